Source: an optimization exercise on an open RTL-to-GDS flow (aim: small area, a short achievable clock period and few clock cycles). Production flows keep margins and buffers that such runs may drop.
At most, simulation tests tie the RTL to the original design; equivalence was not proved.
The runs stand in the order in which they began. Some may have run side by side, so a run need not build on the results above it, and the first need not be the original design.
Not every run is shown, and edits may drop behaviour that the tests do not exercise.
Only the layout flow was run in runs 2 to 6, 8 to 15 and 23; the RTL was not checked for function there.

File: flow/constraint.sdc
create_clock -name core_clock -period 12.0 [get_ports {clk}]
set_input_delay 2.4000 -clock core_clock [delete_from_list [all_inputs] [get_ports {clk}]]
set_output_delay 2.4000 -clock core_clock [all_outputs]
set_load 0.01 [all_outputs]
File: flow/config.mk
export PLATFORM = sky130hd
export DESIGN_NAME = hlfc_tx
export DESIGN_NICKNAME = hlfc_tx
export VERILOG_FILES = /design/flow/design.v
export SDC_FILE = /design/flow/constraint.sdc
export NUM_CORES = 4
export LEC_CHECK = 0
export CAP_MARGIN = 20
export CORE_MARGIN = 2
export CORE_UTILIZATION = 40
export SLEW_MARGIN = 20
File: flow/design.v
module hlfc_tx (
    input  wire        clk,
    input  wire        rst,
    input  wire        cmd_valid,
    output wire        cmd_ready,
    input  wire        cmd_write,
    input  wire [7:0]  cmd_unit,
    input  wire [3:0]  cmd_area,
    input  wire [7:0]  cmd_bank,
    input  wire [15:0] cmd_begin,
    input  wire [15:0] cmd_count,
    output reg         sts_valid,
    output reg  [7:0]  sts_code,
    input  wire        wd_valid,
    output wire        wd_ready,
    input  wire [15:0] wd_data,
    output wire        tx_valid,
    input  wire        tx_ready,
    output reg  [7:0]  tx_data,
    output wire        tx_last
);
    localparam CAP_FIRST = 29;
    localparam CAP_CONT  = 31;
    localparam [7:0] ST_OK          = 8'h00;
    localparam [7:0] ST_OUTOFRANGE  = 8'h10;
    localparam [7:0] ST_UNKNOWNAREA = 8'h11;
    localparam S_IDLE = 1'b0;
    localparam S_SEND = 1'b1;
    localparam [3:0] P_AT    = 4'd0;
    localparam [3:0] P_UNIT  = 4'd1;
    localparam [3:0] P_HDR   = 4'd2;
    localparam [3:0] P_BANK  = 4'd3;
    localparam [3:0] P_BEGIN = 4'd4;
    localparam [3:0] P_COUNT = 4'd5;
    localparam [3:0] P_DATA  = 4'd6;
    localparam [3:0] P_FCS   = 4'd7;
    localparam [3:0] P_TERM  = 4'd8;
    localparam [3:0] P_DELIM = 4'd9;
    function [15:0] max_address;
        input [2:0] tag;
        case (tag)
            3'd0: max_address = 16'd6143;
            3'd1: max_address = 16'd199;
            3'd2: max_address = 16'd511;
            3'd3: max_address = 16'd4095;
            3'd4: max_address = 16'd4095;
            3'd5: max_address = 16'd9999;
            3'd6: max_address = 16'd959;
            default: max_address = 16'd9999;
        endcase
    endfunction
    function [15:0] max_quantity;
        input [2:0] tag;
        case (tag)
            3'd0: max_quantity = 16'd6144;
            3'd1: max_quantity = 16'd200;
            3'd2: max_quantity = 16'd512;
            3'd3: max_quantity = 16'd2048;
            3'd4: max_quantity = 16'd2048;
            3'd5: max_quantity = 16'd9999;
            3'd6: max_quantity = 16'd960;
            default: max_quantity = 16'd9999;
        endcase
    endfunction
    function [7:0] area_letter;
        input [2:0] tag;
        case (tag)
            3'd0: area_letter = "R";
            3'd1: area_letter = "L";
            3'd2: area_letter = "H";
            3'd3: area_letter = "C";
            3'd4: area_letter = "G";
            3'd5: area_letter = "D";
            3'd6: area_letter = "J";
            default: area_letter = "E";
        endcase
    endfunction
    function [7:0] hexdigit;
        input [3:0] d;
        hexdigit = (d < 4'd10) ? (8'h30 + {4'd0, d}) : (8'h37 + {4'd0, d});
    endfunction
    reg [7:0] chk_code;
    always @(*) begin
        if (cmd_area > 4'd7)
            chk_code = ST_UNKNOWNAREA;
        else if (cmd_unit > 8'd31 ||
                 (cmd_area == 4'd7 && cmd_bank > 8'd12) ||
                 cmd_begin > max_address(cmd_area[2:0]) ||
                 cmd_count == 16'd0 ||
                 cmd_count > max_quantity(cmd_area[2:0]))
            chk_code = ST_OUTOFRANGE;
        else
            chk_code = ST_OK;
    end
    reg        state;
    reg [3:0]  phase;
    reg [1:0]  idx;           
    reg        first;         
    reg        d_write;
    reg [2:0]  d_area;
    reg [7:0]  d_bank;
    reg [3:0]  unit_dig  [0:1];
    reg [3:0]  begin_dig [0:3];
    reg [3:0]  count_dig [0:3];
    reg [15:0] words_left;    
    reg [15:0] fetch_left;    
    reg [4:0]  chunk_left;    
    reg [15:0] wbuf;
    reg        wbuf_full;
    reg [7:0]  fcs;
    wire cmd_fire = cmd_valid && cmd_ready;
    wire fire     = tx_valid && tx_ready;
    wire word_out = fire && phase == P_DATA && idx == 2'd3;
    assign cmd_ready = (state == S_IDLE);
    assign tx_valid  = (state == S_SEND) && (phase != P_DATA || wbuf_full);
    assign tx_last   = (phase == P_DELIM);
    assign wd_ready  = (fetch_left != 16'd0) && (!wbuf_full || word_out);
    wire wd_fire = wd_valid && wd_ready;
    always @(*) begin
        case (phase)
            P_AT:    tx_data = 8'h40;
            P_UNIT:  tx_data = 8'h30 + {4'd0, unit_dig[idx[0]]};
            P_HDR:   tx_data = idx[0] ? area_letter(d_area) : (d_write ? "W" : "R");
            P_BANK:  tx_data = hexdigit(idx[0] ? d_bank[3:0] : d_bank[7:4]);
            P_BEGIN: tx_data = 8'h30 + {4'd0, begin_dig[idx]};
            P_COUNT: tx_data = 8'h30 + {4'd0, count_dig[idx]};
            P_DATA: begin
                case (idx)
                    2'd0: tx_data = hexdigit(wbuf[15:12]);
                    2'd1: tx_data = hexdigit(wbuf[11:8]);
                    2'd2: tx_data = hexdigit(wbuf[7:4]);
                    default: tx_data = hexdigit(wbuf[3:0]);
                endcase
            end
            P_FCS:   tx_data = hexdigit(idx[0] ? fcs[3:0] : fcs[7:4]);
            P_TERM:  tx_data = 8'h2A;
            default: tx_data = 8'h0D;
        endcase
    end
    wire in_body = (phase == P_UNIT) || (phase == P_HDR) || (phase == P_BANK) ||
                   (phase == P_BEGIN) || (phase == P_COUNT) || (phase == P_DATA);
    always @(posedge clk) begin
        if (rst) begin
            state      <= S_IDLE;
            sts_valid  <= 1'b0;
            wbuf_full  <= 1'b0;
            fetch_left <= 16'd0;
        end else begin
            sts_valid <= cmd_fire;
            if (cmd_fire) begin
                sts_code <= chk_code;
                d_write  <= cmd_write;
                d_area   <= cmd_area[2:0];
                d_bank   <= cmd_bank;
                unit_dig[0]  <= cmd_unit / 10;
                unit_dig[1]  <= cmd_unit % 10;
                begin_dig[0] <= cmd_begin / 1000;
                begin_dig[1] <= (cmd_begin / 100) % 10;
                begin_dig[2] <= (cmd_begin / 10) % 10;
                begin_dig[3] <= cmd_begin % 10;
                count_dig[0] <= cmd_count / 1000;
                count_dig[1] <= (cmd_count / 100) % 10;
                count_dig[2] <= (cmd_count / 10) % 10;
                count_dig[3] <= cmd_count % 10;
                phase <= P_AT;
                idx   <= 2'd0;
                first <= 1'b1;
                if (chk_code == ST_OK) begin
                    state <= S_SEND;
                    if (cmd_write) begin
                        words_left <= cmd_count;
                        fetch_left <= cmd_count;
                        chunk_left <= (cmd_count > CAP_FIRST) ? CAP_FIRST[4:0] : cmd_count[4:0];
                    end else begin
                        words_left <= 16'd0;
                        fetch_left <= 16'd0;
                        chunk_left <= 5'd0;
                    end
                end
            end
            if (wd_fire) begin
                wbuf       <= wd_data;
                wbuf_full  <= 1'b1;
                fetch_left <= fetch_left - 16'd1;
            end else if (word_out) begin
                wbuf_full <= 1'b0;
            end
            if (state == S_SEND && fire) begin
                if (phase == P_AT)
                    fcs <= 8'h40;
                else if (in_body)
                    fcs <= fcs ^ tx_data;
                idx <= idx + 2'd1;
                case (phase)
                    P_AT: begin
                        idx   <= 2'd0;
                        phase <= first ? P_UNIT : P_DATA;
                    end
                    P_UNIT:
                        if (idx == 2'd1) begin
                            idx   <= 2'd0;
                            phase <= P_HDR;
                        end
                    P_HDR:
                        if (idx == 2'd1) begin
                            idx   <= 2'd0;
                            phase <= (d_area == 3'd7) ? P_BANK : P_BEGIN;
                        end
                    P_BANK:
                        if (idx == 2'd1) begin
                            idx   <= 2'd0;
                            phase <= P_BEGIN;
                        end
                    P_BEGIN:
                        if (idx == 2'd3) begin
                            idx   <= 2'd0;
                            phase <= d_write ? P_DATA : P_COUNT;
                        end
                    P_COUNT:
                        if (idx == 2'd3) begin
                            idx   <= 2'd0;
                            phase <= P_FCS;
                        end
                    P_DATA:
                        if (idx == 2'd3) begin
                            idx        <= 2'd0;
                            words_left <= words_left - 16'd1;
                            chunk_left <= chunk_left - 5'd1;
                            if (chunk_left == 5'd1)
                                phase <= P_FCS;
                        end
                    P_FCS:
                        if (idx == 2'd1) begin
                            idx   <= 2'd0;
                            phase <= (words_left == 16'd0) ? P_TERM : P_DELIM;
                        end
                    P_TERM: begin
                        idx   <= 2'd0;
                        phase <= P_DELIM;
                    end
                    default: begin
                        idx   <= 2'd0;
                        phase <= P_AT;
                        first <= 1'b0;
                        if (words_left == 16'd0)
                            state <= S_IDLE;
                        else
                            chunk_left <= (words_left > CAP_CONT) ? CAP_CONT[4:0] : words_left[4:0];
                    end
                endcase
            end
        end
    end
endmodule
File: flow/run.sh
#!/bin/bash
# synth_recipe.tcl (not shown) runs the flow's synth.tcl, then flattens the netlist and writes it again
# the make line also repeats each setting of config.mk as NAME=value (left out here)
make -C /OpenROAD-flow-scripts/flow DESIGN_CONFIG=/design/flow/config.mk WORK_HOME=/design/flow/orfs CLKGATE_MAP_FILE= SYNTH_SCRIPT=/design/flow/synth_recipe.tcl finish
==> results of run 1 <==
-- cells by family after synthesis --
kind of cell / Yosys count
xor gates and xnor gates: 201
other: 1
DFF: 124
muxes: 70
adders and majority gates: 97
buffers and inverters: 346
and+or+nand+nor: 1526
AOI/OAI and AO/OA: 1305
-- flip-flops by register name (all words and copies together), names as in the netlist, 2 cells and up --
| name | cells |
|---|---|
| fcs | 7 |
| idx | 2 |
| sts_code | 2 |
| chunk_left | 5 |
| phase | 4 |
| fetch_left | 16 |
| d_area | 3 |
| wbuf | 16 |
| begin_dig | 16 |
| count_dig | 16 |
| unit_dig | 8 |
| words_left | 16 |
| d_bank | 8 |
-- final timing paths --
path / end / slack [ns] / cells after the start
setup reg to reg: fetch_left[8]$_SDFFE_PP0P_ / 7.00 / 17
hold / removal: wbuf_full$_SDFFE_PP0P_ / 0.48 / 2
setup / recovery: begin_dig[2][3]$_DFFE_PP_ / 0.35 / 43
hold reg to reg: wbuf_full$_SDFFE_PP0P_ / 0.48 / 2
-- cell type report --
class | instances | area, sq um | share of cell area, %
Timing Repair Buffer | 590 | 4750 | 15.3
Inverter | 121 | 454 | 1.47
Sequential cell | 124 | 3530 | 11.4
Antenna cell | 1 | 2.50 | 0.00808
Tap cell | 837 | 1050 | 3.38
Clock inverter | 12 | 148 | 0.477
Clock buffer | 20 | 437 | 1.41
Multi-Input combinational cell | 3206 | 20600 | 66.5
-- metal layers --
metal,vias to the layer above,share of wire [%]
li1,14700,-
met1,13800,47
met2,904,46
met3,123,4.9
met4,2,2.2
met5,-,0.015
-- repair_timing --
action                                  CTS  global route
setup buffers                             0            32
endpoints found under the setup margin    0            21
hold endpoints to repair                  0             0
gates resized for setup                   0            95
-- worst min-delay path, stage by stage (launching register included) --
cell	delay, ns
dfxtp_1	0.32
nand2_1	0.06
a21oi_1	0.05
-- through the flow --
stage | std cells | cell area [sq um] | TNS, ns | worst slack, ns | util, %
after CTS | 4878 | 30200 | 0 | 0.0256 | 48.9
after floorplan | 3676 | 25100 | 0 | 0.00607 | -
after detailed placement | 4846 | 29600 | -2.69 | -0.401 | 48.0
after global placement | 4846 | 29600 | -1.11 | -0.167 | 48.0
final | 4911 | 31000 | 0 | 0.348 | 50.2
after global routing | 4910 | 31000 | -0.0986 | -0.0986 | 50.2
-- cell usage after synthesis (all sizes together) (26+ instances only) --
| master | instances |
|---|---|
| nor2b | 38 |
| a221oi | 26 |
| o21ai | 300 |
| and2 | 50 |
| o22ai | 36 |
| maj3 | 42 |
| a311oi | 28 |
| ha | 55 |
| nand3 | 118 |
| xnor2 | 156 |
| inv | 115 |
| mux2i | 58 |
| nand4 | 45 |
| nand2 | 360 |
| nor3 | 156 |
| or3 | 35 |
| o31ai | 44 |
| clkbuf | 158 |
| nor4 | 54 |
| edfxtp | 105 |
| a211oi | 60 |
| buf | 67 |
| nand2b | 52 |
| o211ai | 53 |
| o21a | 36 |
| a21o | 37 |
| xor2 | 45 |
| a21oi | 321 |
| a31oi | 70 |
| and3 | 36 |
| or2 | 38 |
| nor2 | 468 |
==> notes.md, run 1 <==
via count of the routed design=29500; share of the synthesized netlist area taken by xor and xnor gates=7.09%; routability cong.=0.961; number of vias per cell after detailed routing=6.00; kind of start point of the critical path=input pin; mean post-synth cell area=6.80 sq um; pins over their slew limit=0; portion of the post-synthesis area used by sequential elements=14.2%; share of Yosys cell area claimed by the top area cell type=12.6%; fillcell total=6246; die height=254 microns; fin crit period=11.65 ns; number of top-level design ports=95; clock-pin slew reported for the worst setup and hold paths after clock tree synthesis=0.06 ns; maximum number of pins on one net before global-route repair=55; Pre-Repair DR Iteration Count=7; fraction of final layout cells sized beyond drive strength 1=18.5%; DPL Wire Length=65400 microns; Synth Instances=3670; async set-reset flop share out of synthesis=0%; critical hold path startpoint=wbuf_full$_SDFFE_PP0P_; Total GRT Usage=25.5%; Post-layout nets=4189; RSZ-0062 raised after global routing=yes; Critical Path Most Common Cell=buf_4; count of buffer and inverter cells on the critical path=7; arrival time at the worst endpoint=11.83 ns; first-pass GRT wire length=138000 microns; residual overflow from global routing=0; buffer depth of the longest clock path=2; residual DRC count=0; Worst R2R Start=phase[2]$_DFFE_PN_; share of synthesized cell area in and, or, nand and nor gates=30.0%; share of the cycle needed by the critical path after routing=97.1%; top area cells in the synthesized netlist=edfxtp_1 (13%), nor2_1 (7.0%), a21oi_1 (6.3%), o21ai_0 (5.5%), xnor2_1 (5.4%); Slowest cell on crit path=or4b_4; number of DRC markers after the initial detailed-route iteration=2474; number of global-route vias before repair=26700; Yosys top cell by area=edfxtp_1; endpoint required time on the critical path=12.17 ns; Syn. warnings=4; latest clock arrival within the worst-skew pair=0.42 ns; max-capacitance violation count=0; max_slew headroom=27.2%; final number of hold-violating endpoints=0; most common cell after layout, fill and taps aside=buf_4; cts hold-fix bufs=0; adder-cell area share of the yosys netlist=4.45%; run status=finished clean; transition time of the tightest slew-check pin=1.08 ns; main combinational cell family by area after synthesis=compound AO/OA/AOI/OAI gates; Total Wirelength=85200 microns; source of the critical timing path=cmd_begin[14]; count of state elements after synthesis=124; TritonCTS Sinks=124; TritonCTS buffer count=17; highest-count cells in the layout ignoring fill and taps=buf_4 (490), nor2_1 (459), nand2_1 (357); number of cell rows=91; die footprint=64400 sq um; top_reg_cell synth=edfxtp_1; met1 usage=35.9%; largest fanout of any net on the critical path=8; count of antenna-violating nets left after detailed routing=0; CTS H-tree depth=4; CTS tree=built; type of the most critical hold path=reg2reg; crit path kind=in2reg; CORE AREA=61700 sq um; CP max stage delay=0.50 ns; effective utilization at floorplan=40.4%; type of element capturing the critical path=flop; Wirelength per Cell=17.4 microns; Min Hold Slack=0.483 ns; post-route clock skew=0.00830 ns; post-synthesis cell type count=135; met3 demand-to-capacity share in global routing=1.93%; cell family contributing the most delay on the critical path=simple AND/OR/NAND/NOR gates; number of buffers inserted by port buffering=87; signed area change from the synthesized netlist to the final layout=24.1%; busiest layer in global routing=met2; Die Width=254 microns; fraction of the mapped netlist area in compound gates=35.6%; netlist area before placement=25000 sq um; number of enable-type register cells in the synthesized netlist=105; maximum operating frequency=0.0858 GHz; root buffer selected by CTS=clkbuf_16; mux cell area share after synthesis=2.95%; antenna violations before repair=2; Final setup violation count=0; met2 capacity usage during global routing=42.0%
Testbench counts, summed over its fixed seeds: cycles 65,758.
Power of run 1 is not shown: the default activity estimate is doubtful for this run.
==> run 2, diff against run 1 <==
==> flow/design.v (replaced) <==
module hlfc_tx (
    input  wire        clk,
    input  wire        rst,
    input  wire        cmd_valid,
    output wire        cmd_ready,
    input  wire        cmd_write,
    input  wire [7:0]  cmd_unit,
    input  wire [3:0]  cmd_area,
    input  wire [7:0]  cmd_bank,
    input  wire [15:0] cmd_begin,
    input  wire [15:0] cmd_count,
    output wire        sts_valid,
    output wire [7:0]  sts_code,
    input  wire        wd_valid,
    output wire        wd_ready,
    input  wire [15:0] wd_data,
    output wire        tx_valid,
    input  wire        tx_ready,
    output wire [7:0]  tx_data,
    output wire        tx_last
);
    localparam [3:0] S_IDLE = 4'd0;
    localparam [3:0] S_AT   = 4'd1;
    localparam [3:0] S_U1   = 4'd2;
    localparam [3:0] S_U0   = 4'd3;
    localparam [3:0] S_RW   = 4'd4;
    localparam [3:0] S_LET  = 4'd5;
    localparam [3:0] S_BK1  = 4'd6;
    localparam [3:0] S_BK0  = 4'd7;
    localparam [3:0] S_BG   = 4'd8;
    localparam [3:0] S_CT   = 4'd9;
    localparam [3:0] S_DAT  = 4'd10;
    localparam [3:0] S_F1   = 4'd11;
    localparam [3:0] S_F0   = 4'd12;
    localparam [3:0] S_STAR = 4'd13;
    localparam [3:0] S_CR   = 4'd14;
    function [6:0] hexc;
        input [3:0] d;
        hexc = (d < 4'd10) ? (7'h30 + {3'd0, d}) : (7'h37 + {3'd0, d});
    endfunction
    function [3:0] add3;
        input [3:0] d;
        add3 = (d >= 4'd5) ? d + 4'd3 : d;
    endfunction
    function [15:0] bcd_dec4;
        input [15:0] v;
        reg b;
        integer k;
        begin
            b = 1'b1;
            for (k = 0; k < 4; k = k + 1) begin
                if (b) begin
                    if (v[4*k +: 4] == 4'd0) begin
                        bcd_dec4[4*k +: 4] = 4'd9;
                    end else begin
                        bcd_dec4[4*k +: 4] = v[4*k +: 4] - 4'd1;
                        b = 1'b0;
                    end
                end else
                    bcd_dec4[4*k +: 4] = v[4*k +: 4];
            end
        end
    endfunction
    function [13:0] max_addr;
        input [2:0] tag;
        case (tag)
            3'd0: max_addr = 14'd6143;
            3'd1: max_addr = 14'd199;
            3'd2: max_addr = 14'd511;
            3'd3: max_addr = 14'd4095;
            3'd4: max_addr = 14'd4095;
            3'd5: max_addr = 14'd9999;
            3'd6: max_addr = 14'd959;
            default: max_addr = 14'd9999;
        endcase
    endfunction
    function [13:0] max_qty;
        input [2:0] tag;
        case (tag)
            3'd0: max_qty = 14'd6144;
            3'd1: max_qty = 14'd200;
            3'd2: max_qty = 14'd512;
            3'd3: max_qty = 14'd2048;
            3'd4: max_qty = 14'd2048;
            3'd5: max_qty = 14'd9999;
            3'd6: max_qty = 14'd960;
            default: max_qty = 14'd9999;
        endcase
    endfunction
    function [6:0] letter;
        input [2:0] tag;
        case (tag)
            3'd0: letter = 7'h52;    
            3'd1: letter = 7'h4C;    
            3'd2: letter = 7'h48;    
            3'd3: letter = 7'h43;    
            3'd4: letter = 7'h47;    
            3'd5: letter = 7'h44;    
            3'd6: letter = 7'h4A;    
            default: letter = 7'h45;  
        endcase
    endfunction
    reg        tx_v, tx_l;
    reg [6:0]  tx_d;
    reg [7:0]  fcs;
    reg [3:0]  st;
    reg [1:0]  idx;
    reg        first, last;
    reg [5:0]  chunk;           
    reg        freeq;           
    reg        c_write;
    reg [2:0]  c_area;
    reg [3:0]  c_bank;
    reg [4:0]  c_unit;
    reg [15:0] bg;              
    reg [15:0] ct;              
    reg [15:0] wbuf;
    reg        wfull;
    reg        wrdy;
    reg [1:0]  sc;              
    reg [3:0]  sbit;
    reg        gt_b, eq_b, gt_c, eq_c, nz;
    reg        bad, unk;
    reg        crdy;
    reg        sv;
    reg [1:0]  scode;
    assign cmd_ready = crdy;
    assign sts_valid = sv;
    assign sts_code  = {3'b000, scode[1], 3'b000, scode[0]};
    assign wd_ready  = wrdy;
    assign tx_valid  = tx_v;
    assign tx_data   = {1'b0, tx_d};
    assign tx_last   = tx_l;
    wire bb = cmd_begin[sbit];
    wire cb = cmd_count[sbit];
    wire [13:0] ka = max_addr(c_area);
    wire [13:0] kq = max_qty(c_area);
    wire ka_b = ka[sbit];
    wire kq_b = kq[sbit];
    wire first_step = (sbit == 4'd9);
    wire [3:0] top_b = bg[3:0];
    wire [3:0] top_c = ct[3:0];
    wire gtb_in = first_step ? (top_b > ka[13:10]) : gt_b;
    wire eqb_in = first_step ? (top_b == ka[13:10]) : eq_b;
    wire gtc_in = first_step ? (top_c > kq[13:10]) : gt_c;
    wire eqc_in = first_step ? (top_c == kq[13:10]) : eq_c;
    wire nz_in  = first_step ? (top_c != 4'd0) : nz;
    wire rejected = unk | bad | gt_b | gt_c | ~nz;
    wire take     = crdy;
    wire take_ok = take & ~rejected;
    wire [3:0] stc = take_ok ? S_AT : st;
    wire tx_free = ~tx_v | tx_ready;
    wire wd_fire = wd_valid & wrdy;
    wire [3:0] u_tens = (c_unit >= 5'd30) ? 4'd3 : (c_unit >= 5'd20) ? 4'd2 :
                        (c_unit >= 5'd10) ? 4'd1 : 4'd0;
    wire [4:0] u_ones5 = c_unit - {u_tens[1:0], 3'b000} - {u_tens[2:0], 1'b0};
    wire [3:0] u_ones = u_ones5[3:0];
    wire [7:0] fcs_x = fcs ^ {1'b0, tx_d};
    wire [15:0] wsrc = wfull ? wbuf : wd_data;
    wire fst    = first | take_ok;
    wire cap31  = ~fst;
    wire lastd  = (ct[15:8] == 8'd0) &&
                  ((ct[7:4] <= 4'd2) || (cap31 && ct[7:4] == 4'd3 && ct[3:1] == 3'd0));
    wire [5:0] chunkd = lastd ? ct[5:0] : (cap31 ? 6'h31 : 6'h29);
    reg        have;
    reg [6:0]  nb;
    reg [3:0]  nst;
    reg [1:0]  nidx;
    reg        fx;         
    reg        fz;         
    reg        set_chunk, word_done;
    always @(*) begin
        have = 1'b1;
        nb   = 7'h0D;
        nst  = stc;
        nidx = 2'd0;
        fx = 1'b0; fz = 1'b0;
        set_chunk = 1'b0; word_done = 1'b0;
        case (stc)
            S_IDLE: have = 1'b0;
            S_AT: begin
                nb = 7'h40; fz = 1'b1;
                nst = fst ? S_U1 : S_DAT;
                set_chunk = ~fst;
            end
            S_U1:  begin nb = {3'b011, u_tens}; fx = 1'b1; nst = S_U0; end
            S_U0:  begin nb = {3'b011, u_ones}; fx = 1'b1; nst = S_RW; end
            S_RW:  begin nb = c_write ? 7'h57 : 7'h52; fx = 1'b1; nst = S_LET; end
            S_LET: begin nb = letter(c_area); fx = 1'b1;
                         nst = (c_area == 3'd7) ? S_BK1 : S_BG; end
            S_BK1: begin nb = 7'h30; fx = 1'b1; nst = S_BK0; end
            S_BK0: begin nb = hexc(c_bank); fx = 1'b1; nst = S_BG; end
            S_BG: begin
                nb = {3'b011, bg[4*(3-idx) +: 4]}; fx = 1'b1;
                nidx = idx + 2'd1;
                if (idx == 2'd3) begin
                    nst = c_write ? S_DAT : S_CT;
                    set_chunk = c_write;
                end
            end
            S_CT: begin
                nb = {3'b011, ct[4*(3-idx) +: 4]}; fx = 1'b1;
                nidx = idx + 2'd1;
                if (idx == 2'd3) nst = S_F1;
            end
            S_DAT: begin
                have = wfull | wd_fire;
                nb = hexc(wsrc[4*(3-idx) +: 4]); fx = 1'b1;
                nidx = idx + 2'd1;
                if (idx == 2'd3) begin
                    word_done = 1'b1;
                    if (chunk == 6'h01) nst = S_F1;
                end
            end
            S_F1:   begin nb = hexc(fcs_x[7:4]); fx = 1'b1; nst = S_F0; end
            S_F0:   begin nb = hexc(fcs[3:0]); nst = last ? S_STAR : S_CR; end
            S_STAR: begin nb = 7'h2A; nst = S_CR; end
            default: begin nb = 7'h0D; nst = last ? S_IDLE : S_AT; end
        endcase
    end
    wire adv = tx_free & have;
    wire [3:0] st_n = adv ? nst : stc;
    wire idle_next = (st_n == S_IDLE);
    always @(posedge clk) begin
        if (rst) begin
            st    <= S_IDLE;
            tx_v  <= 1'b0;
            freeq <= 1'b1;
            wfull <= 1'b0;
            wrdy  <= 1'b0;
            sc    <= 2'd0;
            crdy  <= 1'b0;
            sv    <= 1'b0;
        end else begin
            if (tx_free) begin
                tx_v <= have;
                if (have) begin
                    tx_d <= nb;
                    tx_l <= (stc == S_CR);
                end
            end
            if (adv) begin
                st  <= nst;
                idx <= nidx;
                if (fz) fcs <= 8'h00;
                else if (fx) fcs <= fcs_x;
                if (stc == S_CR) first <= 1'b0;
                if (set_chunk) begin
                    last  <= lastd;
                    chunk <= chunkd;
                    if (lastd) freeq <= 1'b1;
                end
                if (stc == S_CT && idx == 2'd3) freeq <= 1'b1;
                if (word_done) begin
                    chunk <= (chunk[3:0] == 4'd0) ? {chunk[5:4] - 2'd1, 4'd9}
                                                  : {chunk[5:4], chunk[3:0] - 4'd1};
                    if (!last) ct <= bcd_dec4(ct);
                end
            end else begin
                st <= stc;
            end
            if (take_ok) begin
                first <= 1'b1;
                last  <= 1'b1;
                freeq <= 1'b0;
            end
            if (wd_fire) begin
                wbuf  <= wd_data;
                wfull <= 1'b1;
            end else if (adv && word_done) begin
                wfull <= 1'b0;
            end
            wrdy <= (st_n == S_DAT) && ((adv ? nidx : idx) == 2'd0) &&
                    !(wd_fire || (wfull && !(adv && word_done)));
            sv   <= take;
            crdy <= 1'b0;
            if (take) begin
                scode <= {rejected, unk};
                sc    <= 2'd0;
            end else if (sc == 2'd0) begin
                if (freeq && cmd_valid) begin
                    sc      <= 2'd1;
                    sbit    <= 4'd9;
                    c_write <= cmd_write;
                    c_area  <= cmd_area[2:0];
                    c_bank  <= cmd_bank[3:0];
                    c_unit  <= cmd_unit[4:0];
                    unk     <= cmd_area[3];
                    bad     <= (cmd_unit[7:5] != 3'd0) || (cmd_begin[15:14] != 2'd0) ||
                               (cmd_count[15:14] != 2'd0) ||
                               (cmd_area == 4'd7 && cmd_bank > 8'd12);
                    bg      <= {12'd0, cmd_begin[13:10]};
                    ct      <= {12'd0, cmd_count[13:10]};
                end
            end else if (sc == 2'd1) begin
                bg <= {bg[14:12], add3(bg[11:8]), add3(bg[7:4]), add3(bg[3:0]), bb};
                ct <= {ct[14:12], add3(ct[11:8]), add3(ct[7:4]), add3(ct[3:0]), cb};
                gt_b <= gtb_in | (eqb_in & bb & ~ka_b);
                eq_b <= eqb_in & (bb == ka_b);
                gt_c <= gtc_in | (eqc_in & cb & ~kq_b);
                eq_c <= eqc_in & (cb == kq_b);
                nz   <= nz_in | cb;
                sbit <= sbit - 4'd1;
                if (sbit == 4'd0) sc <= 2'd2;
            end else begin
                crdy <= !crdy && (rejected || idle_next);
            end
        end
    end
endmodule
==> run 2 against run 1 <==
Net effect: register-to-register slack improved by 1.8 ns; maximum frequency up 150%; worst setup slack gained 7.0 ns; routed wire length fell by 77%; sequential share of layout area is 24 points higher; core utilization shrank 2.6 points; die area down 68%.
==> notes.md, run 2 <==
run status=finished clean; most common cell after layout, fill and taps aside=edfxtp_1; type of element capturing the critical path=flop; final number of hold-violating endpoints=0 (unchanged); met3 WL=1280 microns (-69%); maximum operating frequency=0.214 GHz (+150%); Synth Instances=814 (-78%); pins over their slew limit=0 (unchanged); Die Width=144 microns (-43%); TritonCTS Sinks=111 (-10%); Diodes inserted=0 (-1); residual overflow from global routing=0 (unchanged); count of antenna-violating nets left after detailed routing=0 (unchanged); max layer used=met4; antenna violations before repair=0 (-2); routability cong.=0.874 (-9.1%); number of global-route vias before repair=5925 (-78%); routed length on met2=9290 microns (-76%); Post-layout nets=985 (-76%); Final setup violation count=0 (unchanged); CTS H-tree depth=3 (-1); effective utilization at floorplan=40.4% (about the same); number of enable-type register cells in the synthesized netlist=99 (-5.7%); clock-pin slew reported for the worst setup and hold paths after clock tree synthesis=0.08 ns (+0.02 ns); top area cells in the synthesized netlist=edfxtp_1 (38%), mux4_2 (6.4%), ha_1 (5.8%), a21oi_1 (4.2%), nor2_1 (4.1%); wire length on met1=9150 microns (-77%); latest clock arrival within the worst-skew pair=0.37 ns (-0.05 ns); highest-count cells in the layout ignoring fill and taps=edfxtp_1 (99), clkdlybuf4s50_1 (87), nor2_1 (86); buffer depth of the longest clock path=2 (unchanged); number of top-level design ports=95 (unchanged); Slowest cell on crit path=a31oi_1; Syn. warnings=1 (-3); Pre-Repair DR Iteration Count=6 (-1); Synth top cells by count=edfxtp_1 (99), nor2_1 (86), nand2_1 (69); signed area change from the synthesized netlist to the final layout=17.7%; library cell with the highest instance count after synthesis=edfxtp_1; max_slew headroom=36.4% (+9.2 points); crit path kind=in2reg; Total Wirelength=20000 microns (-77%); CP max stage delay=0.66 ns (+0.16 ns); mean post-synth cell area=9.57 sq um (+41%); top_reg_cell synth=edfxtp_1; die height=144 microns (-43%); count of buffer and inverter cells on the critical path=3 (-4); largest fanout of any net on the critical path=20 (+12); netlist area before placement=7790 sq um (-69%); endpoint required time on the critical path=12.00 ns (-0.17 ns); portion of the post-synthesis area used by sequential elements=41.3% (+27 points); Total GRT Usage=19.8% (-5.7 points); Sum Neg Setup Slack=0 ns (unchanged); cell family contributing the most delay on the critical path=buffers and inverters; number of cells upsized or downsized after cts=0 (unchanged); kind of start point of the critical path=input pin; post-synthesis cell type count=70 (-48%); share of the cycle needed by the critical path after routing=39.0% (-58 points); fin crit period=4.68 ns (-6.97 ns); number of vias per cell after detailed routing=5.61 (-6.7%); postcts setup bufs=0 (unchanged); via count of the routed design=6418 (-78%); maximum number of pins on one net before global-route repair=31 (-44%); CTS tree=built; die footprint=20600 sq um (-68%); Wirelength per Cell=17.5 microns (+0.70%); transition time of the tightest slew-check pin=0.949 ns (-0.133 ns); ordered cell list for the critical path=clkdlybuf4s50_1, buf_4, inv_1, nand2_1, a31oi_1; CORE AREA=19300 sq um (-69%); number of DRC markers after the initial detailed-route iteration=643 (-74%); async set-reset flop share out of synthesis=0% (unchanged); post-route clock skew=0.0114 ns (+0.00307 ns); residual DRC count=0 (unchanged); count of state elements after synthesis=111 (-10%); share of Yosys cell area claimed by the top area cell type=38.2% (+26 points); number of cell rows=51 (-44%); number of buffers inserted by port buffering=87 (unchanged); Largest regs=bg: 16 flops, ct: 16 flops, wbuf: 16 flops; first-pass GRT wire length=31600 microns (-77%); fraction of final layout cells sized beyond drive strength 1=7.16% (-11 points); Yosys top cell by area=edfxtp_1; RSZ-0062 raised after global routing=no; cts hold-fix bufs=0 (unchanged); DPL Wire Length=14800 microns (-77%); root buffer selected by CTS=clkbuf_16; TritonCTS buffer count=9 (-8); type of the most critical hold path=reg2reg; max-capacitance violation count=0 (unchanged); arrival time at the worst endpoint=4.68 ns (-7.15 ns)
[run 2: cell types whose count changed after synthesis, moves of 132 or more]
cell	previous run	this run
xnor2_1	155	23
o21ai_0	274	43
nor2_1	465	86
a21oi_1	315	66
nand2_1	358	69
[run 2: cell families after synthesis]
group                    Yosys count  synth area share, %
buffers and inverters             97                 5.08
XOR/XNOR                          33                 3.71
multiplexers                      48                 9.79
adder cells (fa/ha/maj)           36                 5.78
flip-flops                       111                 41.3
AND/OR/NAND/NOR                  277                 17.4
other                              1               0.0482
AO/OA/AOI/OAI                    211                 17.0
[run 2: final timing paths]
check	cells after the start	slack [ns]	to	startpoint
worst max-delay path	5	7.32	fcs[4]$_SDFFCE_PP0P_	rst
worst min-delay path	0	0.48	scode[0]$_DFFE_PP_	unk$_DFFE_PP_
worst max register to register	8	8.79	ct[15]$_DFFE_PN_	idx[0]$_DFFE_PN_
worst min register to register	0	0.48	scode[0]$_DFFE_PP_	unk$_DFFE_PP_
[run 2: cell type report]
cell class                      count  area [sq um]
Inverter                           46           173
Clock inverter                      7          75.1
Tap cell                          265           332
Sequential cell                   111          3210
Fill cell                        1845         10100
Multi-Input combinational cell    612          4220
Timing Repair Buffer               95           931
Clock buffer                        9           225
[run 2: routing by layer]
metal | global-route usage, % | vias to the layer above
met1 | 28.2 | 3044
met5 | 0 | -
met3 | 3.90 | 26
met2 | 30.8 | 226
li1 | - | 3122
met4 | 5.31 | 0
[run 2: worst register-to-register path, stage by stage, from the launching register on]
cell	delay (ns)
edfxtp_1	0.77
ha_1	0.36
nand2_1	0.09
nor3_1	0.38
nand3_2	0.23
nor4_4	0.50
and3_2	0.30
mux2i_1	0.20
o22ai_1	0.09
[run 2: per-stage QoR]
stage	instances	util (%)	setup WS, ns	hold slack, ns	area [sq um]
after global routing	1145	47.6	7.16	0.483	9170
after detailed placement	1129	46.0	6.91	0.449	8860
after global placement	1129	46.0	6.96	0.454	8860
after floorplan	820	-	7.78	0.427	7810
final	1145	47.6	7.32	0.479	9170
after CTS	1145	47.5	7.31	0.468	9160
Power of run 2 is not shown: the default activity estimate is doubtful for this run.
==> run 3, diff against run 2 <==
==> flow/design.v (replaced) <==
module hlfc_tx (
    input  wire        clk,
    input  wire        rst,
    input  wire        cmd_valid,
    output wire        cmd_ready,
    input  wire        cmd_write,
    input  wire [7:0]  cmd_unit,
    input  wire [3:0]  cmd_area,
    input  wire [7:0]  cmd_bank,
    input  wire [15:0] cmd_begin,
    input  wire [15:0] cmd_count,
    output wire        sts_valid,
    output wire [7:0]  sts_code,
    input  wire        wd_valid,
    output wire        wd_ready,
    input  wire [15:0] wd_data,
    output wire        tx_valid,
    input  wire        tx_ready,
    output wire [7:0]  tx_data,
    output wire        tx_last
);
    localparam [4:0] S_IDLE = 5'b000_00;
    localparam [4:0] S_AT   = 5'b000_01;
    localparam [4:0] S_U1   = 5'b000_10;
    localparam [4:0] S_U0   = 5'b000_11;
    localparam [4:0] S_RW   = 5'b001_00;
    localparam [4:0] S_LET  = 5'b001_01;
    localparam [4:0] S_BK1  = 5'b001_10;
    localparam [4:0] S_BK0  = 5'b001_11;
    localparam [2:0] G_BG   = 3'b010;
    localparam [2:0] G_CT   = 3'b011;
    localparam [2:0] G_DAT  = 3'b100;
    localparam [4:0] S_F1   = 5'b101_00;
    localparam [4:0] S_F0   = 5'b101_01;
    localparam [4:0] S_STAR = 5'b101_10;
    localparam [4:0] S_CR   = 5'b101_11;
    function [3:0] hexlo;
        input [3:0] x;
        hexlo = ({4{x == 4'd1}} & 4'd1)
            | ({4{x == 4'd2}} & 4'd2)
            | ({4{x == 4'd3}} & 4'd3)
            | ({4{x == 4'd4}} & 4'd4)
            | ({4{x == 4'd5}} & 4'd5)
            | ({4{x == 4'd6}} & 4'd6)
            | ({4{x == 4'd7}} & 4'd7)
            | ({4{x == 4'd8}} & 4'd8)
            | ({4{x == 4'd9}} & 4'd9)
            | ({4{x == 4'd10}} & 4'd1)
            | ({4{x == 4'd11}} & 4'd2)
            | ({4{x == 4'd12}} & 4'd3)
            | ({4{x == 4'd13}} & 4'd4)
            | ({4{x == 4'd14}} & 4'd5)
            | ({4{x == 4'd15}} & 4'd6);
    endfunction
    function [3:0] add3;
        input [3:0] d;
        input en;
        reg f;
        begin
            f = en & (d[3] | (d[2] & (d[1] | d[0])));
            add3[3] = f | d[3];
            add3[2] = f ? (d[3] & d[0]) : d[2];
            add3[1] = f ? (d[1] & d[0]) | (d[3] & ~d[0]) : d[1];
            add3[0] = f ? ~d[0] : d[0];
        end
    endfunction
    function begin_over;
        input [2:0] a;
        input [15:0] x;
        case (a)
            3'd0: begin_over = (x[15:13] != 3'd0) | (x[12] & x[11]);
            3'd1: begin_over = (x[15:8] != 8'd0) | (x[7] & x[6] & (x[5] | x[4] | x[3]));
            3'd2: begin_over = (x[15:9] != 7'd0);
            3'd6: begin_over = (x[15:10] != 6'd0) | (x[9] & x[8] & x[7] & x[6]);
            3'd5, 3'd7:
                  begin_over = (x[15:14] != 2'd0) |
                               (x[13] & (x[12] | x[11] | (x[10] & x[9] & x[8] & (x[7:4] != 4'd0))));
            default: begin_over = (x[15:12] != 4'd0);
        endcase
    endfunction
    function count_bad;
        input [2:0] a;
        input [15:0] x;
        case (a)
            3'd0: count_bad = (x[15:13] != 3'd0) | (x[12] & x[11] & (x[10:0] != 11'd0));
            3'd1: count_bad = (x[15:8] != 8'd0) | (x[7] & x[6] & (x[5] | x[4] | (x[3] & (x[2:0] != 3'd0))));
            3'd2: count_bad = (x[15:10] != 6'd0) | (x[9] & (x[8:0] != 9'd0));
            3'd6: count_bad = (x[15:10] != 6'd0) | (x[9] & x[8] & x[7] & x[6] & (x[5:0] != 6'd0));
            3'd5, 3'd7:
                  count_bad = (x[15:14] != 2'd0) |
                              (x[13] & (x[12] | x[11] | (x[10] & x[9] & x[8] & (x[7:4] != 4'd0))));
            default: count_bad = (x[15:12] != 4'd0) | (x[11] & (x[10:0] != 11'd0));
        endcase
        count_bad = count_bad | (x == 16'd0);
    endfunction
    function [6:0] letter;
        input [2:0] x;
        letter = ({7{x == 3'd0}} & 7'd82)
            | ({7{x == 3'd1}} & 7'd76)
            | ({7{x == 3'd2}} & 7'd72)
            | ({7{x == 3'd3}} & 7'd67)
            | ({7{x == 3'd4}} & 7'd71)
            | ({7{x == 3'd5}} & 7'd68)
            | ({7{x == 3'd6}} & 7'd74)
            | ({7{x == 3'd7}} & 7'd69);
    endfunction
    function [5:0] unit_bcd;
        input [4:0] x;
        unit_bcd = ({6{x == 5'd1}} & 6'd1)
            | ({6{x == 5'd2}} & 6'd2)
            | ({6{x == 5'd3}} & 6'd3)
            | ({6{x == 5'd4}} & 6'd4)
            | ({6{x == 5'd5}} & 6'd5)
            | ({6{x == 5'd6}} & 6'd6)
            | ({6{x == 5'd7}} & 6'd7)
            | ({6{x == 5'd8}} & 6'd8)
            | ({6{x == 5'd9}} & 6'd9)
            | ({6{x == 5'd10}} & 6'd16)
            | ({6{x == 5'd11}} & 6'd17)
            | ({6{x == 5'd12}} & 6'd18)
            | ({6{x == 5'd13}} & 6'd19)
            | ({6{x == 5'd14}} & 6'd20)
            | ({6{x == 5'd15}} & 6'd21)
            | ({6{x == 5'd16}} & 6'd22)
            | ({6{x == 5'd17}} & 6'd23)
            | ({6{x == 5'd18}} & 6'd24)
            | ({6{x == 5'd19}} & 6'd25)
            | ({6{x == 5'd20}} & 6'd32)
            | ({6{x == 5'd21}} & 6'd33)
            | ({6{x == 5'd22}} & 6'd34)
            | ({6{x == 5'd23}} & 6'd35)
            | ({6{x == 5'd24}} & 6'd36)
            | ({6{x == 5'd25}} & 6'd37)
            | ({6{x == 5'd26}} & 6'd38)
            | ({6{x == 5'd27}} & 6'd39)
            | ({6{x == 5'd28}} & 6'd40)
            | ({6{x == 5'd29}} & 6'd41)
            | ({6{x == 5'd30}} & 6'd48)
            | ({6{x == 5'd31}} & 6'd49);
    endfunction
    reg        tx_v, tx_l;
    reg [6:0]  tx_d;
    reg [7:0]  fcs;
    reg [4:0]  st;
    reg        first, last;
    reg [4:0]  fw;              
    reg        freeq;           
    reg        c_write;
    reg [2:0]  c_area;
    reg [3:0]  c_bank;
    reg [4:0]  c_unit;
    reg [15:0] bg;              
    reg [15:0] ct;              
    reg [3:0]  pn;              
    reg        wfull;
    reg        wrdy;
    reg [3:0]  scnt;            
    reg        bad, unk;
    reg        crdy;
    reg        sv;
    reg [1:0]  scode;
    assign cmd_ready = crdy;
    assign sts_valid = sv;
    assign sts_code  = {3'b000, scode[1], 3'b000, scode[0]};
    assign wd_ready  = wrdy;
    assign tx_valid  = tx_v;
    assign tx_data   = {1'b0, tx_d};
    assign tx_last   = tx_l;
    wire s_idle = (scnt == 4'd0);
    wire s_done = (scnt == 4'd15);
    wire s_run  = !s_idle && !s_done;
    wire s_top  = (scnt == 4'd10);
    wire s_last = (scnt == 4'd1);
    reg bb, cb;
    reg [3:0] scnt_dec;
    always @(*) begin
        case (scnt)
            4'd10: begin bb = cmd_begin[9]; cb = cmd_count[9]; scnt_dec = 4'd9; end
            4'd9:  begin bb = cmd_begin[8]; cb = cmd_count[8]; scnt_dec = 4'd8; end
            4'd8:  begin bb = cmd_begin[7]; cb = cmd_count[7]; scnt_dec = 4'd7; end
            4'd7:  begin bb = cmd_begin[6]; cb = cmd_count[6]; scnt_dec = 4'd6; end
            4'd6:  begin bb = cmd_begin[5]; cb = cmd_count[5]; scnt_dec = 4'd5; end
            4'd5:  begin bb = cmd_begin[4]; cb = cmd_count[4]; scnt_dec = 4'd4; end
            4'd4:  begin bb = cmd_begin[3]; cb = cmd_count[3]; scnt_dec = 4'd3; end
            4'd3:  begin bb = cmd_begin[2]; cb = cmd_count[2]; scnt_dec = 4'd2; end
            4'd2:  begin bb = cmd_begin[1]; cb = cmd_count[1]; scnt_dec = 4'd1; end
            default: begin bb = cmd_begin[0]; cb = cmd_count[0]; scnt_dec = 4'd15; end
        endcase
    end
    wire chk = (scnt == 4'd10) ? begin_over(c_area, cmd_begin) :
               (scnt == 4'd9)  ? count_bad(c_area, cmd_count) : 1'b0;
    wire rejected = unk | bad;
    wire take     = crdy;
    wire take_ok  = take & ~rejected;
    wire [4:0] stc = take_ok ? S_AT : st;
    wire fst = first | take_ok;
    wire tx_free = ~tx_v | tx_ready;
    wire [5:0] ubcd = unit_bcd(c_unit);
    wire [7:0] fcs_x = fcs ^ {1'b0, tx_d};
    wire cap_hit = (fw == 5'd1);    
    wire more = (ct != 16'd0);           
    reg        have;
    reg        isnib;
    reg [3:0]  nib;
    reg [6:0]  cbyte;
    reg [4:0]  nst;
    reg        fx, fz;
    always @(*) begin
        have  = 1'b1;
        isnib = 1'b1;
        nib   = 4'd0;
        cbyte = 7'h0D;
        nst   = stc;
        fx = 1'b1; fz = 1'b0;
        case (stc[4:2])
            3'b000: begin
                case (stc[1:0])
                    2'd0: begin have = 1'b0; fx = 1'b0; end
                    2'd1: begin isnib = 1'b0; cbyte = 7'h40; fx = 1'b0; fz = 1'b1;
                                nst = fst ? S_U1 : {G_DAT, 2'd0}; end
                    2'd2: begin nib = {2'b00, ubcd[5:4]}; nst = S_U0; end
                    default: begin nib = ubcd[3:0]; nst = S_RW; end
                endcase
            end
            3'b001: begin
                case (stc[1:0])
                    2'd0: begin isnib = 1'b0; cbyte = c_write ? 7'h57 : 7'h52; nst = S_LET; end
                    2'd1: begin isnib = 1'b0; cbyte = letter(c_area);
                                nst = (c_area == 3'd7) ? S_BK1 : {G_BG, 2'd0}; end
                    2'd2: begin nib = 4'd0; nst = S_BK0; end
                    default: begin nib = c_bank; nst = {G_BG, 2'd0}; end
                endcase
            end
            G_BG: begin
                case (stc[1:0])
                    2'd0: nib = bg[15:12];
                    2'd1: nib = bg[11:8];
                    2'd2: nib = bg[7:4];
                    default: nib = pn;
                endcase
                nst = {G_BG, stc[1] ^ stc[0], ~stc[0]};
                if (stc[1:0] == 2'd3) nst = c_write ? {G_DAT, 2'd0} : {G_CT, 2'd0};
            end
            G_CT: begin
                case (stc[1:0])
                    2'd0: nib = ct[15:12];
                    2'd1: nib = ct[11:8];
                    2'd2: nib = ct[7:4];
                    default: nib = pn;
                endcase
                nst = {G_CT, stc[1] ^ stc[0], ~stc[0]};
                if (stc[1:0] == 2'd3) nst = S_F1;
            end
            G_DAT: begin
                case (stc[1:0])
                    2'd0: begin nib = bg[15:12]; have = wfull; end
                    2'd1: nib = bg[11:8];
                    2'd2: nib = bg[7:4];
                    default: nib = pn;
                endcase
                nst = {G_DAT, stc[1] ^ stc[0], ~stc[0]};
                if (stc[1:0] == 2'd3 && (last || cap_hit)) nst = S_F1;
            end
            default: begin
                case (stc[1:0])
                    2'd0: begin nib = fcs_x[7:4]; nst = S_F0; end
                    2'd1: begin nib = fcs[3:0]; fx = 1'b0; nst = last ? S_STAR : S_CR; end
                    2'd2: begin isnib = 1'b0; cbyte = 7'h2A; fx = 1'b0; nst = S_CR; end
                    default: begin isnib = 1'b0; cbyte = 7'h0D; fx = 1'b0;
                                   nst = last ? S_IDLE : S_AT; end
                endcase
            end
        endcase
    end
    wire nib_af = nib[3] & (nib[2] | nib[1]);
    wire [6:0] nb = isnib ? {nib_af, ~nib_af, ~nib_af, hexlo(nib)} : cbyte;
    wire adv = tx_free & have;
    wire in_bgct = (stc[4:2] == G_BG) || (stc[4:2] == G_CT) || (stc[4:2] == G_DAT);
    wire at2  = in_bgct && (stc[1:0] == 2'd2);           
    wire at3  = (stc[4:2] == G_DAT) && (stc[1:0] == 2'd3);
    wire is_cr = (stc == S_CR);
    wire idle_next = adv ? (is_cr && last) : (stc == S_IDLE);
    wire wd_fire = wd_valid & wrdy;
    always @(posedge clk) begin
        if (rst) begin
            st    <= S_IDLE;
            tx_v  <= 1'b0;
            freeq <= 1'b1;
            wfull <= 1'b0;
            wrdy  <= 1'b0;
            scnt  <= 4'd0;
            crdy  <= 1'b0;
            sv    <= 1'b0;
        end else begin
            if (tx_free)
                tx_v <= have;
            st <= stc;
            if (adv) begin
                tx_d <= nb;
                tx_l <= is_cr;
                st   <= nst;
                if (fz) fcs <= 8'h00;
                else if (fx) fcs <= fcs_x;
                if (is_cr) first <= 1'b0;
                if (stc == S_AT) fw <= fst ? 5'd9 : 5'd2;
                if (at3) fw <= {fw[3:0], fw[4] ^ fw[2]};
                if (at2) begin
                    pn <= (stc[4:2] == G_CT) ? ct[3:0] : bg[3:0];
                    if (stc[4:2] == G_DAT) last <= !more;
                    if (stc[4:2] == G_CT || (stc[4:2] == G_DAT && !more))
                        freeq <= 1'b1;
                end
            end
            if (take_ok) begin
                first <= 1'b1;
                last  <= ~c_write;
                freeq <= 1'b0;
            end
            if (wd_fire) begin
                bg    <= wd_data;
                ct    <= {2'b00, ct[13:0] - 14'd1};
                wfull <= 1'b1;
                wrdy  <= 1'b0;
            end else if (adv && at2 && stc[4:2] != G_CT) begin
                wfull <= 1'b0;
                wrdy  <= (stc[4:2] == G_BG) ? c_write : more;
            end
            sv   <= take;
            crdy <= 1'b0;
            if (take) begin
                scode <= {rejected, unk};
                scnt  <= 4'd0;
            end else if (s_idle) begin
                if (freeq && cmd_valid) begin
                    scnt    <= 4'd10;
                    c_write <= cmd_write;
                    c_area  <= cmd_area[2:0];
                    c_bank  <= cmd_bank[3:0];
                    c_unit  <= cmd_unit[4:0];
                    unk     <= cmd_area[3];
                    bad     <= (cmd_unit[7:5] != 3'd0) || (cmd_begin[15:14] != 2'd0) ||
                               (cmd_count[15:14] != 2'd0) ||
                               (cmd_area[2:0] == 3'd7 && (cmd_bank[7:4] != 4'd0 ||
                                (cmd_bank[3] && cmd_bank[2] && (cmd_bank[1] || cmd_bank[0]))));
                    bg      <= {12'd0, cmd_begin[13:10]};
                    ct      <= {12'd0, cmd_count[13:10]};
                end
            end else if (s_run) begin
                bg <= {bg[14:12], add3(bg[11:8], 1'b1), add3(bg[7:4], 1'b1), add3(bg[3:0], 1'b1), bb};
                ct <= {ct[14:12], add3(ct[11:8], ~c_write), add3(ct[7:4], ~c_write),
                       add3(ct[3:0], ~c_write), cb};
                bad <= bad | chk;
                if (s_last) begin
                    scnt <= 4'd15;
                    crdy <= idle_next;
                end else
                    scnt <= scnt_dec;
            end else begin
                crdy <= !crdy && (rejected || idle_next);
            end
        end
    end
endmodule
--- a/flow/config.mk
+++ b/flow/config.mk
@@ -6,4 +6,5 @@
 export NUM_CORES = 4
 export LEC_CHECK = 0
+export ABC_AREA = 1
 export CAP_MARGIN = 20
 export CORE_MARGIN = 2
==> run 3 against run 2 <==
Net effect: largest cell class unchanged; critical path depth rose by 2; routed wire length fell by 1.0%; worst setup slack got worse by 0.027 ns; clock skew fell by 0.0026 ns; critical endpoint is now fcs[6]$_SDFFCE_PP0P_; sequential share of layout area fell by 2.9 points; register-to-register slack got worse by 1.0 ns.
==> notes.md, run 3 <==
post-synthesis cell type count=47 (-33%); max-capacitance violation count=0 (unchanged); pins over their slew limit=0 (unchanged); final number of hold-violating endpoints=0 (unchanged); Pre-Repair DR Iteration Count=5 (-1); kind of start point of the critical path=input pin; signed area change from the synthesized netlist to the final layout=20.5%; Diodes inserted=0 (unchanged); maximum number of pins on one net before global-route repair=38 (+23%); TritonCTS buffer count=9 (unchanged); Final setup violation count=0 (unchanged); post-detailed-placement cell area=7600 sq um (-14%); post-route clock skew=0.00875 ns (-0.00262 ns); Post-layout nets=1091 (+11%); fin crit period=4.71 ns (+0.0274 ns); arrival time at the worst endpoint=4.69 ns (about the same); mean post-synth cell area=7.06 sq um (-26%); die height=132 microns (-7.8%); antenna violations before repair=0 (unchanged); number of cell rows=46 (-9.8%); largest fanout of any net on the critical path=9 (-55%); Total Wirelength=19800 microns (-1.0%); top_reg_cell synth=edfxtp_1; postcts setup bufs=0 (unchanged); Syn. warnings=1 (unchanged); number of DRC markers after the initial detailed-route iteration=561 (-13%); Register-to-Register Path Depth=9 (+1); number of vias per cell after detailed routing=5.35 (-4.6%); effective utilization at floorplan=41.2% (+0.80 points); DPL Wire Length=15200 microns (+3.0%); endpoint required time on the critical path=11.98 ns (-0.02 ns); residual DRC count=0 (unchanged); CORE AREA=16000 sq um (-17%); count of buffer and inverter cells on the critical path=3 (unchanged); residual overflow from global routing=0 (unchanged); CP max stage delay=0.66 ns (about the same); Worst R2R Start=crdy$_SDFF_PP0_; crit path kind=in2reg; FF-to-FF setup slack=7.79 ns (-1.00 ns); cts hold-fix bufs=0 (unchanged); netlist area before placement=6590 sq um (-15%); Synth Instances=934 (+15%); CTS H-tree depth=3 (unchanged); critical hold path startpoint=wfull$_SDFFE_PP0P_; capture endpoint of the worst hold path=wfull$_SDFFE_PP0P_; top area cells in the synthesized netlist=edfxtp_1 (34%), nand2_1 (12%), inv_1 (7.7%), nor2_1 (6.8%), o21ai_0 (6.0%); number of global-route vias before repair=6263 (+5.7%); maximum operating frequency=0.212 GHz (-0.58%); number of top-level design ports=95 (unchanged); latest clock arrival within the worst-skew pair=0.35 ns (-0.02 ns); first-pass GRT wire length=32000 microns (+1.2%); type of the most critical hold path=reg2reg; portion of the post-synthesis area used by sequential elements=38.7% (-2.5 points); Slowest cell on crit path=nor2_1; root buffer selected by CTS=clkbuf_16; count of state elements after synthesis=90 (-19%); share of the cycle needed by the critical path after routing=39.3% (+0.23 points); Sum Neg Setup Slack=0 ns (unchanged); via count of the routed design=6576 (+2.5%); CTS tree=built; library cell with the highest instance count after synthesis=nand2_1; cell family contributing the most delay on the critical path=simple AND/OR/NAND/NOR gates; highest-count cells in the layout ignoring fill and taps=nand2_1 (208), inv_1 (135), nor2_1 (118); type of element capturing the critical path=flop; die footprint=17500 sq um (-15%); share of Yosys cell area claimed by the top area cell type=34.2% (-4.0 points); depth of the worst hold-timing path=2 (+2); Die Width=132 microns (-7.8%); run status=finished clean; RSZ-0062 raised after global routing=no; number of enable-type register cells in the synthesized netlist=75 (-24%); most common cell after layout, fill and taps aside=nand2_1; max_slew headroom=38.9% (+2.5 points); Largest regs=bg: 16 flops, ct: 16 flops; number of buffers inserted by port buffering=87 (unchanged); fraction of final layout cells sized beyond drive strength 1=5.23% (-1.9 points); TritonCTS Sinks=90 (-19%); Total GRT Usage=23.0% (+3.2 points); Wirelength per Cell=16.1 microns (-7.9%); count of antenna-violating nets left after detailed routing=0 (unchanged); Yosys top cell by area=edfxtp_1; fillcell total=1671 (-9.4%); routability cong.=0.960 (+9.9%); number of cells upsized or downsized after cts=0 (unchanged); async set-reset flop share out of synthesis=0% (unchanged); Synth top cells by count=nand2_1 (208), inv_1 (136), nor2_1 (119); clock-pin slew reported for the worst setup and hold paths after clock tree synthesis=0.07 ns (about the same); final instance area=7950 sq um (-13%); transition time of the tightest slew-check pin=0.916 ns (-0.0325 ns); ordered cell list for the critical path=clkdlybuf4s50_1, inv_1, nand2_1, nand2_1, nor2_1, inv_1, a21oi_1; buffer depth of the longest clock path=2 (unchanged); capturing point of the worst reg2reg path=fcs[6]$_SDFFCE_PP0P_
-- run 3: kinds of logic after synthesis --
kind of cell	Yosys count	synth area share (%)
flip-flops	90	38.7
other	1	0.0569
AND/OR/NAND/NOR	443	29.3
XOR/XNOR	12	1.59
buffers and inverters	174	10.8
adder cells (fa/ha/maj)	8	1.52
AO/OA/AOI/OAI	206	18.0
-- run 3: area by class of cell --
type / count / area, sq um / share of cell area (%)
well taps: 216 / 270 / 3.40
repair buffers: 89 / 886 / 11.1
multi-input cells: 676 / 3350 / 42.2
clock inverters: 2 / 38.8 / 0.488
clock buffers: 14 / 305 / 3.84
flip-flops and latches: 90 / 2550 / 32.1
inverters: 143 / 539 / 6.79
-- run 3: worst max-delay path by stage --
stage,end,startpoint,slack [ns],cells after the start
floorplan,fcs[0]$_SDFFCE_PP0P_,tx_ready,7.98,6
global placement,fcs[5]$_SDFFCE_PP0P_,tx_ready,7.03,7
detailed placement,fcs[5]$_SDFFCE_PP0P_,tx_ready,6.93,7
CTS,fcs[6]$_SDFFCE_PP0P_,tx_ready,7.30,7
global route,fcs[6]$_SDFFCE_PP0P_,tx_ready,7.01,7
finish,fcs[6]$_SDFFCE_PP0P_,tx_ready,7.29,7
-- run 3: per-layer routing --
layer	vias up	GRT usage, %	share of wire [%]
li1	3288	-	-
met1	3044	30.5	45
met2	210	37.6	47
met3	34	3.46	5.2
met4	0	9.50	2.6
met5	-	0	0
-- run 3: worst register-to-register path, stage by stage (launching register included) --
cell     delay [ns]
dfxtp_1        0.78
nand2_4        0.29
inv_1          0.17
nor2_1         0.12
ha_1           0.50
nand3_1        0.23
nand2_1        0.20
nor2_1         0.67
inv_1          0.26
a21oi_1        0.61
-- run 3: through the flow --
| stage | cells | hold WS, ns | setup WS, ns | util (%) |
|---|---|---|---|---|
| detailed placement | 1214 | 0.474 | 6.93 | 47.5 |
| floorplan | 940 | 0.441 | 7.98 | - |
| CTS | 1230 | 0.484 | 7.30 | 49.6 |
| global route | 1230 | 0.510 | 7.01 | 49.7 |
| global placement | 1214 | 0.470 | 7.03 | 47.5 |
| finish | 1230 | 0.491 | 7.29 | 49.7 |
Power of run 3 is not shown: the default activity estimate is doubtful for this run.
==> run 4, diff against run 3 <==
--- a/flow/config.mk
+++ b/flow/config.mk
@@ -6,5 +6,4 @@
 export NUM_CORES = 4
 export LEC_CHECK = 0
-export ABC_AREA = 1
 export CAP_MARGIN = 20
 export CORE_MARGIN = 2
==> run 4 against run 3 <==
Net effect: first-iteration DRC count rose by 7.5%; global-route usage shrank 0.34 points; via count decreased by 9.6%; count of clock-buffer cells in the layout down 3; maximum frequency rose by 1.1%; worst setup slack gained 0.052 ns; critical endpoint is now bad$_DFFE_PP_; clock skew is 0.0021 ns higher; critical path depth increased by 1; flip-flop and latch count stayed put.
==> notes.md, run 4 <==
fin crit period=4.66 ns (-0.0516 ns); max_slew headroom=34.1% (-4.8 points); Synth top cells by count=edfxtp_1 (75), nand2_1 (72), a21oi_1 (59); number of buffers inserted by port buffering=87 (unchanged); maximum number of pins on one net before global-route repair=24 (-37%); RSZ-0062 raised after global routing=no; run status=finished clean; Diodes inserted=0 (unchanged); number of enable-type register cells in the synthesized netlist=75 (unchanged); Register-to-Register Path Depth=9 (unchanged); die height=129 microns (-2.2%); TritonCTS Sinks=90 (unchanged); async set-reset flop share out of synthesis=0% (unchanged); largest fanout of any net on the critical path=4 (-5); residual overflow from global routing=0 (unchanged); Layout Cells excl Fill=991 (-19%); fraction of final layout cells sized beyond drive strength 1=5.38% (+0.16 points); kind of start point of the critical path=input pin; mean post-synth cell area=8.76 sq um (+24%); pins over their slew limit=0 (unchanged); die footprint=16700 sq um (-4.4%); maximum operating frequency=0.215 GHz (+1.1%); count of state elements after synthesis=90 (unchanged); smallest setup slack after layout=7.34 ns (+0.0516 ns); Largest regs=bg: 16 flops, ct: 16 flops; count of antenna-violating nets left after detailed routing=0 (unchanged); number of vias per cell after detailed routing=6.00 (+12%); area used by multi-input combinational logic=3410 sq um (+1.6%); first-pass GRT wire length=29700 microns (-7.1%); library cell with the highest instance count after synthesis=edfxtp_1; post-layout util=49.9% (+0.22 points); clock-pin slew reported for the worst setup and hold paths after clock tree synthesis=0.07 ns (about the same); root buffer selected by CTS=clkbuf_16; buffer depth of the longest clock path=2 (unchanged); Syn. warnings=1 (unchanged); fillcell total=1415 (-15%); DPL Wire Length=13900 microns (-8.3%); CTS tree=built; endpoint required time on the critical path=12.08 ns (+0.10 ns); arrival time at the worst endpoint=4.74 ns (+0.05 ns); cts hold-fix bufs=0 (unchanged); highest-count cells in the layout ignoring fill and taps=clkdlybuf4s50_1 (87), edfxtp_1 (75), nand2_1 (72); signed area change from the synthesized netlist to the final layout=21.0%; final number of hold-violating endpoints=0 (unchanged); post-route clock skew=0.0109 ns (+0.00212 ns); netlist area before placement=6290 sq um (-4.6%); number of DRC markers after the initial detailed-route iteration=603 (+7.5%); Synth Instances=718 (-23%); TritonCTS buffer count=9 (unchanged); share of Yosys cell area claimed by the top area cell type=35.8% (+1.6 points); CORE AREA=15300 sq um (-4.6%); type of the most critical hold path=reg2reg; top_reg_cell synth=edfxtp_1; Total Wirelength=18800 microns (-5.0%); via count of the routed design=5946 (-9.6%); CTS H-tree depth=3 (unchanged); postcts setup bufs=0 (unchanged); Sum Neg Setup Slack=0 ns (unchanged); post-synthesis cell type count=72 (+53%); most common cell after layout, fill and taps aside=clkdlybuf4s50_1; number of cells upsized or downsized after cts=0 (unchanged); number of top-level design ports=95 (unchanged); Die Width=129 microns (-2.2%); worst setup slack after placement=7.01 ns (+0.0831 ns); effective utilization at floorplan=41.2% (about the same); max-capacitance violation count=0 (unchanged); residual DRC count=0 (unchanged); Total GRT Usage=22.7% (-0.34 points); Post-layout nets=857 (-21%); number of global-route vias before repair=5619 (-10%); number of cells in the design after placement=974 (-20%); routability cong.=0.907 (-5.5%); Yosys top cell by area=edfxtp_1; antenna violations before repair=0 (unchanged); type of element capturing the critical path=flop; depth of the worst hold-timing path=2 (unchanged); top area cells in the synthesized netlist=edfxtp_1 (36%), dfxtp_1 (4.8%), a21oi_1 (4.7%), o21ai_0 (4.4%), nand2_1 (4.3%); latest clock arrival within the worst-skew pair=0.35 ns (about the same); number of cell rows=45 (-2.2%); Wirelength per Cell=19.0 microns (+18%); share of the cycle needed by the critical path after routing=38.8% (-0.43 points); Final setup violation count=0 (unchanged); crit path kind=in2reg; Pre-Repair DR Iteration Count=5 (unchanged); area used by sequential logic in the layout=2550 sq um (unchanged); transition time of the tightest slew-check pin=0.984 ns (+0.0679 ns); portion of the post-synthesis area used by sequential elements=40.6% (+1.9 points)
[run 4: changes by cell type after synthesis, sizes merged, moves of 11 or more]
cell	change
nand2b	+14
a211oi	+11
xnor2	+17
inv	-119
a22oi	+14
nor2	-70
o21ai	-29
nand2	-147
mux2i	+16
nor2b	+12
o22ai	+13
nand3	-31
nand4	-14
clkbuf	+26
[run 4: cell families after synthesis]
| logic type | Yosys count | synth area share, % |
|---|---|---|
| AND/OR/NAND/NOR | 249 | 19.2 |
| buffers and inverters | 80 | 5.73 |
| adder cells (fa/ha/maj) | 9 | 1.75 |
| XOR/XNOR | 23 | 3.20 |
| other | 1 | 0.0596 |
| flip-flops | 90 | 40.6 |
| multiplexers | 20 | 3.44 |
| AO/OA/AOI/OAI | 246 | 26.1 |
[run 4: per-layer routing]
| metal | GRT usage, % | vias up | routed length, microns |
|---|---|---|---|
| met5 | 0 | - | 0 |
| met4 | 7.59 | 0 | 389 |
| met3 | 4.29 | 23 | 1270 |
| met2 | 35.9 | 266 | 8670 |
| met1 | 31.3 | 2844 | 8490 |
| li1 | - | 2813 | - |
[run 4: final timing paths]
check,from,to,slack (ns)
setup / recovery,cmd_begin[15],bad$_DFFE_PP_,7.34
hold reg to reg,wfull$_SDFFE_PP0P_,wfull$_SDFFE_PP0P_,0.46
hold / removal,wfull$_SDFFE_PP0P_,wfull$_SDFFE_PP0P_,0.46
setup reg to reg,crdy$_SDFF_PP0_,pn[1]$_DFFE_PP_,7.72
[run 4: per-stage QoR]
step                hold slack [ns]  area [sq um]
finish                        0.458          7610
global route                  0.487          7610
CTS                           0.457          7600
detailed placement            0.448          7240
global placement              0.448          7240
floorplan                     0.437          6310
[run 4: worst max-delay path, stage by stage]
cell	delay (ns)
clkdlybuf4s50_1	0.48
or4_4	0.57
or4_1	0.44
o31a_1	0.30
o22ai_1	0.12
o21ai_0	0.10
a311oi_1	0.23
o22ai_1	0.10
[run 4: layout make-up]
class	instances	share of cell area [%]
Clock buffer	11	3.32
Clock inverter	5	1.41
Inverter	26	1.35
Multi-Input combinational cell	554	44.8
Sequential cell	90	33.5
Tap cell	211	3.47
Timing Repair Buffer	94	12.1
Power of run 4 is not shown: the default activity estimate is doubtful for this run.
==> run 5, diff against run 4 <==
==> flow/flow/run.sh (new file) <==
#!/bin/bash
# Own layout flow: the standard ORFS flow (standard.sh), with two changes to how
# the layout is made:
#  - the port buffers that ORFS inserts on every input and output are buf_2 cells
#    instead of the default choice (a slow delay buffer);
#  - repair_timing (floorplan, CTS and global-route stages) works towards a setup
#    slack margin, so it sizes up the gates of paths that are far slower than they
#    need to be.
# The clock period, the SDC, synthesis, floorplan, power grid and tap cells are the
# standard flow's. Every tool's output goes to a log in this folder (and ORFS keeps
# its own per-step logs under orfs/logs).
set -euo pipefail
export BUFFER_PORTS_ARGS="-buffer_cell sky130_fd_sc_hd__buf_2"
export SETUP_SLACK_MARGIN="${OWN_SETUP_MARGIN:-8.4}"
bash standard.sh > standard_flow.log 2>&1
==> flow/standard.sh (new file) <==
#!/bin/bash
# synth_recipe.tcl (not shown) runs the flow's synth.tcl, then flattens the netlist and writes it again
# the make line also repeats each setting of config.mk as NAME=value (left out here)
make -C /OpenROAD-flow-scripts/flow DESIGN_CONFIG=/design/flow/config.mk WORK_HOME=/design/flow/orfs CLKGATE_MAP_FILE= SYNTH_SCRIPT=/design/flow/synth_recipe.tcl "${@:-finish}"
--- a/flow/config.mk
+++ b/flow/config.mk
@@ -6,4 +6,5 @@
 export NUM_CORES = 4
 export LEC_CHECK = 0
+export ABC_AREA = 1
 export CAP_MARGIN = 20
 export CORE_MARGIN = 2
removed: flow/run.sh
==> run 5 against run 4 <==
Net effect: still clean on timing, DRC and antenna; flip-flop and latch count did not move; first-iteration DRC count rose by 19%; count of clock-buffer cells in the layout fell by 1; non-clock buffer count rose by 12; final area rose by 2.2%; worst setup slack improved by 1.1 ns; highest routed layer unchanged.
==> notes.md, run 5 <==
run status=finished clean; max_slew headroom=48.9% (+15 points); Syn. warnings=1 (unchanged); capturing point of the worst reg2reg path=tx_d[1]$_DFFE_PP_; number of enable-type register cells in the synthesized netlist=75 (unchanged); latest clock arrival within the worst-skew pair=0.35 ns (about the same); Min Hold Slack=0.490 ns (+0.0318 ns); root buffer selected by CTS=clkbuf_16; DPL Wire Length=15100 microns (+8.7%); final instance area=7780 sq um (+2.2%); share of the synthesized netlist area taken by xor and xnor gates=1.59% (-1.6 points); kind of start point of the critical path=flop; Synth top cells by count=nand2_1 (208), inv_1 (136), nor2_1 (119); fin crit period=3.57 ns (-1.09 ns); Synth Instances=934 (+30%); clock-pin slew reported for the worst setup and hold paths after clock tree synthesis=0.07 ns (about the same); share of Yosys cell area claimed by the top area cell type=34.2% (-1.6 points); Post-layout nets=1111 (+30%); portion of the post-synthesis area used by sequential elements=38.7% (-1.9 points); effective utilization at floorplan=41.2% (about the same); Largest regs=bg: 16 flops, ct: 16 flops; residual DRC count=0 (unchanged); FF-to-FF setup slack=8.69 ns (+0.97 ns); fillcell total=1712 (+21%); number of top-level design ports=95 (unchanged); type of the most critical hold path=reg2reg; top_reg_cell synth=edfxtp_1; source of the critical timing path=crdy$_SDFF_PP0_; post-layout util=48.6% (-1.3 points); arrival time at the worst endpoint=1.17 ns (-3.57 ns); share of the cycle needed by the critical path after routing=29.7% (-9.1 points); critical hold path startpoint=tx_v$_SDFFE_PP0P_; post-synthesis cell type count=47 (-35%); most common cell after layout, fill and taps aside=nand2_1; fraction of the mapped netlist area in compound gates=18.0% (-8.0 points); crit path kind=reg2out; signed area change from the synthesized netlist to the final layout=18.0%; count of antenna-violating nets left after detailed routing=0 (unchanged); CORE AREA=16000 sq um (+4.9%); count of state elements after synthesis=90 (unchanged); cts hold-fix bufs=0 (unchanged); die height=132 microns (+2.3%); Yosys top cell by area=edfxtp_1; pins over their slew limit=0 (unchanged); post-route clock skew=0.0106 ns (-0.000245 ns); Sum Neg Setup Slack=0 ns (unchanged); number of vias per cell after detailed routing=5.34 (-11%); async set-reset flop share out of synthesis=0% (unchanged); maximum number of pins on one net before global-route repair=23 (-4.2%); CTS tree=built; CTS H-tree depth=3 (unchanged); highest-count cells in the layout ignoring fill and taps=nand2_1 (205), inv_1 (132), nor2_1 (112); Register-to-Register Path Depth=18 (+9); RSZ-0062 raised after global routing=yes; library cell with the highest instance count after synthesis=nand2_1; antenna violations before repair=0 (unchanged); number of buffers inserted by port buffering=87 (unchanged); routability cong.=0.923 (+1.8%); final number of hold-violating endpoints=0 (unchanged); max-capacitance violation count=0 (unchanged); top area cells in the synthesized netlist=edfxtp_1 (34%), nand2_1 (12%), inv_1 (7.7%), nor2_1 (6.8%), o21ai_0 (6.0%); post-detailed-placement cell area=7220 sq um (-0.24%); TritonCTS Sinks=90 (unchanged); die footprint=17500 sq um (+4.6%); mux cell area share after synthesis=0% (-3.4 points); adder-cell area share of the yosys netlist=1.52% (-0.23 points); largest fanout of any net on the critical path=14 (+10); residual overflow from global routing=0 (unchanged); transition time of the tightest slew-check pin=0.767 ns (-0.217 ns); Worst R2R Start=unk$_DFFE_PP_; Final setup violation count=0 (unchanged); Total Wirelength=20300 microns (+7.8%); Pre-Repair DR Iteration Count=5 (unchanged); buffer depth of the longest clock path=2 (unchanged); type of element capturing the critical path=output port; TritonCTS buffer count=9 (unchanged); netlist area before placement=6590 sq um (+4.8%); via count of the routed design=6675 (+12%); Die Width=132 microns (+2.3%); main combinational cell family by area after synthesis=simple AND/OR/NAND/NOR gates; fraction of final layout cells sized beyond drive strength 1=17.7% (+12 points); endpoint required time on the critical path=9.60 ns (-2.48 ns); Total GRT Usage=22.6% (-0.028 points); first-pass GRT wire length=31500 microns (+6.0%); number of cell rows=46 (+2.2%); crit path to=cmd_ready; mean post-synth cell area=7.06 sq um (-19%); share of synthesized cell area in and, or, nand and nor gates=29.3% (+10 points); maximum operating frequency=0.280 GHz (+31%); number of global-route vias before repair=6072 (+8.1%); Wirelength per Cell=16.2 microns (-15%); number of DRC markers after the initial detailed-route iteration=715 (+19%); Diodes inserted=0 (unchanged)
-- run 5: per-stage QoR --
stage / setup WS (ns) / cells
2_1_floorplan: 8.35 / 940
3_3_place_gp: 7.72 / 1213
3_5_place_dp: 7.67 / 1213
4_1_cts: 8.40 / 1232
5_1_grt: 8.34 / 1250
6_report: 8.43 / 1250
-- run 5: logic make-up (layout without fill, tap and decap cells) --
family	Yosys count	count (layout)
other	1	7
DFF	90	90
AOI/OAI and AO/OA	206	206
adders and majority gates	8	8
buffers and inverters	174	267
and+or+nand+nor	443	444
xor gates and xnor gates	12	12
-- run 5: critical path: stages (launching register included) --
cell	delay [ns]
dfxtp_1	0.37
buf_4	0.27
buf_2	0.18
-- run 5: metal layers --
metal | up-vias | routed length (microns) | global-route usage [%]
met3 | 41 | 1200 | 2.88
met5 | - | 0 | 0
met2 | 248 | 9340 | 36.6
li1 | 3306 | - | -
met4 | 0 | 635 | 8.90
met1 | 3080 | 9120 | 30.9
-- run 5: cell type report --
| cell class | count | area [sq um] | area share, % |
|---|---|---|---|
| Clock buffer | 10 | 239 | 3.07 |
| Clock inverter | 6 | 72.6 | 0.933 |
| Inverter | 143 | 551 | 7.08 |
| Multi-Input combinational cell | 677 | 3500 | 45.0 |
| Sequential cell | 90 | 2550 | 32.8 |
| Tap cell | 216 | 270 | 3.47 |
| Timing Repair Buffer | 106 | 581 | 7.46 |
| Timing Repair inverter | 2 | 15.0 | 0.193 |
-- run 5: timing repair --
action	4_1_cts	5_1_grt
setup endpoints to repair	63	35
gates resized for setup	11	15
pin swaps	0	7
setup buffers	0	18
gates cloned	3	0
-- run 5: worst min path at each step --
stage                               endpoint  slack (ns)  cells past startpoint
after floorplan           wfull$_SDFFE_PP0P_        0.44                      2
after global placement     tx_v$_SDFFE_PP0P_        0.48                      2
after detailed placement   tx_v$_SDFFE_PP0P_        0.49                      2
after CTS                  tx_v$_SDFFE_PP0P_        0.50                      2
after global routing      scode[0]$_DFFE_PP_        0.52                      0
final                      tx_v$_SDFFE_PP0P_        0.49                      2
Power of run 5 is not shown: the default activity estimate is doubtful for this run.
==> run 6, diff against run 5 <==
--- a/flow/design.v
+++ b/flow/design.v
@@ -21,5 +21,6 @@
 );
     localparam [4:0] S_IDLE = 5'b000_00;
-    localparam [4:0] S_AT   = 5'b000_01;
+    localparam [4:0] S_AT   = 5'b000_01;    
+    localparam [4:0] S_ATC  = 5'b100_01;    
     localparam [4:0] S_U1   = 5'b000_10;
     localparam [4:0] S_U0   = 5'b000_11;
@@ -28,7 +29,7 @@
     localparam [4:0] S_BK1  = 5'b001_10;
     localparam [4:0] S_BK0  = 5'b001_11;
-    localparam [2:0] G_BG   = 3'b010;
-    localparam [2:0] G_CT   = 3'b011;
-    localparam [2:0] G_DAT  = 3'b100;
+    localparam [2:0] G_BG   = 3'b010;    
+    localparam [2:0] G_DAT  = 3'b110;    
+    localparam [2:0] G_CT   = 3'b011;    
     localparam [4:0] S_F1   = 5'b101_00;
     localparam [4:0] S_F0   = 5'b101_01;
@@ -139,11 +140,10 @@
             | ({6{x == 5'd31}} & 6'd49);
     endfunction
-    reg        tx_v, tx_l;
+    reg        tx_v;
     reg [6:0]  tx_d;
     reg [7:0]  fcs;
     reg [4:0]  st;
-    reg        first, last;
+    reg        last;
     reg [4:0]  fw;              
-    reg        freeq;           
     reg        c_write;
     reg [2:0]  c_area;
@@ -155,16 +155,15 @@
     reg        wfull;
     reg        wrdy;
+    reg        wtaken;
     reg [3:0]  scnt;            
     reg        bad, unk;
     reg        crdy;
-    reg        sv;
-    reg [1:0]  scode;
     assign cmd_ready = crdy;
-    assign sts_valid = sv;
-    assign sts_code  = {3'b000, scode[1], 3'b000, scode[0]};
+    assign sts_valid = crdy;
+    assign sts_code  = {3'b000, unk | bad, 3'b000, unk};
     assign wd_ready  = wrdy;
     assign tx_valid  = tx_v;
     assign tx_data   = {1'b0, tx_d};
-    assign tx_last   = tx_l;
+    assign tx_last   = ~(tx_d[6] | tx_d[5]);    
     wire s_idle = (scnt == 4'd0);
     wire s_done = (scnt == 4'd15);
@@ -192,7 +191,5 @@
     wire rejected = unk | bad;
     wire take     = crdy;
-    wire take_ok  = take & ~rejected;
-    wire [4:0] stc = take_ok ? S_AT : st;
-    wire fst = first | take_ok;
+    wire [4:0] stc = st;
     wire tx_free = ~tx_v | tx_ready;
     wire [5:0] ubcd = unit_bcd(c_unit);
@@ -200,76 +197,55 @@
     wire cap_hit = (fw == 5'd1);    
     wire more = (ct != 16'd0);           
-    reg        have;
-    reg        isnib;
-    reg [3:0]  nib;
-    reg [6:0]  cbyte;
-    reg [4:0]  nst;
-    reg        fx, fz;
+    wire freeq = (st == S_IDLE) ||
+                 (last && ((st == {G_CT, 2'd3}) || (st == {G_DAT, 2'd3}) || (st[4:2] == 3'b101)));
+    wire [1:0] ix = st[1:0];
+    wire g_hdr0 = (st[4:2] == 3'b000);
+    wire g_hdr1 = (st[4:2] == 3'b001);
+    wire g_bgd  = (st[3:2] == 2'b10);           
+    wire g_ct   = (st[4:2] == G_CT);
+    wire g_dat  = (st[4:2] == G_DAT);
+    wire g_bg   = (st[4:2] == G_BG);
+    wire g_f    = (st[4:2] == 3'b101);
+    wire g_dig  = g_bgd | g_ct;
+    wire [3:0] nib =
+          ({4{g_bgd & ix == 2'd0}} & bg[15:12])
+        | ({4{g_bgd & ix == 2'd1}} & bg[11:8])
+        | ({4{g_bgd & ix == 2'd2}} & bg[7:4])
+        | ({4{g_ct  & ix == 2'd0}} & ct[15:12])
+        | ({4{g_ct  & ix == 2'd1}} & ct[11:8])
+        | ({4{g_ct  & ix == 2'd2}} & ct[7:4])
+        | ({4{g_dig & ix == 2'd3}} & pn)
+        | ({4{g_hdr0 & ix == 2'd2}} & {2'b00, ubcd[5:4]})
+        | ({4{g_hdr0 & ix == 2'd3}} & ubcd[3:0])
+        | ({4{g_hdr1 & ix == 2'd3}} & c_bank)
+        | ({4{g_f & ix == 2'd0}} & fcs_x[7:4])
+        | ({4{g_f & ix == 2'd1}} & fcs[3:0]);
+    wire isnib = g_dig | (g_hdr0 & ix[1]) | (g_hdr1 & ix[1]) | (g_f & ~ix[1]);
+    wire [6:0] cbyte =
+          ({7{g_hdr0 | (st == S_ATC)}} & 7'h40)
+        | ({7{g_hdr1 & ~ix[0]}} & (c_write ? 7'h57 : 7'h52))
+        | ({7{g_hdr1 &  ix[0]}} & letter(c_area))
+        | ({7{g_f & ~ix[0]}} & 7'h2A)
+        | ({7{g_f &  ix[0]}} & 7'h0D);
+    wire have = !(st == S_IDLE) && !(g_dat && ix == 2'd0 && !wfull);
+    wire fz = (st == S_AT) | (st == S_ATC);
+    wire fx = !g_hdr0 & !(g_f & (ix != 2'd0)) | (st == S_U1) | (st == S_U0);
+    reg [4:0] nst;
     always @(*) begin
-        have  = 1'b1;
-        isnib = 1'b1;
-        nib   = 4'd0;
-        cbyte = 7'h0D;
-        nst   = stc;
-        fx = 1'b1; fz = 1'b0;
-        case (stc[4:2])
-            3'b000: begin
-                case (stc[1:0])
-                    2'd0: begin have = 1'b0; fx = 1'b0; end
-                    2'd1: begin isnib = 1'b0; cbyte = 7'h40; fx = 1'b0; fz = 1'b1;
-                                nst = fst ? S_U1 : {G_DAT, 2'd0}; end
-                    2'd2: begin nib = {2'b00, ubcd[5:4]}; nst = S_U0; end
-                    default: begin nib = ubcd[3:0]; nst = S_RW; end
-                endcase
-            end
-            3'b001: begin
-                case (stc[1:0])
-                    2'd0: begin isnib = 1'b0; cbyte = c_write ? 7'h57 : 7'h52; nst = S_LET; end
-                    2'd1: begin isnib = 1'b0; cbyte = letter(c_area);
-                                nst = (c_area == 3'd7) ? S_BK1 : {G_BG, 2'd0}; end
-                    2'd2: begin nib = 4'd0; nst = S_BK0; end
-                    default: begin nib = c_bank; nst = {G_BG, 2'd0}; end
-                endcase
-            end
-            G_BG: begin
-                case (stc[1:0])
-                    2'd0: nib = bg[15:12];
-                    2'd1: nib = bg[11:8];
-                    2'd2: nib = bg[7:4];
-                    default: nib = pn;
-                endcase
-                nst = {G_BG, stc[1] ^ stc[0], ~stc[0]};
-                if (stc[1:0] == 2'd3) nst = c_write ? {G_DAT, 2'd0} : {G_CT, 2'd0};
-            end
-            G_CT: begin
-                case (stc[1:0])
-                    2'd0: nib = ct[15:12];
-                    2'd1: nib = ct[11:8];
-                    2'd2: nib = ct[7:4];
-                    default: nib = pn;
-                endcase
-                nst = {G_CT, stc[1] ^ stc[0], ~stc[0]};
-                if (stc[1:0] == 2'd3) nst = S_F1;
-            end
-            G_DAT: begin
-                case (stc[1:0])
-                    2'd0: begin nib = bg[15:12]; have = wfull; end
-                    2'd1: nib = bg[11:8];
-                    2'd2: nib = bg[7:4];
-                    default: nib = pn;
-                endcase
-                nst = {G_DAT, stc[1] ^ stc[0], ~stc[0]};
-                if (stc[1:0] == 2'd3 && (last || cap_hit)) nst = S_F1;
-            end
-            default: begin
-                case (stc[1:0])
-                    2'd0: begin nib = fcs_x[7:4]; nst = S_F0; end
-                    2'd1: begin nib = fcs[3:0]; fx = 1'b0; nst = last ? S_STAR : S_CR; end
-                    2'd2: begin isnib = 1'b0; cbyte = 7'h2A; fx = 1'b0; nst = S_CR; end
-                    default: begin isnib = 1'b0; cbyte = 7'h0D; fx = 1'b0;
-                                   nst = last ? S_IDLE : S_AT; end
-                endcase
-            end
+        nst = {st[4:2], ix[1] ^ ix[0], ~ix[0]};
+        case (st)
+            S_AT:  nst = S_U1;
+            S_ATC: nst = {G_DAT, 2'd0};
+            S_U0:  nst = S_RW;
+            S_LET: nst = (c_area == 3'd7) ? S_BK1 : {G_BG, 2'd0};
+            S_BK0: nst = {G_BG, 2'd0};
+            S_F0:  nst = last ? S_STAR : S_CR;
+            S_CR:  nst = last ? S_IDLE : S_ATC;
+            default: ;
         endcase
+        if (g_bg && ix == 2'd3) nst = c_write ? {G_DAT, 2'd0} : {G_CT, 2'd0};
+        if (g_ct && ix == 2'd3) nst = S_F1;
+        if (g_dat && ix == 2'd3 && !(last || cap_hit)) nst = {G_DAT, 2'd0};
+        if (g_dat && ix == 2'd3 && (last || cap_hit)) nst = S_F1;
     end
     wire nib_af = nib[3] & (nib[2] | nib[1]);
@@ -282,42 +258,41 @@
     wire idle_next = adv ? (is_cr && last) : (stc == S_IDLE);
     wire wd_fire = wd_valid & wrdy;
+    wire ready_pt = s_last | (s_done & ~crdy);
+    wire go = ready_pt & ~rejected & idle_next;
     always @(posedge clk) begin
         if (rst) begin
             st    <= S_IDLE;
             tx_v  <= 1'b0;
-            freeq <= 1'b1;
             wfull <= 1'b0;
             wrdy  <= 1'b0;
+            wtaken <= 1'b0;
             scnt  <= 4'd0;
             crdy  <= 1'b0;
-            sv    <= 1'b0;
         end else begin
             if (tx_free)
                 tx_v <= have;
-            st <= stc;
             if (adv) begin
                 tx_d <= nb;
-                tx_l <= is_cr;
                 st   <= nst;
                 if (fz) fcs <= 8'h00;
                 else if (fx) fcs <= fcs_x;
-                if (is_cr) first <= 1'b0;
-                if (stc == S_AT) fw <= fst ? 5'd9 : 5'd2;
+                if (stc == S_AT) fw <= 5'd9;
+                if (stc == S_ATC) fw <= 5'd2;
                 if (at3) fw <= {fw[3:0], fw[4] ^ fw[2]};
                 if (at2) begin
                     pn <= (stc[4:2] == G_CT) ? ct[3:0] : bg[3:0];
                     if (stc[4:2] == G_DAT) last <= !more;
-                    if (stc[4:2] == G_CT || (stc[4:2] == G_DAT && !more))
-                        freeq <= 1'b1;
                 end
             end
-            if (take_ok) begin
-                first <= 1'b1;
+            if (go) begin
+                st    <= S_AT;
                 last  <= ~c_write;
-                freeq <= 1'b0;
             end
+            if (wrdy)
+                bg <= wd_data;
+            wtaken <= wd_fire;
+            if (wtaken)
+                ct <= {2'b00, ct[13:0] - 14'd1};
             if (wd_fire) begin
-                bg    <= wd_data;
-                ct    <= {2'b00, ct[13:0] - 14'd1};
                 wfull <= 1'b1;
                 wrdy  <= 1'b0;
@@ -326,12 +301,11 @@
                 wrdy  <= (stc[4:2] == G_BG) ? c_write : more;
             end
-            sv   <= take;
             crdy <= 1'b0;
             if (take) begin
-                scode <= {rejected, unk};
                 scnt  <= 4'd0;
             end else if (s_idle) begin
-                if (freeq && cmd_valid) begin
-                    scnt    <= 4'd10;
+                if (cmd_valid && freeq)
+                    scnt <= 4'd10;
+                if (freeq) begin
                     c_write <= cmd_write;
                     c_area  <= cmd_area[2:0];
@@ -351,12 +325,9 @@
                        add3(ct[3:0], ~c_write), cb};
                 bad <= bad | chk;
-                if (s_last) begin
-                    scnt <= 4'd15;
-                    crdy <= idle_next;
-                end else
-                    scnt <= scnt_dec;
-            end else begin
-                crdy <= !crdy && (rejected || idle_next);
+                if (s_last) scnt <= 4'd15;
+                else scnt <= scnt_dec;
             end
+            if (!take && ready_pt)
+                crdy <= rejected || idle_next;
         end
     end
--- a/flow/config.mk
+++ b/flow/config.mk
@@ -6,7 +6,7 @@
 export NUM_CORES = 4
 export LEC_CHECK = 0
-export ABC_AREA = 1
 export CAP_MARGIN = 20
 export CORE_MARGIN = 2
-export CORE_UTILIZATION = 40
+export CORE_UTILIZATION = 60
+export CTS_BUF_LIST = sky130_fd_sc_hd__clkbuf_8
 export SLEW_MARGIN = 20
==> run 6 against run 5 <==
Net effect: still clean; via count down 11%; sequential share of layout area grew 1.9 points; core utilization rose by 22 points; register-to-register slack lost 0.07 ns; die area decreased by 37%; critical path depth is 6 higher; area after synthesis decreased by 7.1%; synthesized cell count is 25% lower; count of clock-buffer cells in the layout is 1 lower; maximum frequency fell by 8.8%; highest routed layer unchanged.
==> notes.md, run 6 <==
run status=finished clean; share of Yosys cell area claimed by the top area cell type=34.8% (+0.66 points); most common cell after layout, fill and taps aside=buf_2; residual overflow from global routing=0 (unchanged); number of enable-type register cells in the synthesized netlist=71 (-5.3%); routability cong.=1.02 (+11%); via count of the routed design=5954 (-11%); library cell with the highest instance count after synthesis=edfxtp_1; number of global-route vias before repair=5499 (-9.4%); post-synthesis cell type count=80 (+70%); final number of hold-violating endpoints=0 (unchanged); top_reg_cell synth=edfxtp_1; RSZ-0062 raised after global routing=yes; Diodes inserted=0 (unchanged); CORE AREA=9820 sq um (-39%); Final setup violation count=0 (unchanged); maximum operating frequency=0.256 GHz (-8.8%); async set-reset flop share out of synthesis=0% (unchanged); highest-count cells in the layout ignoring fill and taps=buf_2 (84), edfxtp_1 (71), nand2_1 (56); Largest regs=bg: 16 flops, ct: 16 flops; TritonCTS Sinks=85 (-5.6%); fraction of the mapped netlist area in compound gates=23.2% (+5.2 points); post-layout util=70.8% (+22 points); transition time of the tightest slew-check pin=0.867 ns (+0.0998 ns); number of vias per cell after detailed routing=6.65 (+24%); largest fanout of any net on the critical path=3 (-11); share of the cycle needed by the critical path after routing=32.6% (+2.9 points); post-detailed-placement cell area=6560 sq um (-9.2%); kind of start point of the critical path=input pin; crit path kind=in2reg; DPL Wire Length=12600 microns (-17%); main combinational cell family by area after synthesis=compound AO/OA/AOI/OAI gates; max-capacitance violation count=0 (unchanged); Die Width=105 microns (-21%); type of element capturing the critical path=flop; endpoint required time on the critical path=12.13 ns (+2.53 ns); TritonCTS buffer count=9 (unchanged); mean post-synth cell area=8.75 sq um (+24%); residual DRC count=0 (unchanged); number of buffers inserted by port buffering=87 (unchanged); Sum Neg Setup Slack=0 ns (unchanged); clock-pin slew reported for the worst setup and hold paths after clock tree synthesis=0.09 ns (+0.02 ns); max_slew headroom=41.8% (-7.1 points); antenna violations before repair=0 (unchanged); die height=105 microns (-21%); cts hold-fix bufs=0 (unchanged); CTS tree=built; Total Wirelength=17600 microns (-14%); number of cells in the design after placement=869 (-28%); Yosys top cell by area=edfxtp_1; Post-layout nets=838 (-25%); post-route clock skew=0.00909 ns (-0.00154 ns); mux cell area share after synthesis=4.31% (+4.3 points); Layout Cells excl Fill=896 (-28%); count of antenna-violating nets left after detailed routing=0 (unchanged); Pre-Repair DR Iteration Count=6 (+1); Synth top cells by count=edfxtp_1 (71), nand2_1 (56), a21oi_1 (54); share of the synthesized netlist area taken by xor and xnor gates=4.15% (+2.6 points); fin crit period=3.91 ns (+0.344 ns); count of state elements after synthesis=85 (-5.6%); first-pass GRT wire length=27900 microns (-11%); die footprint=11000 sq um (-37%); Wirelength per Cell=19.6 microns (+21%); top area cells in the synthesized netlist=edfxtp_1 (35%), dfxtp_1 (4.6%), a21oi_1 (4.4%), mux2i_1 (3.8%), o21ai_0 (3.6%); number of top-level design ports=95 (unchanged); number of DRC markers after the initial detailed-route iteration=647 (-9.5%); final instance area=6950 sq um (-11%); arrival time at the worst endpoint=4.04 ns (+2.87 ns); number of cell rows=36 (-22%); share of synthesized cell area in and, or, nand and nor gates=21.2% (-8.1 points); fillcell total=818 (-52%); signed area change from the synthesized netlist to the final layout=13.6%; Synth Instances=700 (-25%); buffer depth of the longest clock path=2 (unchanged); latest clock arrival within the worst-skew pair=0.37 ns (+0.02 ns); root buffer selected by CTS=clkbuf_8; portion of the post-synthesis area used by sequential elements=39.4% (+0.69 points); pins over their slew limit=0 (unchanged); type of the most critical hold path=reg2reg; fraction of final layout cells sized beyond drive strength 1=20.6% (+2.9 points); CTS H-tree depth=3 (unchanged); netlist area before placement=6120 sq um (-7.1%); Total GRT Usage=31.6% (+9.0 points); maximum number of pins on one net before global-route repair=26 (+13%); effective utilization at floorplan=62.3% (+21 points); adder-cell area share of the yosys netlist=1.39% (-0.13 points); Syn. warnings=1 (unchanged)
run 6: cell types whose count changed in the layout (fill, tap and decap cells not counted), moves of 10 or more:
cell,previous run,this run
nor2b_1,0,12
o21ai_0,77,43
xnor2_1,0,20
inv_1,132,25
mux2i_1,0,23
nand3_1,54,18
nor2_1,112,50
nand2_1,205,56
nand2_2,10,0
a21oi_1,63,53
nand2b_1,0,10
o22ai_1,9,27
run 6: routing by layer:
layer  share of wire (%)  global-route usage [%]  wire length (microns)  vias up
met1                  40                    43.5                   7100     2787
li1                    -                       -                      -     2727
met5                   0                       0                      0        -
met2                  47                    52.2                   8180      398
met4                 1.8                    8.57                    324        0
met3                  11                    4.62                   1940       42
run 6: cells by family after synthesis:
family / Yosys count
and+or+nand+nor: 246
adders and majority gates: 7
muxes: 26
buffers and inverters: 89
xor gates and xnor gates: 29
other: 1
DFF: 85
AOI/OAI and AO/OA: 217
run 6: cell type report:
class | count | area (sq um) | area share (%)
Clock buffer | 9 | 124 | 1.78
Clock inverter | 7 | 73.8 | 1.06
Inverter | 29 | 113 | 1.62
Multi-Input combinational cell | 532 | 3500 | 50.4
Tap cell | 133 | 166 | 2.39
Timing Repair Buffer | 100 | 552 | 7.94
Sequential cell | 85 | 2410 | 34.7
Timing Repair inverter | 1 | 7.51 | 0.108
run 6: metrics by stage:
step                hold slack, ns  setup slack, ns
finish                       0.495             8.09
global route                 0.513             8.01
CTS                          0.495             8.14
detailed placement           0.479             7.54
global placement             0.465             7.61
floorplan                    0.445             7.90
run 6: what timing repair did:
| action | in CTS | in global routing |
|---|---|---|
| setup buffers | 4 | 6 |
| endpoints found under the setup margin | 28 | 25 |
| gates resized for setup | 12 | 10 |
| endpoints found under the hold margin | 0 | 0 |
| pin swaps | 11 | 8 |
| gates cloned | 1 | 0 |
run 6: path summary, 6_finish.rpt:
| path | startpoint | to | slack, ns | cells after the start |
|---|---|---|---|---|
| max reg2reg | st[0]$_SDFFE_PP0P_ | c_bank[0]$_DFFE_PP_ | 8.62 | 5 |
| min reg2reg | wfull$_SDFFE_PP0P_ | wfull$_SDFFE_PP0P_ | 0.50 | 2 |
| max | cmd_count[1] | bad$_DFFE_PP_ | 8.09 | 8 |
| min | wfull$_SDFFE_PP0P_ | wfull$_SDFFE_PP0P_ | 0.50 | 2 |
run 6: critical path: stages:
cell       delay (ns)
buf_2            0.14
nor4_4           0.32
a2111oi_0        0.18
nor3_1           0.25
a21oi_1          0.13
nor4b_2          0.26
nor3_1           0.09
a311o_1          0.26
Power of run 6 is not shown: the default activity estimate is doubtful for this run.
==> run 7, diff against run 6 <==
--- a/flow/design.v
+++ b/flow/design.v
@@ -258,5 +258,6 @@
     wire idle_next = adv ? (is_cr && last) : (stc == S_IDLE);
     wire wd_fire = wd_valid & wrdy;
-    wire ready_pt = s_last | (s_done & ~crdy);
+    wire ready_pt = ((scnt == 4'd2) | s_last | s_done) & ~crdy;
+    wire free_now = freeq | (adv & ((stc == {G_CT, 2'd2}) | ((stc == {G_DAT, 2'd2}) & !more)));
     wire go = ready_pt & ~rejected & idle_next;
     always @(posedge clk) begin
@@ -302,7 +303,5 @@
             end
             crdy <= 1'b0;
-            if (take) begin
-                scnt  <= 4'd0;
-            end else if (s_idle) begin
+            if (s_idle) begin
                 if (cmd_valid && freeq)
                     scnt <= 4'd10;
@@ -328,5 +327,7 @@
                 else scnt <= scnt_dec;
             end
-            if (!take && ready_pt)
+            if (take)
+                scnt <= 4'd0;
+            if (ready_pt)
                 crdy <= rejected || idle_next;
         end
--- a/flow/config.mk
+++ b/flow/config.mk
@@ -8,5 +8,4 @@
 export CAP_MARGIN = 20
 export CORE_MARGIN = 2
-export CORE_UTILIZATION = 60
-export CTS_BUF_LIST = sky130_fd_sc_hd__clkbuf_8
+export CORE_UTILIZATION = 40
 export SLEW_MARGIN = 20
==> run 7 against run 6 <==
Net effect: maximum frequency rose by 3.1%; flip-flop and latch count did not move; clock skew fell by 0.0018 ns; count of clock-buffer cells in the layout rose by 2; synthesized cell count fell by 3.9%; core utilization fell by 24 points; critical path depth fell by 1; worst setup slack improved by 0.12 ns; area after synthesis fell by 1.6%; via count fell by 6.2%; die area rose by 46%; highest routed layer unchanged; global-route usage fell by 9.5 points.
==> notes.md, run 7 <==
routability cong.=0.969 (-5.1%); Die Width=127 microns (+21%); first-pass GRT wire length=28200 microns (+0.96%); fraction of final layout cells sized beyond drive strength 1=18.1% (-2.4 points); CTS tree=built; cts hold-fix bufs=0 (unchanged); type of element capturing the critical path=flop; final number of hold-violating endpoints=0 (unchanged); number of top-level design ports=95 (unchanged); endpoint required time on the critical path=12.10 ns (-0.03 ns); critical hold path startpoint=wfull$_SDFFE_PP0P_; clock-pin slew reported for the worst setup and hold paths after clock tree synthesis=0.07 ns (-0.02 ns); number of vias per cell after detailed routing=6.09 (-8.3%); Wirelength per Cell=19.4 microns (-0.81%); root buffer selected by CTS=clkbuf_16; TritonCTS Sinks=85 (unchanged); top_reg_cell synth=edfxtp_1; portion of the post-synthesis area used by sequential elements=40.1% (+0.65 points); maximum operating frequency=0.264 GHz (+3.1%); kind of start point of the critical path=input pin; number of global-route vias before repair=5393 (-1.9%); depth of the worst hold-timing path=2 (unchanged); number of DRC markers after the initial detailed-route iteration=567 (-12%); buffer depth of the longest clock path=2 (unchanged); largest fanout of any net on the critical path=3 (unchanged); transition time of the tightest slew-check pin=1.05 ns (+0.187 ns); antenna violations before repair=1 (+1); number of enable-type register cells in the synthesized netlist=71 (unchanged); library cell with the highest instance count after synthesis=edfxtp_1; TritonCTS buffer count=9 (unchanged); mean post-synth cell area=8.95 sq um (+2.3%); residual DRC count=0 (unchanged); share of the cycle needed by the critical path after routing=31.6% (-0.98 points); type of the most critical hold path=reg2reg; signed area change from the synthesized netlist to the final layout=13.8%; maximum number of pins on one net before global-route repair=33 (+27%); highest-count cells in the layout ignoring fill and taps=buf_2 (86), edfxtp_1 (71), nor2_1 (57); async set-reset flop share out of synthesis=0% (unchanged); die footprint=16100 sq um (+46%); Register-to-Register Path Depth=9 (+4); via count of the routed design=5587 (-6.2%); netlist area before placement=6020 sq um (-1.6%); CTS H-tree depth=3 (unchanged); Final setup violation count=0 (unchanged); run status=finished clean; latest clock arrival within the worst-skew pair=0.35 ns (-0.02 ns); Syn. warnings=1 (unchanged); Synth Instances=673 (-3.9%); post-route clock skew=0.00730 ns (-0.00179 ns); count of state elements after synthesis=85 (unchanged); Synth top cells by count=edfxtp_1 (71), nor2_1 (57), a21oi_1 (54); pins over their slew limit=0 (unchanged); Largest regs=bg: 16 flops, ct: 16 flops; RSZ-0062 raised after global routing=yes; count of antenna-violating nets left after detailed routing=0 (unchanged); CORE AREA=14600 sq um (+49%); die height=127 microns (+21%); most common cell after layout, fill and taps aside=buf_2; source of the critical timing path=cmd_begin[4]; share of Yosys cell area claimed by the top area cell type=35.4% (+0.58 points); max_slew headroom=29.6% (-12 points); crit path kind=in2reg; number of cell rows=44 (+22%); max-capacitance violation count=0 (unchanged); FF-to-FF setup slack=8.62 ns (about the same); effective utilization at floorplan=41.1% (-21 points); number of buffers inserted by port buffering=87 (unchanged); arrival time at the worst endpoint=3.89 ns (-0.15 ns); fin crit period=3.79 ns (-0.117 ns); Sum Neg Setup Slack=0 ns (unchanged); Yosys top cell by area=edfxtp_1; post-synthesis cell type count=76 (-5.0%); capture endpoint of the worst hold path=wfull$_SDFFE_PP0P_; DPL Wire Length=12800 microns (+2.0%); Total Wirelength=17800 microns (+1.5%); Total GRT Usage=22.2% (-9.5 points); top area cells in the synthesized netlist=edfxtp_1 (35%), dfxtp_1 (4.7%), a21oi_1 (4.5%), mux2i_1 (4.5%), nor2_1 (3.6%); Diodes inserted=0 (unchanged); Post-layout nets=808 (-3.6%); capturing point of the worst reg2reg path=tx_d[6]$_DFFE_PP_; residual overflow from global routing=0 (unchanged); Worst R2R Start=st[0]$_SDFFE_PP0P_; Pre-Repair DR Iteration Count=7 (+1)
run 7: per-stage QoR:
stage               setup WS, ns  utilization [%]  instances  cell area [sq um]  hold slack (ns)
detailed placement          7.77             44.4        897               6510            0.467
CTS                         8.24             46.6        915               6820            0.478
global route                8.09             46.8        917               6860            0.498
finish                      8.21             46.8        917               6860            0.482
global placement            7.79             44.4        897               6510            0.466
floorplan                   8.01                -        679               6090            0.447
run 7: how the worst max path moves through the flow:
| stage | slack (ns) | to | cells after the start |
|---|---|---|---|
| floorplan | 8.01 | bad$_DFFE_PP_ | 6 |
| global placement | 7.79 | c_unit[1]$_DFFE_PP_ | 3 |
| detailed placement | 7.77 | c_area[2]$_DFFE_PP_ | 3 |
| CTS | 8.24 | bad$_DFFE_PP_ | 7 |
| global route | 8.09 | bad$_DFFE_PP_ | 7 |
| finish | 8.21 | bad$_DFFE_PP_ | 7 |
run 7: layout make-up:
cell class	count	area [sq um]
clock inverters	5	51.3
fillers	1431	7790
flip-flops and latches	85	2410
repair buffers	94	507
multi-input cells	517	3340
well taps	184	230
repair inverters	1	7.51
clock buffers	11	233
inverters	20	78.8
run 7: routing by layer:
layer | GRT usage, % | wire length [microns] | vias up
met5 | 0 | 0 | -
met4 | 10.5 | 623 | 0
met3 | 4.22 | 1220 | 41
met2 | 35.5 | 8380 | 256
met1 | 29.1 | 7590 | 2657
li1 | - | - | 2633
run 7: cells by family after synthesis:
family,share of synthesized area [%]
buffers and inverters,5.53
adder cells (fa/ha/maj),1.58
AO/OA/AOI/OAI,22.5
multiplexers,5.24
flip-flops,40.1
XOR/XNOR,4.22
other,0.0623
AND/OR/NAND/NOR,20.8
run 7: worst max-delay path: stages:
cell      delay [ns]
buf_2           0.11
or4_1           0.51
a41o_1          0.21
a221oi_2        0.22
a31oi_1         0.11
o32ai_1         0.23
o21ai_1         0.09
run 7: repair_timing:
item | in CTS | in global routing
setup buffers | 1 | 2
cloned | 1 | 0
endpoints found under the setup margin | 27 | 31
gates resized for setup | 1 | 6
hold endpoints to repair | 0 | 0
pin swaps | 1 | 1
Testbench counts for the RTL of run 7, summed over its fixed seeds: cycles 67,426.
Power of run 7 is not shown: the default activity estimate is doubtful for this run.
==> run 8, diff against run 7 <==
--- a/flow/design.v
+++ b/flow/design.v
@@ -93,5 +93,4 @@
             default: count_bad = (x[15:12] != 4'd0) | (x[11] & (x[10:0] != 11'd0));
         endcase
-        count_bad = count_bad | (x == 16'd0);
     endfunction
     function [6:0] letter;
@@ -188,5 +187,6 @@
     end
     wire chk = (scnt == 4'd10) ? begin_over(c_area, cmd_begin) :
-               (scnt == 4'd9)  ? count_bad(c_area, cmd_count) : 1'b0;
+               (scnt == 4'd9)  ? count_bad(c_area, cmd_count) :
+               (scnt == 4'd8)  ? (cmd_count == 16'd0) : 1'b0;
     wire rejected = unk | bad;
     wire take     = crdy;
--- a/flow/config.mk
+++ b/flow/config.mk
@@ -8,4 +8,5 @@
 export CAP_MARGIN = 20
 export CORE_MARGIN = 2
-export CORE_UTILIZATION = 40
+export CORE_UTILIZATION = 50
+export CTS_BUF_LIST = sky130_fd_sc_hd__clkbuf_8
 export SLEW_MARGIN = 20
==> run 8 against run 7 <==
Net effect: clock skew grew 0.0091 ns; first-iteration DRC count decreased by 9.7%; via count up 1.2%.
==> notes.md, run 8 <==
CTS H-tree depth=3 (unchanged); top area cells in the synthesized netlist=edfxtp_1 (35%), a21oi_1 (4.9%), dfxtp_1 (4.7%), o21ai_0 (3.7%), mux2i_1 (3.5%); Sum Neg Setup Slack=0 ns (unchanged); portion of the post-synthesis area used by sequential elements=40.1% (+0.075 points); clock-pin slew reported for the worst setup and hold paths after clock tree synthesis=0.08 ns (about the same); Total GRT Usage=27.8% (+5.7 points); count of antenna-violating nets left after detailed routing=0 (unchanged); capturing point of the worst reg2reg path=bg[1]$_DFFE_PN_; library cell with the highest instance count after synthesis=edfxtp_1; Die Width=114 microns (-10%); type of the most critical hold path=reg2reg; Worst R2R Start=st[4]$_SDFFE_PP0P_; transition time of the tightest slew-check pin=1.04 ns (-0.0120 ns); residual DRC count=0 (unchanged); endpoint required time on the critical path=12.13 ns (+0.03 ns); Pre-Repair DR Iteration Count=6 (-1); root buffer selected by CTS=clkbuf_8; Syn. warnings=1 (unchanged); count of state elements after synthesis=85 (unchanged); effective utilization at floorplan=50.7% (+9.6 points); Final setup violation count=0 (unchanged); CTS tree=built; DPL Wire Length=12900 microns (+0.49%); FF-to-FF setup slack=8.58 ns (-0.04 ns); post-layout util=57.3% (+10 points); fin crit period=4.02 ns (+0.231 ns); latest clock arrival within the worst-skew pair=0.39 ns (+0.04 ns); CP max stage delay=0.43 ns (-0.08 ns); netlist area before placement=6010 sq um (-0.19%); signed area change from the synthesized netlist to the final layout=13.1%; highest-count cells in the layout ignoring fill and taps=buf_2 (86), edfxtp_1 (71), a21oi_1 (58); Synth Instances=673 (unchanged); fraction of final layout cells sized beyond drive strength 1=20.2% (+2.0 points); run status=finished clean; Yosys top cell by area=edfxtp_1; Synth top cells by count=edfxtp_1 (71), a21oi_1 (59), nand2_1 (56); Slowest cell on crit path=or4_4; largest fanout of any net on the critical path=3 (unchanged); routability cong.=0.934 (-3.7%); crit path kind=in2reg; type of element capturing the critical path=flop; most common cell after layout, fill and taps aside=buf_2; pins over their slew limit=0 (unchanged); number of global-route vias before repair=5324 (-1.3%); first-pass GRT wire length=28000 microns (-0.47%); share of Yosys cell area claimed by the top area cell type=35.5% (+0.066 points); Wirelength per Cell=20.1 microns (+3.2%); Largest regs=bg: 16 flops, ct: 16 flops; die height=114 microns (-10%); final number of hold-violating endpoints=0 (unchanged); Critical Path Most Common Cell=or3_4; share of the cycle needed by the critical path after routing=33.5% (+1.9 points); number of cell rows=40 (-9.1%); RSZ-0062 raised after global routing=yes; number of top-level design ports=95 (unchanged); Diodes inserted=0 (unchanged); capture endpoint of the worst hold path=wfull$_SDFFE_PP0P_; number of buffers inserted by port buffering=87 (unchanged); antenna violations before repair=0 (-1); mean post-synth cell area=8.93 sq um (-0.19%); post-route clock skew=0.0164 ns (+0.00914 ns); buffer depth of the longest clock path=2 (unchanged); via count of the routed design=5656 (+1.2%); die footprint=12900 sq um (-20%); post-synthesis cell type count=78 (+2.6%); async set-reset flop share out of synthesis=0% (unchanged); number of vias per cell after detailed routing=6.38 (+4.8%); maximum operating frequency=0.249 GHz (-5.7%); arrival time at the worst endpoint=4.16 ns (+0.27 ns); Total Wirelength=17800 microns (-0.25%); TritonCTS buffer count=9 (unchanged); CORE AREA=11900 sq um (-19%); max_slew headroom=30.5% (+0.87 points); critical hold path startpoint=wfull$_SDFFE_PP0P_; residual overflow from global routing=0 (unchanged); number of enable-type register cells in the synthesized netlist=71 (unchanged); maximum number of pins on one net before global-route repair=32 (-3.0%); Register-to-Register Path Depth=7 (-2); number of DRC markers after the initial detailed-route iteration=512 (-9.7%); ordered cell list for the critical path=buf_2, or3_4, or4_4, or3_4, o21ai_2, nor4b_4, o22ai_1; cts hold-fix bufs=0 (unchanged); Post-layout nets=814 (+0.74%); top_reg_cell synth=edfxtp_1; depth of the worst hold-timing path=2 (unchanged); TritonCTS Sinks=85 (unchanged); max-capacitance violation count=0 (unchanged); kind of start point of the critical path=input pin
-- run 8: repair_timing --
item                       in CTS  in global routing
setup buffers                   3                  0
gates resized for setup         5                 12
setup endpoints to repair       3                 23
pin swaps                       4                  3
cloned                          1                  0
-- run 8: cell type report --
type	count	area (sq um)
Clock inverter	7	61.3
Inverter	22	86.3
Clock buffer	9	124
Multi-Input combinational cell	520	3420
Timing Repair Buffer	95	502
Sequential cell	85	2410
Timing Repair inverter	1	7.51
Fill cell	1087	5060
Tap cell	147	184
-- run 8: how the worst max path moves through the flow --
stage	start	endpoint	slack (ns)
floorplan	cmd_begin[12]	bad$_DFFE_PP_	7.78
global placement	cmd_count[13]	bad$_DFFE_PP_	7.58
detailed placement	cmd_count[13]	bad$_DFFE_PP_	7.51
CTS	cmd_count[13]	bad$_DFFE_PP_	8.03
global route	cmd_begin[12]	bad$_DFFE_PP_	7.92
finish	cmd_count[13]	bad$_DFFE_PP_	7.98
-- run 8: per-layer routing --
metal  vias up  global-route usage, %  routed length, microns
met3        36                   3.77                    1130
met5         -                      0                       0
met1      2702                   37.5                    7640
met2       256                   45.0                    8450
li1       2662                      -                       -
met4         0                   12.5                     555
-- run 8: critical path, delay by kind of cell --
kind / cells / cell delay (ns)
AO/OA/AOI/OAI: 2 / 0.24
AND/OR/NAND/NOR: 4 / 1.39
buffers and inverters: 1 / 0.12
-- run 8: cells by family after synthesis --
family                     share of synthesized area, %
buffers and inverters                              5.52
DFF                                                40.1
other                                            0.0624
xor gates and xnor gates                           4.08
and+or+nand+nor                                    19.4
AOI/OAI and AO/OA                                  24.6
adders and majority gates                          1.58
muxes                                              4.62
-- run 8: metrics by stage --
stage,hold WS [ns],setup WS (ns),instances,cell area (sq um)
after floorplan,0.442,7.78,679,6110
after global placement,0.456,7.58,866,6500
after detailed placement,0.466,7.51,866,6500
after CTS,0.478,8.03,886,6730
after global routing,0.502,7.92,886,6800
final,0.477,7.98,886,6800
Power of run 8 is not shown: the default activity estimate is doubtful for this run.
==> run 9, diff against run 8 <==
--- a/flow/design.v
+++ b/flow/design.v
@@ -66,30 +66,50 @@
         end
     endfunction
-    function begin_over;
+    function begin_hi;       
         input [2:0] a;
         input [15:0] x;
         case (a)
-            3'd0: begin_over = (x[15:13] != 3'd0) | (x[12] & x[11]);
-            3'd1: begin_over = (x[15:8] != 8'd0) | (x[7] & x[6] & (x[5] | x[4] | x[3]));
-            3'd2: begin_over = (x[15:9] != 7'd0);
-            3'd6: begin_over = (x[15:10] != 6'd0) | (x[9] & x[8] & x[7] & x[6]);
-            3'd5, 3'd7:
-                  begin_over = (x[15:14] != 2'd0) |
-                               (x[13] & (x[12] | x[11] | (x[10] & x[9] & x[8] & (x[7:4] != 4'd0))));
-            default: begin_over = (x[15:12] != 4'd0);
+            3'd0: begin_hi = (x[15:13] != 3'd0);
+            3'd1: begin_hi = (x[15:8] != 8'd0);
+            3'd2: begin_hi = (x[15:9] != 7'd0);
+            3'd6: begin_hi = (x[15:10] != 6'd0);
+            3'd5, 3'd7: begin_hi = (x[15:14] != 2'd0);
+            default: begin_hi = (x[15:12] != 4'd0);
         endcase
     endfunction
-    function count_bad;
+    function begin_lo;       
         input [2:0] a;
         input [15:0] x;
         case (a)
-            3'd0: count_bad = (x[15:13] != 3'd0) | (x[12] & x[11] & (x[10:0] != 11'd0));
-            3'd1: count_bad = (x[15:8] != 8'd0) | (x[7] & x[6] & (x[5] | x[4] | (x[3] & (x[2:0] != 3'd0))));
-            3'd2: count_bad = (x[15:10] != 6'd0) | (x[9] & (x[8:0] != 9'd0));
-            3'd6: count_bad = (x[15:10] != 6'd0) | (x[9] & x[8] & x[7] & x[6] & (x[5:0] != 6'd0));
-            3'd5, 3'd7:
-                  count_bad = (x[15:14] != 2'd0) |
-                              (x[13] & (x[12] | x[11] | (x[10] & x[9] & x[8] & (x[7:4] != 4'd0))));
-            default: count_bad = (x[15:12] != 4'd0) | (x[11] & (x[10:0] != 11'd0));
+            3'd0: begin_lo = x[12] & x[11];                           
+            3'd1: begin_lo = x[7] & x[6] & (x[5] | x[4] | x[3]);       
+            3'd6: begin_lo = x[9] & x[8] & x[7] & x[6];               
+            3'd5, 3'd7: begin_lo = x[13] & (x[12] | x[11] |
+                                   (x[10] & x[9] & x[8] & (x[7:4] != 4'd0)));    
+            default: begin_lo = 1'b0;                                 
+        endcase
+    endfunction
+    function count_hi;       
+        input [2:0] a;
+        input [15:0] x;
+        case (a)
+            3'd0: count_hi = (x[15:13] != 3'd0);
+            3'd1: count_hi = (x[15:8] != 8'd0);
+            3'd2, 3'd6: count_hi = (x[15:10] != 6'd0);
+            3'd5, 3'd7: count_hi = (x[15:14] != 2'd0);
+            default: count_hi = (x[15:12] != 4'd0);
+        endcase
+    endfunction
+    function count_lo;       
+        input [2:0] a;
+        input [15:0] x;
+        case (a)
+            3'd0: count_lo = x[12] & x[11] & (x[10:0] != 11'd0);                  
+            3'd1: count_lo = x[7] & x[6] & (x[5] | x[4] | (x[3] & (x[2:0] != 3'd0)));   
+            3'd2: count_lo = x[9] & (x[8:0] != 9'd0);                            
+            3'd6: count_lo = x[9] & x[8] & x[7] & x[6] & (x[5:0] != 6'd0);        
+            3'd5, 3'd7: count_lo = x[13] & (x[12] | x[11] |
+                                   (x[10] & x[9] & x[8] & (x[7:4] != 4'd0)));    
+            default: count_lo = x[11] & (x[10:0] != 11'd0);                      
         endcase
     endfunction
@@ -145,14 +165,9 @@
     reg        last;
     reg [4:0]  fw;              
-    reg        c_write;
-    reg [2:0]  c_area;
-    reg [3:0]  c_bank;
-    reg [4:0]  c_unit;
     reg [15:0] bg;              
     reg [15:0] ct;              
     reg [3:0]  pn;              
-    reg        wfull;
+    reg        wfull;           
     reg        wrdy;
-    reg        wtaken;
     reg [3:0]  scnt;            
     reg        bad, unk;
@@ -186,15 +201,19 @@
         endcase
     end
-    wire chk = (scnt == 4'd10) ? begin_over(c_area, cmd_begin) :
-               (scnt == 4'd9)  ? count_bad(c_area, cmd_count) :
-               (scnt == 4'd8)  ? (cmd_count == 16'd0) : 1'b0;
+    wire chk = (scnt == 4'd10) ? begin_hi(cmd_area[2:0], cmd_begin) :
+               (scnt == 4'd9)  ? begin_lo(cmd_area[2:0], cmd_begin) :
+               (scnt == 4'd8)  ? count_hi(cmd_area[2:0], cmd_count) :
+               (scnt == 4'd7)  ? count_lo(cmd_area[2:0], cmd_count) :
+               (scnt == 4'd6)  ? (cmd_count == 16'd0) : 1'b0;
     wire rejected = unk | bad;
+    wire [2:0] h_area = {wfull, bad, unk};
     wire take     = crdy;
     wire [4:0] stc = st;
     wire tx_free = ~tx_v | tx_ready;
-    wire [5:0] ubcd = unit_bcd(c_unit);
+    wire [5:0] ubcd = unit_bcd(fw);
+    wire wr = ~last;                      
     wire [7:0] fcs_x = fcs ^ {1'b0, tx_d};
     wire cap_hit = (fw == 5'd1);    
-    wire more = (ct != 16'd0);           
+    wire more = (ct[13:0] != 14'd1);
     wire freeq = (st == S_IDLE) ||
                  (last && ((st == {G_CT, 2'd3}) || (st == {G_DAT, 2'd3}) || (st[4:2] == 3'b101)));
@@ -215,8 +234,7 @@
         | ({4{g_ct  & ix == 2'd1}} & ct[11:8])
         | ({4{g_ct  & ix == 2'd2}} & ct[7:4])
-        | ({4{g_dig & ix == 2'd3}} & pn)
+        | ({4{(g_dig | g_hdr1) & ix == 2'd3}} & pn)
         | ({4{g_hdr0 & ix == 2'd2}} & {2'b00, ubcd[5:4]})
         | ({4{g_hdr0 & ix == 2'd3}} & ubcd[3:0])
-        | ({4{g_hdr1 & ix == 2'd3}} & c_bank)
         | ({4{g_f & ix == 2'd0}} & fcs_x[7:4])
         | ({4{g_f & ix == 2'd1}} & fcs[3:0]);
@@ -224,6 +242,6 @@
     wire [6:0] cbyte =
           ({7{g_hdr0 | (st == S_ATC)}} & 7'h40)
-        | ({7{g_hdr1 & ~ix[0]}} & (c_write ? 7'h57 : 7'h52))
-        | ({7{g_hdr1 &  ix[0]}} & letter(c_area))
+        | ({7{g_hdr1 & ~ix[0]}} & (wr ? 7'h57 : 7'h52))
+        | ({7{g_hdr1 &  ix[0]}} & letter(h_area))
         | ({7{g_f & ~ix[0]}} & 7'h2A)
         | ({7{g_f &  ix[0]}} & 7'h0D);
@@ -238,5 +256,5 @@
             S_ATC: nst = {G_DAT, 2'd0};
             S_U0:  nst = S_RW;
-            S_LET: nst = (c_area == 3'd7) ? S_BK1 : {G_BG, 2'd0};
+            S_LET: nst = (h_area == 3'd7) ? S_BK1 : {G_BG, 2'd0};
             S_BK0: nst = {G_BG, 2'd0};
             S_F0:  nst = last ? S_STAR : S_CR;
@@ -244,5 +262,5 @@
             default: ;
         endcase
-        if (g_bg && ix == 2'd3) nst = c_write ? {G_DAT, 2'd0} : {G_CT, 2'd0};
+        if (g_bg && ix == 2'd3) nst = wr ? {G_DAT, 2'd0} : {G_CT, 2'd0};
         if (g_ct && ix == 2'd3) nst = S_F1;
         if (g_dat && ix == 2'd3 && !(last || cap_hit)) nst = {G_DAT, 2'd0};
@@ -259,5 +277,4 @@
     wire wd_fire = wd_valid & wrdy;
     wire ready_pt = ((scnt == 4'd2) | s_last | s_done) & ~crdy;
-    wire free_now = freeq | (adv & ((stc == {G_CT, 2'd2}) | ((stc == {G_DAT, 2'd2}) & !more)));
     wire go = ready_pt & ~rejected & idle_next;
     always @(posedge clk) begin
@@ -267,5 +284,4 @@
             wfull <= 1'b0;
             wrdy  <= 1'b0;
-            wtaken <= 1'b0;
             scnt  <= 4'd0;
             crdy  <= 1'b0;
@@ -278,21 +294,23 @@
                 if (fz) fcs <= 8'h00;
                 else if (fx) fcs <= fcs_x;
-                if (stc == S_AT) fw <= 5'd9;
+                if (stc == S_RW) fw <= 5'd9;
                 if (stc == S_ATC) fw <= 5'd2;
                 if (at3) fw <= {fw[3:0], fw[4] ^ fw[2]};
                 if (at2) begin
                     pn <= (stc[4:2] == G_CT) ? ct[3:0] : bg[3:0];
-                    if (stc[4:2] == G_DAT) last <= !more;
+                    if (stc[4:2] == G_DAT) begin
+                        last <= !more;
+                        ct   <= {2'b00, ct[13:0] - 14'd1};
+                    end
                 end
             end
             if (go) begin
                 st    <= S_AT;
-                last  <= ~c_write;
+                last  <= ~cmd_write;
+                fw    <= cmd_unit[4:0];
+                pn    <= cmd_bank[3:0];
             end
             if (wrdy)
                 bg <= wd_data;
-            wtaken <= wd_fire;
-            if (wtaken)
-                ct <= {2'b00, ct[13:0] - 14'd1};
             if (wd_fire) begin
                 wfull <= 1'b1;
@@ -300,5 +318,5 @@
             end else if (adv && at2 && stc[4:2] != G_CT) begin
                 wfull <= 1'b0;
-                wrdy  <= (stc[4:2] == G_BG) ? c_write : more;
+                wrdy  <= (stc[4:2] == G_BG) ? wr : more;
             end
             crdy <= 1'b0;
@@ -307,8 +325,4 @@
                     scnt <= 4'd10;
                 if (freeq) begin
-                    c_write <= cmd_write;
-                    c_area  <= cmd_area[2:0];
-                    c_bank  <= cmd_bank[3:0];
-                    c_unit  <= cmd_unit[4:0];
                     unk     <= cmd_area[3];
                     bad     <= (cmd_unit[7:5] != 3'd0) || (cmd_begin[15:14] != 2'd0) ||
@@ -321,12 +335,14 @@
             end else if (s_run) begin
                 bg <= {bg[14:12], add3(bg[11:8], 1'b1), add3(bg[7:4], 1'b1), add3(bg[3:0], 1'b1), bb};
-                ct <= {ct[14:12], add3(ct[11:8], ~c_write), add3(ct[7:4], ~c_write),
-                       add3(ct[3:0], ~c_write), cb};
+                ct <= {ct[14:12], add3(ct[11:8], ~cmd_write), add3(ct[7:4], ~cmd_write),
+                       add3(ct[3:0], ~cmd_write), cb};
                 bad <= bad | chk;
                 if (s_last) scnt <= 4'd15;
                 else scnt <= scnt_dec;
             end
-            if (take)
+            if (take) begin
                 scnt <= 4'd0;
+                {wfull, bad, unk} <= cmd_area[2:0];
+            end
             if (ready_pt)
                 crdy <= rejected || idle_next;
==> run 9 against run 8 <==
Net effect: sequential share of layout area decreased by 5.7 points; final area decreased by 1.0%; maximum frequency up 2.0%; count of clock-buffer cells in the layout did not move; area after synthesis grew 0.94%; die area is 0.91% higher; first-iteration DRC count is 8.6% lower; synthesized cell count grew 8.5%; via count rose by 6.9%; routed wire length up 6.9%; worst setup slack gained 0.079 ns; critical path type unchanged; largest cell class unchanged; highest routed layer unchanged.
==> notes.md, run 9 <==
run status=finished clean; fin crit period=3.94 ns (-0.0794 ns); final number of hold-violating endpoints=0 (unchanged); endpoint required time on the critical path=12.13 ns (about the same); source of the critical timing path=cmd_area[2]; post-layout util=56.5% (-0.82 points); post-detailed-placement cell area=6470 sq um (-0.50%); Wirelength per Cell=20.4 microns (+1.9%); highest-count cells in the layout ignoring fill and taps=buf_2 (85), nor2_1 (62), edfxtp_1 (58); most common cell after layout, fill and taps aside=buf_2; number of cell rows=40 (unchanged); final instance area=6730 sq um (-1.0%); number of top-level design ports=95 (unchanged); post-synthesis cell type count=81 (+3.8%); first-pass GRT wire length=30100 microns (+7.5%); smallest setup slack after layout=8.06 ns (+0.0794 ns); critical hold path startpoint=st[1]$_SDFFE_PP0P_; maximum number of pins on one net before global-route repair=36 (+13%); Post-layout nets=859 (+5.5%); share of the cycle needed by the critical path after routing=32.9% (-0.66 points); die footprint=13000 sq um (+0.91%); number of DRC markers after the initial detailed-route iteration=468 (-8.6%); DPL Wire Length=13700 microns (+6.2%); effective utilization at floorplan=50.9% (+0.26 points); buffer depth of the longest clock path=2 (unchanged); via count of the routed design=6045 (+6.9%); die height=114 microns (+0.45%); clock-pin slew reported for the worst setup and hold paths after clock tree synthesis=0.08 ns (about the same); antenna violations before repair=0 (unchanged); count of antenna-violating nets left after detailed routing=0 (unchanged); cell family contributing the most delay on the critical path=simple AND/OR/NAND/NOR gates; fraction of final layout cells sized beyond drive strength 1=18.6% (-1.5 points); Sum Neg Setup Slack=0 ns (unchanged); netlist area before placement=6070 sq um (+0.94%); number of global-route vias before repair=5606 (+5.3%); max_slew headroom=29.7% (-0.75 points); crit path kind=in2reg; async set-reset flop share out of synthesis=0% (unchanged); CP max stage delay=0.51 ns (+0.08 ns); worst setup slack after placement=7.66 ns (+0.143 ns); Largest regs=bg: 16 flops, ct: 16 flops; kind of start point of the critical path=input pin; pins over their slew limit=0 (unchanged); maximum operating frequency=0.254 GHz (+2.0%); Die Width=114 microns (+0.45%); number of vias per cell after detailed routing=6.50 (+1.8%); signed area change from the synthesized netlist to the final layout=10.9%; residual DRC count=0 (unchanged); max-capacitance violation count=0 (unchanged); number of enable-type register cells in the synthesized netlist=58 (-18%); portion of the post-synthesis area used by sequential elements=33.0% (-7.1 points); number of buffers inserted by port buffering=87 (unchanged); transition time of the tightest slew-check pin=1.05 ns (+0.0102 ns); root buffer selected by CTS=clkbuf_8; routability cong.=0.974 (+4.3%); Total GRT Usage=29.5% (+1.7 points); Pre-Repair DR Iteration Count=7 (+1); count of state elements after synthesis=71 (-16%); count of buffer and inverter cells on the critical path=1 (unchanged); post-route clock skew=0.0146 ns (-0.00187 ns); cts hold-fix bufs=0 (unchanged); CTS tree=built; library cell with the highest instance count after synthesis=nor2_1; RSZ-0062 raised after global routing=yes; share of Yosys cell area claimed by the top area cell type=28.7% (-6.8 points); Slowest cell on crit path=or4_1; Worst R2R Start=scnt[2]$_SDFFE_PP0P_; residual overflow from global routing=0 (unchanged); Yosys top cell by area=edfxtp_1; CORE AREA=11900 sq um (+0.42%); latest clock arrival within the worst-skew pair=0.37 ns (-0.02 ns); Synth Instances=730 (+8.5%); Total Wirelength=19000 microns (+6.9%); top_reg_cell synth=edfxtp_1; TritonCTS buffer count=9 (unchanged); top area cells in the synthesized netlist=edfxtp_1 (29%), a21oi_1 (4.4%), dfxtp_1 (4.3%), nor2_1 (4.0%), o21ai_0 (3.9%); Final setup violation count=0 (unchanged); mean post-synth cell area=8.31 sq um (-6.9%); Syn. warnings=1 (unchanged); ordered cell list for the critical path=buf_4, or4_1, a211o_1, nand4_1, a31oi_1, or3_1, o31a_1; Diodes inserted=0 (unchanged); TritonCTS Sinks=71 (-16%); type of element capturing the critical path=flop; largest fanout of any net on the critical path=12 (+9); type of the most critical hold path=reg2reg; arrival time at the worst endpoint=4.07 ns (-0.09 ns); CTS H-tree depth=3 (unchanged); Synth top cells by count=nor2_1 (64), edfxtp_1 (58), a21oi_1 (53)
[run 9: cell count changes in the layout (fill, tap and decap cells not counted), moves of 6 or more]
cell / delta
edfxtp_1: -13
nor2_1: +11
nor3_1: +10
o211ai_1: +8
a21oi_1: -7
nand4_1: +7
a222oi_1: -6
and3b_1: +6
nand3_1: +6
o22ai_1: -6
[run 9: worst paths after layout]
check / endpoint / slack, ns / cells after the start
worst max-delay path: bad$_DFFE_PP_ / 8.06 / 7
worst min register to register: st[1]$_SDFFE_PP0P_ / 0.53 / 2
worst min-delay path: st[1]$_SDFFE_PP0P_ / 0.53 / 2
worst max register to register: ct[2]$_DFFE_PN_ / 8.77 / 6
[run 9: final cells by class]
cell class | instances | area (sq um)
repair buffers | 98 | 527
fillers | 1131 | 5180
clock buffers | 9 | 124
inverters | 24 | 93.8
multi-input cells | 573 | 3730
clock inverters | 7 | 58.8
well taps | 147 | 184
flip-flops and latches | 71 | 2000
repair inverters | 1 | 7.51
[run 9: kinds of logic after synthesis]
group | count (synthesis) | synth area share [%]
simple gates | 271 | 24.3
compound gates | 237 | 26.1
xor+xnor | 23 | 3.32
mux | 27 | 4.56
fa+ha+maj | 8 | 1.61
other cells | 1 | 0.0618
flops | 71 | 33.0
buf+inv | 92 | 7.01
[run 9: what timing repair did]
item                       in CTS  in global routing
setup endpoints to repair      54                  9
gates resized for setup         7                  4
setup buffers                   5                  0
pin swaps                       2                  1
cloned                          1                  0
[run 9: tightest hold or removal path: cells and delay by family, from the launching register on]
family          cells  cell delay, ns
simple gates        1            0.08
compound gates      1            0.06
flops               1            0.35
[run 9: per-stage QoR]
stage / instances / hold slack, ns
after detailed placement: 908 / 0.517
after floorplan: 736 / 0.481
after global routing: 930 / 0.582
after CTS: 930 / 0.527
after global placement: 908 / 0.528
final: 930 / 0.535
[run 9: metal layers]
metal	track usage [%]	up-vias	share of wire (%)
met4	11.0	0	2.7
met1	41.6	2902	44
met5	0	-	0
met3	4.34	41	7.0
met2	46.2	247	46
li1	-	2855	-
Power of run 9 is not shown: the default activity estimate is doubtful for this run.
==> run 10, diff against run 9 <==
==> flow/flow/run.sh (replaced) <==
#!/bin/bash
# Own layout flow: the standard ORFS flow (standard.sh), with these changes to
# how the layout is made:
#  - the port buffers that ORFS inserts on every input and output are buf_2 cells
#    instead of the default choice (a slow delay buffer);
#  - repair_timing (floorplan, CTS and global-route stages) works towards a setup
#    slack margin, so it sizes up the gates of paths that are far slower than they
#    need to be, and may size a cell to one with another footprint.
# The clock period, the SDC, synthesis, floorplan, power grid and tap cells are the
# standard flow's. Every tool's output goes to a log in this folder (and ORFS keeps
# its own per-step logs under orfs/logs).
set -euo pipefail
export BUFFER_PORTS_ARGS="-buffer_cell sky130_fd_sc_hd__buf_2"
export SETUP_SLACK_MARGIN="8.6"
bash standard.sh MATCH_CELL_FOOTPRINT=0 finish > standard_flow.log 2>&1
==> run 10 against run 9 <==
Net effect: register-to-register slack worse by 0.11 ns; worst setup slack worse by 0.022 ns; sequential share of layout area down 1.2 points; synthesized cell count unchanged; first-iteration DRC count up 32%; final area up 4.3%; global-route usage up 0.55 points; via count up 2.2%; core utilization up 2.4 points; maximum frequency down 0.56%; worst hold slack worse by 0.0036 ns.
==> notes.md, run 10 <==
signed area change from the synthesized netlist to the final layout=15.7%; top_reg_cell synth=edfxtp_1; Total GRT Usage=30.1% (+0.55 points); root buffer selected by CTS=clkbuf_8; post-route clock skew=0.00931 ns (-0.00526 ns); clock-pin slew reported for the worst setup and hold paths after clock tree synthesis=0.08 ns (about the same); Final setup violation count=0 (unchanged); final number of hold-violating endpoints=0 (unchanged); smallest setup slack after layout=8.03 ns (-0.0223 ns); Total Wirelength=19800 microns (+4.0%); first-pass GRT wire length=30500 microns (+1.3%); Sum Neg Setup Slack=0 ns (unchanged); type of element capturing the critical path=flop; Synth Instances=730 (unchanged); Die Width=114 microns (unchanged); effective utilization at floorplan=50.9% (unchanged); TritonCTS Sinks=71 (unchanged); CTS H-tree depth=3 (unchanged); worst setup slack after placement=7.64 ns (-0.0178 ns); source of the critical timing path=cmd_area[2]; top area cells in the synthesized netlist=edfxtp_1 (29%), a21oi_1 (4.4%), dfxtp_1 (4.3%), nor2_1 (4.0%), o21ai_0 (3.9%); FF-to-FF setup slack=8.66 ns (-0.11 ns); Yosys top cell by area=edfxtp_1; via count of the routed design=6181 (+2.2%); Wirelength per Cell=20.9 microns (+2.3%); CORE AREA=11900 sq um (unchanged); library cell with the highest instance count after synthesis=nor2_1; Slowest cell on crit path=or4_1; netlist area before placement=6070 sq um (unchanged); Post-layout nets=874 (+1.7%); count of antenna-violating nets left after detailed routing=0 (unchanged); share of Yosys cell area claimed by the top area cell type=28.7% (unchanged); number of global-route vias before repair=5707 (+1.8%); share of the cycle needed by the critical path after routing=33.1% (+0.19 points); maximum number of pins on one net before global-route repair=36 (unchanged); mean post-synth cell area=8.31 sq um (unchanged); antenna violations before repair=0 (unchanged); residual overflow from global routing=0 (unchanged); transition time of the tightest slew-check pin=1.03 ns (-0.0251 ns); Diodes inserted=0 (unchanged); number of DRC markers after the initial detailed-route iteration=617 (+32%); endpoint required time on the critical path=12.12 ns (about the same); maximum operating frequency=0.252 GHz (-0.56%); Synth top cells by count=nor2_1 (64), edfxtp_1 (58), a21oi_1 (53); Syn. warnings=1 (unchanged); buffer depth of the longest clock path=2 (unchanged); type of the most critical hold path=reg2reg; number of vias per cell after detailed routing=6.54 (+0.63%); number of buffers inserted by port buffering=87 (unchanged); number of enable-type register cells in the synthesized netlist=58 (unchanged); number of cell rows=40 (unchanged); arrival time at the worst endpoint=4.09 ns (+0.02 ns); die footprint=13000 sq um (unchanged); routability cong.=0.970 (-0.36%); Pre-Repair DR Iteration Count=5 (-2); critical hold path startpoint=st[1]$_SDFFE_PP0P_; number of top-level design ports=95 (unchanged); Min Hold Slack=0.531 ns (-0.00358 ns); RSZ-0062 raised after global routing=yes; most common cell after layout, fill and taps aside=buf_2; CTS tree=built; Register-to-Register Path Depth=7 (+1); residual DRC count=0 (unchanged); post-synthesis cell type count=81 (unchanged); die height=114 microns (unchanged); max_slew headroom=31.3% (+1.6 points); fraction of final layout cells sized beyond drive strength 1=22.1% (+3.4 points); pins over their slew limit=0 (unchanged); crit path to=bad$_DFFE_PP_; ordered cell list for the critical path=buf_4, or4_1, a211o_1, nand4_1, a31oi_1, or3_1, o31a_1; portion of the post-synthesis area used by sequential elements=33.0% (unchanged); DPL Wire Length=13900 microns (+1.6%); capturing point of the worst reg2reg path=ct[3]$_DFFE_PN_; highest-count cells in the layout ignoring fill and taps=buf_2 (82), nor2_1 (60), edfxtp_1 (58); run status=finished clean; CP max stage delay=0.50 ns (about the same); fin crit period=3.97 ns (+0.0223 ns); async set-reset flop share out of synthesis=0% (unchanged); latest clock arrival within the worst-skew pair=0.37 ns (about the same); crit path kind=in2reg; Largest regs=bg: 16 flops, ct: 16 flops; largest fanout of any net on the critical path=12 (unchanged); Worst R2R Start=st[0]$_SDFFE_PP0N_; fillcell total=1117 (-1.2%); count of state elements after synthesis=71 (unchanged); TritonCTS buffer count=9 (unchanged); kind of start point of the critical path=input pin; max-capacitance violation count=0 (unchanged)
## run 10: area by class of cell
type	instances	area [sq um]	share of cell area (%)
timing repair buffer	113	704	10.0
inverter	24	93.8	1.34
clock buffer	9	124	1.77
clock inverter	7	87.6	1.25
timing repair inverter	1	7.51	0.107
tap	147	184	2.62
sequential	71	2000	28.6
multi-input combinational	573	3810	54.3
## run 10: per-stage QoR
| step | utilization [%] | cell area [sq um] | std cells |
|---|---|---|---|
| global placement | 54.9 | 6540 | 908 |
| finish | 58.9 | 7020 | 945 |
| CTS | 58.3 | 6950 | 939 |
| detailed placement | 54.9 | 6540 | 908 |
| global route | 58.9 | 7020 | 945 |
| floorplan | - | 6230 | 736 |
## run 10: worst max-delay path, delay by kind of cell
kind / cells / cell delay [ns]
and+or+nand+nor: 3 / 0.96
AOI/OAI and AO/OA: 3 / 0.58
buffers and inverters: 1 / 0.15
## run 10: timing repair
action                                  4_1_cts  5_1_grt
endpoints found under the setup margin       60       46
gates cloned                                  2        0
setup buffers                                13        6
hold buffers                                  0        0
pin swaps                                     4        3
gates resized for setup                      18        8
## run 10: metal layers
metal	up-vias	GRT usage (%)	share of wire, %
met4	0	10.7	2.5
met5	-	0	0
li1	2894	-	-
met2	261	47.8	47
met1	2985	41.4	44
met3	41	5.35	6.9
## run 10: worst min path at each step
stage	endpoint	slack (ns)	depth (start not counted)
floorplan	st[1]$_SDFFE_PP0P_	0.48	2
global placement	st[1]$_SDFFE_PP0P_	0.52	2
detailed placement	st[1]$_SDFFE_PP0P_	0.52	2
CTS	st[1]$_SDFFE_PP0P_	0.53	2
global route	st[1]$_SDFFE_PP0P_	0.61	2
finish	st[1]$_SDFFE_PP0P_	0.53	2
## run 10: logic make-up after synthesis
family                   Yosys count  synth area share (%)
AO/OA/AOI/OAI                    237                  26.1
XOR/XNOR                          23                  3.32
adder cells (fa/ha/maj)            8                  1.61
buffers and inverters             92                  7.01
flip-flops                        71                  33.0
multiplexers                      27                  4.56
other                              1                0.0618
AND/OR/NAND/NOR                  271                  24.3
Power of run 10 is not shown: the default activity estimate is doubtful for this run.
==> run 11, diff against run 10 <==
--- a/flow/flow/run.sh
+++ b/flow/flow/run.sh
@@ -2,5 +2,5 @@
 # Own layout flow: the standard ORFS flow (standard.sh), with these changes to
 # how the layout is made:
-#  - the port buffers that ORFS inserts on every input and output are buf_2 cells
+#  - the port buffers that ORFS inserts on every input and output are buf_1 cells
 #    instead of the default choice (a slow delay buffer);
 #  - repair_timing (floorplan, CTS and global-route stages) works towards a setup
@@ -11,5 +11,5 @@
 # its own per-step logs under orfs/logs).
 set -euo pipefail
-export BUFFER_PORTS_ARGS="-buffer_cell sky130_fd_sc_hd__buf_2"
+export BUFFER_PORTS_ARGS="-buffer_cell sky130_fd_sc_hd__buf_1"
 export SETUP_SLACK_MARGIN="8.6"
 bash standard.sh MATCH_CELL_FOOTPRINT=0 finish > standard_flow.log 2>&1
==> run 11 against run 10 <==
Net effect: still clean; area after synthesis unchanged; maximum frequency is 1.8% higher; final area shrank 1.5%; worst hold slack got worse by 0.019 ns; routed wire length decreased by 2.8%; critical path depth unchanged; first-iteration DRC count shrank 6.2%; worst setup slack improved by 0.071 ns; highest routed layer unchanged.
==> notes.md, run 11 <==
mean post-synth cell area=8.31 sq um (unchanged); mux cell area share after synthesis=4.56% (unchanged); share of synthesized cell area in and, or, nand and nor gates=24.3% (unchanged); antenna violations before repair=0 (unchanged); cts hold-fix bufs=0 (unchanged); TritonCTS buffer count=9 (unchanged); Largest regs=bg: 16 flops, ct: 16 flops; worst setup slack after placement=7.57 ns (-0.0707 ns); routability cong.=0.964 (-0.65%); type of element capturing the critical path=flop; Post-layout nets=875 (+0.11%); smallest setup slack after layout=8.10 ns (+0.0706 ns); number of cell rows=40 (unchanged); fraction of the mapped netlist area in compound gates=26.1% (unchanged); top area cells in the synthesized netlist=edfxtp_1 (29%), a21oi_1 (4.4%), dfxtp_1 (4.3%), nor2_1 (4.0%), o21ai_0 (3.9%); residual DRC count=0 (unchanged); portion of the post-synthesis area used by sequential elements=33.0% (unchanged); Synth top cells by count=nor2_1 (64), edfxtp_1 (58), a21oi_1 (53); Total GRT Usage=29.8% (-0.26 points); Sum Neg Setup Slack=0 ns (unchanged); signed area change from the synthesized netlist to the final layout=13.9%; number of global-route vias before repair=5700 (-0.12%); root buffer selected by CTS=clkbuf_8; CORE AREA=11900 sq um (unchanged); arrival time at the worst endpoint=4.03 ns (-0.06 ns); effective utilization at floorplan=50.9% (unchanged); library cell with the highest instance count after synthesis=nor2_1; Pre-Repair DR Iteration Count=6 (+1); number of buffers inserted by port buffering=87 (unchanged); Yosys top cell by area=edfxtp_1; CTS H-tree depth=3 (unchanged); routed length on met2=8790 microns (-5.4%); buffer depth of the longest clock path=2 (unchanged); fin crit period=3.90 ns (-0.0706 ns); number of enable-type register cells in the synthesized netlist=58 (unchanged); via count of the routed design=6163 (-0.29%); Register-to-Register Path Depth=7 (unchanged); number of top-level design ports=95 (unchanged); post-route clock skew=0.0143 ns (+0.00494 ns); Syn. warnings=1 (unchanged); highest-count cells in the layout ignoring fill and taps=buf_1 (78), nor2_1 (61), edfxtp_1 (58); residual overflow from global routing=0 (unchanged); adder-cell area share of the yosys netlist=1.61% (unchanged); crit path kind=in2reg; depth of the worst hold-timing path=1 (-1); maximum number of pins on one net before global-route repair=36 (unchanged); die footprint=13000 sq um (unchanged); fillcell total=1117 (unchanged); number of vias per cell after detailed routing=6.51 (-0.40%); most common cell after layout, fill and taps aside=buf_1; Total Wirelength=19200 microns (-2.8%); met3 WL=1330 microns (-3.2%); Diodes inserted=0 (unchanged); clock-pin slew reported for the worst setup and hold paths after clock tree synthesis=0.08 ns (about the same); max-capacitance violation count=0 (unchanged); count of antenna-violating nets left after detailed routing=0 (unchanged); share of Yosys cell area claimed by the top area cell type=28.7% (unchanged); first-pass GRT wire length=30500 microns (about the same); transition time of the tightest slew-check pin=1.16 ns (+0.133 ns); latest clock arrival within the worst-skew pair=0.37 ns (about the same); endpoint required time on the critical path=12.13 ns (about the same); number of DRC markers after the initial detailed-route iteration=579 (-6.2%); kind of start point of the critical path=input pin; Final setup violation count=0 (unchanged); fraction of final layout cells sized beyond drive strength 1=12.5% (-9.5 points); main combinational cell family by area after synthesis=compound AO/OA/AOI/OAI gates; share of the cycle needed by the critical path after routing=32.5% (-0.59 points); share of the synthesized netlist area taken by xor and xnor gates=3.32% (unchanged); CTS tree=built; max_slew headroom=22.4% (-9.0 points); async set-reset flop share out of synthesis=0% (unchanged); netlist area before placement=6070 sq um (unchanged); TritonCTS Sinks=71 (unchanged); die height=114 microns (unchanged); maximum operating frequency=0.257 GHz (+1.8%); Wirelength per Cell=20.3 microns (-2.9%); Synth Instances=730 (unchanged); DPL Wire Length=13500 microns (-2.7%); largest fanout of any net on the critical path=12 (unchanged); count of state elements after synthesis=71 (unchanged); type of the most critical hold path=reg2reg; run status=finished clean; final number of hold-violating endpoints=0 (unchanged); post-synthesis cell type count=81 (unchanged); top_reg_cell synth=edfxtp_1; max layer used=met4; RSZ-0062 raised after global routing=yes; Die Width=114 microns (unchanged); pins over their slew limit=0 (unchanged); wire length on met1=8460 microns (-1.7%)
-- run 11: cell counts after synthesis --
Identical to the previous run, type by type.
-- run 11: worst paths after layout --
kind                       from                    to  slack (ns)
max                 cmd_area[2]         bad$_DFFE_PP_        8.10
min             crdy$_SDFF_PP0_  scnt[0]$_SDFFE_PP0P_        0.51
max reg2reg  st[0]$_SDFFE_PP0N_       ct[3]$_DFFE_PN_        8.83
min reg2reg     crdy$_SDFF_PP0_  scnt[0]$_SDFFE_PP0P_        0.51
-- run 11: metrics by stage --
step | hold slack (ns) | utilization [%] | cells | instance area, sq um
floorplan | 0.481 | - | 736 | 6230
global placement | 0.514 | 54.0 | 909 | 6430
detailed placement | 0.526 | 54.0 | 909 | 6430
CTS | 0.536 | 56.9 | 936 | 6780
global route | 0.537 | 58.0 | 946 | 6910
finish | 0.512 | 58.0 | 946 | 6910
-- run 11: area by class of cell --
type	instances	area, sq um	share of cell area [%]
multi-input combinational	573	3820	55.3
timing repair buffer	114	604	8.75
clock inverter	7	66.3	0.960
timing repair inverter	1	7.51	0.109
sequential	71	2010	29.0
tap	147	184	2.66
clock buffer	9	124	1.79
inverter	24	93.8	1.36
-- run 11: critical path: stages --
cell and delay (ns):
buf_6 0.12, or4_1 0.52, a211o_1 0.27, nand4_1 0.08, a31oi_1 0.05, or3_1 0.34, o31a_1 0.24
-- run 11: cell families (layout without fill, tap and decap cells) --
kind of cell | after synthesis | in the layout
and+or+nand+nor | 271 | 271
adders and majority gates | 8 | 8
xor gates and xnor gates | 23 | 23
muxes | 27 | 27
AOI/OAI and AO/OA | 237 | 237
DFF | 71 | 71
other | 1 | 7
buffers and inverters | 92 | 155
-- run 11: per-layer routing --
metal  vias to the layer above  GRT usage [%]
li1                       2892              -
met1                      2943           42.1
met2                       281           46.0
met3                        47           4.18
met4                         0           12.5
met5                         -              0
-- run 11: timing repair --
action / CTS / global route
resized for setup: 30 / 12
endpoints found under the setup margin: 65 / 28
gates cloned: 1 / 0
endpoints found under the hold margin: 0 / 0
pin swaps: 8 / 7
setup buffers: 10 / 10
Power of run 11 is not shown: the default activity estimate is doubtful for this run.
==> run 12, diff against run 11 <==
--- a/flow/design.v
+++ b/flow/design.v
@@ -180,30 +180,33 @@
     assign tx_data   = {1'b0, tx_d};
     assign tx_last   = ~(tx_d[6] | tx_d[5]);    
-    wire s_idle = (scnt == 4'd0);
-    wire s_done = (scnt == 4'd15);
-    wire s_run  = !s_idle && !s_done;
-    wire s_top  = (scnt == 4'd10);
-    wire s_last = (scnt == 4'd1);
-    reg bb, cb;
-    reg [3:0] scnt_dec;
-    always @(*) begin
-        case (scnt)
-            4'd10: begin bb = cmd_begin[9]; cb = cmd_count[9]; scnt_dec = 4'd9; end
-            4'd9:  begin bb = cmd_begin[8]; cb = cmd_count[8]; scnt_dec = 4'd8; end
-            4'd8:  begin bb = cmd_begin[7]; cb = cmd_count[7]; scnt_dec = 4'd7; end
-            4'd7:  begin bb = cmd_begin[6]; cb = cmd_count[6]; scnt_dec = 4'd6; end
-            4'd6:  begin bb = cmd_begin[5]; cb = cmd_count[5]; scnt_dec = 4'd5; end
-            4'd5:  begin bb = cmd_begin[4]; cb = cmd_count[4]; scnt_dec = 4'd4; end
-            4'd4:  begin bb = cmd_begin[3]; cb = cmd_count[3]; scnt_dec = 4'd3; end
-            4'd3:  begin bb = cmd_begin[2]; cb = cmd_count[2]; scnt_dec = 4'd2; end
-            4'd2:  begin bb = cmd_begin[1]; cb = cmd_count[1]; scnt_dec = 4'd1; end
-            default: begin bb = cmd_begin[0]; cb = cmd_count[0]; scnt_dec = 4'd15; end
-        endcase
-    end
-    wire chk = (scnt == 4'd10) ? begin_hi(cmd_area[2:0], cmd_begin) :
-               (scnt == 4'd9)  ? begin_lo(cmd_area[2:0], cmd_begin) :
-               (scnt == 4'd8)  ? count_hi(cmd_area[2:0], cmd_count) :
-               (scnt == 4'd7)  ? count_lo(cmd_area[2:0], cmd_count) :
-               (scnt == 4'd6)  ? (cmd_count == 16'd0) : 1'b0;
+    wire s_idle  = (scnt == 4'd0);
+    wire s_chk   = (scnt[3:2] == 2'b11) | (scnt == 4'd11);
+    wire s_ready = (scnt == 4'd10);
+    wire s_conv  = !s_idle && (scnt <= 4'd9);
+    wire s_last  = (scnt == 4'd1);
+    wire chk = (scnt == 4'd15) ? begin_hi(cmd_area[2:0], cmd_begin) :
+               (scnt == 4'd14) ? begin_lo(cmd_area[2:0], cmd_begin) :
+               (scnt == 4'd13) ? count_hi(cmd_area[2:0], cmd_count) :
+               (scnt == 4'd12) ? count_lo(cmd_area[2:0], cmd_count) :
+               (scnt == 4'd11) ? (cmd_count == 16'd0) : 1'b0;
+    wire en_t = ~scnt[3];
+    wire en_h = (scnt[3:2] == 2'b00) | (scnt == 4'd4);
+    function [15:0] dd_step;
+        input [15:0] q;
+        input et, eh;
+        reg [3:0] o, t, h;
+        begin
+            o = add3({q[1:0], q[15:14]}, 1'b1);
+            t = add3(q[5:2], et);
+            h = add3(q[9:6], eh);
+            dd_step = {o[0], q[13:10], h, t, o[3:1]};
+        end
+    endfunction
+    function [15:0] pre4;
+        input [15:0] x;
+        pre4 = {x[11:0], 2'b00, x[13:12]};
+    endfunction
+    wire [13:0] wcnt = {ct[1:0], ct[15:14], ct[13:4]};
+    wire [13:0] wcnt_dec = wcnt - 14'd1;
     wire rejected = unk | bad;
     wire [2:0] h_area = {wfull, bad, unk};
@@ -215,5 +218,5 @@
     wire [7:0] fcs_x = fcs ^ {1'b0, tx_d};
     wire cap_hit = (fw == 5'd1);    
-    wire more = (ct[13:0] != 14'd1);
+    wire more = (wcnt != 14'd1);
     wire freeq = (st == S_IDLE) ||
                  (last && ((st == {G_CT, 2'd3}) || (st == {G_DAT, 2'd3}) || (st[4:2] == 3'b101)));
@@ -228,10 +231,10 @@
     wire g_dig  = g_bgd | g_ct;
     wire [3:0] nib =
-          ({4{g_bgd & ix == 2'd0}} & bg[15:12])
-        | ({4{g_bgd & ix == 2'd1}} & bg[11:8])
-        | ({4{g_bgd & ix == 2'd2}} & bg[7:4])
-        | ({4{g_ct  & ix == 2'd0}} & ct[15:12])
-        | ({4{g_ct  & ix == 2'd1}} & ct[11:8])
-        | ({4{g_ct  & ix == 2'd2}} & ct[7:4])
+          ({4{g_bgd & ix == 2'd0}} & bg[13:10])
+        | ({4{g_bgd & ix == 2'd1}} & bg[9:6])
+        | ({4{g_bgd & ix == 2'd2}} & bg[5:2])
+        | ({4{g_ct  & ix == 2'd0}} & ct[13:10])
+        | ({4{g_ct  & ix == 2'd1}} & ct[9:6])
+        | ({4{g_ct  & ix == 2'd2}} & ct[5:2])
         | ({4{(g_dig | g_hdr1) & ix == 2'd3}} & pn)
         | ({4{g_hdr0 & ix == 2'd2}} & {2'b00, ubcd[5:4]})
@@ -276,6 +279,8 @@
     wire idle_next = adv ? (is_cr && last) : (stc == S_IDLE);
     wire wd_fire = wd_valid & wrdy;
-    wire ready_pt = ((scnt == 4'd2) | s_last | s_done) & ~crdy;
-    wire go = ready_pt & ~rejected & idle_next;
+    wire ready_ok  = freeq & s_conv & (scnt <= 4'd6) & ~crdy;
+    wire ready_rej = s_ready & rejected & ~crdy;
+    wire hdr_busy  = (g_hdr0 & (st != S_IDLE)) | (st == S_RW) | (st == S_LET);
+    wire go = ready_ok & idle_next;
     always @(posedge clk) begin
         if (rst) begin
@@ -298,8 +303,8 @@
                 if (at3) fw <= {fw[3:0], fw[4] ^ fw[2]};
                 if (at2) begin
-                    pn <= (stc[4:2] == G_CT) ? ct[3:0] : bg[3:0];
+                    pn <= (stc[4:2] == G_CT) ? {ct[1:0], ct[15:14]} : {bg[1:0], bg[15:14]};
                     if (stc[4:2] == G_DAT) begin
                         last <= !more;
-                        ct   <= {2'b00, ct[13:0] - 14'd1};
+                        {ct[1:0], ct[15:14], ct[13:4]} <= wcnt_dec;
                     end
                 end
@@ -311,6 +316,6 @@
                 pn    <= cmd_bank[3:0];
             end
-            if (wrdy)
-                bg <= wd_data;
+            if (wrdy)    
+                {bg[13:10], bg[9:6], bg[5:2], bg[1:0], bg[15:14]} <= wd_data;
             if (wd_fire) begin
                 wfull <= 1'b1;
@@ -320,31 +325,33 @@
                 wrdy  <= (stc[4:2] == G_BG) ? wr : more;
             end
-            crdy <= 1'b0;
+            crdy <= go | ready_rej;
             if (s_idle) begin
-                if (cmd_valid && freeq)
-                    scnt <= 4'd10;
-                if (freeq) begin
-                    unk     <= cmd_area[3];
-                    bad     <= (cmd_unit[7:5] != 3'd0) || (cmd_begin[15:14] != 2'd0) ||
-                               (cmd_count[15:14] != 2'd0) ||
-                               (cmd_area[2:0] == 3'd7 && (cmd_bank[7:4] != 4'd0 ||
-                                (cmd_bank[3] && cmd_bank[2] && (cmd_bank[1] || cmd_bank[0]))));
-                    bg      <= {12'd0, cmd_begin[13:10]};
-                    ct      <= {12'd0, cmd_count[13:10]};
+                if (!hdr_busy) begin
+                    unk <= cmd_area[3];
+                    bad <= (cmd_unit[7:5] != 3'd0) ||
+                           (cmd_area[2:0] == 3'd7 && (cmd_bank[7:4] != 4'd0 ||
+                            (cmd_bank[3] && cmd_bank[2] && (cmd_bank[1] || cmd_bank[0]))));
+                    if (cmd_valid) scnt <= 4'd15;
+                end
+            end else if (s_chk) begin
+                bad  <= bad | chk;
+                scnt <= scnt - 4'd1;
+            end else if (s_ready) begin
+                if (freeq && !rejected) begin
+                    bg   <= dd_step(pre4(cmd_begin), 1'b0, 1'b0);
+                    ct   <= cmd_write ? pre4(cmd_count) : dd_step(pre4(cmd_count), 1'b0, 1'b0);
+                    scnt <= 4'd9;
                 end
-            end else if (s_run) begin
-                bg <= {bg[14:12], add3(bg[11:8], 1'b1), add3(bg[7:4], 1'b1), add3(bg[3:0], 1'b1), bb};
-                ct <= {ct[14:12], add3(ct[11:8], ~cmd_write), add3(ct[7:4], ~cmd_write),
-                       add3(ct[3:0], ~cmd_write), cb};
-                bad <= bad | chk;
-                if (s_last) scnt <= 4'd15;
-                else scnt <= scnt_dec;
+            end else begin
+                bg <= dd_step(bg, en_t, en_h);
+                if (freeq ? !cmd_write : last)
+                    ct <= dd_step(ct, en_t, en_h);
+                if (s_last) scnt <= (freeq && !go) ? 4'd10 : 4'd0;
+                else scnt <= scnt - 4'd1;
             end
             if (take) begin
-                scnt <= 4'd0;
-                {wfull, bad, unk} <= cmd_area[2:0];
+                if (rejected) scnt <= 4'd0;
+                else {wfull, bad, unk} <= cmd_area[2:0];
             end
-            if (ready_pt)
-                crdy <= rejected || idle_next;
         end
     end
==> flow/flow/run.sh (replaced) <==
#!/bin/bash
# Own layout flow: the standard ORFS flow (standard.sh), with two changes to how
# the layout is made:
#  - the port buffers that ORFS inserts on every input and output are buf_2 cells
#    instead of the default choice (a slow delay buffer);
#  - repair_timing (floorplan, CTS and global-route stages) works towards a setup
#    slack margin, so it sizes up the gates of paths that are far slower than they
#    need to be.
# The clock period, the SDC, synthesis, floorplan, power grid and tap cells are the
# standard flow's. Every tool's output goes to a log in this folder (and ORFS keeps
# its own per-step logs under orfs/logs).
set -euo pipefail
export BUFFER_PORTS_ARGS="-buffer_cell sky130_fd_sc_hd__buf_2"
export SETUP_SLACK_MARGIN="${OWN_SETUP_MARGIN:-8.4}"
bash standard.sh > standard_flow.log 2>&1
==> run 12 against run 11 <==
Net effect: synthesized cell count increased by 6.2%; worst hold slack improved by 0.067 ns; maximum frequency increased by 6.8%; first-iteration DRC count increased by 29%; clock skew increased by 0.00055 ns; via count increased by 7.9%; flip-flop and latch count unchanged; die area increased by 6.4%; core utilization increased by 0.87 points; count of clock-buffer cells in the layout unchanged; final area increased by 7.5%; cell count increased by 7.7%.
==> notes.md, run 12 <==
antenna violations before repair=0 (unchanged); max-capacitance violation count=0 (unchanged); Sum Neg Setup Slack=0 ns (unchanged); TritonCTS buffer count=9 (unchanged); fraction of final layout cells sized beyond drive strength 1=23.1% (+11 points); crit path kind=in2reg; CTS tree=built; async set-reset flop share out of synthesis=0% (unchanged); buffer depth of the longest clock path=2 (unchanged); largest fanout of any net on the critical path=4 (-8); effective utilization at floorplan=51.2% (+0.31 points); mean post-synth cell area=8.35 sq um (+0.41%); Final setup violation count=0 (unchanged); max layer used=met4; Syn. warnings=1 (unchanged); TritonCTS Sinks=71 (unchanged); via count of the routed design=6652 (+7.9%); number of global-route vias before repair=6231 (+9.3%); maximum number of pins on one net before global-route repair=33 (-8.3%); final number of hold-violating endpoints=0 (unchanged); transition time of the tightest slew-check pin=0.936 ns (-0.224 ns); fin crit period=3.65 ns (-0.248 ns); routability cong.=0.903 (-6.4%); most common cell after layout, fill and taps aside=buf_2; number of DRC markers after the initial detailed-route iteration=745 (+29%); signed area change from the synthesized netlist to the final layout=14.9%; max_slew headroom=37.2% (+15 points); root buffer selected by CTS=clkbuf_8; number of enable-type register cells in the synthesized netlist=58 (unchanged); RSZ-0062 raised after global routing=yes; Total GRT Usage=30.6% (+0.80 points); post-route clock skew=0.0148 ns (+0.000546 ns); Largest regs=bg: 16 flops, ct: 16 flops; CTS H-tree depth=3 (unchanged); latest clock arrival within the worst-skew pair=0.38 ns (about the same); share of Yosys cell area claimed by the top area cell type=26.9% (-1.8 points); number of top-level design ports=95 (unchanged); top area cells in the synthesized netlist=edfxtp_1 (27%), o21ai_0 (4.4%), a21oi_1 (4.2%), dfxtp_1 (4.0%), mux2i_1 (4.0%); clock-pin slew reported for the worst setup and hold paths after clock tree synthesis=0.09 ns (about the same); top_reg_cell synth=edfxtp_1; Synth top cells by count=nand2_1 (66), nor2_1 (63), edfxtp_1 (58); number of vias per cell after detailed routing=6.53 (+0.20%); die footprint=13900 sq um (+6.4%); Total Wirelength=21300 microns (+11%); CORE AREA=12600 sq um (+5.9%); post-synthesis cell type count=88 (+8.6%); routed length on met2=10000 microns (+14%); highest-count cells in the layout ignoring fill and taps=buf_2 (83), nand2_1 (66), nor2_1 (58), edfxtp_1 (58), o21ai_0 (57); Pre-Repair DR Iteration Count=7 (+1); Post-layout nets=926 (+5.8%); share of the cycle needed by the critical path after routing=30.4% (-2.1 points); count of antenna-violating nets left after detailed routing=0 (unchanged); number of cell rows=41 (+2.5%); number of buffers inserted by port buffering=87 (unchanged); Diodes inserted=0 (unchanged); netlist area before placement=6470 sq um (+6.6%); type of element capturing the critical path=flop; Die Width=118 microns (+3.1%); first-pass GRT wire length=33800 microns (+11%); residual overflow from global routing=0 (unchanged); pins over their slew limit=0 (unchanged); residual DRC count=0 (unchanged); Yosys top cell by area=edfxtp_1; wire length on met1=9000 microns (+6.4%); library cell with the highest instance count after synthesis=nand2_1; endpoint required time on the critical path=12.11 ns (-0.02 ns); Synth Instances=775 (+6.2%); die height=118 microns (+3.1%); run status=finished clean; type of the most critical hold path=reg2reg; count of state elements after synthesis=71 (unchanged); DPL Wire Length=15600 microns (+15%); arrival time at the worst endpoint=3.76 ns (-0.27 ns); Wirelength per Cell=20.9 microns (+3.0%); maximum operating frequency=0.274 GHz (+6.8%); kind of start point of the critical path=input pin; portion of the post-synthesis area used by sequential elements=31.0% (-2.0 points); met3 WL=1500 microns (+13%)
-- run 12: cell count changes after synthesis, moves of 9 or more --
cell	change
a211oi_1	-9
o21ai_0	+10
a22oi_1	+18
nand2_1	+14
-- run 12: worst max-delay path, cell delays in order --
cell       delay [ns]
buf_8            0.10
nor4_4           0.41
nand4_1          0.14
a21oi_1          0.23
a2111oi_2        0.08
a211oi_2         0.26
o221ai_1         0.13
-- run 12: cells by family (layout without fill, tap and decap cells) --
kind of cell | after synthesis | in the layout | share of synthesized area (%)
buffers and inverters | 93 | 159 | 6.69
AND/OR/NAND/NOR | 269 | 269 | 22.5
flip-flops | 71 | 71 | 31.0
multiplexers | 32 | 32 | 5.07
AO/OA/AOI/OAI | 278 | 278 | 29.9
other | 1 | 7 | 0.0580
XOR/XNOR | 21 | 21 | 2.84
adder cells (fa/ha/maj) | 10 | 10 | 1.93
-- run 12: stage by stage --
stage | cell area (sq um) | hold slack (ns) | std cells | setup WS, ns | utilization [%]
global placement | 6960 | 0.546 | 983 | 7.63 | 55.2
finish | 7430 | 0.578 | 1019 | 8.35 | 58.9
floorplan | 6600 | 0.533 | 781 | 8.19 | -
global route | 7430 | 0.605 | 1019 | 8.26 | 58.9
detailed placement | 6960 | 0.564 | 983 | 7.65 | 55.2
CTS | 7320 | 0.577 | 1013 | 8.38 | 58.0
-- run 12: worst paths after layout --
kind              cells past startpoint  slack [ns]                end                from
setup / recovery                      7        8.35      bad$_DFFE_PN_        cmd_count[2]
hold / removal                        2        0.58  tx_v$_SDFFE_PP0P_   tx_v$_SDFFE_PP0P_
setup reg to reg                      8        8.51   ct[15]$_DFFE_PN_  st[0]$_SDFFE_PP0P_
hold reg to reg                       2        0.58  tx_v$_SDFFE_PP0P_   tx_v$_SDFFE_PP0P_
-- run 12: layout make-up --
type	instances	area, sq um
well taps	172	215
clock inverters	7	61.3
clock buffers	9	124
inverters	27	105
flip-flops and latches	71	2000
fillers	1210	5190
repair buffers	116	689
multi-input cells	617	4230
-- run 12: per-layer routing --
metal | global-route usage, % | vias to the layer above
li1 | - | 3087
met4 | 13.6 | 0
met2 | 48.7 | 347
met5 | 0 | -
met1 | 40.4 | 3165
met3 | 6.06 | 53
-- run 12: what timing repair did --
action / CTS / global route
gates resized for setup: 17 / 13
endpoints found under the setup margin: 46 / 46
setup buffers: 14 / 6
gates cloned: 0 / 0
hold buffers: 0 / 0
pin swaps: 8 / 9
Power of run 12 is not shown: the default activity estimate is doubtful for this run.
==> run 13, diff against run 12 <==
--- a/flow/design.v
+++ b/flow/design.v
@@ -194,8 +194,8 @@
     function [15:0] dd_step;
         input [15:0] q;
-        input et, eh;
+        input eo, et, eh;
         reg [3:0] o, t, h;
         begin
-            o = add3({q[1:0], q[15:14]}, 1'b1);
+            o = add3({q[1:0], q[15:14]}, eo);
             t = add3(q[5:2], et);
             h = add3(q[9:6], eh);
@@ -207,6 +207,7 @@
         pre4 = {x[11:0], 2'b00, x[13:12]};
     endfunction
-    wire [13:0] wcnt = {ct[1:0], ct[15:14], ct[13:4]};
+    wire [13:0] wcnt = {ct[11:0], ct[15:14]};
     wire [13:0] wcnt_dec = wcnt - 14'd1;
+    wire rd_conv = freeq ? !cmd_write : last;
     wire rejected = unk | bad;
     wire [2:0] h_area = {wfull, bad, unk};
@@ -306,5 +307,5 @@
                     if (stc[4:2] == G_DAT) begin
                         last <= !more;
-                        {ct[1:0], ct[15:14], ct[13:4]} <= wcnt_dec;
+                        {ct[11:0], ct[15:14]} <= wcnt_dec;
                     end
                 end
@@ -339,12 +340,11 @@
             end else if (s_ready) begin
                 if (freeq && !rejected) begin
-                    bg   <= dd_step(pre4(cmd_begin), 1'b0, 1'b0);
-                    ct   <= cmd_write ? pre4(cmd_count) : dd_step(pre4(cmd_count), 1'b0, 1'b0);
+                    bg   <= dd_step(pre4(cmd_begin), 1'b1, 1'b0, 1'b0);
+                    ct   <= dd_step(pre4(cmd_count), ~cmd_write, 1'b0, 1'b0);
                     scnt <= 4'd9;
                 end
             end else begin
-                bg <= dd_step(bg, en_t, en_h);
-                if (freeq ? !cmd_write : last)
-                    ct <= dd_step(ct, en_t, en_h);
+                bg <= dd_step(bg, 1'b1, en_t, en_h);
+                ct <= dd_step(ct, rd_conv, rd_conv & en_t, rd_conv & en_h);
                 if (s_last) scnt <= (freeq && !go) ? 4'd10 : 4'd0;
                 else scnt <= scnt - 4'd1;
==> run 13 against run 12 <==
Net effect: sequential share of layout area up 0.61 points; global-route usage grew 2.0 points; routed wire length grew 5.5%; first-iteration DRC count up 19%; register-to-register slack gained 0.04 ns; worst setup slack lost 0.15 ns; core utilization fell by 0.95 points; flip-flop and latch count did not move; non-clock buffer count fell by 12; count of clock-buffer cells in the layout did not move; via count grew 1.8%.
==> notes.md, run 13 <==
Die Width=117 microns (-0.46%); kind of start point of the critical path=input pin; Post-layout nets=930 (+0.43%); Final setup violation count=0 (unchanged); CTS tree=built; post-synthesis cell type count=83 (-5.7%); source of the critical timing path=cmd_count[5]; count of state elements after synthesis=71 (unchanged); DPL Wire Length=16500 microns (+6.3%); cts hold-fix bufs=0 (unchanged); number of vias per cell after detailed routing=6.63 (+1.5%); final number of hold-violating endpoints=0 (unchanged); met3 demand-to-capacity share in global routing=3.45% (-2.6 points); largest fanout of any net on the critical path=4 (unchanged); residual overflow from global routing=0 (unchanged); capture endpoint of the worst hold path=ct[13]$_DFFE_PP_; Yosys top cell by area=edfxtp_1; share of the cycle needed by the critical path after routing=31.6% (+1.2 points); netlist area before placement=6410 sq um (-0.95%); Total Wirelength=22500 microns (+5.5%); number of DRC markers after the initial detailed-route iteration=883 (+19%); highest-count cells in the layout ignoring fill and taps=buf_2 (86), nand2_1 (78), nor2_1 (75); Sum Neg Setup Slack=0 ns (unchanged); async set-reset flop share out of synthesis=0% (unchanged); residual DRC count=0 (unchanged); effective utilization at floorplan=51.0% (-0.28 points); fillcell total=1215 (+0.41%); run status=finished clean; TritonCTS Sinks=71 (unchanged); clock-pin slew reported for the worst setup and hold paths after clock tree synthesis=0.09 ns (about the same); crit path kind=in2reg; Slowest cell on crit path=or4_4; post-route clock skew=0.00862 ns (-0.00618 ns); number of enable-type register cells in the synthesized netlist=58 (unchanged); met1 usage=44.2% (+3.8 points); type of element capturing the critical path=flop; number of buffers inserted by port buffering=87 (unchanged); post-layout util=57.9% (-0.95 points); RSZ-0062 raised after global routing=yes; fraction of final layout cells sized beyond drive strength 1=18.5% (-4.7 points); Synth Instances=794 (+2.5%); FF-to-FF setup slack=8.55 ns (+0.04 ns); endpoint required time on the critical path=12.21 ns (+0.10 ns); Pre-Repair DR Iteration Count=6 (-1); Wirelength per Cell=22.0 microns (+5.2%); most common cell after layout, fill and taps aside=buf_2; CTS H-tree depth=3 (unchanged); first-pass GRT wire length=34000 microns (+0.53%); ordered cell list for the critical path=buf_2, or4_4, or4_4, a211oi_2, nand4_1, o211ai_1; portion of the post-synthesis area used by sequential elements=31.3% (+0.30 points); arrival time at the worst endpoint=4.00 ns (+0.24 ns); library cell with the highest instance count after synthesis=nand2_1; Min Hold Slack=0.581 ns (+0.00221 ns); Register-to-Register Path Depth=8 (unchanged); top_reg_cell synth=edfxtp_1; CORE AREA=12600 sq um (-0.41%); top area cells in the synthesized netlist=edfxtp_1 (27%), nand2_1 (4.6%), nor2_1 (4.5%), dfxtp_1 (4.1%), mux2i_1 (4.1%); fin crit period=3.80 ns (+0.148 ns); pins over their slew limit=0 (unchanged); Synth top cells by count=nand2_1 (78), nor2_1 (76), edfxtp_1 (58); type of the most critical hold path=reg2reg; met2 capacity usage during global routing=52.0% (+3.2 points); mean post-synth cell area=8.07 sq um (-3.3%); depth of the worst hold-timing path=2 (unchanged); max-capacitance violation count=0 (unchanged); count of antenna-violating nets left after detailed routing=0 (unchanged); antenna violations before repair=0 (unchanged); root buffer selected by CTS=clkbuf_8; critical hold path startpoint=ct[12]$_DFFE_PP_; buffer depth of the longest clock path=2 (unchanged); Diodes inserted=0 (unchanged); TritonCTS buffer count=9 (unchanged); number of top-level design ports=95 (unchanged); CP max stage delay=0.55 ns (+0.14 ns); number of cell rows=41 (unchanged); busiest layer in global routing=met2; max_slew headroom=34.6% (-2.6 points); Largest regs=bg: 16 flops, ct: 16 flops; Critical Path Most Common Cell=or4_4; maximum operating frequency=0.263 GHz (-3.9%); latest clock arrival within the worst-skew pair=0.37 ns (about the same); routability cong.=0.981 (+8.7%); signed area change from the synthesized netlist to the final layout=13.6%; share of Yosys cell area claimed by the top area cell type=27.2% (+0.26 points); maximum number of pins on one net before global-route repair=42 (+27%); transition time of the tightest slew-check pin=0.980 ns (+0.0444 ns); via count of the routed design=6774 (+1.8%); Total GRT Usage=32.7% (+2.0 points); die height=117 microns (-0.46%); die footprint=13700 sq um (-0.92%); Syn. warnings=1 (unchanged); capturing point of the worst reg2reg path=ct[0]$_DFFE_PN_; number of global-route vias before repair=6159 (-1.2%); Worst R2R Start=st[0]$_SDFFE_PP0P_
-- run 13: cell count changes after synthesis, sizes merged, moves of 8 or more --
cell / previous run / this run
nor3: 18 / 26
o21ai: 63 / 53
nor2: 64 / 76
buf: 32 / 22
a21oi: 54 / 39
clkbuf: 34 / 49
nand4: 4 / 15
nand2: 66 / 79
nand3: 18 / 10
-- run 13: worst max path at each step --
stage	slack, ns	depth (start not counted)	to
after global placement	7.85	7	bad$_DFFE_PN_
after global routing	8.13	7	bad$_DFFE_PN_
after detailed placement	7.80	7	bad$_DFFE_PN_
after CTS	8.23	6	bad$_DFFE_PN_
final	8.20	6	bad$_DFFE_PN_
after floorplan	8.05	5	bad$_DFFE_PN_
-- run 13: worst max-delay path, delay by kind of cell --
kind                   cells  cell delay (ns)
buffers and inverters      1             0.13
AOI/OAI and AO/OA          2             0.31
and+or+nand+nor            3             1.16
-- run 13: timing repair --
item | in CTS | in global routing
endpoints found under the setup margin | 59 | 18
gates cloned | 1 | 0
setup buffers | 5 | 3
resized for setup | 9 | 8
pin swaps | 2 | 3
-- run 13: metal layers --
metal	wire, microns	up-vias
met1	9490	3261
met2	10500	342
met4	945	0
met5	0	-
met3	1590	59
li1	-	3112
-- run 13: kinds of logic after synthesis --
logic type | Yosys count | synth area share [%]
and+or+nand+nor | 319 | 26.0
adders and majority gates | 11 | 2.15
muxes | 28 | 4.41
xor gates and xnor gates | 23 | 3.14
AOI/OAI and AO/OA | 247 | 26.5
buffers and inverters | 94 | 6.48
other | 1 | 0.0585
DFF | 71 | 31.3
-- run 13: layout make-up --
class | count | area [sq um] | area share, %
multi-input combinational | 635 | 4180 | 57.4
sequential | 71 | 2010 | 27.6
timing repair buffer | 104 | 569 | 7.82
tap | 172 | 215 | 2.96
clock buffer | 9 | 124 | 1.70
inverter | 23 | 90.1 | 1.24
clock inverter | 7 | 88.8 | 1.22
timing repair inverter | 1 | 7.51 | 0.103
-- run 13: stage by stage --
step	cell area (sq um)	worst slack, ns	instances
6_report	7280	8.20	1022
5_1_grt	7280	8.13	1022
4_1_cts	7220	8.23	1019
3_5_place_dp	6920	7.80	997
3_3_place_gp	6920	7.85	997
2_1_floorplan	6530	8.05	800
Power of run 13 is not shown: the default activity estimate is doubtful for this run.
==> run 14, diff against run 13 <==
--- a/flow/design.v
+++ b/flow/design.v
@@ -171,9 +171,11 @@
     reg        wrdy;
     reg [3:0]  scnt;            
-    reg        bad, unk;
+    reg        bad, unk;        
+    reg [2:0]  c_area;          
+    reg        c_write;
     reg        crdy;
     assign cmd_ready = crdy;
     assign sts_valid = crdy;
-    assign sts_code  = {3'b000, unk | bad, 3'b000, unk};
+    assign sts_code  = {3'b000, bad, 3'b000, unk};
     assign wd_ready  = wrdy;
     assign tx_valid  = tx_v;
@@ -185,8 +187,8 @@
     wire s_conv  = !s_idle && (scnt <= 4'd9);
     wire s_last  = (scnt == 4'd1);
-    wire chk = (scnt == 4'd15) ? begin_hi(cmd_area[2:0], cmd_begin) :
-               (scnt == 4'd14) ? begin_lo(cmd_area[2:0], cmd_begin) :
-               (scnt == 4'd13) ? count_hi(cmd_area[2:0], cmd_count) :
-               (scnt == 4'd12) ? count_lo(cmd_area[2:0], cmd_count) :
+    wire chk = (scnt == 4'd15) ? begin_hi(c_area, cmd_begin) :
+               (scnt == 4'd14) ? begin_lo(c_area, cmd_begin) :
+               (scnt == 4'd13) ? count_hi(c_area, cmd_count) :
+               (scnt == 4'd12) ? count_lo(c_area, cmd_count) :
                (scnt == 4'd11) ? (cmd_count == 16'd0) : 1'b0;
     wire en_t = ~scnt[3];
@@ -209,7 +211,5 @@
     wire [13:0] wcnt = {ct[11:0], ct[15:14]};
     wire [13:0] wcnt_dec = wcnt - 14'd1;
-    wire rd_conv = freeq ? !cmd_write : last;
-    wire rejected = unk | bad;
-    wire [2:0] h_area = {wfull, bad, unk};
+    wire rejected = bad;
     wire take     = crdy;
     wire [4:0] stc = st;
@@ -247,5 +247,5 @@
           ({7{g_hdr0 | (st == S_ATC)}} & 7'h40)
         | ({7{g_hdr1 & ~ix[0]}} & (wr ? 7'h57 : 7'h52))
-        | ({7{g_hdr1 &  ix[0]}} & letter(h_area))
+        | ({7{g_hdr1 &  ix[0]}} & letter(c_area))
         | ({7{g_f & ~ix[0]}} & 7'h2A)
         | ({7{g_f &  ix[0]}} & 7'h0D);
@@ -260,5 +260,5 @@
             S_ATC: nst = {G_DAT, 2'd0};
             S_U0:  nst = S_RW;
-            S_LET: nst = (h_area == 3'd7) ? S_BK1 : {G_BG, 2'd0};
+            S_LET: nst = (c_area == 3'd7) ? S_BK1 : {G_BG, 2'd0};
             S_BK0: nst = {G_BG, 2'd0};
             S_F0:  nst = last ? S_STAR : S_CR;
@@ -313,5 +313,5 @@
             if (go) begin
                 st    <= S_AT;
-                last  <= ~cmd_write;
+                last  <= ~c_write;
                 fw    <= cmd_unit[4:0];
                 pn    <= cmd_bank[3:0];
@@ -329,6 +329,8 @@
             if (s_idle) begin
                 if (!hdr_busy) begin
+                    c_area  <= cmd_area[2:0];
+                    c_write <= cmd_write;
                     unk <= cmd_area[3];
-                    bad <= (cmd_unit[7:5] != 3'd0) ||
+                    bad <= cmd_area[3] || (cmd_unit[7:5] != 3'd0) ||
                            (cmd_area[2:0] == 3'd7 && (cmd_bank[7:4] != 4'd0 ||
                             (cmd_bank[3] && cmd_bank[2] && (cmd_bank[1] || cmd_bank[0]))));
@@ -341,10 +343,10 @@
                 if (freeq && !rejected) begin
                     bg   <= dd_step(pre4(cmd_begin), 1'b1, 1'b0, 1'b0);
-                    ct   <= dd_step(pre4(cmd_count), ~cmd_write, 1'b0, 1'b0);
+                    ct   <= dd_step(pre4(cmd_count), ~c_write, 1'b0, 1'b0);
                     scnt <= 4'd9;
                 end
             end else begin
                 bg <= dd_step(bg, 1'b1, en_t, en_h);
-                ct <= dd_step(ct, rd_conv, rd_conv & en_t, rd_conv & en_h);
+                ct <= dd_step(ct, ~c_write, ~c_write & en_t, ~c_write & en_h);
                 if (s_last) scnt <= (freeq && !go) ? 4'd10 : 4'd0;
                 else scnt <= scnt - 4'd1;
@@ -352,5 +354,4 @@
             if (take) begin
                 if (rejected) scnt <= 4'd0;
-                else {wfull, bad, unk} <= cmd_area[2:0];
             end
         end
==> run 14 against run 13 <==
Net effect: core utilization is 0.22 points higher; register-to-register slack better by 0.06 ns; first-iteration DRC count rose by 13%; cell count down 4.2%; maximum frequency shrank 7.7%; critical endpoint is now bad$_DFFE_PP_; largest cell class unchanged; highest routed layer unchanged.
==> notes.md, run 14 <==
type of element capturing the critical path=flop; most common cell after layout, fill and taps aside=buf_2; capturing point of the worst reg2reg path=ct[10]$_DFFE_PN_; effective utilization at floorplan=51.5% (+0.55 points); root buffer selected by CTS=clkbuf_8; final number of hold-violating endpoints=0 (unchanged); Post-layout nets=891 (-4.2%); first-pass GRT wire length=32600 microns (-4.0%); TritonCTS buffer count=9 (unchanged); die height=116 microns (-1.3%); run status=finished clean; RSZ-0062 raised after global routing=yes; routability cong.=0.974 (-0.78%); via count of the routed design=6452 (-4.8%); number of DRC markers after the initial detailed-route iteration=1001 (+13%); type of the most critical hold path=reg2reg; count of antenna-violating nets left after detailed routing=0 (unchanged); maximum operating frequency=0.243 GHz (-7.7%); antenna violations before repair=0 (unchanged); Syn. warnings=1 (unchanged); maximum number of pins on one net before global-route repair=39 (-7.1%); fin crit period=4.11 ns (+0.316 ns); number of enable-type register cells in the synthesized netlist=62 (+6.9%); Die Width=116 microns (-1.3%); top_reg_cell synth=edfxtp_1; signed area change from the synthesized netlist to the final layout=12.9%; number of buffers inserted by port buffering=87 (unchanged); fraction of final layout cells sized beyond drive strength 1=20.0% (+1.5 points); source of the critical timing path=cmd_count[0]; Synth Instances=756 (-4.8%); portion of the post-synthesis area used by sequential elements=34.0% (+2.8 points); max_slew headroom=32.5% (-2.0 points); Total Wirelength=21900 microns (-2.6%); Synth top cells by count=nor2_1 (80), nand2_1 (69), edfxtp_1 (62); fillcell total=1131 (-6.9%); number of vias per cell after detailed routing=6.59 (-0.57%); async set-reset flop share out of synthesis=0% (unchanged); Largest regs=bg: 16 flops, ct: 16 flops; post-synthesis cell type count=88 (+6.0%); Total GRT Usage=32.2% (-0.48 points); crit path kind=in2reg; Pre-Repair DR Iteration Count=6 (unchanged); count of state elements after synthesis=75 (+5.6%); library cell with the highest instance count after synthesis=nor2_1; residual overflow from global routing=0 (unchanged); number of top-level design ports=95 (unchanged); largest fanout of any net on the critical path=3 (-1); Wirelength per Cell=22.4 microns (+1.7%); Diodes inserted=0 (unchanged); clock-pin slew reported for the worst setup and hold paths after clock tree synthesis=0.09 ns (about the same); FF-to-FF setup slack=8.61 ns (+0.06 ns); residual DRC count=0 (unchanged); TritonCTS Sinks=75 (+5.6%); latest clock arrival within the worst-skew pair=0.38 ns (about the same); number of global-route vias before repair=5870 (-4.7%); transition time of the tightest slew-check pin=1.01 ns (+0.0280 ns); crit path to=bad$_DFFE_PP_; CTS H-tree depth=3 (unchanged); arrival time at the worst endpoint=4.22 ns (+0.22 ns); CORE AREA=12100 sq um (-3.6%); max-capacitance violation count=0 (unchanged); buffer depth of the longest clock path=2 (unchanged); DPL Wire Length=15700 microns (-5.4%); Yosys top cell by area=edfxtp_1; CTS tree=built; kind of start point of the critical path=input pin; Worst R2R Start=st[0]$_SDFFE_PP0N_; highest-count cells in the layout ignoring fill and taps=buf_2 (86), nor2_1 (76), nand2_1 (69); top area cells in the synthesized netlist=edfxtp_1 (30%), nor2_1 (4.8%), a21oi_1 (4.3%), dfxtp_1 (4.2%), o21ai_0 (4.2%); Register-to-Register Path Depth=8 (unchanged); number of cell rows=40 (-2.4%); share of the cycle needed by the critical path after routing=34.3% (+2.6 points); pins over their slew limit=0 (unchanged); endpoint required time on the critical path=12.11 ns (-0.10 ns); mean post-synth cell area=8.25 sq um (+2.3%); cts hold-fix bufs=0 (unchanged); die footprint=13400 sq um (-2.5%); post-route clock skew=0.00683 ns (-0.00179 ns); Final setup violation count=0 (unchanged); Sum Neg Setup Slack=0 ns (unchanged); share of Yosys cell area claimed by the top area cell type=29.8% (+2.7 points); netlist area before placement=6240 sq um (-2.6%)
## run 14: cell types whose count changed in the layout (fill, tap and decap cells not counted), moves of 7 or more
cell     delta
a21oi_1    +16
nand3_1    +10
nand2_1     -9
nand4_1     -9
nor2b_1     -8
nor3_1      -7
## run 14: final cells by class
| cell class | instances | area, sq um | share of cell area, % |
|---|---|---|---|
| inverters | 18 | 67.6 | 0.959 |
| clock inverters | 7 | 100 | 1.42 |
| repair buffers | 99 | 544 | 7.73 |
| flip-flops and latches | 75 | 2120 | 30.1 |
| multi-input cells | 603 | 3870 | 55.0 |
| clock buffers | 9 | 124 | 1.76 |
| well taps | 168 | 210 | 2.99 |
## run 14: stage by stage
| stage | utilization [%] | worst slack, ns | instances | hold slack (ns) | cell area (sq um) |
|---|---|---|---|---|---|
| 2_1_floorplan | - | 7.72 | 762 | 0.456 | 6340 |
| 3_3_place_gp | 55.3 | 7.47 | 957 | 0.492 | 6700 |
| 3_5_place_dp | 55.3 | 7.44 | 957 | 0.504 | 6700 |
| 4_1_cts | 57.6 | 7.90 | 975 | 0.524 | 6980 |
| 5_1_grt | 58.1 | 7.89 | 979 | 0.575 | 7040 |
| 6_report | 58.1 | 7.89 | 979 | 0.532 | 7040 |
## run 14: critical path, cell delays in order
cell	delay, ns
buf_6	0.09
or3_1	0.39
or2_4	0.29
o311ai_2	0.22
a21oi_1	0.07
or4_4	0.51
a31oi_1	0.16
o22ai_1	0.10
## run 14: cells by family (layout without fill, tap and decap cells)
family,count (synthesis),count (layout),share of synthesized area (%)
compound gates,249,249,26.9
xor+xnor,21,21,2.95
fa+ha+maj,12,12,2.37
buf+inv,85,133,6.24
flops,75,75,34.0
mux,20,20,3.21
other cells,1,7,0.0601
simple gates,293,294,24.3
## run 14: what timing repair did
action                     CTS  global route
hold endpoints to repair     0             0
pin swaps                    7             3
cloned                       0             1
setup buffers                2             3
setup endpoints to repair   36            29
resized for setup            8             5
## run 14: worst min-delay path by stage
stage	slack [ns]	to	from	cells past startpoint
finish	0.53	tx_v$_SDFFE_PP0P_	tx_v$_SDFFE_PP0P_	2
global route	0.58	tx_v$_SDFFE_PP0P_	tx_v$_SDFFE_PP0P_	2
CTS	0.52	tx_v$_SDFFE_PP0P_	tx_v$_SDFFE_PP0P_	2
detailed placement	0.50	tx_v$_SDFFE_PP0P_	tx_v$_SDFFE_PP0P_	2
global placement	0.49	wfull$_SDFFE_PP0P_	wfull$_SDFFE_PP0P_	2
floorplan	0.46	wfull$_SDFFE_PP0P_	wfull$_SDFFE_PP0P_	2
## run 14: per-layer routing
| layer | track usage, % | routed length (microns) | up-vias | share of wire (%) |
|---|---|---|---|---|
| met5 | 0 | 0 | - | 0 |
| met4 | 10.6 | 525 | 0 | 2.4 |
| met3 | 5.28 | 2370 | 41 | 11 |
| met2 | 48.3 | 9400 | 435 | 43 |
| met1 | 47.3 | 9600 | 3020 | 44 |
| li1 | - | - | 2956 | - |
Power of run 14 is not shown: the default activity estimate is doubtful for this run.
==> run 15, diff against run 14 <==
--- a/flow/flow/run.sh
+++ b/flow/flow/run.sh
@@ -2,5 +2,5 @@
 # Own layout flow: the standard ORFS flow (standard.sh), with two changes to how
 # the layout is made:
-#  - the port buffers that ORFS inserts on every input and output are buf_2 cells
+#  - the port buffers that ORFS inserts on every input and output are buf_1 cells
 #    instead of the default choice (a slow delay buffer);
 #  - repair_timing (floorplan, CTS and global-route stages) works towards a setup
@@ -11,5 +11,5 @@
 # its own per-step logs under orfs/logs).
 set -euo pipefail
-export BUFFER_PORTS_ARGS="-buffer_cell sky130_fd_sc_hd__buf_2"
+export BUFFER_PORTS_ARGS="-buffer_cell sky130_fd_sc_hd__buf_1"
 export SETUP_SLACK_MARGIN="${OWN_SETUP_MARGIN:-8.4}"
 bash standard.sh > standard_flow.log 2>&1
==> run 15 against run 14 <==
Net effect: still clean on timing, DRC and antenna; worst setup slack gained 0.047 ns; die area stayed put; final area fell by 2.5%; critical path type unchanged.
==> notes.md, run 15 <==
number of cells in the design after placement=960 (+0.31%); Largest regs=bg: 16 flops, ct: 16 flops; Register-to-Register Path Depth=6 (-2); share of Yosys cell area claimed by the top area cell type=29.8% (unchanged); count of state elements after synthesis=75 (unchanged); type of element capturing the critical path=flop; number of cell rows=40 (unchanged); Sum Neg Setup Slack=0 ns (unchanged); TritonCTS Sinks=75 (unchanged); Synth Instances=756 (unchanged); fraction of the mapped netlist area in compound gates=26.9% (unchanged); fillcell total=1180 (+4.3%); Syn. warnings=1 (unchanged); critical hold path startpoint=tx_v$_SDFFE_PP0P_; max-capacitance violation count=0 (unchanged); source of the critical timing path=cmd_count[5]; highest-count cells in the layout ignoring fill and taps=buf_1 (87), nor2_1 (76), nand2_1 (69); antenna violations before repair=0 (unchanged); share of synthesized cell area in and, or, nand and nor gates=24.3% (unchanged); post-route clock skew=0.0155 ns (+0.00869 ns); top_reg_cell synth=edfxtp_1; fraction of final layout cells sized beyond drive strength 1=9.48% (-10 points); routability cong.=0.940 (-3.5%); number of DRC markers after the initial detailed-route iteration=984 (-1.7%); count of antenna-violating nets left after detailed routing=0 (unchanged); adder-cell area share of the yosys netlist=2.37% (unchanged); CORE AREA=12100 sq um (unchanged); library cell with the highest instance count after synthesis=nor2_1; Diodes inserted=0 (unchanged); mux cell area share after synthesis=3.21% (unchanged); share of the synthesized netlist area taken by xor and xnor gates=2.95% (unchanged); netlist area before placement=6240 sq um (unchanged); final instance area=6870 sq um (-2.5%); first-pass GRT wire length=32400 microns (-0.44%); Worst R2R Start=scnt[3]$_SDFF_PP0_; Layout Cells excl Fill=980 (+0.10%); crit path kind=in2reg; async set-reset flop share out of synthesis=0% (unchanged); top area cells in the synthesized netlist=edfxtp_1 (30%), nor2_1 (4.8%), a21oi_1 (4.3%), dfxtp_1 (4.2%), o21ai_0 (4.2%); main combinational cell family by area after synthesis=compound AO/OA/AOI/OAI gates; via count of the routed design=6428 (-0.37%); post-detailed-placement cell area=6610 sq um (-1.3%); number of global-route vias before repair=5844 (-0.44%); CTS H-tree depth=3 (unchanged); DPL Wire Length=15600 microns (-0.53%); endpoint required time on the critical path=12.12 ns (about the same); Wirelength per Cell=21.7 microns (-3.0%); Die Width=116 microns (unchanged); type of the most critical hold path=reg2reg; transition time of the tightest slew-check pin=1.06 ns (+0.0502 ns); RSZ-0062 raised after global routing=yes; effective utilization at floorplan=51.5% (unchanged); Total Wirelength=21300 microns (-2.9%); Post-layout nets=892 (+0.11%); number of buffers inserted by port buffering=87 (unchanged); clock-pin slew reported for the worst setup and hold paths after clock tree synthesis=0.08 ns (about the same); maximum number of pins on one net before global-route repair=46 (+18%); cts hold-fix bufs=0 (unchanged); number of enable-type register cells in the synthesized netlist=62 (unchanged); post-synthesis cell type count=88 (unchanged); max layer used=met4; run status=finished clean; post-layout util=56.7% (-1.4 points); fin crit period=4.06 ns (-0.0473 ns); largest fanout of any net on the critical path=3 (unchanged); number of vias per cell after detailed routing=6.56 (-0.47%); kind of start point of the critical path=input pin; number of top-level design ports=95 (unchanged); final number of hold-violating endpoints=0 (unchanged); root buffer selected by CTS=clkbuf_8; Pre-Repair DR Iteration Count=8 (+2); CTS tree=built; residual DRC count=0 (unchanged); portion of the post-synthesis area used by sequential elements=34.0% (unchanged); most common cell after layout, fill and taps aside=buf_1; arrival time at the worst endpoint=4.18 ns (-0.04 ns); Total GRT Usage=32.0% (-0.20 points); maximum operating frequency=0.246 GHz (+1.2%); depth of the worst hold-timing path=2 (unchanged); share of the cycle needed by the critical path after routing=33.9% (-0.39 points); die footprint=13400 sq um (unchanged); latest clock arrival within the worst-skew pair=0.38 ns (about the same); wire length on met1=9430 microns (-1.8%); signed area change from the synthesized netlist to the final layout=10.1%; die height=116 microns (unchanged); Synth top cells by count=nor2_1 (80), nand2_1 (69), edfxtp_1 (62); TritonCTS buffer count=9 (unchanged); Final setup violation count=0 (unchanged); max_slew headroom=29.0% (-3.6 points); mean post-synth cell area=8.25 sq um (unchanged); pins over their slew limit=0 (unchanged); routed length on met2=9220 microns (-2.0%); residual overflow from global routing=0 (unchanged); buffer depth of the longest clock path=2 (unchanged); Yosys top cell by area=edfxtp_1; met3 WL=2140 microns (-10%)
-- run 15: cell types whose count changed in the layout (fill, tap and decap cells not counted), sizes merged --
cell      delta
clkinvlp     +3
clkinv       -3
bufinv       -2
nor2         -1
buf          +2
inv          +2
-- run 15: path summary, 6_finish.rpt --
check / endpoint / slack, ns
max reg2reg: ct[2]$_DFFE_PN_ / 8.66
min reg2reg: tx_v$_SDFFE_PP0P_ / 0.52
max: bad$_DFFE_PP_ / 7.94
min: tx_v$_SDFFE_PP0P_ / 0.52
-- run 15: cells by family (layout without fill, tap and decap cells) --
kind of cell               after synthesis  count (layout)
and+or+nand+nor                        293             293
AOI/OAI and AO/OA                      249             249
buffers and inverters                   85             135
DFF                                     75              75
xor gates and xnor gates                21              21
muxes                                   20              20
adders and majority gates               12              12
other                                    1               7
-- run 15: timing repair --
item                                    4_1_cts  5_1_grt
hold endpoints to repair                      0        0
resized for setup                             5        5
setup buffers                                 3        1
pin swaps                                     6        2
endpoints found under the setup margin       23       24
-- run 15: critical path: stages --
cell and delay (ns):
buf_1 0.08, or2_1 0.25, or3_4 0.35, o311ai_2 0.25, a21oi_1 0.07, or4_1 0.49
a31oi_1 0.19, o22ai_1 0.10
-- run 15: layout make-up --
class | count | area, sq um | share of cell area (%)
multi-input combinational | 602 | 3850 | 56.1
tap | 168 | 210 | 3.06
clock buffer | 9 | 124 | 1.80
inverter | 18 | 67.6 | 0.984
clock inverter | 7 | 57.6 | 0.838
timing repair buffer | 101 | 432 | 6.29
sequential | 75 | 2120 | 30.9
-- run 15: per-stage QoR --
step                      setup slack [ns]  hold slack [ns]
after CTS                             7.96            0.529
after floorplan                       7.72            0.456
after global placement                7.50            0.497
final                                 7.94            0.522
after global routing                  7.91            0.574
after detailed placement              7.50            0.498
-- run 15: per-layer routing --
metal / track usage [%] / vias up
met1: 46.4 / 3053
li1: - / 2962
met3: 6.59 / 37
met5: 0 / -
met2: 46.9 / 376
met4: 12.2 / 0
Power of run 15 is not shown: the default activity estimate is doubtful for this run.
==> run 16, diff against run 15 <==
--- a/flow/design.v
+++ b/flow/design.v
@@ -183,13 +183,13 @@
     assign tx_last   = ~(tx_d[6] | tx_d[5]);    
     wire s_idle  = (scnt == 4'd0);
-    wire s_chk   = (scnt[3:2] == 2'b11) | (scnt == 4'd11);
-    wire s_ready = (scnt == 4'd10);
-    wire s_conv  = !s_idle && (scnt <= 4'd9);
+    wire s_done  = (scnt == 4'd11);
+    wire s_conv  = !s_idle && !s_done;
     wire s_last  = (scnt == 4'd1);
-    wire chk = (scnt == 4'd15) ? begin_hi(c_area, cmd_begin) :
-               (scnt == 4'd14) ? begin_lo(c_area, cmd_begin) :
-               (scnt == 4'd13) ? count_hi(c_area, cmd_count) :
-               (scnt == 4'd12) ? count_lo(c_area, cmd_count) :
-               (scnt == 4'd11) ? (cmd_count == 16'd0) : 1'b0;
+    wire s_first = (scnt == 4'd10);
+    wire [15:0] begin_l = {2'b00, bg[1:0], bg[15:4]};
+    wire [15:0] count_l = {2'b00, ct[1:0], ct[15:4]};
+    wire range_bad = begin_hi(c_area, begin_l) | begin_lo(c_area, begin_l) |
+                     count_hi(c_area, count_l) | count_lo(c_area, count_l) |
+                     (count_l == 16'd0);
     wire en_t = ~scnt[3];
     wire en_h = (scnt[3:2] == 2'b00) | (scnt == 4'd4);
@@ -280,7 +280,6 @@
     wire idle_next = adv ? (is_cr && last) : (stc == S_IDLE);
     wire wd_fire = wd_valid & wrdy;
-    wire ready_ok  = freeq & s_conv & (scnt <= 4'd6) & ~crdy;
-    wire ready_rej = s_ready & rejected & ~crdy;
-    wire hdr_busy  = (g_hdr0 & (st != S_IDLE)) | (st == S_RW) | (st == S_LET);
+    wire ready_ok  = ~bad & ~crdy & freeq & ((s_conv & (scnt <= 4'd6)) | s_done);
+    wire ready_rej =  bad & ~crdy & ((s_conv & ~s_first) | s_done);
     wire go = ready_ok & idle_next;
     always @(posedge clk) begin
@@ -328,31 +327,25 @@
             crdy <= go | ready_rej;
             if (s_idle) begin
-                if (!hdr_busy) begin
+                if (freeq) begin
                     c_area  <= cmd_area[2:0];
                     c_write <= cmd_write;
-                    unk <= cmd_area[3];
-                    bad <= cmd_area[3] || (cmd_unit[7:5] != 3'd0) ||
-                           (cmd_area[2:0] == 3'd7 && (cmd_bank[7:4] != 4'd0 ||
-                            (cmd_bank[3] && cmd_bank[2] && (cmd_bank[1] || cmd_bank[0]))));
-                    if (cmd_valid) scnt <= 4'd15;
+                    unk     <= cmd_area[3];
+                    bad     <= cmd_area[3] || (cmd_unit[7:5] != 3'd0) ||
+                               (cmd_begin[15:14] != 2'd0) || (cmd_count[15:14] != 2'd0) ||
+                               (cmd_area[2:0] == 3'd7 && (cmd_bank[7:4] != 4'd0 ||
+                                (cmd_bank[3] && cmd_bank[2] && (cmd_bank[1] || cmd_bank[0]))));
+                    bg      <= pre4(cmd_begin);
+                    ct      <= pre4(cmd_count);
+                    if (cmd_valid) scnt <= 4'd10;
                 end
-            end else if (s_chk) begin
-                bad  <= bad | chk;
-                scnt <= scnt - 4'd1;
-            end else if (s_ready) begin
-                if (freeq && !rejected) begin
-                    bg   <= dd_step(pre4(cmd_begin), 1'b1, 1'b0, 1'b0);
-                    ct   <= dd_step(pre4(cmd_count), ~c_write, 1'b0, 1'b0);
-                    scnt <= 4'd9;
-                end
-            end else begin
+            end else if (s_conv) begin
+                if (s_first) bad <= bad | range_bad;
                 bg <= dd_step(bg, 1'b1, en_t, en_h);
                 ct <= dd_step(ct, ~c_write, ~c_write & en_t, ~c_write & en_h);
-                if (s_last) scnt <= (freeq && !go) ? 4'd10 : 4'd0;
+                if (s_last) scnt <= (freeq && !go) ? 4'd11 : 4'd0;
                 else scnt <= scnt - 4'd1;
             end
-            if (take) begin
-                if (rejected) scnt <= 4'd0;
-            end
+            if (take && (bad || s_done))
+                scnt <= 4'd0;
         end
     end
==> flow/flow/run.sh (replaced) <==
#!/bin/bash
# Own layout flow: the standard ORFS flow (standard.sh), with one change to how
# the layout is made: the port buffers that ORFS inserts on every input and output
# are buf_1 cells instead of the default choice (a slow delay buffer). The clock
# period, the SDC, synthesis, floorplan, power grid and tap cells are the standard
# flow's. Every tool's output goes to a log in this folder (and ORFS keeps its own
# per-step logs under orfs/logs).
set -euo pipefail
export BUFFER_PORTS_ARGS="-buffer_cell sky130_fd_sc_hd__buf_1"
bash standard.sh > standard_flow.log 2>&1
==> run 16 against run 15 <==
Net effect: still clean; worst hold slack better by 0.0067 ns; routed wire length is 12% lower; first-iteration DRC count down 44%; clock skew is 0.0030 ns lower.
==> notes.md, run 16 <==
mean post-synth cell area=8.34 sq um (+1.0%); number of global-route vias before repair=5433 (-7.0%); post-route clock skew=0.0125 ns (-0.00299 ns); adder-cell area share of the yosys netlist=2.59% (+0.23 points); area used by multi-input combinational logic=3590 sq um (-6.8%); largest fanout of any net on the critical path=23 (+20); share of synthesized cell area in and, or, nand and nor gates=21.9% (-2.4 points); die height=115 microns (-0.48%); transition time of the tightest slew-check pin=0.969 ns (-0.0895 ns); run status=finished clean; main combinational cell family by area after synthesis=compound AO/OA/AOI/OAI gates; Diodes inserted=0 (unchanged); effective utilization at floorplan=51.4% (-0.092 points); highest-count cells in the layout ignoring fill and taps=buf_1 (87), nor2_1 (74), nand2_1 (70); Final setup violation count=0 (unchanged); Synth top cells by count=nor2_1 (74), nand2_1 (70), edfxtp_1 (62); Synth Instances=741 (-2.0%); count of antenna-violating nets left after detailed routing=0 (unchanged); fillcell total=1201 (+1.8%); residual overflow from global routing=0 (unchanged); type of the most critical hold path=reg2reg; max_slew headroom=35.2% (+6.2 points); CORE AREA=12000 sq um (-0.83%); share of Yosys cell area claimed by the top area cell type=30.1% (+0.30 points); number of cells in the design after placement=923 (-3.9%); Total Wirelength=18700 microns (-12%); fraction of the mapped netlist area in compound gates=25.3% (-1.6 points); top_reg_cell synth=edfxtp_1; mux cell area share after synthesis=4.42% (+1.2 points); RSZ-0062 raised after global routing=no; Largest regs=bg: 16 flops, ct: 16 flops; number of buffers inserted by port buffering=87 (unchanged); crit path kind=in2reg; met2 capacity usage during global routing=45.5% (-1.4 points); Yosys top cell by area=edfxtp_1; via count of the routed design=5934 (-7.7%); first-pass GRT wire length=29400 microns (-9.4%); async set-reset flop share out of synthesis=0% (unchanged); Total GRT Usage=28.5% (-3.4 points); top area cells in the synthesized netlist=edfxtp_1 (30%), a21oi_1 (4.8%), nor2_1 (4.5%), nand2_1 (4.3%), dfxtp_1 (4.2%); maximum number of pins on one net before global-route repair=33 (-28%); number of top-level design ports=95 (unchanged); post-synthesis cell type count=80 (-9.1%); Die Width=115 microns (-0.48%); worst setup slack after placement=7.46 ns (-0.0312 ns); share of the synthesized netlist area taken by xor and xnor gates=3.54% (+0.60 points); final number of hold-violating endpoints=0 (unchanged); smallest setup slack after layout=7.81 ns (-0.123 ns); Pre-Repair DR Iteration Count=5 (-3); number of enable-type register cells in the synthesized netlist=62 (unchanged); Syn. warnings=1 (unchanged); fraction of final layout cells sized beyond drive strength 1=6.19% (-3.3 points); die footprint=13300 sq um (-0.97%); busiest layer in global routing=met2; number of cell rows=40 (unchanged); antenna violations before repair=0 (unchanged); CTS tree=built; routability cong.=0.933 (-0.67%); residual DRC count=0 (unchanged); buffer depth of the longest clock path=2 (unchanged); clock-pin slew reported for the worst setup and hold paths after clock tree synthesis=0.08 ns (about the same); Post-layout nets=873 (-2.1%); area used by sequential logic in the layout=2120 sq um (unchanged); CTS H-tree depth=3 (unchanged); fin crit period=4.19 ns (+0.123 ns); Wirelength per Cell=19.9 microns (-8.3%); max-capacitance violation count=0 (unchanged); met1 usage=38.3% (-8.2 points); signed area change from the synthesized netlist to the final layout=6.56%; library cell with the highest instance count after synthesis=nor2_1; latest clock arrival within the worst-skew pair=0.38 ns (about the same); kind of start point of the critical path=input pin; arrival time at the worst endpoint=4.21 ns (+0.03 ns); number of DRC markers after the initial detailed-route iteration=547 (-44%); met3 demand-to-capacity share in global routing=4.59% (-2.0 points); endpoint required time on the critical path=12.02 ns (-0.10 ns); TritonCTS buffer count=9 (unchanged); Sum Neg Setup Slack=0 ns (unchanged); cts hold-fix bufs=0 (unchanged); share of the cycle needed by the critical path after routing=34.9% (+1.0 points); root buffer selected by CTS=clkbuf_8; pins over their slew limit=0 (unchanged); TritonCTS Sinks=75 (unchanged); Layout Cells excl Fill=939 (-4.2%); count of state elements after synthesis=75 (unchanged); type of element capturing the critical path=flop; number of cells upsized or downsized after cts=0 (-5); postcts setup bufs=0 (-3); netlist area before placement=6180 sq um (-1.0%); DPL Wire Length=13600 microns (-13%); portion of the post-synthesis area used by sequential elements=34.4% (+0.34 points); number of vias per cell after detailed routing=6.32 (-3.7%); maximum operating frequency=0.239 GHz (-2.9%); most common cell after layout, fill and taps aside=buf_1
run 16: cell count changes after synthesis, moves of 5 or more:
cell / previous run / this run
a2bb2oi_1: 5 / 0
inv_1: 18 / 24
nor2_1: 80 / 74
buf_6: 1 / 6
o22ai_1: 16 / 11
mux2i_1: 20 / 25
nand4b_1: 6 / 0
a22oi_1: 16 / 9
a21oi_1: 53 / 59
run 16: cells by family after synthesis:
logic type | after synthesis
xor gates and xnor gates | 25
AOI/OAI and AO/OA | 236
adders and majority gates | 13
muxes | 27
DFF | 75
other | 1
buffers and inverters | 95
and+or+nand+nor | 269
run 16: worst paths after layout:
path,cells past startpoint,to,from,slack [ns]
setup / recovery,5,fw[3]$_DFFE_PP_,tx_ready,7.81
hold / removal,2,wfull$_SDFFE_PP0P_,wfull$_SDFFE_PP0P_,0.53
setup reg to reg,8,tx_d[1]$_DFFE_PP_,st[0]$_SDFFE_PP0N_,8.56
hold reg to reg,2,wfull$_SDFFE_PP0P_,wfull$_SDFFE_PP0P_,0.53
run 16: per-stage QoR:
step / util (%) / cell area (sq um) / hold WS, ns
finish: 54.8 / 6580 / 0.529
global route: 54.8 / 6580 / 0.573
CTS: 54.8 / 6580 / 0.527
detailed placement: 53.4 / 6410 / 0.506
global placement: 53.4 / 6410 / 0.493
floorplan: - / 6200 / 0.470
run 16: area by class of cell:
cell class | instances | share of cell area, %
Multi-Input combinational cell | 577 | 54.6
Sequential cell | 75 | 32.2
Timing Repair Buffer | 99 | 6.33
Tap cell | 147 | 2.79
Clock buffer | 11 | 2.30
Inverter | 25 | 1.43
Clock inverter | 5 | 0.342
run 16: critical path, cell delays in order:
cell and delay (ns):
buf_1 0.09, nand2b_1 0.17, a41o_1 0.20, nand3_1 0.62
a21oi_1 0.71
run 16: per-layer routing:
layer,vias to the layer above,part of all wire [%]
met5,-,0
met1,2760,44
met3,43,6.3
met2,287,47
met4,0,3.2
li1,2844,-
Testbench counts for the RTL of run 16, summed over its fixed seeds: cycles 65,848.
Power of run 16 is not shown: the default activity estimate is doubtful for this run.
==> run 17, diff against run 16 <==
==> flow/flow/run.sh (replaced) <==
#!/bin/bash
# Own layout flow: the standard ORFS flow (standard.sh), with two changes to how
# the layout is made:
#  - the port buffers that ORFS inserts on every input and output are buf_1 cells
#    instead of the default choice (a slow delay buffer);
#  - repair_timing (floorplan, CTS and global-route stages) works towards a setup
#    slack margin, so it sizes up the gates of paths that are far slower than they
#    need to be.
# The clock period, the SDC, synthesis, floorplan, power grid and tap cells are the
# standard flow's. Every tool's output goes to a log in this folder (and ORFS keeps
# its own per-step logs under orfs/logs).
set -euo pipefail
export BUFFER_PORTS_ARGS="-buffer_cell sky130_fd_sc_hd__buf_1"
export SETUP_SLACK_MARGIN="${OWN_SETUP_MARGIN:-8.4}"
bash standard.sh > standard_flow.log 2>&1
==> run 17 against run 16 <==
Net effect: still clean; area after synthesis stayed put; final area is 2.5% higher; die area stayed put; count of clock-buffer cells in the layout is 1 higher; critical path depth is 3 higher; largest cell class unchanged.
==> notes.md, run 17 <==
share of the synthesized netlist area taken by xor and xnor gates=3.54% (unchanged); die height=115 microns (unchanged); final number of hold-violating endpoints=0 (unchanged); first-pass GRT wire length=30100 microns (+2.3%); share of Yosys cell area claimed by the top area cell type=30.1% (unchanged); number of vias per cell after detailed routing=6.43 (+1.7%); max-capacitance violation count=0 (unchanged); largest fanout of any net on the critical path=4 (-83%); maximum number of pins on one net before global-route repair=34 (+3.0%); count of buffer and inverter cells on the critical path=2 (+1); highest-count cells in the layout ignoring fill and taps=buf_1 (86), nor2_1 (71), nand2_1 (70); TritonCTS buffer count=9 (unchanged); capturing point of the worst reg2reg path=tx_d[1]$_DFFE_PP_; post-synthesis cell type count=80 (unchanged); CORE AREA=12000 sq um (unchanged); Total Wirelength=19400 microns (+3.6%); Pre-Repair DR Iteration Count=6 (+1); post-route clock skew=0.00561 ns (-0.00691 ns); CP max stage delay=0.38 ns (-0.33 ns); Post-layout nets=878 (+0.57%); Worst R2R Start=st[0]$_SDFFE_PP0N_; ordered cell list for the critical path=buf_6, nand2b_4, o2111ai_2, buf_6, or3_4, nor4_4, xnor2_1, o21ai_1; maximum operating frequency=0.280 GHz (+17%); via count of the routed design=6068 (+2.3%); Synth top cells by count=nor2_1 (74), nand2_1 (70), edfxtp_1 (62); share of synthesized cell area in and, or, nand and nor gates=21.9% (unchanged); Register-to-Register Path Depth=8 (unchanged); smallest setup slack after layout=8.43 ns (+0.614 ns); Diodes inserted=0 (unchanged); Wirelength per Cell=20.5 microns (+3.0%); die footprint=13300 sq um (unchanged); Die Width=115 microns (unchanged); Largest regs=bg: 16 flops, ct: 16 flops; effective utilization at floorplan=51.4% (unchanged); number of buffers inserted by port buffering=87 (unchanged); antenna violations before repair=0 (unchanged); routability cong.=0.904 (-3.2%); top_reg_cell synth=edfxtp_1; clock-pin slew reported for the worst setup and hold paths after clock tree synthesis=0.08 ns (about the same); TritonCTS Sinks=75 (unchanged); kind of start point of the critical path=input pin; max_slew headroom=35.8% (+0.62 points); async set-reset flop share out of synthesis=0% (unchanged); number of global-route vias before repair=5593 (+2.9%); adder-cell area share of the yosys netlist=2.59% (unchanged); count of state elements after synthesis=75 (unchanged); crit path kind=in2reg; run status=finished clean; latest clock arrival within the worst-skew pair=0.37 ns (about the same); most common cell after layout, fill and taps aside=buf_1; Min Hold Slack=0.548 ns (+0.0188 ns); FF-to-FF setup slack=8.58 ns (+0.02 ns); Yosys top cell by area=edfxtp_1; area used by multi-input combinational logic=3690 sq um (+2.8%); Synth Instances=741 (unchanged); CTS tree=built; Final setup violation count=0 (unchanged); signed area change from the synthesized netlist to the final layout=9.26%; Slowest cell on crit path=or3_4; residual overflow from global routing=0 (unchanged); DPL Wire Length=13900 microns (+2.7%); portion of the post-synthesis area used by sequential elements=34.4% (unchanged); RSZ-0062 raised after global routing=yes; transition time of the tightest slew-check pin=0.959 ns (-0.00925 ns); mux cell area share after synthesis=4.42% (unchanged); Sum Neg Setup Slack=0 ns (unchanged); area used by sequential logic in the layout=2120 sq um (unchanged); fraction of final layout cells sized beyond drive strength 1=8.91% (+2.7 points); top area cells in the synthesized netlist=edfxtp_1 (30%), a21oi_1 (4.8%), nor2_1 (4.5%), nand2_1 (4.3%), dfxtp_1 (4.2%); worst setup slack after placement=7.63 ns (+0.166 ns); root buffer selected by CTS=clkbuf_8; type of element capturing the critical path=flop; count of antenna-violating nets left after detailed routing=0 (unchanged); Total GRT Usage=29.5% (+0.95 points); buffer depth of the longest clock path=2 (unchanged); crit path to=ct[11]$_DFFE_PN_; netlist area before placement=6180 sq um (unchanged); Syn. warnings=1 (unchanged); endpoint required time on the critical path=12.13 ns (+0.11 ns); mean post-synth cell area=8.34 sq um (unchanged); number of enable-type register cells in the synthesized netlist=62 (unchanged); main combinational cell family by area after synthesis=compound AO/OA/AOI/OAI gates; pins over their slew limit=0 (unchanged); number of top-level design ports=95 (unchanged); number of cell rows=40 (unchanged); fin crit period=3.57 ns (-0.614 ns); fraction of the mapped netlist area in compound gates=25.3% (unchanged); library cell with the highest instance count after synthesis=nor2_1; number of cells on the critical path=8 (+3); share of the cycle needed by the critical path after routing=29.8% (-5.1 points); source of the critical timing path=tx_ready; cell family contributing the most delay on the critical path=simple AND/OR/NAND/NOR gates; Critical Path Most Common Cell=buf_6; fillcell total=1153 (-4.0%); type of the most critical hold path=reg2reg; residual DRC count=0 (unchanged); arrival time at the worst endpoint=3.70 ns (-0.51 ns); CTS H-tree depth=3 (unchanged); number of DRC markers after the initial detailed-route iteration=619 (+13%)
## run 17: cell counts after synthesis
No cell type changed its count.
## run 17: cell families (layout without fill, tap and decap cells)
logic type,after synthesis,count (layout)
flip-flops,75,75
AND/OR/NAND/NOR,269,269
AO/OA/AOI/OAI,236,236
other,1,7
adder cells (fa/ha/maj),13,13
buffers and inverters,95,145
XOR/XNOR,25,25
multiplexers,27,27
## run 17: worst min-delay path by stage
| stage | startpoint | end | slack (ns) | cells after the start |
|---|---|---|---|---|
| 3_5_place_dp | wfull$_SDFFE_PP0P_ | wfull$_SDFFE_PP0P_ | 0.52 | 2 |
| 5_1_grt | wfull$_SDFFE_PP0P_ | wfull$_SDFFE_PP0P_ | 0.60 | 2 |
| 4_1_cts | wfull$_SDFFE_PP0P_ | wfull$_SDFFE_PP0P_ | 0.54 | 2 |
| 2_1_floorplan | wfull$_SDFFE_PP0P_ | wfull$_SDFFE_PP0P_ | 0.47 | 2 |
| 6_report | wfull$_SDFFE_PP0P_ | wfull$_SDFFE_PP0P_ | 0.55 | 2 |
| 3_3_place_gp | wfull$_SDFFE_PP0P_ | wfull$_SDFFE_PP0P_ | 0.51 | 2 |
## run 17: layout make-up
class	instances	share of cell area [%]
Clock buffer	12	2.45
Sequential cell	75	31.4
Clock inverter	4	0.260
Inverter	25	1.45
Timing Repair inverter	1	0.111
Multi-Input combinational cell	577	54.7
Timing Repair Buffer	103	6.84
Tap cell	147	2.73
## run 17: metrics by stage
stage / area [sq um] / utilization (%) / std cells
final: 6750 / 56.2 / 944
after global routing: 6750 / 56.2 / 944
after CTS: 6680 / 55.6 / 941
after detailed placement: 6450 / 53.7 / 922
after global placement: 6450 / 53.7 / 922
after floorplan: 6250 / - / 747
## run 17: tightest hold or removal path, stage by stage, from the launching register on
cell and delay, ns:
dfxtp_1 0.36, a22oi_1 0.08, nor2_1 0.08
## run 17: metal layers
layer | vias to the layer above | track usage, % | wire length (microns)
li1 | 2860 | - | -
met1 | 2898 | 39.8 | 8450
met2 | 265 | 46.5 | 8980
met3 | 45 | 5.01 | 1290
met4 | 0 | 13.3 | 659
met5 | - | 0 | 0
## run 17: timing repair
action                     in CTS  in global routing
setup endpoints to repair      31                 60
cloned                          0                  1
gates resized for setup         3                 11
pin swaps                       0                  5
setup buffers                   3                  2
hold buffers                    0                  0
Power of run 17 is not shown: the default activity estimate is doubtful for this run.
==> run 18, diff against run 17 <==
--- a/flow/design.v
+++ b/flow/design.v
@@ -170,4 +170,5 @@
     reg        wfull;           
     reg        wrdy;
+    reg        wdec;            
     reg [3:0]  scnt;            
     reg        bad, unk;        
@@ -289,4 +290,5 @@
             wfull <= 1'b0;
             wrdy  <= 1'b0;
+            wdec  <= 1'b0;
             scnt  <= 4'd0;
             crdy  <= 1'b0;
@@ -304,8 +306,6 @@
                 if (at2) begin
                     pn <= (stc[4:2] == G_CT) ? {ct[1:0], ct[15:14]} : {bg[1:0], bg[15:14]};
-                    if (stc[4:2] == G_DAT) begin
+                    if (stc[4:2] == G_DAT)
                         last <= !more;
-                        {ct[11:0], ct[15:14]} <= wcnt_dec;
-                    end
                 end
             end
@@ -316,6 +316,9 @@
                 pn    <= cmd_bank[3:0];
             end
-            if (wrdy)    
+            if (wd_fire)    
                 {bg[13:10], bg[9:6], bg[5:2], bg[1:0], bg[15:14]} <= wd_data;
+            wdec <= adv && at2 && (stc[4:2] == G_DAT);
+            if (wdec)
+                {ct[11:0], ct[15:14]} <= wcnt_dec;
             if (wd_fire) begin
                 wfull <= 1'b1;
--- a/flow/config.mk
+++ b/flow/config.mk
@@ -6,7 +6,7 @@
 export NUM_CORES = 4
 export LEC_CHECK = 0
-export CAP_MARGIN = 20
+export CAP_MARGIN = 5
 export CORE_MARGIN = 2
 export CORE_UTILIZATION = 50
 export CTS_BUF_LIST = sky130_fd_sc_hd__clkbuf_8
-export SLEW_MARGIN = 20
+export SLEW_MARGIN = 5
==> run 18 against run 17 <==
Net effect: still clean on timing, DRC and antenna; count of clock-buffer cells in the layout down 3; cell count fell by 4.4%; area after synthesis fell by 3.5%; clock skew is 0.0061 ns higher; synthesized cell count fell by 5.3%; routed wire length decreased by 9.0%; critical endpoint is now st[3]$_SDFFE_PP0P_; largest cell class unchanged; highest routed layer unchanged.
==> notes.md, run 18 <==
run status=finished clean; number of buffers inserted by port buffering=87 (unchanged); number of DRC markers after the initial detailed-route iteration=600 (-3.1%); number of cell rows=39 (-2.5%); DPL Wire Length=13100 microns (-5.8%); CORE AREA=11500 sq um (-4.1%); top area cells in the synthesized netlist=edfxtp_1 (31%), dfxtp_1 (4.7%), nand2_1 (4.3%), nor2_1 (4.3%), a21oi_1 (4.3%); Total Wirelength=17600 microns (-9.0%); cts hold-fix bufs=0 (unchanged); Die Width=113 microns (-1.7%); final number of hold-violating endpoints=0 (unchanged); max_slew headroom=27.0% (-8.8 points); number of cells in the design after placement=883 (-4.2%); first-pass GRT wire length=27900 microns (-7.2%); Wirelength per Cell=19.5 microns (-4.8%); clock-pin slew reported for the worst setup and hold paths after clock tree synthesis=0.09 ns (about the same); Largest regs=bg: 16 flops, ct: 16 flops; latest clock arrival within the worst-skew pair=0.38 ns (about the same); Synth Instances=702 (-5.3%); highest-count cells in the layout ignoring fill and taps=buf_1 (87), nand2_1 (68), nor2_1 (68); post-layout util=56.3% (+0.16 points); maximum number of pins on one net before global-route repair=33 (-2.9%); kind of start point of the critical path=input pin; Post-layout nets=840 (-4.3%); post-route clock skew=0.0117 ns (+0.00610 ns); CTS H-tree depth=3 (unchanged); final instance area=6490 sq um (-3.9%); CTS tree=built; crit path kind=in2reg; depth of the worst hold-timing path=2 (unchanged); number of enable-type register cells in the synthesized netlist=62 (unchanged); portion of the post-synthesis area used by sequential elements=35.9% (+1.6 points); count of state elements after synthesis=76 (+1.3%); Yosys top cell by area=edfxtp_1; Pre-Repair DR Iteration Count=25 (+19); Layout Cells excl Fill=902 (-4.4%); die footprint=12800 sq um (-3.3%); antenna violations before repair=0 (unchanged); Diodes inserted=0 (unchanged); number of top-level design ports=95 (unchanged); signed area change from the synthesized netlist to the final layout=8.81%; RSZ-0062 raised after global routing=no; number of global-route vias before repair=5249 (-6.2%); TritonCTS buffer count=9 (unchanged); transition time of the tightest slew-check pin=1.10 ns (+0.136 ns); endpoint required time on the critical path=12.28 ns (+0.15 ns); pins over their slew limit=0 (unchanged); Register-to-Register Path Depth=8 (unchanged); post-synthesis cell type count=76 (-5.0%); maximum operating frequency=0.287 GHz (+2.5%); largest fanout of any net on the critical path=19 (+15); via count of the routed design=5716 (-5.8%); top_reg_cell synth=edfxtp_1; fraction of final layout cells sized beyond drive strength 1=6.85% (-2.1 points); netlist area before placement=5960 sq um (-3.5%); residual overflow from global routing=0 (unchanged); mean post-synth cell area=8.49 sq um (+1.9%); Sum Neg Setup Slack=0 ns (unchanged); post-detailed-placement cell area=6240 sq um (-3.3%); arrival time at the worst endpoint=3.77 ns (+0.07 ns); effective utilization at floorplan=51.8% (+0.35 points); residual DRC count=0 (unchanged); TritonCTS Sinks=76 (+1.3%); most common cell after layout, fill and taps aside=buf_1; root buffer selected by CTS=clkbuf_8; buffer depth of the longest clock path=2 (unchanged); type of the most critical hold path=reg2reg; count of antenna-violating nets left after detailed routing=0 (unchanged); Synth top cells by count=nand2_1 (69), nor2_1 (69), edfxtp_1 (62); die height=113 microns (-1.7%); type of element capturing the critical path=flop; async set-reset flop share out of synthesis=0% (unchanged); share of Yosys cell area claimed by the top area cell type=31.2% (+1.1 points); area used by sequential logic in the layout=2140 sq um (+0.94%); max-capacitance violation count=0 (unchanged); fillcell total=1105 (-4.2%); Syn. warnings=1 (unchanged); routability cong.=0.917 (+1.4%); Total GRT Usage=27.8% (-1.7 points); area used by multi-input combinational logic=3510 sq um (-5.0%); Final setup violation count=0 (unchanged); number of vias per cell after detailed routing=6.34 (-1.4%); fin crit period=3.49 ns (-0.0866 ns); share of the cycle needed by the critical path after routing=29.0% (-0.72 points)
==> run 18: cell count changes after synthesis, moves of 7 or more <==
cell,delta
a21oi_1,-8
o21ai_0,-22
o21ai_1,+11
nor3_1,+7
==> run 18: final cells by class <==
type                       count  share of cell area (%)
clock inverter                 7                   0.945
clock buffer                   9                    1.91
multi-input combinational    551                    54.1
sequential                    76                    33.0
timing repair buffer          96                    6.13
tap                          143                    2.76
inverter                      20                    1.16
==> run 18: layer usage <==
layer	global-route usage (%)	vias to the layer above	share of wire (%)
met4	10.6	0	2.7
met2	45.1	246	48
li1	-	2723	-
met5	0	-	0
met3	5.36	41	7.2
met1	36.9	2706	42
==> run 18: repair_timing <==
item	CTS	global route
pin swaps	0	1
setup buffers	0	3
endpoints found under the setup margin	11	22
gates resized for setup	2	7
==> run 18: worst paths after layout <==
path	slack (ns)	startpoint	end
worst max-delay path	8.51	tx_ready	st[3]$_SDFFE_PP0P_
worst max register to register	8.73	st[1]$_SDFFE_PP0P_	fw[1]$_DFFE_PP_
worst min-delay path	0.50	wfull$_SDFFE_PP0P_	wfull$_SDFFE_PP0P_
worst min register to register	0.50	wfull$_SDFFE_PP0P_	wfull$_SDFFE_PP0P_
==> run 18: through the flow <==
step / worst slack (ns) / hold slack (ns)
floorplan: 8.41 / 0.431
global placement: 7.93 / 0.476
detailed placement: 7.82 / 0.478
CTS: 8.41 / 0.490
global route: 8.40 / 0.520
finish: 8.51 / 0.499
==> run 18: logic make-up (layout without fill, tap and decap cells) <==
| family | Yosys count | in the layout | share of synthesized area (%) |
|---|---|---|---|
| adders and majority gates | 12 | 12 | 2.52 |
| xor gates and xnor gates | 25 | 25 | 3.67 |
| AOI/OAI and AO/OA | 215 | 215 | 24.3 |
| DFF | 76 | 76 | 35.9 |
| muxes | 27 | 27 | 4.60 |
| other | 1 | 7 | 0.0629 |
| and+or+nand+nor | 265 | 265 | 22.4 |
| buffers and inverters | 81 | 132 | 6.48 |
==> run 18: worst max-delay path, stage by stage <==
cell      delay [ns]
buf_1           0.10
nor2b_4         0.22
nor3_2          0.09
o221ai_1        0.28
buf_4           0.31
nand2_1         0.15
a311oi_1        0.21
Testbench counts for the RTL of run 18, summed over its fixed seeds: cycles 65,848.
Power of run 18 is not shown: the default activity estimate is doubtful for this run.
==> run 19, diff against run 18 <==
--- a/flow/config.mk
+++ b/flow/config.mk
@@ -6,7 +6,7 @@
 export NUM_CORES = 4
 export LEC_CHECK = 0
-export CAP_MARGIN = 5
+export CAP_MARGIN = 20
 export CORE_MARGIN = 2
 export CORE_UTILIZATION = 50
 export CTS_BUF_LIST = sky130_fd_sc_hd__clkbuf_8
-export SLEW_MARGIN = 5
+export SLEW_MARGIN = 20
==> run 19 against run 18 <==
Net effect: still clean; register-to-register slack about the same; synthesized cell count unchanged; critical path depth unchanged; flip-flop and latch count unchanged; first-iteration DRC count unchanged; worst setup slack unchanged; clock skew unchanged; via count unchanged.
==> notes.md, run 19 <==
CTS H-tree depth=3 (unchanged); post-route clock skew=0.0117 ns (unchanged); die height=113 microns (unchanged); most common cell after layout, fill and taps aside=buf_1; max-capacitance violation count=0 (unchanged); latest clock arrival within the worst-skew pair=0.38 ns (about the same); type of element capturing the critical path=flop; Largest regs=bg: 16 flops, ct: 16 flops; Synth top cells by count=nand2_1 (69), nor2_1 (69), edfxtp_1 (62); count of antenna-violating nets left after detailed routing=0 (unchanged); highest-count cells in the layout ignoring fill and taps=buf_1 (87), nand2_1 (68), nor2_1 (68); routability cong.=0.917 (unchanged); arrival time at the worst endpoint=3.77 ns (about the same); main combinational cell family by area after synthesis=compound AO/OA/AOI/OAI gates; maximum number of pins on one net before global-route repair=33 (unchanged); Slowest cell on crit path=buf_4; number of cell rows=39 (unchanged); ordered cell list for the critical path=buf_1, nor2b_4, nor3_2, o221ai_1, buf_4, nand2_1, a311oi_1; die footprint=12800 sq um (unchanged); largest fanout of any net on the critical path=19 (unchanged); count of state elements after synthesis=76 (unchanged); cell family contributing the most delay on the critical path=compound AO/OA/AOI/OAI gates; effective utilization at floorplan=51.8% (unchanged); residual DRC count=0 (unchanged); TritonCTS buffer count=9 (unchanged); adder-cell area share of the yosys netlist=2.52% (unchanged); fraction of final layout cells sized beyond drive strength 1=6.85% (unchanged); RSZ-0062 raised after global routing=no; share of Yosys cell area claimed by the top area cell type=31.2% (unchanged); CP max stage delay=0.31 ns (about the same); top area cells in the synthesized netlist=edfxtp_1 (31%), dfxtp_1 (4.7%), nand2_1 (4.3%), nor2_1 (4.3%), a21oi_1 (4.3%); kind of start point of the critical path=input pin; DPL Wire Length=13100 microns (unchanged); portion of the post-synthesis area used by sequential elements=35.9% (unchanged); number of top-level design ports=95 (unchanged); Total Wirelength=17600 microns (unchanged); maximum operating frequency=0.287 GHz (unchanged); Post-layout nets=840 (unchanged); share of the cycle needed by the critical path after routing=29.0% (unchanged); max_slew headroom=27.0% (unchanged); post-synthesis cell type count=76 (unchanged); netlist area before placement=5960 sq um (unchanged); fraction of the mapped netlist area in compound gates=24.3% (unchanged); Sum Neg Setup Slack=0 ns (unchanged); crit path kind=in2reg; number of buffers inserted by port buffering=87 (unchanged); Die Width=113 microns (unchanged); via count of the routed design=5716 (unchanged); Synth Instances=702 (unchanged); smallest setup slack after layout=8.51 ns (unchanged); async set-reset flop share out of synthesis=0% (unchanged); antenna violations before repair=0 (unchanged); type of the most critical hold path=reg2reg; Pre-Repair DR Iteration Count=25 (unchanged); fillcell total=1105 (unchanged); root buffer selected by CTS=clkbuf_8; worst setup slack after placement=7.82 ns (unchanged); number of global-route vias before repair=5249 (unchanged); number of vias per cell after detailed routing=6.34 (unchanged); number of DRC markers after the initial detailed-route iteration=600 (unchanged); Final setup violation count=0 (unchanged); Yosys top cell by area=edfxtp_1; mean post-synth cell area=8.49 sq um (unchanged); CTS tree=built; cts hold-fix bufs=0 (unchanged); share of synthesized cell area in and, or, nand and nor gates=22.4% (unchanged); Wirelength per Cell=19.5 microns (unchanged); mux cell area share after synthesis=4.60% (unchanged); first-pass GRT wire length=27900 microns (unchanged); buffer depth of the longest clock path=2 (unchanged); Diodes inserted=0 (unchanged); final number of hold-violating endpoints=0 (unchanged); TritonCTS Sinks=76 (unchanged); Syn. warnings=1 (unchanged); signed area change from the synthesized netlist to the final layout=8.81% (unchanged); number of enable-type register cells in the synthesized netlist=62 (unchanged); pins over their slew limit=0 (unchanged); transition time of the tightest slew-check pin=1.10 ns (unchanged); share of the synthesized netlist area taken by xor and xnor gates=3.67% (unchanged); top_reg_cell synth=edfxtp_1; clock-pin slew reported for the worst setup and hold paths after clock tree synthesis=0.09 ns (about the same); residual overflow from global routing=0 (unchanged); run status=finished clean; count of buffer and inverter cells on the critical path=2 (unchanged); fin crit period=3.49 ns (unchanged); CORE AREA=11500 sq um (unchanged); Total GRT Usage=27.8% (unchanged); endpoint required time on the critical path=12.28 ns (about the same)
## run 19: layer usage
layer / vias to the layer above / part of all wire [%] / global-route usage, %
met5: - / 0 / 0
met4: 0 / 2.7 / 10.6
met3: 41 / 7.2 / 5.36
met2: 246 / 48 / 45.1
met1: 2706 / 42 / 36.9
li1: 2723 / - / -
## run 19: final timing paths
check,startpoint,end,slack (ns),cells past startpoint
worst max-delay path,tx_ready,st[3]$_SDFFE_PP0P_,8.51,7
worst min-delay path,wfull$_SDFFE_PP0P_,wfull$_SDFFE_PP0P_,0.50,2
worst min register to register,wfull$_SDFFE_PP0P_,wfull$_SDFFE_PP0P_,0.50,2
worst max register to register,st[1]$_SDFFE_PP0P_,fw[1]$_DFFE_PP_,8.73,8
## run 19: stage by stage
step	hold WS (ns)	cell area, sq um	util [%]	instances
CTS	0.490	6430	55.9	899
floorplan	0.431	6000	-	708
detailed placement	0.478	6240	54.2	883
finish	0.499	6490	56.3	902
global route	0.520	6490	56.3	902
global placement	0.476	6240	54.2	883
## run 19: area by class of cell
| type | count | area [sq um] | share of cell area [%] |
|---|---|---|---|
| inverters | 20 | 75.1 | 1.16 |
| flip-flops and latches | 76 | 2140 | 33.0 |
| repair buffers | 96 | 398 | 6.13 |
| well taps | 143 | 179 | 2.76 |
| clock inverters | 7 | 61.3 | 0.945 |
| clock buffers | 9 | 124 | 1.91 |
| multi-input cells | 551 | 3510 | 54.1 |
## run 19: tightest hold or removal path, delay by kind of cell (launching register included)
family / cells / cell delay (ns)
flip-flops: 1 / 0.34
AO/OA/AOI/OAI: 1 / 0.06
AND/OR/NAND/NOR: 1 / 0.07
## run 19: what timing repair did
action / in CTS / in global routing
pin swaps: 0 / 1
setup buffers: 0 / 3
setup endpoints to repair: 11 / 22
gates resized for setup: 2 / 7
## run 19: cells by family after synthesis
group           after synthesis
simple gates                265
mux                          27
fa+ha+maj                    12
flops                        76
xor+xnor                     25
other cells                   1
compound gates              215
buf+inv                      81
Power of run 19 is not shown: the default activity estimate is doubtful for this run.
==> run 20, diff against run 19 <==
--- a/flow/flow/run.sh
+++ b/flow/flow/run.sh
@@ -12,4 +12,4 @@
 set -euo pipefail
 export BUFFER_PORTS_ARGS="-buffer_cell sky130_fd_sc_hd__buf_1"
-export SETUP_SLACK_MARGIN="${OWN_SETUP_MARGIN:-8.4}"
+export SETUP_SLACK_MARGIN="8.6"
 bash standard.sh > standard_flow.log 2>&1
==> run 20 against run 19 <==
Net effect: still clean; clock skew hardly changed; global-route usage is 0.63 points higher; worst hold slack worse by 0.0046 ns; critical endpoint is now tx_last.
==> notes.md, run 20 <==
mean post-synth cell area=8.49 sq um (unchanged); crit path to=tx_last; main combinational cell family by area after synthesis=compound AO/OA/AOI/OAI gates; Final setup violation count=0 (unchanged); latest clock arrival within the worst-skew pair=0.38 ns (about the same); type of the most critical hold path=reg2reg; first-pass GRT wire length=28400 microns (+1.9%); number of buffers inserted by port buffering=87 (unchanged); die height=113 microns (unchanged); CTS H-tree depth=3 (unchanged); clock-pin slew reported for the worst setup and hold paths after clock tree synthesis=0.09 ns (about the same); largest fanout of any net on the critical path=3 (-16); CTS tree=built; share of Yosys cell area claimed by the top area cell type=31.2% (unchanged); signed area change from the synthesized netlist to the final layout=11.7%; Synth top cells by count=nand2_1 (69), nor2_1 (69), edfxtp_1 (62); adder-cell area share of the yosys netlist=2.52% (unchanged); effective utilization at floorplan=51.8% (unchanged); Yosys top cell by area=edfxtp_1; kind of start point of the critical path=flop; fin crit period=3.43 ns (-0.0540 ns); post-route clock skew=0.0121 ns (+0.000336 ns); buffer depth of the longest clock path=2 (unchanged); most common cell after layout, fill and taps aside=buf_1; pins over their slew limit=0 (unchanged); top area cells in the synthesized netlist=edfxtp_1 (31%), dfxtp_1 (4.7%), nand2_1 (4.3%), nor2_1 (4.3%), a21oi_1 (4.3%); portion of the post-synthesis area used by sequential elements=35.9% (unchanged); Total Wirelength=17900 microns (+1.7%); maximum operating frequency=0.291 GHz (+1.6%); Worst R2R Start=st[0]$_SDFFE_PP0N_; RSZ-0062 raised after global routing=yes; crit path kind=reg2out; share of synthesized cell area in and, or, nand and nor gates=22.4% (unchanged); maximum number of pins on one net before global-route repair=30 (-9.1%); transition time of the tightest slew-check pin=0.767 ns (-0.328 ns); number of global-route vias before repair=5382 (+2.5%); share of the synthesized netlist area taken by xor and xnor gates=3.67% (unchanged); Diodes inserted=0 (unchanged); fraction of the mapped netlist area in compound gates=24.3% (unchanged); CP max stage delay=0.42 ns (+0.11 ns); post-synthesis cell type count=76 (unchanged); max-capacitance violation count=0 (unchanged); DPL Wire Length=13100 microns (-0.25%); Largest regs=bg: 16 flops, ct: 16 flops; residual DRC count=0 (unchanged); routability cong.=0.921 (+0.46%); number of top-level design ports=95 (unchanged); number of cell rows=39 (unchanged); number of cells on the critical path=2 (-5); residual overflow from global routing=0 (unchanged); endpoint required time on the critical path=9.60 ns (-2.68 ns); share of the cycle needed by the critical path after routing=28.6% (-0.45 points); number of vias per cell after detailed routing=6.29 (-0.69%); via count of the routed design=5752 (+0.63%); Register-to-Register Path Depth=7 (-1); ordered cell list for the critical path=nor2_1, buf_2; capturing point of the worst reg2reg path=tx_d[3]$_DFFE_PP_; number of DRC markers after the initial detailed-route iteration=571 (-4.8%); arrival time at the worst endpoint=1.03 ns (-2.74 ns); Wirelength per Cell=19.6 microns (+0.37%); Total GRT Usage=28.4% (+0.63 points); antenna violations before repair=0 (unchanged); Die Width=113 microns (unchanged); Sum Neg Setup Slack=0 ns (unchanged); mux cell area share after synthesis=4.60% (unchanged); cell family contributing the most delay on the critical path=flip-flops; top_reg_cell synth=edfxtp_1; fillcell total=1109 (+0.36%); count of state elements after synthesis=76 (unchanged); Post-layout nets=852 (+1.4%); source of the critical timing path=tx_d[5]$_DFFE_PP_; CORE AREA=11500 sq um (unchanged); number of enable-type register cells in the synthesized netlist=62 (unchanged); async set-reset flop share out of synthesis=0% (unchanged); TritonCTS buffer count=9 (unchanged); netlist area before placement=5960 sq um (unchanged); count of antenna-violating nets left after detailed routing=0 (unchanged); count of buffer and inverter cells on the critical path=1 (-1); FF-to-FF setup slack=8.78 ns (+0.05 ns); Pre-Repair DR Iteration Count=18 (-28%); type of element capturing the critical path=output port; Synth Instances=702 (unchanged); root buffer selected by CTS=clkbuf_8; die footprint=12800 sq um (unchanged); fraction of final layout cells sized beyond drive strength 1=9.86% (+3.0 points); highest-count cells in the layout ignoring fill and taps=buf_1 (85), nor2_1 (68), nand2_1 (67); Slowest cell on crit path=edfxtp_1; TritonCTS Sinks=76 (unchanged); final number of hold-violating endpoints=0 (unchanged); max_slew headroom=48.8% (+22 points); run status=finished clean; Syn. warnings=1 (unchanged)
[run 20: cells by family (layout without fill, tap and decap cells)]
kind of cell | Yosys count | after routing
AO/OA/AOI/OAI | 215 | 215
XOR/XNOR | 25 | 25
adder cells (fa/ha/maj) | 12 | 12
buffers and inverters | 81 | 144
flip-flops | 76 | 76
multiplexers | 27 | 27
other | 1 | 7
AND/OR/NAND/NOR | 265 | 265
[run 20: worst min-delay path by stage]
stage	endpoint	slack [ns]	depth (start not counted)	startpoint
finish	wfull$_SDFFE_PP0P_	0.49	2	wfull$_SDFFE_PP0P_
CTS	wfull$_SDFFE_PP0P_	0.50	2	wfull$_SDFFE_PP0P_
global placement	wfull$_SDFFE_PP0P_	0.47	2	wfull$_SDFFE_PP0P_
global route	wfull$_SDFFE_PP0P_	0.52	2	wfull$_SDFFE_PP0P_
floorplan	wfull$_SDFFE_PP0P_	0.43	2	wfull$_SDFFE_PP0P_
detailed placement	wfull$_SDFFE_PP0P_	0.49	2	wfull$_SDFFE_PP0P_
[run 20: routing by layer]
layer  GRT usage [%]  up-vias  wire [microns]
met5               0        -               0
met4            9.67        0             362
met3            4.61       35            1220
met2            47.6      239            8770
met1            37.5     2735            7580
li1                -     2743               -
[run 20: metrics by stage]
| step | area (sq um) | hold slack, ns | setup slack, ns | cells | utilization, % |
|---|---|---|---|---|---|
| detailed placement | 6310 | 0.487 | 7.34 | 882 | 54.8 |
| finish | 6660 | 0.494 | 8.57 | 914 | 57.9 |
| floorplan | 6090 | 0.431 | 8.50 | 708 | - |
| global route | 6660 | 0.521 | 8.52 | 914 | 57.9 |
| global placement | 6310 | 0.469 | 7.40 | 882 | 54.8 |
| CTS | 6610 | 0.499 | 8.55 | 908 | 57.4 |
[run 20: layout make-up]
cell class	instances	area, sq um	area share (%)
Timing Repair Buffer	107	489	7.34
Inverter	20	78.8	1.18
Timing Repair inverter	1	7.51	0.113
Sequential cell	76	2140	32.2
Tap cell	143	179	2.68
Clock buffer	10	138	2.07
Clock inverter	6	61.3	0.920
Multi-Input combinational cell	551	3570	53.5
[run 20: worst reg2reg max path, stage by stage, from the launching register on]
cell and delay, ns:
dfxtp_1 0.54, inv_1 0.19, ha_1 0.46, a222oi_1 0.57, o2bb2ai_1 0.22, or4_1 0.63
nor3_1 0.28, o22a_1 0.20
[run 20: timing repair]
item,4_1_cts,5_1_grt
pin swaps,3,0
gates resized for setup,8,3
hold buffers,0,0
setup endpoints to repair,69,26
setup buffers,9,6
cloned,1,0
Power of run 20 is not shown: the default activity estimate is doubtful for this run.
==> run 21, diff against run 20 <==
--- a/flow/flow/run.sh
+++ b/flow/flow/run.sh
@@ -12,4 +12,4 @@
 set -euo pipefail
 export BUFFER_PORTS_ARGS="-buffer_cell sky130_fd_sc_hd__buf_1"
-export SETUP_SLACK_MARGIN="8.6"
+export SETUP_SLACK_MARGIN="${OWN_SETUP_MARGIN:-8.4}"
 bash standard.sh > standard_flow.log 2>&1
--- a/flow/config.mk
+++ b/flow/config.mk
@@ -6,4 +6,5 @@
 export NUM_CORES = 4
 export LEC_CHECK = 0
+export ABC_AREA = 1
 export CAP_MARGIN = 20
 export CORE_MARGIN = 2
==> run 21 against run 20 <==
Net effect: final area fell by 1.5%; non-clock buffer count fell by 16; maximum frequency fell by 1.6%; critical path depth did not move; die area fell by 0.59%; global-route usage rose by 1.5 points; largest cell class unchanged; core utilization fell by 0.86 points; routed wire length rose by 3.6%; count of clock-buffer cells in the layout fell by 1; critical path type unchanged; still clean.
==> notes.md, run 21 <==
netlist area before placement=5930 sq um (-0.61%); pins over their slew limit=0 (unchanged); highest-count cells in the layout ignoring fill and taps=nand2_1 (219), inv_1 (98), nor2_1 (90); Synth Instances=841 (+20%); share of Yosys cell area claimed by the top area cell type=31.4% (+0.19 points); CTS tree=built; Post-layout nets=1007 (+18%); max_slew headroom=54.8% (+6.0 points); number of cell rows=39 (unchanged); routability cong.=0.992 (+7.7%); CTS H-tree depth=3 (unchanged); async set-reset flop share out of synthesis=0% (unchanged); top_reg_cell synth=edfxtp_1; TritonCTS buffer count=9 (unchanged); Wirelength per Cell=17.4 microns (-11%); critical hold path startpoint=wfull$_SDFFE_PP0P_; number of global-route vias before repair=5569 (+3.5%); post-route clock skew=0.00843 ns (-0.00362 ns); number of vias per cell after detailed routing=5.72 (-9.2%); post-synthesis cell type count=45 (-41%); number of DRC markers after the initial detailed-route iteration=663 (+16%); run status=finished clean; maximum operating frequency=0.287 GHz (-1.6%); Layout Cells excl Fill=1069 (+17%); fin crit period=3.49 ns (+0.0541 ns); number of buffers inserted by port buffering=87 (unchanged); portion of the post-synthesis area used by sequential elements=36.1% (+0.22 points); mean post-synth cell area=7.05 sq um (-17%); DPL Wire Length=14400 microns (+10%); Worst R2R Start=scnt[0]$_SDFFE_PP0P_; area used by sequential logic in the layout=2140 sq um (about the same); type of the most critical hold path=reg2reg; TritonCTS Sinks=76 (unchanged); arrival time at the worst endpoint=1.09 ns (+0.06 ns); Final setup violation count=0 (unchanged); Diodes inserted=0 (unchanged); Sum Neg Setup Slack=0 ns (unchanged); count of state elements after synthesis=76 (unchanged); signed area change from the synthesized netlist to the final layout=10.8%; residual DRC count=0 (unchanged); Largest regs=bg: 16 flops, ct: 16 flops; Yosys top cell by area=edfxtp_1; kind of start point of the critical path=flop; number of top-level design ports=95 (unchanged); crit path kind=reg2out; root buffer selected by CTS=clkbuf_8; type of element capturing the critical path=output port; top area cells in the synthesized netlist=edfxtp_1 (31%), nand2_1 (14%), inv_1 (6.3%), nand3_1 (5.9%), o21ai_0 (5.7%); cts hold-fix bufs=0 (unchanged); most common cell after layout, fill and taps aside=nand2_1; CORE AREA=11500 sq um (unchanged); Total GRT Usage=29.9% (+1.5 points); fillcell total=1144 (+3.2%); Syn. warnings=1 (unchanged); area used by multi-input combinational logic=3240 sq um (-9.3%); clock-pin slew reported for the worst setup and hold paths after clock tree synthesis=0.09 ns (about the same); fraction of final layout cells sized beyond drive strength 1=7.67% (-2.2 points); die footprint=12700 sq um (-0.59%); Synth top cells by count=nand2_1 (223), inv_1 (100), nor2_1 (90); Total Wirelength=18600 microns (+3.6%); Die Width=113 microns (-0.30%); share of the cycle needed by the critical path after routing=29.0% (+0.45 points); number of enable-type register cells in the synthesized netlist=62 (unchanged); first-pass GRT wire length=29800 microns (+4.9%); post-layout util=57.0% (-0.86 points); buffer depth of the longest clock path=2 (unchanged); transition time of the tightest slew-check pin=0.677 ns (-0.0901 ns); largest fanout of any net on the critical path=3 (unchanged); source of the critical timing path=tx_d[6]$_DFFE_PP_; max-capacitance violation count=0 (unchanged); die height=113 microns (-0.30%); endpoint required time on the critical path=9.60 ns (about the same); final number of hold-violating endpoints=0 (unchanged); number of cells in the design after placement=1048 (+19%); residual overflow from global routing=0 (unchanged); library cell with the highest instance count after synthesis=nand2_1; maximum number of pins on one net before global-route repair=29 (-3.3%); count of antenna-violating nets left after detailed routing=0 (unchanged); latest clock arrival within the worst-skew pair=0.38 ns (about the same); antenna violations before repair=0 (unchanged); effective utilization at floorplan=51.5% (-0.32 points); via count of the routed design=6110 (+6.2%); RSZ-0062 raised after global routing=no; Pre-Repair DR Iteration Count=23 (+5)
[run 21: cell count changes in the layout (fill, tap and decap cells not counted), sizes merged, moves of 21 or more]
cell / before / now
a21oi: 51 / 30
nor2: 71 / 99
o211ai: 11 / 32
nand3: 17 / 76
inv: 24 / 109
o21ai: 44 / 72
mux2i: 24 / 1
nand2: 69 / 230
[run 21: worst max-delay path, stage by stage (launching register included)]
cell	delay, ns
edfxtp_1	0.43
nor2_1	0.12
buf_1	0.15
[run 21: repair_timing]
item                                    in CTS  in global routing
setup buffers                                2                  2
pin swaps                                    0                  0
gates cloned                                 1                  0
gates resized for setup                      2                  2
endpoints found under the setup margin      64                 27
[run 21: layout make-up]
type | count | share of cell area [%]
multi-input cells | 632 | 49.3
flip-flops and latches | 76 | 32.6
inverters | 110 | 6.38
repair buffers | 91 | 5.43
well taps | 143 | 2.73
clock buffers | 9 | 1.89
clock inverters | 7 | 1.54
repair inverters | 1 | 0.114
[run 21: routing by layer]
| layer | part of all wire [%] | vias up | global-route usage [%] |
|---|---|---|---|
| met5 | 0 | - | 0 |
| met4 | 3.3 | 0 | 14.0 |
| met3 | 6.7 | 50 | 3.43 |
| met2 | 45 | 301 | 46.3 |
| met1 | 45 | 2802 | 42.1 |
| li1 | - | 2957 | - |
[run 21: final timing paths]
kind                         to  slack (ns)  cells past startpoint
max reg2reg     bg[3]$_DFFE_PN_        9.21                      8
min          wfull$_SDFFE_PP0P_        0.48                      2
min reg2reg  wfull$_SDFFE_PP0P_        0.48                      2
max                     tx_last        8.51                      2
[run 21: through the flow]
stage	setup WS [ns]	area [sq um]	hold slack, ns
CTS	8.42	6540	0.487
global placement	7.65	6290	0.474
global route	8.47	6570	0.549
floorplan	8.36	6010	0.447
finish	8.51	6570	0.482
detailed placement	7.56	6290	0.471
[run 21: kinds of logic after synthesis]
logic type / count (synthesis) / synth area share (%)
compound gates: 153 / 15.6
xor+xnor: 18 / 2.66
fa+ha+maj: 12 / 2.53
buf+inv: 139 / 10.4
flops: 76 / 36.1
mux: 1 / 0.169
other cells: 1 / 0.0633
simple gates: 441 / 32.5
Power of run 21 is not shown: the default activity estimate is doubtful for this run.
==> run 22, diff against run 21 <==
--- a/flow/config.mk
+++ b/flow/config.mk
@@ -6,8 +6,7 @@
 export NUM_CORES = 4
 export LEC_CHECK = 0
-export ABC_AREA = 1
 export CAP_MARGIN = 20
 export CORE_MARGIN = 2
-export CORE_UTILIZATION = 50
+export CORE_UTILIZATION = 65
 export CTS_BUF_LIST = sky130_fd_sc_hd__clkbuf_8
 export SLEW_MARGIN = 20
==> run 22 against run 21 <==
Net effect: routed wire length decreased by 7.7%; final area is 1.7% lower; still clean; cell count decreased by 19%; count of clock-buffer cells in the layout is the same; critical path depth rose by 4.
==> notes.md, run 22 <==
share of Yosys cell area claimed by the top area cell type=31.2% (-0.19 points); Synth top cells by count=nand2_1 (69), nor2_1 (69), edfxtp_1 (62); pins over their slew limit=0 (unchanged); met1 usage=45.1% (+2.9 points); die footprint=9960 sq um (-22%); count of buffer and inverter cells on the critical path=2 (+1); clock-pin slew reported for the worst setup and hold paths after clock tree synthesis=0.09 ns (about the same); met2 capacity usage during global routing=56.8% (+10 points); residual overflow from global routing=0 (unchanged); max_slew headroom=27.0% (-28 points); type of the most critical hold path=reg2reg; CTS H-tree depth=3 (unchanged); first-pass GRT wire length=27400 microns (-8.1%); CP max stage delay=0.31 ns (-0.12 ns); critical hold path startpoint=wfull$_SDFFE_PP0P_; Final setup violation count=0 (unchanged); source of the critical timing path=tx_ready; Die Width=99.8 microns (-12%); max-capacitance violation count=0 (unchanged); DPL Wire Length=12400 microns (-14%); arrival time at the worst endpoint=3.60 ns (+2.51 ns); Total GRT Usage=34.6% (+4.7 points); effective utilization at floorplan=67.7% (+16 points); number of vias per cell after detailed routing=6.85 (+20%); Synth Instances=702 (-17%); transition time of the tightest slew-check pin=1.09 ns (+0.417 ns); Wirelength per Cell=19.8 microns (+14%); count of antenna-violating nets left after detailed routing=0 (unchanged); post-route clock skew=0.0165 ns (+0.00804 ns); async set-reset flop share out of synthesis=0% (unchanged); root buffer selected by CTS=clkbuf_8; number of global-route vias before repair=5551 (-0.32%); cell family contributing the most delay on the critical path=compound AO/OA/AOI/OAI gates; Post-layout nets=839 (-17%); die height=99.8 microns (-12%); endpoint required time on the critical path=12.05 ns (+2.45 ns); type of element capturing the critical path=flop; signed area change from the synthesized netlist to the final layout=8.22%; Worst R2R Start=st[4]$_SDFFE_PP0P_; via count of the routed design=5928 (-3.0%); portion of the post-synthesis area used by sequential elements=35.9% (-0.22 points); highest-count cells in the layout ignoring fill and taps=buf_1 (87), nand2_1 (68), nor2_1 (68); Sum Neg Setup Slack=0 ns (unchanged); antenna violations before repair=0 (unchanged); largest fanout of any net on the critical path=19 (+16); Slowest cell on crit path=nor3_1; busiest layer in global routing=met2; CORE AREA=8810 sq um (-24%); Yosys top cell by area=edfxtp_1; netlist area before placement=5960 sq um (+0.61%); number of DRC markers after the initial detailed-route iteration=638 (-3.8%); cts hold-fix bufs=0 (unchanged); area used by multi-input combinational logic=3500 sq um (+8.2%); buffer depth of the longest clock path=2 (unchanged); Total Wirelength=17200 microns (-7.7%); most common cell after layout, fill and taps aside=buf_1; area used by sequential logic in the layout=2140 sq um (unchanged); Largest regs=bg: 16 flops, ct: 16 flops; top_reg_cell synth=edfxtp_1; share of the cycle needed by the critical path after routing=29.6% (+0.58 points); latest clock arrival within the worst-skew pair=0.36 ns (-0.02 ns); number of cell rows=34 (-13%); met3 demand-to-capacity share in global routing=5.71% (+2.3 points); post-synthesis cell type count=76 (+69%); top area cells in the synthesized netlist=edfxtp_1 (31%), dfxtp_1 (4.7%), nand2_1 (4.3%), nor2_1 (4.3%), a21oi_1 (4.3%); Syn. warnings=1 (unchanged); run status=finished clean; routability cong.=1.02 (+2.7%); crit path kind=in2reg; residual DRC count=0 (unchanged); fin crit period=3.56 ns (+0.0692 ns); final number of hold-violating endpoints=0 (unchanged); maximum operating frequency=0.281 GHz (-1.9%); Pre-Repair DR Iteration Count=6 (-74%); TritonCTS buffer count=9 (unchanged); count of state elements after synthesis=76 (unchanged); number of enable-type register cells in the synthesized netlist=62 (unchanged); Diodes inserted=0 (unchanged); number of top-level design ports=95 (unchanged); maximum number of pins on one net before global-route repair=33 (+14%); ordered cell list for the critical path=buf_1, nor2b_2, nor3_1, o221ai_2, buf_4, a21oi_2; mean post-synth cell area=8.49 sq um (+21%); RSZ-0062 raised after global routing=yes; kind of start point of the critical path=input pin; number of buffers inserted by port buffering=87 (unchanged); TritonCTS Sinks=76 (unchanged); CTS tree=built; fraction of final layout cells sized beyond drive strength 1=6.86% (-0.81 points); fillcell total=674 (-41%)
==> run 22: per-stage QoR <==
stage | area [sq um] | instances | hold WS (ns) | utilization (%) | setup slack [ns]
final | 6450 | 866 | 0.513 | 73.3 | 8.44
after detailed placement | 6190 | 846 | 0.486 | 70.3 | 7.90
after global placement | 6180 | 846 | 0.478 | 70.2 | 7.95
after CTS | 6410 | 862 | 0.497 | 72.8 | 8.42
after global routing | 6450 | 866 | 0.541 | 73.3 | 8.35
after floorplan | 6000 | 708 | 0.431 | - | 8.41
==> run 22: logic make-up after synthesis <==
group / after synthesis / share of synthesized area, %
buffers and inverters: 81 / 6.48
AND/OR/NAND/NOR: 265 / 22.4
XOR/XNOR: 25 / 3.67
adder cells (fa/ha/maj): 12 / 2.52
multiplexers: 27 / 4.60
other: 1 / 0.0629
flip-flops: 76 / 35.9
AO/OA/AOI/OAI: 215 / 24.3
==> run 22: layout make-up <==
type,count,area share [%]
clock buffer,9,1.92
clock inverter,7,1.34
inverter,20,1.16
multi-input combinational,551,54.2
sequential,76,33.2
tap,108,2.09
timing repair buffer,95,6.05
==> run 22: final timing paths <==
| kind | cells after the start | endpoint | slack (ns) |
|---|---|---|---|
| worst max-delay path | 6 | fw[3]$_DFFE_PP_ | 8.44 |
| worst min-delay path | 2 | wfull$_SDFFE_PP0P_ | 0.51 |
| worst max register to register | 6 | ct[0]$_DFFE_PN_ | 8.69 |
| worst min register to register | 2 | wfull$_SDFFE_PP0P_ | 0.51 |
==> run 22: what timing repair did <==
item,4_1_cts,5_1_grt
setup buffers,0,4
endpoints found under the hold margin,0,0
pin swaps,0,1
endpoints found under the setup margin,15,25
resized for setup,3,3
==> run 22: metal layers <==
layer | vias to the layer above | routed length, microns | share of wire [%]
li1 | 2723 | - | -
met1 | 2796 | 6850 | 40
met2 | 353 | 8160 | 48
met3 | 56 | 1500 | 8.7
met4 | 0 | 648 | 3.8
met5 | - | 0 | 0
==> run 22: worst register-to-register path, stage by stage, from the launching register on <==
cell	delay, ns
dfxtp_1	1.05
nor3_1	0.26
and2_1	0.29
a21oi_1	0.77
nor2_1	0.09
buf_4	0.26
a221o_1	0.36
Power of run 22 is not shown: the default activity estimate is doubtful for this run.
==> run 23, diff against run 22 <==
--- a/flow/design.v
+++ b/flow/design.v
@@ -281,4 +281,5 @@
     wire idle_next = adv ? (is_cr && last) : (stc == S_IDLE);
     wire wd_fire = wd_valid & wrdy;
+    wire free_now  = freeq | (adv & ((stc == {G_CT, 2'd2}) | ((stc == {G_DAT, 2'd2}) & !more)));
     wire ready_ok  = ~bad & ~crdy & freeq & ((s_conv & (scnt <= 4'd6)) | s_done);
     wire ready_rej =  bad & ~crdy & ((s_conv & ~s_first) | s_done);
@@ -330,5 +331,5 @@
             crdy <= go | ready_rej;
             if (s_idle) begin
-                if (freeq) begin
+                if (free_now) begin
                     c_area  <= cmd_area[2:0];
                     c_write <= cmd_write;
--- a/flow/config.mk
+++ b/flow/config.mk
@@ -8,5 +8,5 @@
 export CAP_MARGIN = 20
 export CORE_MARGIN = 2
-export CORE_UTILIZATION = 65
+export CORE_UTILIZATION = 50
 export CTS_BUF_LIST = sky130_fd_sc_hd__clkbuf_8
 export SLEW_MARGIN = 20
==> run 23 against run 22 <==
Net effect: clock skew decreased by 0.0056 ns; routed wire length increased by 3.3%; largest cell class unchanged; sequential share of layout area decreased by 0.44 points; cell count increased by 5.2%; final area increased by 1.4%; critical endpoint is now fcs[1]$_SDFFCE_PN0P_.
==> notes.md, run 23 <==
pins over their slew limit=0 (unchanged); maximum number of pins on one net before global-route repair=38 (+15%); netlist area before placement=6050 sq um (+1.5%); RSZ-0062 raised after global routing=yes; Total Wirelength=17700 microns (+3.3%); portion of the post-synthesis area used by sequential elements=35.4% (-0.54 points); signed area change from the synthesized netlist to the final layout=8.04%; Synth Instances=714 (+1.7%); highest-count cells in the layout ignoring fill and taps=buf_1 (86), nand2_1 (75), edfxtp_1 (62); share of Yosys cell area claimed by the top area cell type=30.8% (-0.47 points); arrival time at the worst endpoint=3.60 ns (about the same); largest fanout of any net on the critical path=8 (-11); kind of start point of the critical path=input pin; number of vias per cell after detailed routing=6.21 (-9.3%); Total GRT Usage=27.5% (-7.1 points); number of global-route vias before repair=5282 (-4.8%); most common cell after layout, fill and taps aside=buf_1; maximum operating frequency=0.283 GHz (+0.63%); Sum Neg Setup Slack=0 ns (unchanged); CORE AREA=11900 sq um (+35%); routability cong.=0.934 (-8.3%); max-capacitance violation count=0 (unchanged); top_reg_cell synth=edfxtp_1; Diodes inserted=0 (unchanged); count of antenna-violating nets left after detailed routing=0 (unchanged); type of element capturing the critical path=flop; Yosys top cell by area=edfxtp_1; type of the most critical hold path=reg2reg; CTS H-tree depth=3 (unchanged); max_slew headroom=16.3% (-11 points); Pre-Repair DR Iteration Count=6 (unchanged); final number of hold-violating endpoints=0 (unchanged); library cell with the highest instance count after synthesis=nand2_1; post-detailed-placement cell area=6270 sq um (+1.4%); post-route clock skew=0.0108 ns (-0.00563 ns); endpoint required time on the critical path=12.07 ns (+0.02 ns); async set-reset flop share out of synthesis=0% (unchanged); number of cells in the design after placement=889 (+5.1%); CTS tree=built; effective utilization at floorplan=50.8% (-17 points); Largest regs=bg: 16 flops, ct: 16 flops; TritonCTS buffer count=9 (unchanged); fraction of final layout cells sized beyond drive strength 1=7.46% (+0.60 points); residual DRC count=0 (unchanged); final instance area=6540 sq um (+1.4%); Wirelength per Cell=19.5 microns (-1.8%); transition time of the tightest slew-check pin=1.25 ns (+0.156 ns); residual overflow from global routing=0 (unchanged); TritonCTS Sinks=76 (unchanged); fin crit period=3.53 ns (-0.0222 ns); Synth top cells by count=nand2_1 (76), edfxtp_1 (62), nor2_1 (61); top area cells in the synthesized netlist=edfxtp_1 (31%), nand2_1 (4.7%), dfxtp_1 (4.6%), nor2_1 (3.8%), o21ai_0 (3.6%); Final setup violation count=0 (unchanged); Syn. warnings=1 (unchanged); die footprint=13000 sq um (+31%); antenna violations before repair=0 (unchanged); number of enable-type register cells in the synthesized netlist=62 (unchanged); share of the cycle needed by the critical path after routing=29.4% (-0.18 points); Post-layout nets=845 (+0.72%); first-pass GRT wire length=28000 microns (+2.4%); Layout Cells excl Fill=911 (+5.2%); number of cell rows=40 (+18%); clock-pin slew reported for the worst setup and hold paths after clock tree synthesis=0.08 ns (about the same); via count of the routed design=5658 (-4.6%); buffer depth of the longest clock path=2 (unchanged); latest clock arrival within the worst-skew pair=0.38 ns (+0.02 ns); root buffer selected by CTS=clkbuf_8; number of DRC markers after the initial detailed-route iteration=540 (-15%); DPL Wire Length=12600 microns (+1.1%); crit path kind=in2reg; run status=finished clean; post-synthesis cell type count=84 (+11%); number of top-level design ports=95 (unchanged); count of state elements after synthesis=76 (unchanged); Die Width=114 microns (+14%); die height=114 microns (+14%); Min Hold Slack=0.502 ns (-0.0110 ns); number of buffers inserted by port buffering=87 (unchanged); mean post-synth cell area=8.48 sq um (-0.17%)
run 23: cell types whose count changed after synthesis, sizes merged, moves of 8 or more:
cell	change
a21oi	-11
buf	+8
inv	+9
o211ai	-8
o21ai	+21
run 23: metal layers:
metal	up-vias	part of all wire [%]	global-route usage [%]
met4	0	2.5	11.3
li1	2738	-	-
met2	234	49	45.4
met3	33	6.9	3.13
met5	-	0	0
met1	2653	42	36.9
run 23: final cells by class:
cell class              count  area [sq um]
multi-input cells         548          3520
well taps                 147           184
inverters                  29           113
repair inverters            1          7.51
clock buffers               9           124
repair buffers             94           387
fillers                  1158          5370
clock inverters             7          65.1
flip-flops and latches     76          2140
run 23: per-stage QoR:
step | worst slack (ns) | util (%)
after floorplan | 8.29 | -
after global placement | 7.37 | 52.7
after detailed placement | 7.28 | 52.7
after CTS | 8.40 | 54.7
after global routing | 8.39 | 54.9
final | 8.47 | 54.9
run 23: worst paths after layout:
path | start | cells after the start | endpoint | slack [ns]
hold / removal | wfull$_SDFFE_PP0P_ | 2 | wfull$_SDFFE_PP0P_ | 0.50
hold reg to reg | wfull$_SDFFE_PP0P_ | 2 | wfull$_SDFFE_PP0P_ | 0.50
setup / recovery | tx_ready | 5 | fcs[1]$_SDFFCE_PN0P_ | 8.47
setup reg to reg | st[1]$_SDFFE_PP0P_ | 9 | tx_d[1]$_DFFE_PP_ | 8.76
run 23: what timing repair did:
item | 4_1_cts | 5_1_grt
endpoints found under the hold margin | 0 | 0
hold buffers | 0 | 0
gates resized for setup | 5 | 2
setup endpoints to repair | 52 | 21
gates cloned | 1 | 1
setup buffers | 4 | 0
run 23: worst max-delay path, stage by stage:
cell and delay [ns]:
buf_1 0.12, nor2b_4 0.07, or2_0 0.38, nor2_4 0.32
o21a_2 0.31
run 23: cell families after synthesis:
kind of cell    count (synthesis)  synth area share [%]
simple gates                  251                  21.4
compound gates                234                  26.2
buf+inv                        97                  7.79
flops                          76                  35.4
xor+xnor                       22                  3.18
mux                            19                  3.14
fa+ha+maj                      14                  2.81
other cells                     1                0.0619
Power of run 23 is not shown: the default activity estimate is doubtful for this run.

## afterwards: timing with drivers on the ports
Ports are ideal in the flow. The routed layouts listed here were re-timed in OpenROAD.
Step 1: set_driving_cell puts a clkbuf_16 on clk and a buf_2 on each other input, an assumption about the parent block.
Step 2 times the ports against the registers' clock, not the clock port: input delays grow and output delays shrink by t, the midpoint of the rising clock arrivals with the driver on.
Three values: no drivers, after step 1, after step 2; two values: the first two.
run | t (ns) | slack for setup (ns) | worst hold slack (ns) | worst setup path after step 2 | slew at the worst register clock pin (ns)
run 1 | 0.471 | 0.348 / 0.382 / -0.088 | 0.483 / 0.483 / 0.483 | input to register | 0.06 / 0.06
run 2 | 0.407 | 7.316 / 7.340 / 6.933 | 0.479 / 0.479 / 0.479 | input to register | 0.09 / 0.09
run 3 | 0.390 | 7.289 / 7.303 / 6.913 | 0.491 / 0.491 / 0.491 | input to register | 0.07 / 0.07
run 4 | 0.385 | 7.341 / 7.353 / 6.969 | 0.458 / 0.458 / 0.458 | input to register | 0.07 / 0.07
run 5 | 0.391 | 8.434 / 8.392 / 8.061 | 0.490 / 0.490 / 0.490 | input to register | 0.07 / 0.07
run 6 | 0.399 | 8.091 / 8.106 / 7.708 | 0.495 / 0.495 / 0.495 | input to register | 0.09 / 0.09
run 7 | 0.393 | 8.208 / 8.230 / 7.837 | 0.482 / 0.482 / 0.482 | input to register | 0.07 / 0.07
run 8 | 0.416 | 7.977 / 7.984 / 7.568 | 0.477 / 0.477 / 0.477 | input to register | 0.09 / 0.09
run 9 | 0.397 | 8.056 / 8.068 / 7.672 | 0.535 / 0.535 / 0.535 | input to register | 0.08 / 0.08
run 10 | 0.401 | 8.034 / 8.048 / 7.647 | 0.531 / 0.531 / 0.531 | input to register | 0.08 / 0.08
run 11 | 0.402 | 8.104 / 8.109 / 7.707 | 0.512 / 0.512 / 0.512 | input to register | 0.08 / 0.08
run 12 | 0.415 | 8.353 / 8.349 / 7.933 | 0.578 / 0.578 / 0.578 | input to register | 0.10 / 0.10
run 13 | 0.402 | 8.205 / 8.224 / 7.821 | 0.581 / 0.581 / 0.581 | input to register | 0.09 / 0.09
run 14 | 0.411 | 7.889 / 7.895 / 7.483 | 0.532 / 0.532 / 0.532 | input to register | 0.09 / 0.09
run 15 | 0.414 | 7.937 / 7.954 / 7.540 | 0.522 / 0.522 / 0.522 | input to register | 0.10 / 0.10
run 16 | 0.410 | 7.813 / 7.827 / 7.416 | 0.529 / 0.529 / 0.529 | input to register | 0.09 / 0.09
run 17 | 0.405 | 8.428 / 8.423 / 8.018 | 0.548 / 0.548 / 0.548 | input to register | 0.08 / 0.08
run 18 | 0.408 | 8.514 / 8.493 / 8.122 | 0.499 / 0.499 / 0.499 | input to register | 0.09 / 0.09
run 19 | 0.408 | 8.514 / 8.493 / 8.122 | 0.499 / 0.499 / 0.499 | input to register | 0.09 / 0.09
run 20 | 0.412 | 8.568 / 8.532 / 8.265 | 0.494 / 0.494 / 0.494 | input to register | 0.09 / 0.09
run 21 | 0.415 | 8.514 / 8.477 / 8.191 | 0.482 / 0.482 / 0.482 | input to register | 0.09 / 0.09
run 22 | 0.391 | 8.445 / 8.454 / 8.063 | 0.513 / 0.513 / 0.513 | input to register | 0.09 / 0.09
run 23 | 0.408 | 8.467 / 8.480 / 8.072 | 0.502 / 0.502 / 0.502 | input to register | 0.09 / 0.09
With both steps, setup timing fails in run 1, where it was met with ideal ports. The setup slack of run 1, which loses most, moves by +0.034 ns with the drivers and by -0.436 ns with both steps.
